This design comes from an exercise in tuning for small area, a short achievable clock period and few clock cycles per item on the open sky130 flow, not from production work.
RTL that was checked went through simulation tests only; none was proved equivalent to the original.
Runs are listed by start time; runs that overlapped did not see each other's results, and the first one shown may already differ from the original design.
The series may have gaps, and a smaller design here may also do less where the tests do not look.
The RTL of runs 2 and 3 was laid out without a check of its function.

<file path="flow/run.sh">
#!/bin/bash
# synth_recipe.tcl (not shown) runs the flow's synth.tcl, then flattens the netlist and writes it again
# the make line also repeats each setting of config.mk as NAME=value (left out here)
make -C /OpenROAD-flow-scripts/flow DESIGN_CONFIG=/design/flow/config.mk WORK_HOME=/design/flow/orfs CLKGATE_MAP_FILE= SYNTH_SCRIPT=/design/flow/synth_recipe.tcl finish
</file>
<file path="flow/config.mk">
export PLATFORM = sky130hd
export DESIGN_NAME = pxl_color_core
export DESIGN_NICKNAME = pxl_color_core
export VERILOG_FILES = /design/flow/design.v
export SDC_FILE = /design/flow/constraint.sdc
export NUM_CORES = 4
export LEC_CHECK = 0
export CAP_MARGIN = 20
export CORE_MARGIN = 2
export CORE_UTILIZATION = 30
export PLACE_DENSITY = 0.45
export SLEW_MARGIN = 20
</file>
<file path="flow/constraint.sdc">
create_clock -name core_clock -period 24.0 [get_ports {clk}]
set_input_delay 4.8000 -clock core_clock [delete_from_list [all_inputs] [get_ports {clk}]]
set_output_delay 4.8000 -clock core_clock [all_outputs]
set_load 0.01 [all_outputs]
</file>
<file path="flow/design.v">
module color_converter_gray (
    input  wire [1:0]  sz,        
    input  wire [63:0] opd,
    output reg  [15:0] y16
);
    always @(*) begin
        case (sz)
            2'd0:    y16 = {opd[7:0], opd[7:0]};
            2'd1:    y16 = opd[15:0];
            2'd2:    y16 = opd[31:16];
            default: y16 = opd[63:48];
        endcase
    end
endmodule
module rgba_extract_scale (
    input  wire [2:0]   sz,       
    input  wire [255:0] opd,
    output reg  [15:0]  r16,
    output reg  [15:0]  g16,
    output reg  [15:0]  b16,
    output reg  [15:0]  a16
);
    always @(*) begin
        case (sz)
            3'd0: begin   
                r16 = {8{opd[7:6]}};
                g16 = {8{opd[5:4]}};
                b16 = {8{opd[3:2]}};
                a16 = {8{opd[1:0]}};
            end
            3'd1: begin   
                r16 = {4{opd[15:12]}};
                g16 = {4{opd[11:8]}};
                b16 = {4{opd[7:4]}};
                a16 = {4{opd[3:0]}};
            end
            3'd2: begin   
                r16 = {2{opd[31:24]}};
                g16 = {2{opd[23:16]}};
                b16 = {2{opd[15:8]}};
                a16 = {2{opd[7:0]}};
            end
            3'd3: begin   
                r16 = opd[63:48];
                g16 = opd[47:32];
                b16 = opd[31:16];
                a16 = opd[15:0];
            end
            3'd4: begin   
                r16 = opd[127:112];
                g16 = opd[95:80];
                b16 = opd[63:48];
                a16 = opd[31:16];
            end
            default: begin   
                r16 = opd[255:240];
                g16 = opd[191:176];
                b16 = opd[127:112];
                a16 = opd[63:48];
            end
        endcase
    end
endmodule
module premul (
    input  wire [15:0] c16,
    input  wire [15:0] a16,
    output wire [15:0] q16
);
    wire pp0_0 = c16[0] & a16[0];
    wire pp0_1 = c16[0] & a16[1];
    wire pp0_2 = c16[0] & a16[2];
    wire pp0_3 = c16[0] & a16[3];
    wire pp0_4 = c16[0] & a16[4];
    wire pp0_5 = c16[0] & a16[5];
    wire pp0_6 = c16[0] & a16[6];
    wire pp0_7 = c16[0] & a16[7];
    wire pp0_8 = c16[0] & a16[8];
    wire pp0_9 = c16[0] & a16[9];
    wire pp0_10 = c16[0] & a16[10];
    wire pp0_11 = c16[0] & a16[11];
    wire pp0_12 = c16[0] & a16[12];
    wire pp0_13 = c16[0] & a16[13];
    wire pp0_14 = c16[0] & a16[14];
    wire pp0_15 = c16[0] & a16[15];
    wire pp1_0 = c16[1] & a16[0];
    wire pp1_1 = c16[1] & a16[1];
    wire pp1_2 = c16[1] & a16[2];
    wire pp1_3 = c16[1] & a16[3];
    wire pp1_4 = c16[1] & a16[4];
    wire pp1_5 = c16[1] & a16[5];
    wire pp1_6 = c16[1] & a16[6];
    wire pp1_7 = c16[1] & a16[7];
    wire pp1_8 = c16[1] & a16[8];
    wire pp1_9 = c16[1] & a16[9];
    wire pp1_10 = c16[1] & a16[10];
    wire pp1_11 = c16[1] & a16[11];
    wire pp1_12 = c16[1] & a16[12];
    wire pp1_13 = c16[1] & a16[13];
    wire pp1_14 = c16[1] & a16[14];
    wire pp1_15 = c16[1] & a16[15];
    wire pp2_0 = c16[2] & a16[0];
    wire pp2_1 = c16[2] & a16[1];
    wire pp2_2 = c16[2] & a16[2];
    wire pp2_3 = c16[2] & a16[3];
    wire pp2_4 = c16[2] & a16[4];
    wire pp2_5 = c16[2] & a16[5];
    wire pp2_6 = c16[2] & a16[6];
    wire pp2_7 = c16[2] & a16[7];
    wire pp2_8 = c16[2] & a16[8];
    wire pp2_9 = c16[2] & a16[9];
    wire pp2_10 = c16[2] & a16[10];
    wire pp2_11 = c16[2] & a16[11];
    wire pp2_12 = c16[2] & a16[12];
    wire pp2_13 = c16[2] & a16[13];
    wire pp2_14 = c16[2] & a16[14];
    wire pp2_15 = c16[2] & a16[15];
    wire pp3_0 = c16[3] & a16[0];
    wire pp3_1 = c16[3] & a16[1];
    wire pp3_2 = c16[3] & a16[2];
    wire pp3_3 = c16[3] & a16[3];
    wire pp3_4 = c16[3] & a16[4];
    wire pp3_5 = c16[3] & a16[5];
    wire pp3_6 = c16[3] & a16[6];
    wire pp3_7 = c16[3] & a16[7];
    wire pp3_8 = c16[3] & a16[8];
    wire pp3_9 = c16[3] & a16[9];
    wire pp3_10 = c16[3] & a16[10];
    wire pp3_11 = c16[3] & a16[11];
    wire pp3_12 = c16[3] & a16[12];
    wire pp3_13 = c16[3] & a16[13];
    wire pp3_14 = c16[3] & a16[14];
    wire pp3_15 = c16[3] & a16[15];
    wire pp4_0 = c16[4] & a16[0];
    wire pp4_1 = c16[4] & a16[1];
    wire pp4_2 = c16[4] & a16[2];
    wire pp4_3 = c16[4] & a16[3];
    wire pp4_4 = c16[4] & a16[4];
    wire pp4_5 = c16[4] & a16[5];
    wire pp4_6 = c16[4] & a16[6];
    wire pp4_7 = c16[4] & a16[7];
    wire pp4_8 = c16[4] & a16[8];
    wire pp4_9 = c16[4] & a16[9];
    wire pp4_10 = c16[4] & a16[10];
    wire pp4_11 = c16[4] & a16[11];
    wire pp4_12 = c16[4] & a16[12];
    wire pp4_13 = c16[4] & a16[13];
    wire pp4_14 = c16[4] & a16[14];
    wire pp4_15 = c16[4] & a16[15];
    wire pp5_0 = c16[5] & a16[0];
    wire pp5_1 = c16[5] & a16[1];
    wire pp5_2 = c16[5] & a16[2];
    wire pp5_3 = c16[5] & a16[3];
    wire pp5_4 = c16[5] & a16[4];
    wire pp5_5 = c16[5] & a16[5];
    wire pp5_6 = c16[5] & a16[6];
    wire pp5_7 = c16[5] & a16[7];
    wire pp5_8 = c16[5] & a16[8];
    wire pp5_9 = c16[5] & a16[9];
    wire pp5_10 = c16[5] & a16[10];
    wire pp5_11 = c16[5] & a16[11];
    wire pp5_12 = c16[5] & a16[12];
    wire pp5_13 = c16[5] & a16[13];
    wire pp5_14 = c16[5] & a16[14];
    wire pp5_15 = c16[5] & a16[15];
    wire pp6_0 = c16[6] & a16[0];
    wire pp6_1 = c16[6] & a16[1];
    wire pp6_2 = c16[6] & a16[2];
    wire pp6_3 = c16[6] & a16[3];
    wire pp6_4 = c16[6] & a16[4];
    wire pp6_5 = c16[6] & a16[5];
    wire pp6_6 = c16[6] & a16[6];
    wire pp6_7 = c16[6] & a16[7];
    wire pp6_8 = c16[6] & a16[8];
    wire pp6_9 = c16[6] & a16[9];
    wire pp6_10 = c16[6] & a16[10];
    wire pp6_11 = c16[6] & a16[11];
    wire pp6_12 = c16[6] & a16[12];
    wire pp6_13 = c16[6] & a16[13];
    wire pp6_14 = c16[6] & a16[14];
    wire pp6_15 = c16[6] & a16[15];
    wire pp7_0 = c16[7] & a16[0];
    wire pp7_1 = c16[7] & a16[1];
    wire pp7_2 = c16[7] & a16[2];
    wire pp7_3 = c16[7] & a16[3];
    wire pp7_4 = c16[7] & a16[4];
    wire pp7_5 = c16[7] & a16[5];
    wire pp7_6 = c16[7] & a16[6];
    wire pp7_7 = c16[7] & a16[7];
    wire pp7_8 = c16[7] & a16[8];
    wire pp7_9 = c16[7] & a16[9];
    wire pp7_10 = c16[7] & a16[10];
    wire pp7_11 = c16[7] & a16[11];
    wire pp7_12 = c16[7] & a16[12];
    wire pp7_13 = c16[7] & a16[13];
    wire pp7_14 = c16[7] & a16[14];
    wire pp7_15 = c16[7] & a16[15];
    wire pp8_0 = c16[8] & a16[0];
    wire pp8_1 = c16[8] & a16[1];
    wire pp8_2 = c16[8] & a16[2];
    wire pp8_3 = c16[8] & a16[3];
    wire pp8_4 = c16[8] & a16[4];
    wire pp8_5 = c16[8] & a16[5];
    wire pp8_6 = c16[8] & a16[6];
    wire pp8_7 = c16[8] & a16[7];
    wire pp8_8 = c16[8] & a16[8];
    wire pp8_9 = c16[8] & a16[9];
    wire pp8_10 = c16[8] & a16[10];
    wire pp8_11 = c16[8] & a16[11];
    wire pp8_12 = c16[8] & a16[12];
    wire pp8_13 = c16[8] & a16[13];
    wire pp8_14 = c16[8] & a16[14];
    wire pp8_15 = c16[8] & a16[15];
    wire pp9_0 = c16[9] & a16[0];
    wire pp9_1 = c16[9] & a16[1];
    wire pp9_2 = c16[9] & a16[2];
    wire pp9_3 = c16[9] & a16[3];
    wire pp9_4 = c16[9] & a16[4];
    wire pp9_5 = c16[9] & a16[5];
    wire pp9_6 = c16[9] & a16[6];
    wire pp9_7 = c16[9] & a16[7];
    wire pp9_8 = c16[9] & a16[8];
    wire pp9_9 = c16[9] & a16[9];
    wire pp9_10 = c16[9] & a16[10];
    wire pp9_11 = c16[9] & a16[11];
    wire pp9_12 = c16[9] & a16[12];
    wire pp9_13 = c16[9] & a16[13];
    wire pp9_14 = c16[9] & a16[14];
    wire pp9_15 = c16[9] & a16[15];
    wire pp10_0 = c16[10] & a16[0];
    wire pp10_1 = c16[10] & a16[1];
    wire pp10_2 = c16[10] & a16[2];
    wire pp10_3 = c16[10] & a16[3];
    wire pp10_4 = c16[10] & a16[4];
    wire pp10_5 = c16[10] & a16[5];
    wire pp10_6 = c16[10] & a16[6];
    wire pp10_7 = c16[10] & a16[7];
    wire pp10_8 = c16[10] & a16[8];
    wire pp10_9 = c16[10] & a16[9];
    wire pp10_10 = c16[10] & a16[10];
    wire pp10_11 = c16[10] & a16[11];
    wire pp10_12 = c16[10] & a16[12];
    wire pp10_13 = c16[10] & a16[13];
    wire pp10_14 = c16[10] & a16[14];
    wire pp10_15 = c16[10] & a16[15];
    wire pp11_0 = c16[11] & a16[0];
    wire pp11_1 = c16[11] & a16[1];
    wire pp11_2 = c16[11] & a16[2];
    wire pp11_3 = c16[11] & a16[3];
    wire pp11_4 = c16[11] & a16[4];
    wire pp11_5 = c16[11] & a16[5];
    wire pp11_6 = c16[11] & a16[6];
    wire pp11_7 = c16[11] & a16[7];
    wire pp11_8 = c16[11] & a16[8];
    wire pp11_9 = c16[11] & a16[9];
    wire pp11_10 = c16[11] & a16[10];
    wire pp11_11 = c16[11] & a16[11];
    wire pp11_12 = c16[11] & a16[12];
    wire pp11_13 = c16[11] & a16[13];
    wire pp11_14 = c16[11] & a16[14];
    wire pp11_15 = c16[11] & a16[15];
    wire pp12_0 = c16[12] & a16[0];
    wire pp12_1 = c16[12] & a16[1];
    wire pp12_2 = c16[12] & a16[2];
    wire pp12_3 = c16[12] & a16[3];
    wire pp12_4 = c16[12] & a16[4];
    wire pp12_5 = c16[12] & a16[5];
    wire pp12_6 = c16[12] & a16[6];
    wire pp12_7 = c16[12] & a16[7];
    wire pp12_8 = c16[12] & a16[8];
    wire pp12_9 = c16[12] & a16[9];
    wire pp12_10 = c16[12] & a16[10];
    wire pp12_11 = c16[12] & a16[11];
    wire pp12_12 = c16[12] & a16[12];
    wire pp12_13 = c16[12] & a16[13];
    wire pp12_14 = c16[12] & a16[14];
    wire pp12_15 = c16[12] & a16[15];
    wire pp13_0 = c16[13] & a16[0];
    wire pp13_1 = c16[13] & a16[1];
    wire pp13_2 = c16[13] & a16[2];
    wire pp13_3 = c16[13] & a16[3];
    wire pp13_4 = c16[13] & a16[4];
    wire pp13_5 = c16[13] & a16[5];
    wire pp13_6 = c16[13] & a16[6];
    wire pp13_7 = c16[13] & a16[7];
    wire pp13_8 = c16[13] & a16[8];
    wire pp13_9 = c16[13] & a16[9];
    wire pp13_10 = c16[13] & a16[10];
    wire pp13_11 = c16[13] & a16[11];
    wire pp13_12 = c16[13] & a16[12];
    wire pp13_13 = c16[13] & a16[13];
    wire pp13_14 = c16[13] & a16[14];
    wire pp13_15 = c16[13] & a16[15];
    wire pp14_0 = c16[14] & a16[0];
    wire pp14_1 = c16[14] & a16[1];
    wire pp14_2 = c16[14] & a16[2];
    wire pp14_3 = c16[14] & a16[3];
    wire pp14_4 = c16[14] & a16[4];
    wire pp14_5 = c16[14] & a16[5];
    wire pp14_6 = c16[14] & a16[6];
    wire pp14_7 = c16[14] & a16[7];
    wire pp14_8 = c16[14] & a16[8];
    wire pp14_9 = c16[14] & a16[9];
    wire pp14_10 = c16[14] & a16[10];
    wire pp14_11 = c16[14] & a16[11];
    wire pp14_12 = c16[14] & a16[12];
    wire pp14_13 = c16[14] & a16[13];
    wire pp14_14 = c16[14] & a16[14];
    wire pp14_15 = c16[14] & a16[15];
    wire pp15_0 = c16[15] & a16[0];
    wire pp15_1 = c16[15] & a16[1];
    wire pp15_2 = c16[15] & a16[2];
    wire pp15_3 = c16[15] & a16[3];
    wire pp15_4 = c16[15] & a16[4];
    wire pp15_5 = c16[15] & a16[5];
    wire pp15_6 = c16[15] & a16[6];
    wire pp15_7 = c16[15] & a16[7];
    wire pp15_8 = c16[15] & a16[8];
    wire pp15_9 = c16[15] & a16[9];
    wire pp15_10 = c16[15] & a16[10];
    wire pp15_11 = c16[15] & a16[11];
    wire pp15_12 = c16[15] & a16[12];
    wire pp15_13 = c16[15] & a16[13];
    wire pp15_14 = c16[15] & a16[14];
    wire pp15_15 = c16[15] & a16[15];
    wire n1, n2, n3, n4, n5, n6, n7, n8, n9, n10, n11, n12, n13, n14, n15, n16, n17, n18, n19, n20, n21, n22, n23, n24, n25, n26, n27, n28, n29, n30, n31, n32, n33, n34, n35, n36, n37, n38, n39, n40, n41, n42, n43, n44, n45, n46, n47, n48, n49, n50, n51, n52, n53, n54, n55, n56, n57, n58, n59, n60, n61, n62, n63, n64, n65, n66, n67, n68, n69, n70, n71, n72, n73, n74, n75, n76, n77, n78, n79, n80, n81, n82, n83, n84, n85, n86, n87, n88, n89, n90, n91, n92, n93, n94, n95, n96, n97, n98, n99, n100, n101, n102, n103, n104, n105, n106, n107, n108, n109, n110, n111, n112, n113, n114, n115, n116, n117, n118, n119, n120, n121, n122, n123, n124, n125, n126, n127, n128, n129, n130, n131, n132, n133, n134, n135, n136, n137, n138, n139, n140, n141, n142, n143, n144, n145, n146, n147, n148, n149, n150, n151, n152, n153, n154, n155, n156, n157, n158, n159, n160, n161, n162, n163, n164, n165, n166, n167, n168, n169, n170, n171, n172, n173, n174, n175, n176, n177, n178, n179, n180, n181, n182, n183, n184, n185, n186, n187, n188, n189, n190, n191, n192, n193, n194, n195, n196, n197, n198, n199, n200, n201, n202, n203, n204, n205, n206, n207, n208, n209, n210, n211, n212, n213, n214, n215, n216, n217, n218, n219, n220, n221, n222, n223, n224, n225, n226, n227, n228, n229, n230, n231, n232, n233, n234, n235, n236, n237, n238, n239, n240, n241, n242, n243, n244, n245, n246, n247, n248, n249, n250, n251, n252, n253, n254, n255, n256, n257, n258, n259, n260, n261, n262, n263, n264, n265, n266, n267, n268, n269, n270, n271, n272, n273, n274, n275, n276, n277, n278, n279, n280, n281, n282, n283, n284, n285, n286, n287, n288, n289, n290, n291, n292, n293, n294, n295, n296, n297, n298, n299, n300, n301, n302, n303, n304, n305, n306, n307, n308, n309, n310, n311, n312, n313, n314, n315, n316, n317, n318, n319, n320, n321, n322, n323, n324, n325, n326, n327, n328, n329, n330, n331, n332, n333, n334, n335, n336, n337, n338, n339, n340, n341, n342, n343, n344, n345, n346, n347, n348, n349, n350, n351, n352, n353, n354, n355, n356, n357, n358, n359, n360, n361, n362, n363, n364, n365, n366, n367, n368, n369, n370, n371, n372, n373, n374, n375, n376, n377, n378, n379, n380, n381, n382, n383, n384, n385, n386, n387, n388, n389, n390, n391, n392, n393, n394, n395, n396, n397, n398, n399, n400, n401, n402, n403, n404, n405, n406, n407, n408, n409, n410, n411, n412, n413, n414, n415, n416, n417, n418, n419, n420, n421, n422, n423, n424, n425, n426, n427, n428, n429, n430, n431, n432, n433, n434, n435, n436, n437, n438, n439, n440, n441, n442, n443, n444, n445, n446, n447, n448, n449, n450, n451, n452, n453, n454, n455, n456, n457, n458, n459, n460, n461, n462, n463, n464, n465, n466, n467, n468, n469, n470, n471, n472, n473, n474, n475, n476, n477, n478, n479, n480, n481, n482, n483, n484, n485, n486, n487, n488, n489, n490, n491, n492, n493, n494, n495, n496, n497, n498, n499, n500, n501, n502, n503, n504, n505, n506, n507, n508, n509, n510, n511, n512;
    wire [47:0] ra, rb;
    assign n1 = pp0_13 ^ pp1_12;
    assign n2 = pp0_13 & pp1_12;
    assign n3 = pp0_14 ^ pp1_13 ^ pp2_12;
    assign n4 = (pp0_14 & pp1_13) | (pp0_14 & pp2_12) | (pp1_13 & pp2_12);
    assign n5 = pp3_11 ^ pp4_10;
    assign n6 = pp3_11 & pp4_10;
    assign n7 = pp0_15 ^ pp1_14 ^ pp2_13;
    assign n8 = (pp0_15 & pp1_14) | (pp0_15 & pp2_13) | (pp1_14 & pp2_13);
    assign n9 = pp3_12 ^ pp4_11 ^ pp5_10;
    assign n10 = (pp3_12 & pp4_11) | (pp3_12 & pp5_10) | (pp4_11 & pp5_10);
    assign n11 = pp6_9 ^ pp7_8;
    assign n12 = pp6_9 & pp7_8;
    assign n13 = pp1_15 ^ pp2_14 ^ pp3_13;
    assign n14 = (pp1_15 & pp2_14) | (pp1_15 & pp3_13) | (pp2_14 & pp3_13);
    assign n15 = pp4_12 ^ pp5_11 ^ pp6_10;
    assign n16 = (pp4_12 & pp5_11) | (pp4_12 & pp6_10) | (pp5_11 & pp6_10);
    assign n17 = pp7_9 ^ pp8_8;
    assign n18 = pp7_9 & pp8_8;
    assign n19 = pp2_15 ^ pp3_14 ^ pp4_13;
    assign n20 = (pp2_15 & pp3_14) | (pp2_15 & pp4_13) | (pp3_14 & pp4_13);
    assign n21 = pp5_12 ^ pp6_11 ^ pp7_10;
    assign n22 = (pp5_12 & pp6_11) | (pp5_12 & pp7_10) | (pp6_11 & pp7_10);
    assign n23 = pp3_15 ^ pp4_14 ^ pp5_13;
    assign n24 = (pp3_15 & pp4_14) | (pp3_15 & pp5_13) | (pp4_14 & pp5_13);
    assign n25 = pp0_9 ^ pp1_8;
    assign n26 = pp0_9 & pp1_8;
    assign n27 = pp0_10 ^ pp1_9 ^ pp2_8;
    assign n28 = (pp0_10 & pp1_9) | (pp0_10 & pp2_8) | (pp1_9 & pp2_8);
    assign n29 = pp3_7 ^ pp4_6;
    assign n30 = pp3_7 & pp4_6;
    assign n31 = pp0_11 ^ pp1_10 ^ pp2_9;
    assign n32 = (pp0_11 & pp1_10) | (pp0_11 & pp2_9) | (pp1_10 & pp2_9);
    assign n33 = pp3_8 ^ pp4_7 ^ pp5_6;
    assign n34 = (pp3_8 & pp4_7) | (pp3_8 & pp5_6) | (pp4_7 & pp5_6);
    assign n35 = pp6_5 ^ pp7_4;
    assign n36 = pp6_5 & pp7_4;
    assign n37 = pp0_12 ^ pp1_11 ^ pp2_10;
    assign n38 = (pp0_12 & pp1_11) | (pp0_12 & pp2_10) | (pp1_11 & pp2_10);
    assign n39 = pp3_9 ^ pp4_8 ^ pp5_7;
    assign n40 = (pp3_9 & pp4_8) | (pp3_9 & pp5_7) | (pp4_8 & pp5_7);
    assign n41 = pp6_6 ^ pp7_5 ^ pp8_4;
    assign n42 = (pp6_6 & pp7_5) | (pp6_6 & pp8_4) | (pp7_5 & pp8_4);
    assign n43 = pp9_3 ^ pp10_2;
    assign n44 = pp9_3 & pp10_2;
    assign n45 = n1 ^ pp2_11 ^ pp3_10;
    assign n46 = (n1 & pp2_11) | (n1 & pp3_10) | (pp2_11 & pp3_10);
    assign n47 = pp4_9 ^ pp5_8 ^ pp6_7;
    assign n48 = (pp4_9 & pp5_8) | (pp4_9 & pp6_7) | (pp5_8 & pp6_7);
    assign n49 = pp7_6 ^ pp8_5 ^ pp9_4;
    assign n50 = (pp7_6 & pp8_5) | (pp7_6 & pp9_4) | (pp8_5 & pp9_4);
    assign n51 = pp10_3 ^ pp11_2 ^ pp12_1;
    assign n52 = (pp10_3 & pp11_2) | (pp10_3 & pp12_1) | (pp11_2 & pp12_1);
    assign n53 = n2 ^ n3 ^ n5;
    assign n54 = (n2 & n3) | (n2 & n5) | (n3 & n5);
    assign n55 = pp5_9 ^ pp6_8 ^ pp7_7;
    assign n56 = (pp5_9 & pp6_8) | (pp5_9 & pp7_7) | (pp6_8 & pp7_7);
    assign n57 = pp8_6 ^ pp9_5 ^ pp10_4;
    assign n58 = (pp8_6 & pp9_5) | (pp8_6 & pp10_4) | (pp9_5 & pp10_4);
    assign n59 = pp11_3 ^ pp12_2 ^ pp13_1;
    assign n60 = (pp11_3 & pp12_2) | (pp11_3 & pp13_1) | (pp12_2 & pp13_1);
    assign n61 = n4 ^ n6 ^ n7;
    assign n62 = (n4 & n6) | (n4 & n7) | (n6 & n7);
    assign n63 = n9 ^ n11 ^ pp8_7;
    assign n64 = (n9 & n11) | (n9 & pp8_7) | (n11 & pp8_7);
    assign n65 = pp9_6 ^ pp10_5 ^ pp11_4;
    assign n66 = (pp9_6 & pp10_5) | (pp9_6 & pp11_4) | (pp10_5 & pp11_4);
    assign n67 = pp12_3 ^ pp13_2 ^ pp14_1;
    assign n68 = (pp12_3 & pp13_2) | (pp12_3 & pp14_1) | (pp13_2 & pp14_1);
    assign n69 = n8 ^ n10 ^ n12;
    assign n70 = (n8 & n10) | (n8 & n12) | (n10 & n12);
    assign n71 = n13 ^ n15 ^ n17;
    assign n72 = (n13 & n15) | (n13 & n17) | (n15 & n17);
    assign n73 = pp9_7 ^ pp10_6 ^ pp11_5;
    assign n74 = (pp9_7 & pp10_6) | (pp9_7 & pp11_5) | (pp10_6 & pp11_5);
    assign n75 = pp12_4 ^ pp13_3 ^ pp14_2;
    assign n76 = (pp12_4 & pp13_3) | (pp12_4 & pp14_2) | (pp13_3 & pp14_2);
    assign n77 = n14 ^ n16 ^ n18;
    assign n78 = (n14 & n16) | (n14 & n18) | (n16 & n18);
    assign n79 = n19 ^ n21 ^ pp8_9;
    assign n80 = (n19 & n21) | (n19 & pp8_9) | (n21 & pp8_9);
    assign n81 = pp9_8 ^ pp10_7 ^ pp11_6;
    assign n82 = (pp9_8 & pp10_7) | (pp9_8 & pp11_6) | (pp10_7 & pp11_6);
    assign n83 = pp12_5 ^ pp13_4 ^ pp14_3;
    assign n84 = (pp12_5 & pp13_4) | (pp12_5 & pp14_3) | (pp13_4 & pp14_3);
    assign n85 = n20 ^ n22 ^ n23;
    assign n86 = (n20 & n22) | (n20 & n23) | (n22 & n23);
    assign n87 = pp6_12 ^ pp7_11 ^ pp8_10;
    assign n88 = (pp6_12 & pp7_11) | (pp6_12 & pp8_10) | (pp7_11 & pp8_10);
    assign n89 = pp9_9 ^ pp10_8 ^ pp11_7;
    assign n90 = (pp9_9 & pp10_8) | (pp9_9 & pp11_7) | (pp10_8 & pp11_7);
    assign n91 = pp12_6 ^ pp13_5 ^ pp14_4;
    assign n92 = (pp12_6 & pp13_5) | (pp12_6 & pp14_4) | (pp13_5 & pp14_4);
    assign n93 = n24 ^ pp4_15 ^ pp5_14;
    assign n94 = (n24 & pp4_15) | (n24 & pp5_14) | (pp4_15 & pp5_14);
    assign n95 = pp6_13 ^ pp7_12 ^ pp8_11;
    assign n96 = (pp6_13 & pp7_12) | (pp6_13 & pp8_11) | (pp7_12 & pp8_11);
    assign n97 = pp9_10 ^ pp10_9 ^ pp11_8;
    assign n98 = (pp9_10 & pp10_9) | (pp9_10 & pp11_8) | (pp10_9 & pp11_8);
    assign n99 = pp12_7 ^ pp13_6 ^ pp14_5;
    assign n100 = (pp12_7 & pp13_6) | (pp12_7 & pp14_5) | (pp13_6 & pp14_5);
    assign n101 = pp5_15 ^ pp6_14 ^ pp7_13;
    assign n102 = (pp5_15 & pp6_14) | (pp5_15 & pp7_13) | (pp6_14 & pp7_13);
    assign n103 = pp8_12 ^ pp9_11 ^ pp10_10;
    assign n104 = (pp8_12 & pp9_11) | (pp8_12 & pp10_10) | (pp9_11 & pp10_10);
    assign n105 = pp11_9 ^ pp12_8 ^ pp13_7;
    assign n106 = (pp11_9 & pp12_8) | (pp11_9 & pp13_7) | (pp12_8 & pp13_7);
    assign n107 = pp6_15 ^ pp7_14 ^ pp8_13;
    assign n108 = (pp6_15 & pp7_14) | (pp6_15 & pp8_13) | (pp7_14 & pp8_13);
    assign n109 = pp9_12 ^ pp10_11 ^ pp11_10;
    assign n110 = (pp9_12 & pp10_11) | (pp9_12 & pp11_10) | (pp10_11 & pp11_10);
    assign n111 = pp7_15 ^ pp8_14 ^ pp9_13;
    assign n112 = (pp7_15 & pp8_14) | (pp7_15 & pp9_13) | (pp8_14 & pp9_13);
    assign n113 = pp0_6 ^ pp1_5;
    assign n114 = pp0_6 & pp1_5;
    assign n115 = pp0_7 ^ pp1_6 ^ pp2_5;
    assign n116 = (pp0_7 & pp1_6) | (pp0_7 & pp2_5) | (pp1_6 & pp2_5);
    assign n117 = pp3_4 ^ pp4_3;
    assign n118 = pp3_4 & pp4_3;
    assign n119 = pp0_8 ^ pp1_7 ^ pp2_6;
    assign n120 = (pp0_8 & pp1_7) | (pp0_8 & pp2_6) | (pp1_7 & pp2_6);
    assign n121 = pp3_5 ^ pp4_4 ^ pp5_3;
    assign n122 = (pp3_5 & pp4_4) | (pp3_5 & pp5_3) | (pp4_4 & pp5_3);
    assign n123 = pp6_2 ^ pp7_1;
    assign n124 = pp6_2 & pp7_1;
    assign n125 = n25 ^ pp2_7 ^ pp3_6;
    assign n126 = (n25 & pp2_7) | (n25 & pp3_6) | (pp2_7 & pp3_6);
    assign n127 = pp4_5 ^ pp5_4 ^ pp6_3;
    assign n128 = (pp4_5 & pp5_4) | (pp4_5 & pp6_3) | (pp5_4 & pp6_3);
    assign n129 = pp7_2 ^ pp8_1 ^ pp9_0;
    assign n130 = (pp7_2 & pp8_1) | (pp7_2 & pp9_0) | (pp8_1 & pp9_0);
    assign n131 = n26 ^ n27 ^ n29;
    assign n132 = (n26 & n27) | (n26 & n29) | (n27 & n29);
    assign n133 = pp5_5 ^ pp6_4 ^ pp7_3;
    assign n134 = (pp5_5 & pp6_4) | (pp5_5 & pp7_3) | (pp6_4 & pp7_3);
    assign n135 = pp8_2 ^ pp9_1 ^ pp10_0;
    assign n136 = (pp8_2 & pp9_1) | (pp8_2 & pp10_0) | (pp9_1 & pp10_0);
    assign n137 = n28 ^ n30 ^ n31;
    assign n138 = (n28 & n30) | (n28 & n31) | (n30 & n31);
    assign n139 = n33 ^ n35 ^ pp8_3;
    assign n140 = (n33 & n35) | (n33 & pp8_3) | (n35 & pp8_3);
    assign n141 = pp9_2 ^ pp10_1 ^ pp11_0;
    assign n142 = (pp9_2 & pp10_1) | (pp9_2 & pp11_0) | (pp10_1 & pp11_0);
    assign n143 = n32 ^ n34 ^ n36;
    assign n144 = (n32 & n34) | (n32 & n36) | (n34 & n36);
    assign n145 = n37 ^ n39 ^ n41;
    assign n146 = (n37 & n39) | (n37 & n41) | (n39 & n41);
    assign n147 = n43 ^ pp11_1 ^ pp12_0;
    assign n148 = (n43 & pp11_1) | (n43 & pp12_0) | (pp11_1 & pp12_0);
    assign n149 = n38 ^ n40 ^ n42;
    assign n150 = (n38 & n40) | (n38 & n42) | (n40 & n42);
    assign n151 = n44 ^ n45 ^ n47;
    assign n152 = (n44 & n45) | (n44 & n47) | (n45 & n47);
    assign n153 = n49 ^ n51 ^ pp13_0;
    assign n154 = (n49 & n51) | (n49 & pp13_0) | (n51 & pp13_0);
    assign n155 = n46 ^ n48 ^ n50;
    assign n156 = (n46 & n48) | (n46 & n50) | (n48 & n50);
    assign n157 = n52 ^ n53 ^ n55;
    assign n158 = (n52 & n53) | (n52 & n55) | (n53 & n55);
    assign n159 = n57 ^ n59 ^ pp14_0;
    assign n160 = (n57 & n59) | (n57 & pp14_0) | (n59 & pp14_0);
    assign n161 = n54 ^ n56 ^ n58;
    assign n162 = (n54 & n56) | (n54 & n58) | (n56 & n58);
    assign n163 = n60 ^ n61 ^ n63;
    assign n164 = (n60 & n61) | (n60 & n63) | (n61 & n63);
    assign n165 = n65 ^ n67 ^ pp15_0;
    assign n166 = (n65 & n67) | (n65 & pp15_0) | (n67 & pp15_0);
    assign n167 = n62 ^ n64 ^ n66;
    assign n168 = (n62 & n64) | (n62 & n66) | (n64 & n66);
    assign n169 = n68 ^ n69 ^ n71;
    assign n170 = (n68 & n69) | (n68 & n71) | (n69 & n71);
    assign n171 = n73 ^ n75 ^ pp15_1;
    assign n172 = (n73 & n75) | (n73 & pp15_1) | (n75 & pp15_1);
    assign n173 = n70 ^ n72 ^ n74;
    assign n174 = (n70 & n72) | (n70 & n74) | (n72 & n74);
    assign n175 = n76 ^ n77 ^ n79;
    assign n176 = (n76 & n77) | (n76 & n79) | (n77 & n79);
    assign n177 = n81 ^ n83 ^ pp15_2;
    assign n178 = (n81 & n83) | (n81 & pp15_2) | (n83 & pp15_2);
    assign n179 = n78 ^ n80 ^ n82;
    assign n180 = (n78 & n80) | (n78 & n82) | (n80 & n82);
    assign n181 = n84 ^ n85 ^ n87;
    assign n182 = (n84 & n85) | (n84 & n87) | (n85 & n87);
    assign n183 = n89 ^ n91 ^ pp15_3;
    assign n184 = (n89 & n91) | (n89 & pp15_3) | (n91 & pp15_3);
    assign n185 = n86 ^ n88 ^ n90;
    assign n186 = (n86 & n88) | (n86 & n90) | (n88 & n90);
    assign n187 = n92 ^ n93 ^ n95;
    assign n188 = (n92 & n93) | (n92 & n95) | (n93 & n95);
    assign n189 = n97 ^ n99 ^ pp15_4;
    assign n190 = (n97 & n99) | (n97 & pp15_4) | (n99 & pp15_4);
    assign n191 = n94 ^ n96 ^ n98;
    assign n192 = (n94 & n96) | (n94 & n98) | (n96 & n98);
    assign n193 = n100 ^ n101 ^ n103;
    assign n194 = (n100 & n101) | (n100 & n103) | (n101 & n103);
    assign n195 = n105 ^ pp14_6 ^ pp15_5;
    assign n196 = (n105 & pp14_6) | (n105 & pp15_5) | (pp14_6 & pp15_5);
    assign n197 = n102 ^ n104 ^ n106;
    assign n198 = (n102 & n104) | (n102 & n106) | (n104 & n106);
    assign n199 = n107 ^ n109 ^ pp12_9;
    assign n200 = (n107 & n109) | (n107 & pp12_9) | (n109 & pp12_9);
    assign n201 = pp13_8 ^ pp14_7 ^ pp15_6;
    assign n202 = (pp13_8 & pp14_7) | (pp13_8 & pp15_6) | (pp14_7 & pp15_6);
    assign n203 = n108 ^ n110 ^ n111;
    assign n204 = (n108 & n110) | (n108 & n111) | (n110 & n111);
    assign n205 = pp10_12 ^ pp11_11 ^ pp12_10;
    assign n206 = (pp10_12 & pp11_11) | (pp10_12 & pp12_10) | (pp11_11 & pp12_10);
    assign n207 = pp13_9 ^ pp14_8 ^ pp15_7;
    assign n208 = (pp13_9 & pp14_8) | (pp13_9 & pp15_7) | (pp14_8 & pp15_7);
    assign n209 = n112 ^ pp8_15 ^ pp9_14;
    assign n210 = (n112 & pp8_15) | (n112 & pp9_14) | (pp8_15 & pp9_14);
    assign n211 = pp10_13 ^ pp11_12 ^ pp12_11;
    assign n212 = (pp10_13 & pp11_12) | (pp10_13 & pp12_11) | (pp11_12 & pp12_11);
    assign n213 = pp13_10 ^ pp14_9 ^ pp15_8;
    assign n214 = (pp13_10 & pp14_9) | (pp13_10 & pp15_8) | (pp14_9 & pp15_8);
    assign n215 = pp9_15 ^ pp10_14 ^ pp11_13;
    assign n216 = (pp9_15 & pp10_14) | (pp9_15 & pp11_13) | (pp10_14 & pp11_13);
    assign n217 = pp12_12 ^ pp13_11 ^ pp14_10;
    assign n218 = (pp12_12 & pp13_11) | (pp12_12 & pp14_10) | (pp13_11 & pp14_10);
    assign n219 = pp10_15 ^ pp11_14 ^ pp12_13;
    assign n220 = (pp10_15 & pp11_14) | (pp10_15 & pp12_13) | (pp11_14 & pp12_13);
    assign n221 = pp0_4 ^ pp1_3;
    assign n222 = pp0_4 & pp1_3;
    assign n223 = pp0_5 ^ pp1_4 ^ pp2_3;
    assign n224 = (pp0_5 & pp1_4) | (pp0_5 & pp2_3) | (pp1_4 & pp2_3);
    assign n225 = pp3_2 ^ pp4_1;
    assign n226 = pp3_2 & pp4_1;
    assign n227 = n113 ^ pp2_4 ^ pp3_3;
    assign n228 = (n113 & pp2_4) | (n113 & pp3_3) | (pp2_4 & pp3_3);
    assign n229 = pp4_2 ^ pp5_1 ^ pp6_0;
    assign n230 = (pp4_2 & pp5_1) | (pp4_2 & pp6_0) | (pp5_1 & pp6_0);
    assign n231 = n114 ^ n115 ^ n117;
    assign n232 = (n114 & n115) | (n114 & n117) | (n115 & n117);
    assign n233 = pp5_2 ^ pp6_1 ^ pp7_0;
    assign n234 = (pp5_2 & pp6_1) | (pp5_2 & pp7_0) | (pp6_1 & pp7_0);
    assign n235 = n116 ^ n118 ^ n119;
    assign n236 = (n116 & n118) | (n116 & n119) | (n118 & n119);
    assign n237 = n121 ^ n123 ^ pp8_0;
    assign n238 = (n121 & n123) | (n121 & pp8_0) | (n123 & pp8_0);
    assign n239 = n120 ^ n122 ^ n124;
    assign n240 = (n120 & n122) | (n120 & n124) | (n122 & n124);
    assign n241 = n125 ^ n127 ^ n129;
    assign n242 = (n125 & n127) | (n125 & n129) | (n127 & n129);
    assign n243 = n126 ^ n128 ^ n130;
    assign n244 = (n126 & n128) | (n126 & n130) | (n128 & n130);
    assign n245 = n131 ^ n133 ^ n135;
    assign n246 = (n131 & n133) | (n131 & n135) | (n133 & n135);
    assign n247 = n132 ^ n134 ^ n136;
    assign n248 = (n132 & n134) | (n132 & n136) | (n134 & n136);
    assign n249 = n137 ^ n139 ^ n141;
    assign n250 = (n137 & n139) | (n137 & n141) | (n139 & n141);
    assign n251 = n138 ^ n140 ^ n142;
    assign n252 = (n138 & n140) | (n138 & n142) | (n140 & n142);
    assign n253 = n143 ^ n145 ^ n147;
    assign n254 = (n143 & n145) | (n143 & n147) | (n145 & n147);
    assign n255 = n144 ^ n146 ^ n148;
    assign n256 = (n144 & n146) | (n144 & n148) | (n146 & n148);
    assign n257 = n149 ^ n151 ^ n153;
    assign n258 = (n149 & n151) | (n149 & n153) | (n151 & n153);
    assign n259 = n150 ^ n152 ^ n154;
    assign n260 = (n150 & n152) | (n150 & n154) | (n152 & n154);
    assign n261 = n155 ^ n157 ^ n159;
    assign n262 = (n155 & n157) | (n155 & n159) | (n157 & n159);
    assign n263 = n156 ^ n158 ^ n160;
    assign n264 = (n156 & n158) | (n156 & n160) | (n158 & n160);
    assign n265 = n161 ^ n163 ^ n165;
    assign n266 = (n161 & n163) | (n161 & n165) | (n163 & n165);
    assign n267 = n162 ^ n164 ^ n166;
    assign n268 = (n162 & n164) | (n162 & n166) | (n164 & n166);
    assign n269 = n167 ^ n169 ^ n171;
    assign n270 = (n167 & n169) | (n167 & n171) | (n169 & n171);
    assign n271 = n168 ^ n170 ^ n172;
    assign n272 = (n168 & n170) | (n168 & n172) | (n170 & n172);
    assign n273 = n173 ^ n175 ^ n177;
    assign n274 = (n173 & n175) | (n173 & n177) | (n175 & n177);
    assign n275 = n174 ^ n176 ^ n178;
    assign n276 = (n174 & n176) | (n174 & n178) | (n176 & n178);
    assign n277 = n179 ^ n181 ^ n183;
    assign n278 = (n179 & n181) | (n179 & n183) | (n181 & n183);
    assign n279 = n180 ^ n182 ^ n184;
    assign n280 = (n180 & n182) | (n180 & n184) | (n182 & n184);
    assign n281 = n185 ^ n187 ^ n189;
    assign n282 = (n185 & n187) | (n185 & n189) | (n187 & n189);
    assign n283 = n186 ^ n188 ^ n190;
    assign n284 = (n186 & n188) | (n186 & n190) | (n188 & n190);
    assign n285 = n191 ^ n193 ^ n195;
    assign n286 = (n191 & n193) | (n191 & n195) | (n193 & n195);
    assign n287 = n192 ^ n194 ^ n196;
    assign n288 = (n192 & n194) | (n192 & n196) | (n194 & n196);
    assign n289 = n197 ^ n199 ^ n201;
    assign n290 = (n197 & n199) | (n197 & n201) | (n199 & n201);
    assign n291 = n198 ^ n200 ^ n202;
    assign n292 = (n198 & n200) | (n198 & n202) | (n200 & n202);
    assign n293 = n203 ^ n205 ^ n207;
    assign n294 = (n203 & n205) | (n203 & n207) | (n205 & n207);
    assign n295 = n204 ^ n206 ^ n208;
    assign n296 = (n204 & n206) | (n204 & n208) | (n206 & n208);
    assign n297 = n209 ^ n211 ^ n213;
    assign n298 = (n209 & n211) | (n209 & n213) | (n211 & n213);
    assign n299 = n210 ^ n212 ^ n214;
    assign n300 = (n210 & n212) | (n210 & n214) | (n212 & n214);
    assign n301 = n215 ^ n217 ^ pp15_9;
    assign n302 = (n215 & n217) | (n215 & pp15_9) | (n217 & pp15_9);
    assign n303 = n216 ^ n218 ^ n219;
    assign n304 = (n216 & n218) | (n216 & n219) | (n218 & n219);
    assign n305 = pp13_12 ^ pp14_11 ^ pp15_10;
    assign n306 = (pp13_12 & pp14_11) | (pp13_12 & pp15_10) | (pp14_11 & pp15_10);
    assign n307 = n220 ^ pp11_15 ^ pp12_14;
    assign n308 = (n220 & pp11_15) | (n220 & pp12_14) | (pp11_15 & pp12_14);
    assign n309 = pp13_13 ^ pp14_12 ^ pp15_11;
    assign n310 = (pp13_13 & pp14_12) | (pp13_13 & pp15_11) | (pp14_12 & pp15_11);
    assign n311 = pp12_15 ^ pp13_14 ^ pp14_13;
    assign n312 = (pp12_15 & pp13_14) | (pp12_15 & pp14_13) | (pp13_14 & pp14_13);
    assign n313 = pp0_3 ^ pp1_2;
    assign n314 = pp0_3 & pp1_2;
    assign n315 = n221 ^ pp2_2 ^ pp3_1;
    assign n316 = (n221 & pp2_2) | (n221 & pp3_1) | (pp2_2 & pp3_1);
    assign n317 = n222 ^ n223 ^ n225;
    assign n318 = (n222 & n223) | (n222 & n225) | (n223 & n225);
    assign n319 = n224 ^ n226 ^ n227;
    assign n320 = (n224 & n226) | (n224 & n227) | (n226 & n227);
    assign n321 = n228 ^ n230 ^ n231;
    assign n322 = (n228 & n230) | (n228 & n231) | (n230 & n231);
    assign n323 = n232 ^ n234 ^ n235;
    assign n324 = (n232 & n234) | (n232 & n235) | (n234 & n235);
    assign n325 = n236 ^ n238 ^ n239;
    assign n326 = (n236 & n238) | (n236 & n239) | (n238 & n239);
    assign n327 = n240 ^ n242 ^ n243;
    assign n328 = (n240 & n242) | (n240 & n243) | (n242 & n243);
    assign n329 = n244 ^ n246 ^ n247;
    assign n330 = (n244 & n246) | (n244 & n247) | (n246 & n247);
    assign n331 = n248 ^ n250 ^ n251;
    assign n332 = (n248 & n250) | (n248 & n251) | (n250 & n251);
    assign n333 = n252 ^ n254 ^ n255;
    assign n334 = (n252 & n254) | (n252 & n255) | (n254 & n255);
    assign n335 = n256 ^ n258 ^ n259;
    assign n336 = (n256 & n258) | (n256 & n259) | (n258 & n259);
    assign n337 = n260 ^ n262 ^ n263;
    assign n338 = (n260 & n262) | (n260 & n263) | (n262 & n263);
    assign n339 = n264 ^ n266 ^ n267;
    assign n340 = (n264 & n266) | (n264 & n267) | (n266 & n267);
    assign n341 = n268 ^ n270 ^ n271;
    assign n342 = (n268 & n270) | (n268 & n271) | (n270 & n271);
    assign n343 = n272 ^ n274 ^ n275;
    assign n344 = (n272 & n274) | (n272 & n275) | (n274 & n275);
    assign n345 = n276 ^ n278 ^ n279;
    assign n346 = (n276 & n278) | (n276 & n279) | (n278 & n279);
    assign n347 = n280 ^ n282 ^ n283;
    assign n348 = (n280 & n282) | (n280 & n283) | (n282 & n283);
    assign n349 = n284 ^ n286 ^ n287;
    assign n350 = (n284 & n286) | (n284 & n287) | (n286 & n287);
    assign n351 = n288 ^ n290 ^ n291;
    assign n352 = (n288 & n290) | (n288 & n291) | (n290 & n291);
    assign n353 = n292 ^ n294 ^ n295;
    assign n354 = (n292 & n294) | (n292 & n295) | (n294 & n295);
    assign n355 = n296 ^ n298 ^ n299;
    assign n356 = (n296 & n298) | (n296 & n299) | (n298 & n299);
    assign n357 = n300 ^ n302 ^ n303;
    assign n358 = (n300 & n302) | (n300 & n303) | (n302 & n303);
    assign n359 = n304 ^ n306 ^ n307;
    assign n360 = (n304 & n306) | (n304 & n307) | (n306 & n307);
    assign n361 = n308 ^ n310 ^ n311;
    assign n362 = (n308 & n310) | (n308 & n311) | (n310 & n311);
    assign n363 = n312 ^ pp13_15 ^ pp14_14;
    assign n364 = (n312 & pp13_15) | (n312 & pp14_14) | (pp13_15 & pp14_14);
    assign n365 = pp0_2 ^ pp1_1;
    assign n366 = pp0_2 & pp1_1;
    assign n367 = n313 ^ pp2_1 ^ pp3_0;
    assign n368 = (n313 & pp2_1) | (n313 & pp3_0) | (pp2_1 & pp3_0);
    assign n369 = n314 ^ n315 ^ pp4_0;
    assign n370 = (n314 & n315) | (n314 & pp4_0) | (n315 & pp4_0);
    assign n371 = n316 ^ n317 ^ pp5_0;
    assign n372 = (n316 & n317) | (n316 & pp5_0) | (n317 & pp5_0);
    assign n373 = n318 ^ n319 ^ n229;
    assign n374 = (n318 & n319) | (n318 & n229) | (n319 & n229);
    assign n375 = n320 ^ n321 ^ n233;
    assign n376 = (n320 & n321) | (n320 & n233) | (n321 & n233);
    assign n377 = n322 ^ n323 ^ n237;
    assign n378 = (n322 & n323) | (n322 & n237) | (n323 & n237);
    assign n379 = n324 ^ n325 ^ n241;
    assign n380 = (n324 & n325) | (n324 & n241) | (n325 & n241);
    assign n381 = n326 ^ n327 ^ n245;
    assign n382 = (n326 & n327) | (n326 & n245) | (n327 & n245);
    assign n383 = n328 ^ n329 ^ n249;
    assign n384 = (n328 & n329) | (n328 & n249) | (n329 & n249);
    assign n385 = n330 ^ n331 ^ n253;
    assign n386 = (n330 & n331) | (n330 & n253) | (n331 & n253);
    assign n387 = n332 ^ n333 ^ n257;
    assign n388 = (n332 & n333) | (n332 & n257) | (n333 & n257);
    assign n389 = n334 ^ n335 ^ n261;
    assign n390 = (n334 & n335) | (n334 & n261) | (n335 & n261);
    assign n391 = n336 ^ n337 ^ n265;
    assign n392 = (n336 & n337) | (n336 & n265) | (n337 & n265);
    assign n393 = n338 ^ n339 ^ n269;
    assign n394 = (n338 & n339) | (n338 & n269) | (n339 & n269);
    assign n395 = n340 ^ n341 ^ n273;
    assign n396 = (n340 & n341) | (n340 & n273) | (n341 & n273);
    assign n397 = n342 ^ n343 ^ n277;
    assign n398 = (n342 & n343) | (n342 & n277) | (n343 & n277);
    assign n399 = n344 ^ n345 ^ n281;
    assign n400 = (n344 & n345) | (n344 & n281) | (n345 & n281);
    assign n401 = n346 ^ n347 ^ n285;
    assign n402 = (n346 & n347) | (n346 & n285) | (n347 & n285);
    assign n403 = n348 ^ n349 ^ n289;
    assign n404 = (n348 & n349) | (n348 & n289) | (n349 & n289);
    assign n405 = n350 ^ n351 ^ n293;
    assign n406 = (n350 & n351) | (n350 & n293) | (n351 & n293);
    assign n407 = n352 ^ n353 ^ n297;
    assign n408 = (n352 & n353) | (n352 & n297) | (n353 & n297);
    assign n409 = n354 ^ n355 ^ n301;
    assign n410 = (n354 & n355) | (n354 & n301) | (n355 & n301);
    assign n411 = n356 ^ n357 ^ n305;
    assign n412 = (n356 & n357) | (n356 & n305) | (n357 & n305);
    assign n413 = n358 ^ n359 ^ n309;
    assign n414 = (n358 & n359) | (n358 & n309) | (n359 & n309);
    assign n415 = n360 ^ n361 ^ pp15_12;
    assign n416 = (n360 & n361) | (n360 & pp15_12) | (n361 & pp15_12);
    assign n417 = n362 ^ n363 ^ pp15_13;
    assign n418 = (n362 & n363) | (n362 & pp15_13) | (n363 & pp15_13);
    assign n419 = n364 ^ pp14_15 ^ pp15_14;
    assign n420 = (n364 & pp14_15) | (n364 & pp15_14) | (pp14_15 & pp15_14);
    assign n421 = pp0_0 ^ n392;
    assign n422 = pp0_0 & n392;
    assign n423 = pp0_1 ^ pp1_0 ^ n394;
    assign n424 = (pp0_1 & pp1_0) | (pp0_1 & n394) | (pp1_0 & n394);
    assign n425 = n365 ^ pp2_0 ^ n396;
    assign n426 = (n365 & pp2_0) | (n365 & n396) | (pp2_0 & n396);
    assign n427 = n366 ^ n367 ^ n398;
    assign n428 = (n366 & n367) | (n366 & n398) | (n367 & n398);
    assign n429 = n368 ^ n369 ^ n400;
    assign n430 = (n368 & n369) | (n368 & n400) | (n369 & n400);
    assign n431 = n370 ^ n371 ^ n402;
    assign n432 = (n370 & n371) | (n370 & n402) | (n371 & n402);
    assign n433 = n372 ^ n373 ^ n404;
    assign n434 = (n372 & n373) | (n372 & n404) | (n373 & n404);
    assign n435 = n374 ^ n375 ^ n406;
    assign n436 = (n374 & n375) | (n374 & n406) | (n375 & n406);
    assign n437 = n376 ^ n377 ^ n408;
    assign n438 = (n376 & n377) | (n376 & n408) | (n377 & n408);
    assign n439 = n378 ^ n379 ^ n410;
    assign n440 = (n378 & n379) | (n378 & n410) | (n379 & n410);
    assign n441 = n380 ^ n381 ^ n412;
    assign n442 = (n380 & n381) | (n380 & n412) | (n381 & n412);
    assign n443 = n382 ^ n383 ^ n414;
    assign n444 = (n382 & n383) | (n382 & n414) | (n383 & n414);
    assign n445 = n384 ^ n385 ^ n416;
    assign n446 = (n384 & n385) | (n384 & n416) | (n385 & n416);
    assign n447 = n386 ^ n387 ^ n418;
    assign n448 = (n386 & n387) | (n386 & n418) | (n387 & n418);
    assign n449 = n388 ^ n389 ^ n420;
    assign n450 = (n388 & n389) | (n388 & n420) | (n389 & n420);
    assign n451 = n421 ^ n393;
    assign n452 = n421 & n393;
    assign n453 = n422 ^ n423 ^ n395;
    assign n454 = (n422 & n423) | (n422 & n395) | (n423 & n395);
    assign n455 = n424 ^ n425 ^ n397;
    assign n456 = (n424 & n425) | (n424 & n397) | (n425 & n397);
    assign n457 = n426 ^ n427 ^ n399;
    assign n458 = (n426 & n427) | (n426 & n399) | (n427 & n399);
    assign n459 = n428 ^ n429 ^ n401;
    assign n460 = (n428 & n429) | (n428 & n401) | (n429 & n401);
    assign n461 = n430 ^ n431 ^ n403;
    assign n462 = (n430 & n431) | (n430 & n403) | (n431 & n403);
    assign n463 = n432 ^ n433 ^ n405;
    assign n464 = (n432 & n433) | (n432 & n405) | (n433 & n405);
    assign n465 = n434 ^ n435 ^ n407;
    assign n466 = (n434 & n435) | (n434 & n407) | (n435 & n407);
    assign n467 = n436 ^ n437 ^ n409;
    assign n468 = (n436 & n437) | (n436 & n409) | (n437 & n409);
    assign n469 = n438 ^ n439 ^ n411;
    assign n470 = (n438 & n439) | (n438 & n411) | (n439 & n411);
    assign n471 = n440 ^ n441 ^ n413;
    assign n472 = (n440 & n441) | (n440 & n413) | (n441 & n413);
    assign n473 = n442 ^ n443 ^ n415;
    assign n474 = (n442 & n443) | (n442 & n415) | (n443 & n415);
    assign n475 = n444 ^ n445 ^ n417;
    assign n476 = (n444 & n445) | (n444 & n417) | (n445 & n417);
    assign n477 = n446 ^ n447 ^ n419;
    assign n478 = (n446 & n447) | (n446 & n419) | (n447 & n419);
    assign n479 = n448 ^ n449 ^ pp15_15;
    assign n480 = (n448 & n449) | (n448 & pp15_15) | (n449 & pp15_15);
    assign n481 = n450 ^ n390 ^ n391;
    assign n482 = (n450 & n390) | (n450 & n391) | (n390 & n391);
    assign n483 = n392 ^ n393;
    assign n484 = n392 & n393;
    assign n485 = n394 ^ n395;
    assign n486 = n394 & n395;
    assign n487 = n396 ^ n397;
    assign n488 = n396 & n397;
    assign n489 = n398 ^ n399;
    assign n490 = n398 & n399;
    assign n491 = n400 ^ n401;
    assign n492 = n400 & n401;
    assign n493 = n402 ^ n403;
    assign n494 = n402 & n403;
    assign n495 = n404 ^ n405;
    assign n496 = n404 & n405;
    assign n497 = n406 ^ n407;
    assign n498 = n406 & n407;
    assign n499 = n408 ^ n409;
    assign n500 = n408 & n409;
    assign n501 = n410 ^ n411;
    assign n502 = n410 & n411;
    assign n503 = n412 ^ n413;
    assign n504 = n412 & n413;
    assign n505 = n414 ^ n415;
    assign n506 = n414 & n415;
    assign n507 = n416 ^ n417;
    assign n508 = n416 & n417;
    assign n509 = n418 ^ n419;
    assign n510 = n418 & n419;
    assign n511 = n420 ^ pp15_15;
    assign n512 = n420 & pp15_15;
    assign ra[0] = pp0_0;
    assign rb[0] = 1'b1;
    assign ra[1] = pp0_1;
    assign rb[1] = pp1_0;
    assign ra[2] = n365;
    assign rb[2] = pp2_0;
    assign ra[3] = n366;
    assign rb[3] = n367;
    assign ra[4] = n368;
    assign rb[4] = n369;
    assign ra[5] = n370;
    assign rb[5] = n371;
    assign ra[6] = n372;
    assign rb[6] = n373;
    assign ra[7] = n374;
    assign rb[7] = n375;
    assign ra[8] = n376;
    assign rb[8] = n377;
    assign ra[9] = n378;
    assign rb[9] = n379;
    assign ra[10] = n380;
    assign rb[10] = n381;
    assign ra[11] = n382;
    assign rb[11] = n383;
    assign ra[12] = n384;
    assign rb[12] = n385;
    assign ra[13] = n386;
    assign rb[13] = n387;
    assign ra[14] = n388;
    assign rb[14] = n389;
    assign ra[15] = n390;
    assign rb[15] = n391;
    assign ra[16] = n451;
    assign rb[16] = 1'b1;
    assign ra[17] = n452;
    assign rb[17] = n453;
    assign ra[18] = n454;
    assign rb[18] = n455;
    assign ra[19] = n456;
    assign rb[19] = n457;
    assign ra[20] = n458;
    assign rb[20] = n459;
    assign ra[21] = n460;
    assign rb[21] = n461;
    assign ra[22] = n462;
    assign rb[22] = n463;
    assign ra[23] = n464;
    assign rb[23] = n465;
    assign ra[24] = n466;
    assign rb[24] = n467;
    assign ra[25] = n468;
    assign rb[25] = n469;
    assign ra[26] = n470;
    assign rb[26] = n471;
    assign ra[27] = n472;
    assign rb[27] = n473;
    assign ra[28] = n474;
    assign rb[28] = n475;
    assign ra[29] = n476;
    assign rb[29] = n477;
    assign ra[30] = n478;
    assign rb[30] = n479;
    assign ra[31] = n480;
    assign rb[31] = n481;
    assign ra[32] = n482;
    assign rb[32] = n483;
    assign ra[33] = n484;
    assign rb[33] = n485;
    assign ra[34] = n486;
    assign rb[34] = n487;
    assign ra[35] = n488;
    assign rb[35] = n489;
    assign ra[36] = n490;
    assign rb[36] = n491;
    assign ra[37] = n492;
    assign rb[37] = n493;
    assign ra[38] = n494;
    assign rb[38] = n495;
    assign ra[39] = n496;
    assign rb[39] = n497;
    assign ra[40] = n498;
    assign rb[40] = n499;
    assign ra[41] = n500;
    assign rb[41] = n501;
    assign ra[42] = n502;
    assign rb[42] = n503;
    assign ra[43] = n504;
    assign rb[43] = n505;
    assign ra[44] = n506;
    assign rb[44] = n507;
    assign ra[45] = n508;
    assign rb[45] = n509;
    assign ra[46] = n510;
    assign rb[46] = n511;
    assign ra[47] = n512;
    assign rb[47] = 1'b0;
    wire [47:0] y;
    prefix_add #(.W(48), .L(6)) u_add (.a (ra), .b (rb), .ci (1'b0), .s (y), .co ());
    assign q16 = y[47:32];
endmodule
module prefix_add #(parameter W = 48, parameter L = 6) (
    input  wire [W-1:0] a,
    input  wire [W-1:0] b,
    input  wire         ci,
    output wire [W-1:0] s,
    output wire         co
);
    wire [W-1:0] g [0:L];
    wire [W-1:0] p [0:L];
    wire [W-1:0] h = a ^ b;
    assign g[0] = (a & b) | {{(W-1){1'b0}}, ((a[0] | b[0]) & ci)};
    assign p[0] = h;
    genvar l, i;
    generate
        for (l = 0; l < L; l = l + 1) begin : lev
            for (i = 0; i < W; i = i + 1) begin : bt
                if ((i >> l) & 1) begin : comb
                    localparam integer J = ((i >> l) << l) - 1;
                    assign g[l+1][i] = g[l][i] | (p[l][i] & g[l][J]);
                    assign p[l+1][i] = p[l][i] & p[l][J];
                end else begin : thru
                    assign g[l+1][i] = g[l][i];
                    assign p[l+1][i] = p[l][i];
                end
            end
        end
    endgenerate
    assign s  = h ^ {g[L][W-2:0], ci};
    assign co = g[L][W-1];
endmodule
module hex_encoder (
    input  wire [9:0]   fmt,
    input  wire [255:0] opd,
    output reg  [511:0] hex,
    output reg  [6:0]   len
);
    function [7:0] hexdigit(input [3:0] n);
        hexdigit = (n <= 4'd9) ? (8'h30 + {4'd0, n}) : (8'h57 + {4'd0, n});
    endfunction
    reg [255:0] dig;
    reg [63:0]  lv;               
    integer i, s;
    always @(*) begin
        dig = 256'd0;
        lv  = 64'd0;
        len = 7'd0;
        for (s = 0; s < 6; s = s + 1) begin
            if (fmt[s]) begin
                for (i = 0; i < 64; i = i + 1)
                    if (i < (2 << s)) begin
                        dig[4*i +: 4] = dig[4*i +: 4] | opd[4*(((2 << s) - 1 - i) & 63) +: 4];
                        lv[i] = 1'b1;
                    end
                len = len | (2 << s);
            end
            if (s < 4 && fmt[6 + s]) begin
                for (i = 0; i < 64; i = i + 1)
                    if (i < (8 << s)) begin
                        dig[4*i +: 4] = dig[4*i +: 4] | ((i < (6 << s)) ? opd[4*((2 << s) - 1 - i % (2 << s)) +: 4] : 4'hF);
                        lv[i] = 1'b1;
                    end
                len = len | (8 << s);
            end
        end
        for (i = 0; i < 64; i = i + 1)
            hex[8*i +: 8] = lv[i] ? hexdigit(dig[4*i +: 4]) : 8'h00;
    end
endmodule
module pxl_color_core (
    input  wire         clk,
    input  wire         rst,
    input  wire         req_valid,
    output wire         req_ready,
    input  wire [4:0]   req_cmd,
    input  wire [255:0] req_data,
    output wire         rsp_valid,
    input  wire         rsp_ready,
    output wire         rsp_err,
    output wire [31:0]  rsp_r,
    output wire [31:0]  rsp_g,
    output wire [31:0]  rsp_b,
    output wire [31:0]  rsp_a,
    output wire [511:0] rsp_hex,
    output wire [6:0]   rsp_len
);
    localparam DW = 12;
    reg          sk_v, v1, rv;
    reg [DW-1:0] sk_c, c1;
    reg [255:0]  sk_d, d1;
    reg          rsp_err_q;
    reg [15:0]   rsp_r_q, rsp_g_q, rsp_b_q, rsp_a_q;
    reg [511:0]  rsp_hex_q;
    reg [6:0]    rsp_len_q;
    wire rsp_free = ~rv | rsp_ready;         
    wire p1_free  = ~v1 | rsp_free;          
    assign req_ready = ~sk_v;
    wire accept   = req_valid & ~sk_v;
    wire       op  = req_cmd[4];
    wire       fam = req_cmd[3];
    wire [2:0] sz  = req_cmd[2:0];
    wire       reserved = fam ? (sz > 3'd5) : (sz > 3'd3);
    wire [15:0] gy;
    color_converter_gray u_gray (.sz (sz[1:0]), .opd (req_data[63:0]), .y16 (gy));
    wire [15:0] xr, xg, xb, xa;
    rgba_extract_scale u_rgba (.sz (sz), .opd (req_data), .r16 (xr), .g16 (xg), .b16 (xb), .a16 (xa));
    wire [63:0] chans = fam ? {xr, xg, xb, xa} : {gy, gy, gy, 16'hFFFF};
    reg [9:0] fmt;
    integer s;
    always @(*) begin
        for (s = 0; s < 10; s = s + 1)
            fmt[s] = op && (s < 6 ? (fam && sz == s) : (!fam && sz == s - 6));
    end
    wire [DW-1:0] dc = {reserved, ~op & ~reserved, fmt};
    wire [255:0]  dd = {req_data[255:64], op ? req_data[63:0] : chans};
    wire [9:0] fmt1 = c1[9:0];
    wire       pm1  = c1[10];
    wire       err1 = c1[11];
    wire [15:0] qr, qg, qb;
    premul u_pr (.c16 (d1[63:48]), .a16 (d1[15:0]), .q16 (qr));
    premul u_pg (.c16 (d1[47:32]), .a16 (d1[15:0]), .q16 (qg));
    premul u_pb (.c16 (d1[31:16]), .a16 (d1[15:0]), .q16 (qb));
    wire [511:0] hx;
    wire [6:0]   hl;
    hex_encoder u_hex (.fmt (fmt1), .opd (d1), .hex (hx), .len (hl));
    always @(posedge clk) begin
        if (rst) begin
            sk_v <= 1'b0;
            v1   <= 1'b0;
            rv   <= 1'b0;
        end else begin
            if (p1_free)
                sk_v <= 1'b0;
            else if (accept)
                sk_v <= 1'b1;
            if (p1_free)
                v1 <= sk_v | accept;
            if (rsp_free)
                rv <= v1;
        end
    end
    always @(posedge clk) begin
        if (~sk_v) begin
            sk_c <= dc;
            sk_d <= dd;
        end
        if (p1_free) begin
            c1 <= sk_v ? sk_c : dc;
            d1 <= sk_v ? sk_d : dd;
        end
        if (rsp_free) begin
            rsp_err_q <= err1;
            rsp_r_q   <= pm1 ? qr : 16'd0;
            rsp_g_q   <= pm1 ? qg : 16'd0;
            rsp_b_q   <= pm1 ? qb : 16'd0;
            rsp_a_q   <= pm1 ? d1[15:0] : 16'd0;
            rsp_hex_q <= hx;
            rsp_len_q <= hl;
        end
    end
    assign rsp_valid = rv;
    assign rsp_err   = rsp_err_q;
    assign rsp_r     = {16'd0, rsp_r_q};
    assign rsp_g     = {16'd0, rsp_g_q};
    assign rsp_b     = {16'd0, rsp_b_q};
    assign rsp_a     = {16'd0, rsp_a_q};
    assign rsp_hex   = rsp_hex_q;
    assign rsp_len   = rsp_len_q;
endmodule
</file>
==> metrics.md, run 1 <==
| Metric | Value |
|---|---|
| Max Cap Viol | 0 |
| CP endpoint kind | register |
| Cell depth of the worst flop-to-flop path | 25 |
| Vias in the first global route | 53860 |
| Num CTS Buffers | 132 |
| Clk buf depth | 3 |
| Count of warnings emitted by yosys | 7 |
| Fmax | 117 MHz |
| Skew final | 0.0701 ns |
| IO Count | 915 |
| Clock transition at the registers of the reported paths | 0.06 ns |
| HPWL reported at the end of detailed placement | 211 mm |
| Placer congestion estimate | 0.875 |
| Layout cell share with drive strength beyond 1 | 8.17% |
| CTS H-tree depth | 4 |
| Setup TNS | 0 ns |
| Critical Path AT | 8.94 ns |
| Core Area | 237000 um^2 |
| Hold Path Sink | sk_d[5] |
| Worst-path fanout max | 77 |
| Routed len/inst | 27.9 um |
| Outcome | no timing/DRC/antenna violations |
| Fin. Hold Viols | 0 |
| Clock Latency Late Sink | 0.82 ns |
| Initial antenna violation count | 59 |
| Min Hold Slack | 0.460 ns |
| FF-to-FF setup slack | 15.50 ns |
| CTS tree | done |
| Final worst-path cycle share | 35.7% |
| Cts hold-fix bufs | 0 |
| Register area share after synthesis | 40.7% |
| Die Width | 492 um |
| Clock root cell | clkbuf_16 |
| Vias per Instance | 5.05 |
| # setup viols final | 0 |
| Worst r2r src | d1[10] |
| Startpoint types | primary input |
| Congestion Overflow GR | 0 |
| DRT iter0 DRCs | 4795 |
| Die Ht | 492 um |
| FF-to-FF End | rsp_r_q[10] |
| Number of remaining DRC errors | 0 |
| GRT Total Usage | 23.5% |
| Finished Layout Cells | 10450 |
| Antenna viol nets, final | 0 |
| FF+latch count, synth | 1058 |
| Synthesized instance count | 6525 |
| Row cnt | 179 |
| Async SR Flop Fraction | 0% |
| Die area | 242000 um^2 |
| Cell variety after synth | 71 |
| First-pass GRT wire length | 407 mm |
| CTS Sinks | 1058 |
| Ys flop type | edfxtp_1 |
| Mapped Area | 71500 um^2 |
| Worst slew margin | 24.3% |
| RSZ-0062 raised after global routing | false |
| CTS resizes | 0 |
| Origin of the worst min-delay path | sk_d[5] |
| Post-CTS setup buffers | 0 |
| DR vias | 52737 |
| EDFF count, synth | 787 |
| Worst hold path class | reg -> reg |
| I/O Buffers | 785 |
| Max-slew violation count | 0 |
| Post-layout minimum cycle time | 8.57 ns |
| Area delta synth->final | 21.7% |
| Cells after DPL | 10191 |
| Drt total wl | 291 mm |
| Hold Crit Depth | 1 |
| WS Path Type | in -> reg |
| Nets | 8457 |
| Largest net degree at the start of global routing | 174 |
| CP Data Required Time | 24.37 ns |
| Syn avg cell area | 11.0 um^2 |
| Slew @ Worst Pin | 1.12 ns |
| Starting Density | 30.1% |
| First-pass DRT Iterations | 8 |
[final cells by class]
type | count | area, um^2
clock inverter | 72 | 961
multi-input combinational | 4162 | 37100
fill | 23521 | 150000
inverter | 895 | 3370
timing repair buffer | 909 | 8820
tap | 3167 | 3960
sequential | 1058 | 29100
clock buffer | 171 | 3670
antenna | 16 | 40.0
[metal layers]
metal	vias up	GRT usage, %	share of wire [%]
met5	-	0	0.11
met2	2062	38.7	47
li1	22994	-	-
met1	27200	31.0	42
met4	50	7.44	3.5
met3	431	4.70	7.0
[through the flow]
stage          worst slack (ns)  area, um^2  util, %
3_3_place_gp              14.51       82300     34.7
4_1_cts                   15.32       86900     36.6
3_5_place_dp              14.49       82300     34.7
5_1_grt                   15.00       86900     36.6
2_1_floorplan              8.26       71900        -
6_report                  15.43       87000     36.6
[layout by cell type (no fill, tap or decap), types with 24 or more instances in the layout]
cell type / n
a211oi_1: 32
a21o_1: 37
a21oi_1: 324
a221oi_1: 49
a222oi_1: 80
a22o_1: 35
a22oi_1: 110
a31oi_1: 24
and2_1: 503
buf_4: 118
clkbuf_16: 137
clkdlybuf4s50_1: 782
conb_1: 129
dfxtp_1: 270
edfxtp_1: 787
fa_1: 675
ha_1: 359
inv_1: 890
mux2_2: 199
mux2i_1: 32
nand2_1: 611
nand3_1: 25
nand4_1: 30
nor2_1: 218
nor3_1: 30
o21a_1: 26
o21ai_0: 234
o21bai_1: 30
o22ai_1: 53
or2_2: 31
xnor2_1: 51
[synthesized netlist by cell type, drive strengths merged, types with 10 or more instances]
library cell	instances	share of area, %
a21oi	325	2.3
fa	675	19
a41oi	21	0.26
mux4	10	0.32
and2	504	4.4
o21ai	238	1.7
o311a	11	0.15
nor2	221	1.2
a22o	35	0.43
buf	189	1.7
nand3	25	0.18
and3	16	0.14
or2	31	0.27
a211oi	32	0.34
o22ai	53	0.46
o21a	26	0.27
o21bai	30	0.32
a22oi	110	1.2
clkbuf	349	1.8
nand2	612	3.2
xnor2	51	0.63
a222oi	80	1.1
a221oi	50	0.62
mux2	199	3.1
a221o	21	0.29
edfxtp	787	33
mux2i	32	0.45
nor3b	24	0.26
nand2b	14	0.12
a21boi	20	0.21
a21o	37	0.39
ha	359	6.3
xor2	10	0.12
nand4	30	0.26
inv	893	4.7
nor3	30	0.21
a31oi	24	0.21
dfxtp	271	7.6
[worst max-delay path, cell delays in order]
cell             delay (ns)
clkdlybuf4s50_1        0.46
nor2b_1                0.12
inv_8                  0.36
buf_4                  0.72
buf_4                  0.58
buf_4                  0.83
buf_4                  0.84
[worst max-delay path by stage]
stage | cells past startpoint | from | slack [ns] | end
after floorplan | 2 | rsp_ready | 8.26 | rsp_a_q[0]
after global placement | 7 | rsp_ready | 14.51 | rsp_hex_q[460]
after detailed placement | 7 | rsp_ready | 14.49 | rsp_hex_q[460]
after CTS | 7 | rsp_ready | 15.32 | rsp_r_q[10]
after global routing | 27 | d1[15] | 15.00 | rsp_r_q[15]
final | 7 | rsp_ready | 15.43 | rsp_r_q[8]
[cell families (layout without fill, tap and decap cells)]
kind of cell | Yosys count | in the layout | synth area share [%]
mux | 241 | 241 | 3.90
simple gates | 1548 | 1548 | 10.7
xor+xnor | 61 | 61 | 0.748
compound gates | 1149 | 1149 | 10.6
other cells | 1 | 145 | 0.00525
fa+ha+maj | 1034 | 1034 | 25.2
buf+inv | 1433 | 2047 | 8.21
flops | 1058 | 1058 | 40.7
[sequential cells by signal, indices dropped and copies added (netlist names), 6 cells and up]
signal     cells
sk_c          12
d1           256
rsp_a_q       16
rsp_len_q      6
c1            12
rsp_r_q       16
rsp_b_q       16
rsp_g_q       16
rsp_hex_q    448
sk_d         256
Testbench counts, summed over its fixed seeds: cycles 9,616, items 9,600.
Power of run 1 is left out: the tool's default activity adds up to more than one toggle a clock period on the data nets, which glitch-free logic cannot reach.
==> inputs of run 2 (changes only) <==
--- a/flow/design.v
+++ b/flow/design.v
@@ -969,39 +969,57 @@
 module hex_encoder (
     input  wire [9:0]   fmt,
     input  wire [255:0] opd,
-    output reg  [511:0] hex,
+    output reg  [255:0] dig,
+    output reg  [5:0]   grp,
     output reg  [6:0]   len
 );
-    function [7:0] hexdigit(input [3:0] n);
-        hexdigit = (n <= 4'd9) ? (8'h30 + {4'd0, n}) : (8'h57 + {4'd0, n});
-    endfunction
-    reg [255:0] dig;
-    reg [63:0]  lv;               
     integer i, s;
     always @(*) begin
         dig = 256'd0;
-        lv  = 64'd0;
+        grp = 6'd0;
         len = 7'd0;
         for (s = 0; s < 6; s = s + 1) begin
             if (fmt[s]) begin
                 for (i = 0; i < 64; i = i + 1)
-                    if (i < (2 << s)) begin
+                    if (i < (2 << s))
                         dig[4*i +: 4] = dig[4*i +: 4] | opd[4*(((2 << s) - 1 - i) & 63) +: 4];
-                        lv[i] = 1'b1;
-                    end
+                grp = grp | ((2 << s) - 1);
                 len = len | (2 << s);
             end
             if (s < 4 && fmt[6 + s]) begin
                 for (i = 0; i < 64; i = i + 1)
-                    if (i < (8 << s)) begin
+                    if (i < (8 << s))
                         dig[4*i +: 4] = dig[4*i +: 4] | ((i < (6 << s)) ? opd[4*((2 << s) - 1 - i % (2 << s)) +: 4] : 4'hF);
-                        lv[i] = 1'b1;
-                    end
+                grp = grp | ((8 << s) - 1);
                 len = len | (8 << s);
             end
         end
-        for (i = 0; i < 64; i = i + 1)
-            hex[8*i +: 8] = lv[i] ? hexdigit(dig[4*i +: 4]) : 8'h00;
+    end
+endmodule
+module hex_chars (
+    input  wire [255:0] dig,
+    input  wire [5:0]   grp,
+    output reg  [511:0] hex
+);
+    integer i;
+    reg [3:0] n;
+    reg       v, m, h;
+    always @(*) begin
+        for (i = 0; i < 64; i = i + 1) begin
+            n = dig[4*i +: 4];
+            v = (i < 2) ? grp[0] : (i < 4) ? grp[1] : (i < 8) ? grp[2] :
+                (i < 16) ? grp[3] : (i < 32) ? grp[4] : grp[5];
+            m = (i < 16) ? v : 1'b1;
+            h = n[3] & (n[2] | n[1]);
+            hex[8*i + 7] = 1'b0;
+            hex[8*i + 6] = m & h;
+            hex[8*i + 5] = v;
+            hex[8*i + 4] = v & ~h;
+            hex[8*i + 3] = m & n[3] & ~h;
+            hex[8*i + 2] = m & n[2] & (~n[3] | n[1] | n[0]);
+            hex[8*i + 1] = m & (n[3] ? (n[2] ? ~(n[1] ^ n[0]) : (n[1] & n[0])) : n[1]);
+            hex[8*i + 0] = m & (n[0] ^ h);
+        end
     end
 endmodule
 module pxl_color_core (
@@ -1025,9 +1043,9 @@
     reg          sk_v, v1, rv;
     reg [DW-1:0] sk_c, c1;
     reg [255:0]  sk_d, d1;
-    reg          rsp_err_q;
-    reg [15:0]   rsp_r_q, rsp_g_q, rsp_b_q, rsp_a_q;
-    reg [511:0]  rsp_hex_q;
+    reg          rsp_err_q, rsp_pm_q;
+    reg [255:0]  rsp_dig_q;
+    reg [5:0]    rsp_grp_q;
     reg [6:0]    rsp_len_q;
     wire rsp_free = ~rv | rsp_ready;         
     wire p1_free  = ~v1 | rsp_free;          
@@ -1057,9 +1075,10 @@
     premul u_pr (.c16 (d1[63:48]), .a16 (d1[15:0]), .q16 (qr));
     premul u_pg (.c16 (d1[47:32]), .a16 (d1[15:0]), .q16 (qg));
     premul u_pb (.c16 (d1[31:16]), .a16 (d1[15:0]), .q16 (qb));
-    wire [511:0] hx;
+    wire [255:0] hd;
+    wire [5:0]   hg;
     wire [6:0]   hl;
-    hex_encoder u_hex (.fmt (fmt1), .opd (d1), .hex (hx), .len (hl));
+    hex_encoder u_hex (.fmt (fmt1), .opd (d1), .dig (hd), .grp (hg), .len (hl));
     always @(posedge clk) begin
         if (rst) begin
             sk_v <= 1'b0;
@@ -1087,20 +1106,18 @@
         end
         if (rsp_free) begin
             rsp_err_q <= err1;
-            rsp_r_q   <= pm1 ? qr : 16'd0;
-            rsp_g_q   <= pm1 ? qg : 16'd0;
-            rsp_b_q   <= pm1 ? qb : 16'd0;
-            rsp_a_q   <= pm1 ? d1[15:0] : 16'd0;
-            rsp_hex_q <= hx;
+            rsp_pm_q  <= pm1;
+            rsp_dig_q <= {hd[255:64], pm1 ? {qr, qg, qb, d1[15:0]} : hd[63:0]};
+            rsp_grp_q <= hg;
             rsp_len_q <= hl;
         end
     end
     assign rsp_valid = rv;
     assign rsp_err   = rsp_err_q;
-    assign rsp_r     = {16'd0, rsp_r_q};
-    assign rsp_g     = {16'd0, rsp_g_q};
-    assign rsp_b     = {16'd0, rsp_b_q};
-    assign rsp_a     = {16'd0, rsp_a_q};
-    assign rsp_hex   = rsp_hex_q;
+    assign rsp_r     = {16'd0, rsp_dig_q[63:48] & {16{rsp_pm_q}}};
+    assign rsp_g     = {16'd0, rsp_dig_q[47:32] & {16{rsp_pm_q}}};
+    assign rsp_b     = {16'd0, rsp_dig_q[31:16] & {16{rsp_pm_q}}};
+    assign rsp_a     = {16'd0, rsp_dig_q[15:0]  & {16{rsp_pm_q}}};
+    hex_chars u_chars (.dig (rsp_dig_q), .grp (rsp_grp_q), .hex (rsp_hex));
     assign rsp_len   = rsp_len_q;
 endmodule
==> flow/flow/run.sh (new file) <==
#!/bin/bash
# The standard layout, with repair_timing aiming for 16 ns of setup slack
# so that it optimises the critical paths, and
# the ports buffered with buf_2 cells; the clock period and constraints are
# the design's. Make's output goes to make.log; ORFS keeps each step's log
# under orfs/logs/.
set -euo pipefail
bash standard.sh SETUP_SLACK_MARGIN=16 "BUFFER_PORTS_ARGS=-buffer_cell sky130_fd_sc_hd__buf_2" finish > make.log 2>&1
==> flow/standard.sh (new file) <==
#!/bin/bash
# synth_recipe.tcl (not shown) runs the flow's synth.tcl, then flattens the netlist and writes it again
# the make line also repeats each setting of config.mk as NAME=value (left out here)
make -C /OpenROAD-flow-scripts/flow DESIGN_CONFIG=/design/flow/config.mk WORK_HOME=/design/flow/orfs CLKGATE_MAP_FILE= SYNTH_SCRIPT=/design/flow/synth_recipe.tcl "${@:-finish}"
--- a/flow/config.mk
+++ b/flow/config.mk
@@ -7,6 +7,6 @@
 export LEC_CHECK = 0
 export CAP_MARGIN = 20
 export CORE_MARGIN = 2
-export CORE_UTILIZATION = 30
-export PLACE_DENSITY = 0.45
+export CORE_UTILIZATION = 55
+export PLACE_DENSITY = 0.65
 export SLEW_MARGIN = 20
removed: flow/run.sh
==> run 2 against run 1 <==
Against the previous run: clock skew fell by 0.014 ns; synthesized cell count down 3.7%; register-to-register slack improved by 0.76 ns.
==> metrics.md, run 2 <==
| Metric | Value |
|---|---|
| Worst-path fanout max | 19 (-75%) |
| # setup viols final | 0 (unchanged) |
| Fin. Hold Viols | 0 (unchanged) |
| Outcome | no timing/DRC/antenna violations |
| Count of warnings emitted by yosys | 8 (+1) |
| WS Path Type | reg -> reg |
| FF+latch count, synth | 808 (-24%) |
| Post-route cell area | 72200 um^2 (-17%) |
| RSZ-0062 raised after global routing | true |
| Worst Setup SP | d1[21] |
| CTS Sinks | 808 (-24%) |
| Number of remaining DRC errors | 0 (unchanged) |
| Top flop regs | d1: 256 flops, rsp_dig_q: 256 flops, sk_d: 256 flops |
| Crit path to | rsp_dig_q[30] |
| Clock Latency Late Sink | 0.70 ns (-0.12 ns) |
| CTS tree | done |
| Synthesized instance count | 6285 (-3.7%) |
| Clk buf depth | 3 (unchanged) |
| Core Area | 116000 um^2 (-51%) |
| FF-to-FF setup slack | 16.26 ns (+0.76 ns) |
| CP Data Required Time | 24.43 ns (+0.06 ns) |
| Register area share after synthesis | 33.5% (-7.1 points) |
| First-pass DRT Iterations | 8 (unchanged) |
| Num CTS Buffers | 86 (-35%) |
| IO Count | 915 (unchanged) |
| Cell depth of the worst flop-to-flop path | 27 (+8.0%) |
| Worst slew margin | 18.1% (-6.2 points) |
| CP endpoint kind | register |
| Area share of the largest cell type after synthesis | 25.1% (-8.0 points) |
| Fmax | 129 MHz (+11%) |
| Vias in the first global route | 49581 (-7.9%) |
| First-pass GRT wire length | 333 mm (-18%) |
| Placed Area | 68600 um^2 (-17%) |
| Die Ht | 346 um (-30%) |
| Cell taking the most area after synthesis | edfxtp_1 |
| Max-slew violation count | 0 (unchanged) |
| Initial antenna violation count | 44 (-25%) |
| Skew final | 0.0565 ns (-0.0136 ns) |
| Antenna viol nets, final | 0 (unchanged) |
| CTS H-tree depth | 3 (-1) |
| Vias per Instance | 6.01 (+19%) |
| I/O Buffers | 785 (unchanged) |
| Startpoint types | register |
| EDFF count, synth | 537 (-32%) |
| Congestion Overflow GR | 0 (unchanged) |
| Placer congestion estimate | 0.984 (+12%) |
| Largest net degree at the start of global routing | 175 (+0.57%) |
| Ys flop type | edfxtp_1 |
| Max Cap Viol | 0 (unchanged) |
| Layout cell share with drive strength beyond 1 | 19.1% (+11 points) |
| Starting Density | 55.4% (+25 points) |
| Most frequent cells in the layout | inv_1 (860), buf_2 (785), fa_1 (671), and2_1 (616), nand2_1 (551) |
| Most frequent cell after synthesis | inv_1 |
| HPWL reported at the end of detailed placement | 164 mm (-22%) |
| Routed len/inst | 27.3 um (-1.8%) |
| Top cells by area, synth | edfxtp_1 (25%), fa_1 (21%), dfxtp_1 (8.4%) |
| Synth cell count leaders | inv_1 (862), fa_1 (675), and2_1 (616) |
| Clock transition at the registers of the reported paths | 0.06 ns (about the same) |
| Row cnt | 125 (-30%) |
| Worst r2r src | d1[21] |
| DR vias | 50850 (-3.6%) |
| Worst hold path class | reg -> reg |
| Cts hold-fix bufs | 0 (unchanged) |
| Slew @ Worst Pin | 1.23 ns (+0.109 ns) |
| Area delta synth->final | 12.3% |
| Die Width | 346 um (-30%) |
| Setup TNS | 0 ns (unchanged) |
| Mapped Area | 64300 um^2 (-10%) |
| Commonest non-fill, non-tap cell in the layout | inv_1 |
| Nets | 8079 (-4.5%) |
| Drt total wl | 231 mm (-21%) |
| DRT iter0 DRCs | 6013 (+25%) |
| Critical Path AT | 8.17 ns (-0.77 ns) |
| Post-layout minimum cycle time | 7.74 ns (-0.829 ns) |
| GRT Total Usage | 37.9% (+14 points) |
| Cell variety after synth | 72 (+1.4%) |
| Async SR Flop Fraction | 0% (unchanged) |
| Final worst-path cycle share | 32.2% (-3.5 points) |
| Die area | 120000 um^2 (-51%) |
| FF-to-FF End | rsp_dig_q[30] |
| Clock root cell | clkbuf_16 |
| Syn avg cell area | 10.2 um^2 (-6.6%) |
## run 2: changes by cell type after synthesis, moves of 47 or more
cell,change
buf_4,+62
a21o_1,+60
ha_1,-64
and2_1,+113
edfxtp_1,-250
a22oi_1,-47
nand2_1,-60
a21oi_1,-80
## run 2: what timing repair did
| action | 4_1_cts | 5_1_grt |
|---|---|---|
| resized for setup | 17 | 46 |
| cloned | 0 | 6 |
| endpoints found under the setup margin | 35 | 27 |
| pin swaps | 1 | 6 |
| setup buffers | 7 | 25 |
## run 2: layout make-up
| cell class | count | area [um^2] |
|---|---|---|
| antenna | 19 | 47.5 |
| fill | 9837 | 43900 |
| timing repair buffer | 933 | 5380 |
| clock inverter | 46 | 552 |
| multi-input combinational | 4153 | 37100 |
| sequential | 808 | 21600 |
| inverter | 862 | 3240 |
| clock buffer | 116 | 2360 |
| tap | 1524 | 1910 |
## run 2: cell families after synthesis
logic type | Yosys count | synth area share [%]
other cells | 1 | 0.00583
fa+ha+maj | 970 | 26.8
compound gates | 1095 | 11.6
simple gates | 1582 | 12.3
xor+xnor | 100 | 1.36
flops | 808 | 33.5
mux | 277 | 4.87
buf+inv | 1452 | 9.60
## run 2: critical path, cell delays in order (launching register included)
cell,delay (ns)
edfxtp_1,0.54
buf_8,0.30
nand2_1,0.11
fa_1,0.50
inv_1,0.05
fa_1,0.39
fa_1,0.54
inv_1,0.05
fa_1,0.44
fa_1,0.51
inv_1,0.05
fa_1,0.47
fa_1,0.56
inv_1,0.05
fa_1,0.49
inv_1,0.04
ha_1,0.28
a21o_1,0.16
a21o_1,0.16
a21oi_1,0.20
o221ai_1,0.15
a21o_1,0.23
a311oi_2,0.31
o41ai_2,0.18
o41ai_2,0.28
buf_4,0.18
xor2_1,0.15
a21oi_1,0.08
## run 2: routing by layer
layer | share of wire (%) | track usage (%)
met2 | 45 | 58.1
met3 | 12 | 8.80
met1 | 39 | 52.3
met5 | 0.040 | 0
met4 | 4.7 | 15.3
## run 2: how the worst min path moves through the flow
stage	startpoint	endpoint	slack (ns)	cells after the start
final	c1[11]	rsp_err_q	0.43	0
after global routing	c1[11]	rsp_err_q	0.44	0
after CTS	c1[11]	rsp_err_q	0.44	0
after detailed placement	c1[11]	rsp_err_q	0.41	0
after global placement	c1[11]	rsp_err_q	0.40	0
after floorplan	c1[11]	rsp_err_q	0.40	0
## run 2: stage by stage
| stage | utilization [%] | hold WS [ns] | worst slack (ns) | std cells |
|---|---|---|---|---|
| after floorplan | - | 0.400 | 14.65 | 6413 |
| after global placement | 59.1 | 0.404 | 15.74 | 8239 |
| after detailed placement | 59.1 | 0.411 | 15.55 | 8242 |
| after CTS | 61.8 | 0.439 | 16.01 | 8411 |
| after global routing | 62.2 | 0.439 | 15.96 | 8451 |
| final | 62.2 | 0.434 | 16.26 | 8461 |
Power of run 2 is left out for the same reason.
==> inputs of run 3 (changes only) <==
==> flow/flow/run.sh (replaced) <==
#!/bin/bash
# The standard layout, with repair_timing aiming for 17 ns of setup slack
# so that it optimises the critical paths, and
# the ports buffered with buf_2 cells; the clock period and constraints are
# the design's. Make's output goes to make.log; ORFS keeps each step's log
# under orfs/logs/.
set -euo pipefail
bash standard.sh SETUP_SLACK_MARGIN=17 "BUFFER_PORTS_ARGS=-buffer_cell sky130_fd_sc_hd__buf_2" finish > make.log 2>&1
==> run 3 against run 2 <==
Against the previous run: clock skew decreased by 0.0010 ns; count of clock-buffer cells in the layout increased by 3; synthesized cell count unchanged; critical endpoint is now rsp_dig_q[63]; cell count increased by 0.90%; synthesized area unchanged; still clean on timing, DRC and antenna; global-route usage increased by 0.12 points; non-clock buffer count increased by 85; highest routed layer unchanged; via count increased by 0.23%.
==> metrics.md, run 3 <==
| Metric | Value |
|---|---|
| Die Ht | 346 um (unchanged) |
| Num CTS Buffers | 84 (-2.3%) |
| Clock Latency Late Sink | 0.70 ns (about the same) |
| Cells after DPL | 8249 (+0.085%) |
| DRT iter0 DRCs | 5999 (-0.23%) |
| Top flop regs | d1: 256 flops, rsp_dig_q: 256 flops, sk_d: 256 flops |
| Die Width | 346 um (unchanged) |
| Die area | 120000 um^2 (unchanged) |
| Register area share after synthesis | 33.5% (unchanged) |
| Ys flop type | edfxtp_1 |
| WS Path Type | reg -> reg |
| Syn avg cell area | 10.2 um^2 (unchanged) |
| Outcome | no timing/DRC/antenna violations |
| Worst slew margin | 13.9% (-4.2 points) |
| FF+latch count, synth | 808 (unchanged) |
| CP Data Required Time | 24.46 ns (+0.03 ns) |
| Routed len/inst | 27.2 um (-0.39%) |
| Commonest non-fill, non-tap cell in the layout | inv_1 |
| Number of remaining DRC errors | 0 (unchanged) |
| Core Area | 116000 um^2 (unchanged) |
| Synthesized instance count | 6285 (unchanged) |
| Mapped Area | 64300 um^2 (unchanged) |
| Crit path largest cell delay | 0.55 ns (about the same) |
| First-pass DRT Iterations | 9 (+1) |
| Nets | 8163 (+1.0%) |
| CTS Sinks | 808 (unchanged) |
| Startpoint types | register |
| Synth cell count leaders | inv_1 (862), fa_1 (675), and2_1 (616) |
| RSZ-0062 raised after global routing | true |
| Top cells by area, synth | edfxtp_1 (25%), fa_1 (21%), dfxtp_1 (8.4%) |
| Cts hold-fix bufs | 0 (unchanged) |
| # setup viols final | 0 (unchanged) |
| CTS H-tree depth | 3 (unchanged) |
| Critical path's slowest cell | fa_1 |
| Drt total wl | 233 mm (+0.51%) |
| Fmax | 135 MHz (+4.6%) |
| Layout cell share with drive strength beyond 1 | 22.4% (+3.3 points) |
| Worst hold path class | reg -> reg |
| Largest net degree at the start of global routing | 177 (+1.1%) |
| GRT Total Usage | 38.1% (+0.12 points) |
| DR vias | 50969 (+0.23%) |
| HPWL reported at the end of detailed placement | 159 mm (-3.4%) |
| Async SR Flop Fraction | 0% (unchanged) |
| Final worst-path cycle share | 30.8% (-1.4 points) |
| Cell taking the most area after synthesis | edfxtp_1 |
| Fillers | 9492 (-3.5%) |
| Congestion Overflow GR | 0 (unchanged) |
| Post-layout utilization of the core | 64.0% (+1.8 points) |
| Worst-path fanout max | 8 (-11) |
| Placed Area | 68700 um^2 (+0.13%) |
| CTS tree | done |
| Vias per Instance | 5.97 (-0.66%) |
| IO Count | 915 (unchanged) |
| I/O Buffers | 785 (unchanged) |
| Finished Layout Cells | 8537 (+0.90%) |
| CP endpoint kind | register |
| Post-route cell area | 74200 um^2 (+2.8%) |
| Critical Path AT | 7.85 ns (-0.32 ns) |
| Row cnt | 125 (unchanged) |
| Post-layout minimum cycle time | 7.39 ns (-0.344 ns) |
| Vias in the first global route | 50725 (+2.3%) |
| Placer congestion estimate | 1.01 (+2.6%) |
| Clk buf depth | 3 (unchanged) |
| EDFF count, synth | 537 (unchanged) |
| Count of warnings emitted by yosys | 8 (unchanged) |
| Clock root cell | clkbuf_16 |
| Slew @ Worst Pin | 1.29 ns (+0.0636 ns) |
| Skew final | 0.0555 ns (-0.00100 ns) |
| CP most frequent cell | fa_1 |
| FF-to-FF setup slack | 16.61 ns (+0.34 ns) |
| Max-slew violation count | 0 (unchanged) |
| Most frequent cells in the layout | inv_1 (843), buf_2 (785), fa_1 (617), and2_1 (609), nand2_1 (547) |
| Cell variety after synth | 72 (unchanged) |
| Area delta synth->final | 15.5% |
| Setup TNS | 0 ns (unchanged) |
| Most frequent cell after synthesis | inv_1 |
| Area share of the largest cell type after synthesis | 25.1% (unchanged) |
| Clock transition at the registers of the reported paths | 0.07 ns (about the same) |
| Starting Density | 55.4% (unchanged) |
| Initial antenna violation count | 31 (-30%) |
| Fin. Hold Viols | 0 (unchanged) |
| First-pass GRT wire length | 334 mm (+0.43%) |
| Antenna viol nets, final | 0 (unchanged) |
| Max Cap Viol | 0 (unchanged) |
## run 3: repair_timing
action	4_1_cts	5_1_grt
pin swaps	89	79
cloned	11	6
setup endpoints to repair	153	119
setup buffers	58	41
gates resized for setup	183	126
## run 3: layout make-up
class / count / area [um^2] / area share (%)
Multi-Input combinational cell: 4154 / 37900 / 51.1
Sequential cell: 808 / 21600 / 29.0
Timing Repair Buffer: 1018 / 6660 / 8.97
Inverter: 862 / 3240 / 4.36
Clock buffer: 119 / 2400 / 3.24
Tap cell: 1524 / 1910 / 2.57
Clock inverter: 36 / 522 / 0.703
Antenna cell: 16 / 40.0 / 0.0539
## run 3: through the flow
stage,worst slack (ns),hold slack [ns]
2_1_floorplan,14.65,0.400
3_3_place_gp,15.65,0.408
3_5_place_dp,15.58,0.410
4_1_cts,16.58,0.425
5_1_grt,16.36,0.453
6_report,16.61,0.425
## run 3: logic make-up (layout without fill, tap and decap cells)
logic type | after synthesis | in the layout | share of synthesized area [%]
AO/OA/AOI/OAI | 1095 | 1095 | 11.6
XOR/XNOR | 100 | 100 | 1.36
adder cells (fa/ha/maj) | 970 | 970 | 26.8
buffers and inverters | 1452 | 2035 | 9.60
flip-flops | 808 | 808 | 33.5
multiplexers | 277 | 277 | 4.87
other | 1 | 145 | 0.00583
AND/OR/NAND/NOR | 1582 | 1583 | 12.3
## run 3: path summary, 6_finish.rpt
check / start / cells after the start / endpoint
setup reg to reg: d1[15] / 27 / rsp_dig_q[63]
setup / recovery: d1[15] / 27 / rsp_dig_q[63]
hold reg to reg: c1[11] / 0 / rsp_err_q
hold / removal: c1[11] / 0 / rsp_err_q
## run 3: critical path: cells and delay by family, from the launching register on
| kind | cells | cell delay, ns |
|---|---|---|
| flops | 1 | 0.45 |
| compound gates | 5 | 1.13 |
| simple gates | 6 | 0.91 |
| fa+ha+maj | 9 | 4.02 |
| buf+inv | 7 | 0.65 |
## run 3: per-layer routing
layer  vias to the layer above  part of all wire [%]  global-route usage (%)
met5                         -                 0.050                       0
met4                        16                   6.2                    19.1
met3                       658                    11                    8.16
met2                      3117                    46                    60.0
met1                     25375                    37                    49.9
li1                      21803                     -                       -
Power of run 3 is left out for the same reason.
==> inputs of run 4 (changes only) <==
==> flow/design.v (replaced) <==
module color_converter_gray (
    input  wire [1:0]  sz,        
    input  wire [63:0] opd,
    output reg  [15:0] y16
);
    always @(*) begin
        case (sz)
            2'd0:    y16 = {opd[7:0], opd[7:0]};
            2'd1:    y16 = opd[15:0];
            2'd2:    y16 = opd[31:16];
            default: y16 = opd[63:48];
        endcase
    end
endmodule
module rgba_extract_scale (
    input  wire [2:0]   sz,       
    input  wire [255:0] opd,
    output reg  [15:0]  r16,
    output reg  [15:0]  g16,
    output reg  [15:0]  b16,
    output reg  [15:0]  a16
);
    always @(*) begin
        case (sz)
            3'd0: begin   
                r16 = {8{opd[7:6]}};
                g16 = {8{opd[5:4]}};
                b16 = {8{opd[3:2]}};
                a16 = {8{opd[1:0]}};
            end
            3'd1: begin   
                r16 = {4{opd[15:12]}};
                g16 = {4{opd[11:8]}};
                b16 = {4{opd[7:4]}};
                a16 = {4{opd[3:0]}};
            end
            3'd2: begin   
                r16 = {2{opd[31:24]}};
                g16 = {2{opd[23:16]}};
                b16 = {2{opd[15:8]}};
                a16 = {2{opd[7:0]}};
            end
            3'd3: begin   
                r16 = opd[63:48];
                g16 = opd[47:32];
                b16 = opd[31:16];
                a16 = opd[15:0];
            end
            3'd4: begin   
                r16 = opd[127:112];
                g16 = opd[95:80];
                b16 = opd[63:48];
                a16 = opd[31:16];
            end
            default: begin   
                r16 = opd[255:240];
                g16 = opd[191:176];
                b16 = opd[127:112];
                a16 = opd[63:48];
            end
        endcase
    end
endmodule
module premul (
    input  wire [15:0] c16,
    input  wire [8:0]  one,      
    input  wire [8:0]  two,      
    input  wire [8:0]  neg,      
    output wire [15:0] q16
);
    wire [17:0] cx = {1'b0, c16, 1'b0};
    wire [8:0] nneg = ~neg;
    wire bp0_0 = ((one[0] & cx[1]) | (two[0] & cx[0])) ^ neg[0];
    wire bp0_1 = ((one[0] & cx[2]) | (two[0] & cx[1])) ^ neg[0];
    wire bp0_2 = ((one[0] & cx[3]) | (two[0] & cx[2])) ^ neg[0];
    wire bp0_3 = ((one[0] & cx[4]) | (two[0] & cx[3])) ^ neg[0];
    wire bp0_4 = ((one[0] & cx[5]) | (two[0] & cx[4])) ^ neg[0];
    wire bp0_5 = ((one[0] & cx[6]) | (two[0] & cx[5])) ^ neg[0];
    wire bp0_6 = ((one[0] & cx[7]) | (two[0] & cx[6])) ^ neg[0];
    wire bp0_7 = ((one[0] & cx[8]) | (two[0] & cx[7])) ^ neg[0];
    wire bp0_8 = ((one[0] & cx[9]) | (two[0] & cx[8])) ^ neg[0];
    wire bp0_9 = ((one[0] & cx[10]) | (two[0] & cx[9])) ^ neg[0];
    wire bp0_10 = ((one[0] & cx[11]) | (two[0] & cx[10])) ^ neg[0];
    wire bp0_11 = ((one[0] & cx[12]) | (two[0] & cx[11])) ^ neg[0];
    wire bp0_12 = ((one[0] & cx[13]) | (two[0] & cx[12])) ^ neg[0];
    wire bp0_13 = ((one[0] & cx[14]) | (two[0] & cx[13])) ^ neg[0];
    wire bp0_14 = ((one[0] & cx[15]) | (two[0] & cx[14])) ^ neg[0];
    wire bp0_15 = ((one[0] & cx[16]) | (two[0] & cx[15])) ^ neg[0];
    wire bp0_16 = ((one[0] & cx[17]) | (two[0] & cx[16])) ^ neg[0];
    wire bp1_0 = ((one[1] & cx[1]) | (two[1] & cx[0])) ^ neg[1];
    wire bp1_1 = ((one[1] & cx[2]) | (two[1] & cx[1])) ^ neg[1];
    wire bp1_2 = ((one[1] & cx[3]) | (two[1] & cx[2])) ^ neg[1];
    wire bp1_3 = ((one[1] & cx[4]) | (two[1] & cx[3])) ^ neg[1];
    wire bp1_4 = ((one[1] & cx[5]) | (two[1] & cx[4])) ^ neg[1];
    wire bp1_5 = ((one[1] & cx[6]) | (two[1] & cx[5])) ^ neg[1];
    wire bp1_6 = ((one[1] & cx[7]) | (two[1] & cx[6])) ^ neg[1];
    wire bp1_7 = ((one[1] & cx[8]) | (two[1] & cx[7])) ^ neg[1];
    wire bp1_8 = ((one[1] & cx[9]) | (two[1] & cx[8])) ^ neg[1];
    wire bp1_9 = ((one[1] & cx[10]) | (two[1] & cx[9])) ^ neg[1];
    wire bp1_10 = ((one[1] & cx[11]) | (two[1] & cx[10])) ^ neg[1];
    wire bp1_11 = ((one[1] & cx[12]) | (two[1] & cx[11])) ^ neg[1];
    wire bp1_12 = ((one[1] & cx[13]) | (two[1] & cx[12])) ^ neg[1];
    wire bp1_13 = ((one[1] & cx[14]) | (two[1] & cx[13])) ^ neg[1];
    wire bp1_14 = ((one[1] & cx[15]) | (two[1] & cx[14])) ^ neg[1];
    wire bp1_15 = ((one[1] & cx[16]) | (two[1] & cx[15])) ^ neg[1];
    wire bp1_16 = ((one[1] & cx[17]) | (two[1] & cx[16])) ^ neg[1];
    wire bp2_0 = ((one[2] & cx[1]) | (two[2] & cx[0])) ^ neg[2];
    wire bp2_1 = ((one[2] & cx[2]) | (two[2] & cx[1])) ^ neg[2];
    wire bp2_2 = ((one[2] & cx[3]) | (two[2] & cx[2])) ^ neg[2];
    wire bp2_3 = ((one[2] & cx[4]) | (two[2] & cx[3])) ^ neg[2];
    wire bp2_4 = ((one[2] & cx[5]) | (two[2] & cx[4])) ^ neg[2];
    wire bp2_5 = ((one[2] & cx[6]) | (two[2] & cx[5])) ^ neg[2];
    wire bp2_6 = ((one[2] & cx[7]) | (two[2] & cx[6])) ^ neg[2];
    wire bp2_7 = ((one[2] & cx[8]) | (two[2] & cx[7])) ^ neg[2];
    wire bp2_8 = ((one[2] & cx[9]) | (two[2] & cx[8])) ^ neg[2];
    wire bp2_9 = ((one[2] & cx[10]) | (two[2] & cx[9])) ^ neg[2];
    wire bp2_10 = ((one[2] & cx[11]) | (two[2] & cx[10])) ^ neg[2];
    wire bp2_11 = ((one[2] & cx[12]) | (two[2] & cx[11])) ^ neg[2];
    wire bp2_12 = ((one[2] & cx[13]) | (two[2] & cx[12])) ^ neg[2];
    wire bp2_13 = ((one[2] & cx[14]) | (two[2] & cx[13])) ^ neg[2];
    wire bp2_14 = ((one[2] & cx[15]) | (two[2] & cx[14])) ^ neg[2];
    wire bp2_15 = ((one[2] & cx[16]) | (two[2] & cx[15])) ^ neg[2];
    wire bp2_16 = ((one[2] & cx[17]) | (two[2] & cx[16])) ^ neg[2];
    wire bp3_0 = ((one[3] & cx[1]) | (two[3] & cx[0])) ^ neg[3];
    wire bp3_1 = ((one[3] & cx[2]) | (two[3] & cx[1])) ^ neg[3];
    wire bp3_2 = ((one[3] & cx[3]) | (two[3] & cx[2])) ^ neg[3];
    wire bp3_3 = ((one[3] & cx[4]) | (two[3] & cx[3])) ^ neg[3];
    wire bp3_4 = ((one[3] & cx[5]) | (two[3] & cx[4])) ^ neg[3];
    wire bp3_5 = ((one[3] & cx[6]) | (two[3] & cx[5])) ^ neg[3];
    wire bp3_6 = ((one[3] & cx[7]) | (two[3] & cx[6])) ^ neg[3];
    wire bp3_7 = ((one[3] & cx[8]) | (two[3] & cx[7])) ^ neg[3];
    wire bp3_8 = ((one[3] & cx[9]) | (two[3] & cx[8])) ^ neg[3];
    wire bp3_9 = ((one[3] & cx[10]) | (two[3] & cx[9])) ^ neg[3];
    wire bp3_10 = ((one[3] & cx[11]) | (two[3] & cx[10])) ^ neg[3];
    wire bp3_11 = ((one[3] & cx[12]) | (two[3] & cx[11])) ^ neg[3];
    wire bp3_12 = ((one[3] & cx[13]) | (two[3] & cx[12])) ^ neg[3];
    wire bp3_13 = ((one[3] & cx[14]) | (two[3] & cx[13])) ^ neg[3];
    wire bp3_14 = ((one[3] & cx[15]) | (two[3] & cx[14])) ^ neg[3];
    wire bp3_15 = ((one[3] & cx[16]) | (two[3] & cx[15])) ^ neg[3];
    wire bp3_16 = ((one[3] & cx[17]) | (two[3] & cx[16])) ^ neg[3];
    wire bp4_0 = ((one[4] & cx[1]) | (two[4] & cx[0])) ^ neg[4];
    wire bp4_1 = ((one[4] & cx[2]) | (two[4] & cx[1])) ^ neg[4];
    wire bp4_2 = ((one[4] & cx[3]) | (two[4] & cx[2])) ^ neg[4];
    wire bp4_3 = ((one[4] & cx[4]) | (two[4] & cx[3])) ^ neg[4];
    wire bp4_4 = ((one[4] & cx[5]) | (two[4] & cx[4])) ^ neg[4];
    wire bp4_5 = ((one[4] & cx[6]) | (two[4] & cx[5])) ^ neg[4];
    wire bp4_6 = ((one[4] & cx[7]) | (two[4] & cx[6])) ^ neg[4];
    wire bp4_7 = ((one[4] & cx[8]) | (two[4] & cx[7])) ^ neg[4];
    wire bp4_8 = ((one[4] & cx[9]) | (two[4] & cx[8])) ^ neg[4];
    wire bp4_9 = ((one[4] & cx[10]) | (two[4] & cx[9])) ^ neg[4];
    wire bp4_10 = ((one[4] & cx[11]) | (two[4] & cx[10])) ^ neg[4];
    wire bp4_11 = ((one[4] & cx[12]) | (two[4] & cx[11])) ^ neg[4];
    wire bp4_12 = ((one[4] & cx[13]) | (two[4] & cx[12])) ^ neg[4];
    wire bp4_13 = ((one[4] & cx[14]) | (two[4] & cx[13])) ^ neg[4];
    wire bp4_14 = ((one[4] & cx[15]) | (two[4] & cx[14])) ^ neg[4];
    wire bp4_15 = ((one[4] & cx[16]) | (two[4] & cx[15])) ^ neg[4];
    wire bp4_16 = ((one[4] & cx[17]) | (two[4] & cx[16])) ^ neg[4];
    wire bp5_0 = ((one[5] & cx[1]) | (two[5] & cx[0])) ^ neg[5];
    wire bp5_1 = ((one[5] & cx[2]) | (two[5] & cx[1])) ^ neg[5];
    wire bp5_2 = ((one[5] & cx[3]) | (two[5] & cx[2])) ^ neg[5];
    wire bp5_3 = ((one[5] & cx[4]) | (two[5] & cx[3])) ^ neg[5];
    wire bp5_4 = ((one[5] & cx[5]) | (two[5] & cx[4])) ^ neg[5];
    wire bp5_5 = ((one[5] & cx[6]) | (two[5] & cx[5])) ^ neg[5];
    wire bp5_6 = ((one[5] & cx[7]) | (two[5] & cx[6])) ^ neg[5];
    wire bp5_7 = ((one[5] & cx[8]) | (two[5] & cx[7])) ^ neg[5];
    wire bp5_8 = ((one[5] & cx[9]) | (two[5] & cx[8])) ^ neg[5];
    wire bp5_9 = ((one[5] & cx[10]) | (two[5] & cx[9])) ^ neg[5];
    wire bp5_10 = ((one[5] & cx[11]) | (two[5] & cx[10])) ^ neg[5];
    wire bp5_11 = ((one[5] & cx[12]) | (two[5] & cx[11])) ^ neg[5];
    wire bp5_12 = ((one[5] & cx[13]) | (two[5] & cx[12])) ^ neg[5];
    wire bp5_13 = ((one[5] & cx[14]) | (two[5] & cx[13])) ^ neg[5];
    wire bp5_14 = ((one[5] & cx[15]) | (two[5] & cx[14])) ^ neg[5];
    wire bp5_15 = ((one[5] & cx[16]) | (two[5] & cx[15])) ^ neg[5];
    wire bp5_16 = ((one[5] & cx[17]) | (two[5] & cx[16])) ^ neg[5];
    wire bp6_0 = ((one[6] & cx[1]) | (two[6] & cx[0])) ^ neg[6];
    wire bp6_1 = ((one[6] & cx[2]) | (two[6] & cx[1])) ^ neg[6];
    wire bp6_2 = ((one[6] & cx[3]) | (two[6] & cx[2])) ^ neg[6];
    wire bp6_3 = ((one[6] & cx[4]) | (two[6] & cx[3])) ^ neg[6];
    wire bp6_4 = ((one[6] & cx[5]) | (two[6] & cx[4])) ^ neg[6];
    wire bp6_5 = ((one[6] & cx[6]) | (two[6] & cx[5])) ^ neg[6];
    wire bp6_6 = ((one[6] & cx[7]) | (two[6] & cx[6])) ^ neg[6];
    wire bp6_7 = ((one[6] & cx[8]) | (two[6] & cx[7])) ^ neg[6];
    wire bp6_8 = ((one[6] & cx[9]) | (two[6] & cx[8])) ^ neg[6];
    wire bp6_9 = ((one[6] & cx[10]) | (two[6] & cx[9])) ^ neg[6];
    wire bp6_10 = ((one[6] & cx[11]) | (two[6] & cx[10])) ^ neg[6];
    wire bp6_11 = ((one[6] & cx[12]) | (two[6] & cx[11])) ^ neg[6];
    wire bp6_12 = ((one[6] & cx[13]) | (two[6] & cx[12])) ^ neg[6];
    wire bp6_13 = ((one[6] & cx[14]) | (two[6] & cx[13])) ^ neg[6];
    wire bp6_14 = ((one[6] & cx[15]) | (two[6] & cx[14])) ^ neg[6];
    wire bp6_15 = ((one[6] & cx[16]) | (two[6] & cx[15])) ^ neg[6];
    wire bp6_16 = ((one[6] & cx[17]) | (two[6] & cx[16])) ^ neg[6];
    wire bp7_0 = ((one[7] & cx[1]) | (two[7] & cx[0])) ^ neg[7];
    wire bp7_1 = ((one[7] & cx[2]) | (two[7] & cx[1])) ^ neg[7];
    wire bp7_2 = ((one[7] & cx[3]) | (two[7] & cx[2])) ^ neg[7];
    wire bp7_3 = ((one[7] & cx[4]) | (two[7] & cx[3])) ^ neg[7];
    wire bp7_4 = ((one[7] & cx[5]) | (two[7] & cx[4])) ^ neg[7];
    wire bp7_5 = ((one[7] & cx[6]) | (two[7] & cx[5])) ^ neg[7];
    wire bp7_6 = ((one[7] & cx[7]) | (two[7] & cx[6])) ^ neg[7];
    wire bp7_7 = ((one[7] & cx[8]) | (two[7] & cx[7])) ^ neg[7];
    wire bp7_8 = ((one[7] & cx[9]) | (two[7] & cx[8])) ^ neg[7];
    wire bp7_9 = ((one[7] & cx[10]) | (two[7] & cx[9])) ^ neg[7];
    wire bp7_10 = ((one[7] & cx[11]) | (two[7] & cx[10])) ^ neg[7];
    wire bp7_11 = ((one[7] & cx[12]) | (two[7] & cx[11])) ^ neg[7];
    wire bp7_12 = ((one[7] & cx[13]) | (two[7] & cx[12])) ^ neg[7];
    wire bp7_13 = ((one[7] & cx[14]) | (two[7] & cx[13])) ^ neg[7];
    wire bp7_14 = ((one[7] & cx[15]) | (two[7] & cx[14])) ^ neg[7];
    wire bp7_15 = ((one[7] & cx[16]) | (two[7] & cx[15])) ^ neg[7];
    wire bp7_16 = ((one[7] & cx[17]) | (two[7] & cx[16])) ^ neg[7];
    wire bp8_0 = one[8] & c16[0];
    wire bp8_1 = one[8] & c16[1];
    wire bp8_2 = one[8] & c16[2];
    wire bp8_3 = one[8] & c16[3];
    wire bp8_4 = one[8] & c16[4];
    wire bp8_5 = one[8] & c16[5];
    wire bp8_6 = one[8] & c16[6];
    wire bp8_7 = one[8] & c16[7];
    wire bp8_8 = one[8] & c16[8];
    wire bp8_9 = one[8] & c16[9];
    wire bp8_10 = one[8] & c16[10];
    wire bp8_11 = one[8] & c16[11];
    wire bp8_12 = one[8] & c16[12];
    wire bp8_13 = one[8] & c16[13];
    wire bp8_14 = one[8] & c16[14];
    wire bp8_15 = one[8] & c16[15];
    wire n1, n2, n3, n4, n5, n6, n7, n8, n9, n10, n11, n12, n13, n14, n15, n16, n17, n18, n19, n20, n21, n22, n23, n24, n25, n26, n27, n28, n29, n30, n31, n32, n33, n34, n35, n36, n37, n38, n39, n40, n41, n42, n43, n44, n45, n46, n47, n48, n49, n50, n51, n52, n53, n54, n55, n56, n57, n58, n59, n60, n61, n62, n63, n64, n65, n66, n67, n68, n69, n70, n71, n72, n73, n74, n75, n76, n77, n78, n79, n80, n81, n82, n83, n84, n85, n86, n87, n88, n89, n90, n91, n92, n93, n94, n95, n96, n97, n98, n99, n100, n101, n102, n103, n104, n105, n106, n107, n108, n109, n110, n111, n112, n113, n114, n115, n116, n117, n118, n119, n120, n121, n122, n123, n124, n125, n126, n127, n128, n129, n130, n131, n132, n133, n134, n135, n136, n137, n138, n139, n140, n141, n142, n143, n144, n145, n146, n147, n148, n149, n150, n151, n152, n153, n154, n155, n156, n157, n158, n159, n160, n161, n162, n163, n164, n165, n166, n167, n168, n169, n170, n171, n172, n173, n174, n175, n176, n177, n178, n179, n180, n181, n182, n183, n184, n185, n186, n187, n188, n189, n190, n191, n192, n193, n194, n195, n196, n197, n198, n199, n200, n201, n202, n203, n204, n205, n206, n207, n208, n209, n210, n211, n212, n213, n214, n215, n216, n217, n218, n219, n220, n221, n222, n223, n224, n225, n226, n227, n228, n229, n230, n231, n232, n233, n234, n235, n236, n237, n238, n239, n240, n241, n242, n243, n244, n245, n246, n247, n248, n249, n250, n251, n252, n253, n254, n255, n256, n257, n258, n259, n260, n261, n262, n263, n264, n265, n266, n267, n268, n269, n270, n271, n272, n273, n274, n275, n276, n277, n278, n279, n280, n281, n282, n283, n284, n285, n286, n287, n288, n289, n290, n291, n292, n293, n294, n295, n296, n297, n298, n299, n300, n301, n302, n303, n304, n305, n306, n307, n308, n309, n310, n311, n312, n313, n314, n315, n316, n317, n318, n319, n320, n321, n322, n323, n324, n325, n326, n327, n328, n329, n330, n331, n332, n333, n334, n335, n336, n337, n338, n339, n340, n341, n342, n343, n344, n345, n346, n347, n348, n349, n350, n351, n352, n353, n354, n355, n356, n357, n358, n359, n360, n361, n362, n363, n364, n365, n366, n367, n368, n369, n370, n371, n372, n373, n374, n375, n376, n377, n378, n379, n380, n381, n382, n383, n384, n385, n386, n387, n388, n389, n390, n391, n392, n393, n394;
    wire [47:0] ra, rb;
    assign n1 = bp0_10 ^ bp1_8;
    assign n2 = bp0_10 & bp1_8;
    assign n3 = bp0_11 ^ bp1_9;
    assign n4 = bp0_11 & bp1_9;
    assign n5 = bp0_12 ^ bp1_10 ^ bp2_8;
    assign n6 = (bp0_12 & bp1_10) | (bp0_12 & bp2_8) | (bp1_10 & bp2_8);
    assign n7 = bp3_6 ^ bp4_4;
    assign n8 = bp3_6 & bp4_4;
    assign n9 = bp0_13 ^ bp1_11 ^ bp2_9;
    assign n10 = (bp0_13 & bp1_11) | (bp0_13 & bp2_9) | (bp1_11 & bp2_9);
    assign n11 = bp3_7 ^ bp4_5;
    assign n12 = bp3_7 & bp4_5;
    assign n13 = bp0_14 ^ bp1_12 ^ bp2_10;
    assign n14 = (bp0_14 & bp1_12) | (bp0_14 & bp2_10) | (bp1_12 & bp2_10);
    assign n15 = bp3_8 ^ bp4_6 ^ bp5_4;
    assign n16 = (bp3_8 & bp4_6) | (bp3_8 & bp5_4) | (bp4_6 & bp5_4);
    assign n17 = bp6_2 ^ bp7_0;
    assign n18 = bp6_2 & bp7_0;
    assign n19 = bp0_15 ^ bp1_13 ^ bp2_11;
    assign n20 = (bp0_15 & bp1_13) | (bp0_15 & bp2_11) | (bp1_13 & bp2_11);
    assign n21 = bp3_9 ^ bp4_7 ^ bp5_5;
    assign n22 = (bp3_9 & bp4_7) | (bp3_9 & bp5_5) | (bp4_7 & bp5_5);
    assign n23 = bp6_3 ^ bp7_1;
    assign n24 = bp6_3 & bp7_1;
    assign n25 = bp0_16 ^ bp1_14 ^ bp2_12;
    assign n26 = (bp0_16 & bp1_14) | (bp0_16 & bp2_12) | (bp1_14 & bp2_12);
    assign n27 = bp3_10 ^ bp4_8 ^ bp5_6;
    assign n28 = (bp3_10 & bp4_8) | (bp3_10 & bp5_6) | (bp4_8 & bp5_6);
    assign n29 = bp6_4 ^ bp7_2 ^ bp8_0;
    assign n30 = (bp6_4 & bp7_2) | (bp6_4 & bp8_0) | (bp7_2 & bp8_0);
    assign n31 = bp1_15 ^ bp2_13 ^ bp3_11;
    assign n32 = (bp1_15 & bp2_13) | (bp1_15 & bp3_11) | (bp2_13 & bp3_11);
    assign n33 = bp4_9 ^ bp5_7 ^ bp6_5;
    assign n34 = (bp4_9 & bp5_7) | (bp4_9 & bp6_5) | (bp5_7 & bp6_5);
    assign n35 = bp7_3 ^ bp8_1 ^ neg[0];
    assign n36 = (bp7_3 & bp8_1) | (bp7_3 & neg[0]) | (bp8_1 & neg[0]);
    assign n37 = bp1_16 ^ bp2_14 ^ bp3_12;
    assign n38 = (bp1_16 & bp2_14) | (bp1_16 & bp3_12) | (bp2_14 & bp3_12);
    assign n39 = bp4_10 ^ bp5_8 ^ bp6_6;
    assign n40 = (bp4_10 & bp5_8) | (bp4_10 & bp6_6) | (bp5_8 & bp6_6);
    assign n41 = bp7_4 ^ bp8_2 ^ neg[0];
    assign n42 = (bp7_4 & bp8_2) | (bp7_4 & neg[0]) | (bp8_2 & neg[0]);
    assign n43 = nneg[1] ^ bp2_15 ^ bp3_13;
    assign n44 = (nneg[1] & bp2_15) | (nneg[1] & bp3_13) | (bp2_15 & bp3_13);
    assign n45 = bp4_11 ^ bp5_9 ^ bp6_7;
    assign n46 = (bp4_11 & bp5_9) | (bp4_11 & bp6_7) | (bp5_9 & bp6_7);
    assign n47 = bp7_5 ^ bp8_3 ^ nneg[0];
    assign n48 = (bp7_5 & bp8_3) | (bp7_5 & nneg[0]) | (bp8_3 & nneg[0]);
    assign n49 = bp2_16 ^ bp3_14 ^ bp4_12;
    assign n50 = (bp2_16 & bp3_14) | (bp2_16 & bp4_12) | (bp3_14 & bp4_12);
    assign n51 = bp5_10 ^ bp6_8 ^ bp7_6;
    assign n52 = (bp5_10 & bp6_8) | (bp5_10 & bp7_6) | (bp6_8 & bp7_6);
    assign n53 = bp8_4 ^ 1'b1;
    assign n54 = bp8_4 & 1'b1;
    assign n55 = nneg[2] ^ bp3_15 ^ bp4_13;
    assign n56 = (nneg[2] & bp3_15) | (nneg[2] & bp4_13) | (bp3_15 & bp4_13);
    assign n57 = bp5_11 ^ bp6_9 ^ bp7_7;
    assign n58 = (bp5_11 & bp6_9) | (bp5_11 & bp7_7) | (bp6_9 & bp7_7);
    assign n59 = bp3_16 ^ bp4_14 ^ bp5_12;
    assign n60 = (bp3_16 & bp4_14) | (bp3_16 & bp5_12) | (bp4_14 & bp5_12);
    assign n61 = bp6_10 ^ bp7_8;
    assign n62 = bp6_10 & bp7_8;
    assign n63 = nneg[3] ^ bp4_15 ^ bp5_13;
    assign n64 = (nneg[3] & bp4_15) | (nneg[3] & bp5_13) | (bp4_15 & bp5_13);
    assign n65 = bp4_16 ^ bp5_14;
    assign n66 = bp4_16 & bp5_14;
    assign n67 = bp0_6 ^ bp1_4;
    assign n68 = bp0_6 & bp1_4;
    assign n69 = bp0_7 ^ bp1_5;
    assign n70 = bp0_7 & bp1_5;
    assign n71 = bp0_8 ^ bp1_6 ^ bp2_4;
    assign n72 = (bp0_8 & bp1_6) | (bp0_8 & bp2_4) | (bp1_6 & bp2_4);
    assign n73 = bp3_2 ^ bp4_0;
    assign n74 = bp3_2 & bp4_0;
    assign n75 = bp0_9 ^ bp1_7 ^ bp2_5;
    assign n76 = (bp0_9 & bp1_7) | (bp0_9 & bp2_5) | (bp1_7 & bp2_5);
    assign n77 = bp3_3 ^ bp4_1;
    assign n78 = bp3_3 & bp4_1;
    assign n79 = n1 ^ bp2_6 ^ bp3_4;
    assign n80 = (n1 & bp2_6) | (n1 & bp3_4) | (bp2_6 & bp3_4);
    assign n81 = bp4_2 ^ bp5_0 ^ neg[5];
    assign n82 = (bp4_2 & bp5_0) | (bp4_2 & neg[5]) | (bp5_0 & neg[5]);
    assign n83 = n2 ^ n3 ^ bp2_7;
    assign n84 = (n2 & n3) | (n2 & bp2_7) | (n3 & bp2_7);
    assign n85 = bp3_5 ^ bp4_3 ^ bp5_1;
    assign n86 = (bp3_5 & bp4_3) | (bp3_5 & bp5_1) | (bp4_3 & bp5_1);
    assign n87 = n4 ^ n5 ^ n7;
    assign n88 = (n4 & n5) | (n4 & n7) | (n5 & n7);
    assign n89 = bp5_2 ^ bp6_0 ^ neg[6];
    assign n90 = (bp5_2 & bp6_0) | (bp5_2 & neg[6]) | (bp6_0 & neg[6]);
    assign n91 = n6 ^ n8 ^ n9;
    assign n92 = (n6 & n8) | (n6 & n9) | (n8 & n9);
    assign n93 = n11 ^ bp5_3 ^ bp6_1;
    assign n94 = (n11 & bp5_3) | (n11 & bp6_1) | (bp5_3 & bp6_1);
    assign n95 = n10 ^ n12 ^ n13;
    assign n96 = (n10 & n12) | (n10 & n13) | (n12 & n13);
    assign n97 = n15 ^ n17 ^ neg[7];
    assign n98 = (n15 & n17) | (n15 & neg[7]) | (n17 & neg[7]);
    assign n99 = n14 ^ n16 ^ n18;
    assign n100 = (n14 & n16) | (n14 & n18) | (n16 & n18);
    assign n101 = n19 ^ n21 ^ n23;
    assign n102 = (n19 & n21) | (n19 & n23) | (n21 & n23);
    assign n103 = n20 ^ n22 ^ n24;
    assign n104 = (n20 & n22) | (n20 & n24) | (n22 & n24);
    assign n105 = n25 ^ n27 ^ n29;
    assign n106 = (n25 & n27) | (n25 & n29) | (n27 & n29);
    assign n107 = n26 ^ n28 ^ n30;
    assign n108 = (n26 & n28) | (n26 & n30) | (n28 & n30);
    assign n109 = n31 ^ n33 ^ n35;
    assign n110 = (n31 & n33) | (n31 & n35) | (n33 & n35);
    assign n111 = n32 ^ n34 ^ n36;
    assign n112 = (n32 & n34) | (n32 & n36) | (n34 & n36);
    assign n113 = n37 ^ n39 ^ n41;
    assign n114 = (n37 & n39) | (n37 & n41) | (n39 & n41);
    assign n115 = n38 ^ n40 ^ n42;
    assign n116 = (n38 & n40) | (n38 & n42) | (n40 & n42);
    assign n117 = n43 ^ n45 ^ n47;
    assign n118 = (n43 & n45) | (n43 & n47) | (n45 & n47);
    assign n119 = n44 ^ n46 ^ n48;
    assign n120 = (n44 & n46) | (n44 & n48) | (n46 & n48);
    assign n121 = n49 ^ n51 ^ n53;
    assign n122 = (n49 & n51) | (n49 & n53) | (n51 & n53);
    assign n123 = n50 ^ n52 ^ n54;
    assign n124 = (n50 & n52) | (n50 & n54) | (n52 & n54);
    assign n125 = n55 ^ n57 ^ bp8_5;
    assign n126 = (n55 & n57) | (n55 & bp8_5) | (n57 & bp8_5);
    assign n127 = n56 ^ n58 ^ n59;
    assign n128 = (n56 & n58) | (n56 & n59) | (n58 & n59);
    assign n129 = n61 ^ bp8_6 ^ 1'b1;
    assign n130 = (n61 & bp8_6) | (n61 & 1'b1) | (bp8_6 & 1'b1);
    assign n131 = n60 ^ n62 ^ n63;
    assign n132 = (n60 & n62) | (n60 & n63) | (n62 & n63);
    assign n133 = bp6_11 ^ bp7_9 ^ bp8_7;
    assign n134 = (bp6_11 & bp7_9) | (bp6_11 & bp8_7) | (bp7_9 & bp8_7);
    assign n135 = n64 ^ n65 ^ bp6_12;
    assign n136 = (n64 & n65) | (n64 & bp6_12) | (n65 & bp6_12);
    assign n137 = bp7_10 ^ bp8_8 ^ 1'b1;
    assign n138 = (bp7_10 & bp8_8) | (bp7_10 & 1'b1) | (bp8_8 & 1'b1);
    assign n139 = n66 ^ nneg[4] ^ bp5_15;
    assign n140 = (n66 & nneg[4]) | (n66 & bp5_15) | (nneg[4] & bp5_15);
    assign n141 = bp6_13 ^ bp7_11 ^ bp8_9;
    assign n142 = (bp6_13 & bp7_11) | (bp6_13 & bp8_9) | (bp7_11 & bp8_9);
    assign n143 = bp5_16 ^ bp6_14 ^ bp7_12;
    assign n144 = (bp5_16 & bp6_14) | (bp5_16 & bp7_12) | (bp6_14 & bp7_12);
    assign n145 = bp8_10 ^ 1'b1;
    assign n146 = bp8_10 & 1'b1;
    assign n147 = nneg[5] ^ bp6_15 ^ bp7_13;
    assign n148 = (nneg[5] & bp6_15) | (nneg[5] & bp7_13) | (bp6_15 & bp7_13);
    assign n149 = bp6_16 ^ bp7_14;
    assign n150 = bp6_16 & bp7_14;
    assign n151 = bp0_4 ^ bp1_2;
    assign n152 = bp0_4 & bp1_2;
    assign n153 = bp0_5 ^ bp1_3;
    assign n154 = bp0_5 & bp1_3;
    assign n155 = n67 ^ bp2_2 ^ bp3_0;
    assign n156 = (n67 & bp2_2) | (n67 & bp3_0) | (bp2_2 & bp3_0);
    assign n157 = n68 ^ n69 ^ bp2_3;
    assign n158 = (n68 & n69) | (n68 & bp2_3) | (n69 & bp2_3);
    assign n159 = n70 ^ n71 ^ n73;
    assign n160 = (n70 & n71) | (n70 & n73) | (n71 & n73);
    assign n161 = n72 ^ n74 ^ n75;
    assign n162 = (n72 & n74) | (n72 & n75) | (n74 & n75);
    assign n163 = n76 ^ n78 ^ n79;
    assign n164 = (n76 & n78) | (n76 & n79) | (n78 & n79);
    assign n165 = n80 ^ n82 ^ n83;
    assign n166 = (n80 & n82) | (n80 & n83) | (n82 & n83);
    assign n167 = n84 ^ n86 ^ n87;
    assign n168 = (n84 & n86) | (n84 & n87) | (n86 & n87);
    assign n169 = n88 ^ n90 ^ n91;
    assign n170 = (n88 & n90) | (n88 & n91) | (n90 & n91);
    assign n171 = n92 ^ n94 ^ n95;
    assign n172 = (n92 & n94) | (n92 & n95) | (n94 & n95);
    assign n173 = n96 ^ n98 ^ n99;
    assign n174 = (n96 & n98) | (n96 & n99) | (n98 & n99);
    assign n175 = n100 ^ n102 ^ n103;
    assign n176 = (n100 & n102) | (n100 & n103) | (n102 & n103);
    assign n177 = n104 ^ n106 ^ n107;
    assign n178 = (n104 & n106) | (n104 & n107) | (n106 & n107);
    assign n179 = n108 ^ n110 ^ n111;
    assign n180 = (n108 & n110) | (n108 & n111) | (n110 & n111);
    assign n181 = n112 ^ n114 ^ n115;
    assign n182 = (n112 & n114) | (n112 & n115) | (n114 & n115);
    assign n183 = n116 ^ n118 ^ n119;
    assign n184 = (n116 & n118) | (n116 & n119) | (n118 & n119);
    assign n185 = n120 ^ n122 ^ n123;
    assign n186 = (n120 & n122) | (n120 & n123) | (n122 & n123);
    assign n187 = n124 ^ n126 ^ n127;
    assign n188 = (n124 & n126) | (n124 & n127) | (n126 & n127);
    assign n189 = n128 ^ n130 ^ n131;
    assign n190 = (n128 & n130) | (n128 & n131) | (n130 & n131);
    assign n191 = n132 ^ n134 ^ n135;
    assign n192 = (n132 & n134) | (n132 & n135) | (n134 & n135);
    assign n193 = n136 ^ n138 ^ n139;
    assign n194 = (n136 & n138) | (n136 & n139) | (n138 & n139);
    assign n195 = n140 ^ n142 ^ n143;
    assign n196 = (n140 & n142) | (n140 & n143) | (n142 & n143);
    assign n197 = n144 ^ n146 ^ n147;
    assign n198 = (n144 & n146) | (n144 & n147) | (n146 & n147);
    assign n199 = n148 ^ n149 ^ bp8_12;
    assign n200 = (n148 & n149) | (n148 & bp8_12) | (n149 & bp8_12);
    assign n201 = n150 ^ nneg[6] ^ bp7_15;
    assign n202 = (n150 & nneg[6]) | (n150 & bp7_15) | (nneg[6] & bp7_15);
    assign n203 = bp7_16 ^ bp8_14;
    assign n204 = bp7_16 & bp8_14;
    assign n205 = bp0_0 ^ neg[0];
    assign n206 = bp0_0 & neg[0];
    assign n207 = bp0_2 ^ bp1_0;
    assign n208 = bp0_2 & bp1_0;
    assign n209 = bp0_3 ^ bp1_1;
    assign n210 = bp0_3 & bp1_1;
    assign n211 = n151 ^ bp2_0 ^ neg[2];
    assign n212 = (n151 & bp2_0) | (n151 & neg[2]) | (bp2_0 & neg[2]);
    assign n213 = n152 ^ n153 ^ bp2_1;
    assign n214 = (n152 & n153) | (n152 & bp2_1) | (n153 & bp2_1);
    assign n215 = n154 ^ n155 ^ neg[3];
    assign n216 = (n154 & n155) | (n154 & neg[3]) | (n155 & neg[3]);
    assign n217 = n156 ^ n157 ^ bp3_1;
    assign n218 = (n156 & n157) | (n156 & bp3_1) | (n157 & bp3_1);
    assign n219 = n158 ^ n159 ^ neg[4];
    assign n220 = (n158 & n159) | (n158 & neg[4]) | (n159 & neg[4]);
    assign n221 = n160 ^ n161 ^ n77;
    assign n222 = (n160 & n161) | (n160 & n77) | (n161 & n77);
    assign n223 = n162 ^ n163 ^ n81;
    assign n224 = (n162 & n163) | (n162 & n81) | (n163 & n81);
    assign n225 = n164 ^ n165 ^ n85;
    assign n226 = (n164 & n165) | (n164 & n85) | (n165 & n85);
    assign n227 = n166 ^ n167 ^ n89;
    assign n228 = (n166 & n167) | (n166 & n89) | (n167 & n89);
    assign n229 = n168 ^ n169 ^ n93;
    assign n230 = (n168 & n169) | (n168 & n93) | (n169 & n93);
    assign n231 = n170 ^ n171 ^ n97;
    assign n232 = (n170 & n171) | (n170 & n97) | (n171 & n97);
    assign n233 = n172 ^ n173 ^ n101;
    assign n234 = (n172 & n173) | (n172 & n101) | (n173 & n101);
    assign n235 = n174 ^ n175 ^ n105;
    assign n236 = (n174 & n175) | (n174 & n105) | (n175 & n105);
    assign n237 = n176 ^ n177 ^ n109;
    assign n238 = (n176 & n177) | (n176 & n109) | (n177 & n109);
    assign n239 = n178 ^ n179 ^ n113;
    assign n240 = (n178 & n179) | (n178 & n113) | (n179 & n113);
    assign n241 = n180 ^ n181 ^ n117;
    assign n242 = (n180 & n181) | (n180 & n117) | (n181 & n117);
    assign n243 = n182 ^ n183 ^ n121;
    assign n244 = (n182 & n183) | (n182 & n121) | (n183 & n121);
    assign n245 = n184 ^ n185 ^ n125;
    assign n246 = (n184 & n185) | (n184 & n125) | (n185 & n125);
    assign n247 = n186 ^ n187 ^ n129;
    assign n248 = (n186 & n187) | (n186 & n129) | (n187 & n129);
    assign n249 = n188 ^ n189 ^ n133;
    assign n250 = (n188 & n189) | (n188 & n133) | (n189 & n133);
    assign n251 = n190 ^ n191 ^ n137;
    assign n252 = (n190 & n191) | (n190 & n137) | (n191 & n137);
    assign n253 = n192 ^ n193 ^ n141;
    assign n254 = (n192 & n193) | (n192 & n141) | (n193 & n141);
    assign n255 = n194 ^ n195 ^ n145;
    assign n256 = (n194 & n195) | (n194 & n145) | (n195 & n145);
    assign n257 = n196 ^ n197 ^ bp8_11;
    assign n258 = (n196 & n197) | (n196 & bp8_11) | (n197 & bp8_11);
    assign n259 = n198 ^ n199 ^ 1'b1;
    assign n260 = (n198 & n199) | (n198 & 1'b1) | (n199 & 1'b1);
    assign n261 = n200 ^ n201 ^ bp8_13;
    assign n262 = (n200 & n201) | (n200 & bp8_13) | (n201 & bp8_13);
    assign n263 = n202 ^ n203 ^ 1'b1;
    assign n264 = (n202 & n203) | (n202 & 1'b1) | (n203 & 1'b1);
    assign n265 = n204 ^ nneg[7] ^ bp8_15;
    assign n266 = (n204 & nneg[7]) | (n204 & bp8_15) | (nneg[7] & bp8_15);
    assign n267 = n234 ^ n235;
    assign n268 = n234 & n235;
    assign n269 = n236 ^ n237 ^ n206;
    assign n270 = (n236 & n237) | (n236 & n206) | (n237 & n206);
    assign n271 = n238 ^ n239 ^ n207;
    assign n272 = (n238 & n239) | (n238 & n207) | (n239 & n207);
    assign n273 = n240 ^ n241 ^ n208;
    assign n274 = (n240 & n241) | (n240 & n208) | (n241 & n208);
    assign n275 = n242 ^ n243 ^ n210;
    assign n276 = (n242 & n243) | (n242 & n210) | (n243 & n210);
    assign n277 = n244 ^ n245 ^ n212;
    assign n278 = (n244 & n245) | (n244 & n212) | (n245 & n212);
    assign n279 = n246 ^ n247 ^ n214;
    assign n280 = (n246 & n247) | (n246 & n214) | (n247 & n214);
    assign n281 = n248 ^ n249 ^ n216;
    assign n282 = (n248 & n249) | (n248 & n216) | (n249 & n216);
    assign n283 = n250 ^ n251 ^ n218;
    assign n284 = (n250 & n251) | (n250 & n218) | (n251 & n218);
    assign n285 = n252 ^ n253 ^ n220;
    assign n286 = (n252 & n253) | (n252 & n220) | (n253 & n220);
    assign n287 = n254 ^ n255 ^ n222;
    assign n288 = (n254 & n255) | (n254 & n222) | (n255 & n222);
    assign n289 = n256 ^ n257 ^ n224;
    assign n290 = (n256 & n257) | (n256 & n224) | (n257 & n224);
    assign n291 = n258 ^ n259 ^ n226;
    assign n292 = (n258 & n259) | (n258 & n226) | (n259 & n226);
    assign n293 = n260 ^ n261 ^ n228;
    assign n294 = (n260 & n261) | (n260 & n228) | (n261 & n228);
    assign n295 = n262 ^ n263 ^ n230;
    assign n296 = (n262 & n263) | (n262 & n230) | (n263 & n230);
    assign n297 = n264 ^ n265 ^ n232;
    assign n298 = (n264 & n265) | (n264 & n232) | (n265 & n232);
    assign n299 = n266 ^ 1'b1 ^ n234;
    assign n300 = (n266 & 1'b1) | (n266 & n234) | (1'b1 & n234);
    assign n301 = 1'b1 ^ n236;
    assign n302 = 1'b1 & n236;
    assign n303 = 1'b1 ^ n238;
    assign n304 = 1'b1 & n238;
    assign n305 = 1'b1 ^ n240;
    assign n306 = 1'b1 & n240;
    assign n307 = 1'b1 ^ n242;
    assign n308 = 1'b1 & n242;
    assign n309 = 1'b1 ^ n244;
    assign n310 = 1'b1 & n244;
    assign n311 = 1'b1 ^ n246;
    assign n312 = 1'b1 & n246;
    assign n313 = 1'b1 ^ n248;
    assign n314 = 1'b1 & n248;
    assign n315 = 1'b1 ^ n250;
    assign n316 = 1'b1 & n250;
    assign n317 = 1'b1 ^ n252;
    assign n318 = 1'b1 & n252;
    assign n319 = 1'b1 ^ n254;
    assign n320 = 1'b1 & n254;
    assign n321 = 1'b1 ^ n256;
    assign n322 = 1'b1 & n256;
    assign n323 = 1'b1 ^ n258;
    assign n324 = 1'b1 & n258;
    assign n325 = 1'b1 ^ n260;
    assign n326 = 1'b1 & n260;
    assign n327 = 1'b1 ^ n262;
    assign n328 = 1'b1 & n262;
    assign n329 = 1'b1 ^ n264;
    assign n330 = 1'b1 & n264;
    assign n331 = n267 ^ n205;
    assign n332 = n267 & n205;
    assign n333 = n268 ^ n269 ^ bp0_1;
    assign n334 = (n268 & n269) | (n268 & bp0_1) | (n269 & bp0_1);
    assign n335 = n270 ^ n271 ^ neg[1];
    assign n336 = (n270 & n271) | (n270 & neg[1]) | (n271 & neg[1]);
    assign n337 = n272 ^ n273 ^ n209;
    assign n338 = (n272 & n273) | (n272 & n209) | (n273 & n209);
    assign n339 = n274 ^ n275 ^ n211;
    assign n340 = (n274 & n275) | (n274 & n211) | (n275 & n211);
    assign n341 = n276 ^ n277 ^ n213;
    assign n342 = (n276 & n277) | (n276 & n213) | (n277 & n213);
    assign n343 = n278 ^ n279 ^ n215;
    assign n344 = (n278 & n279) | (n278 & n215) | (n279 & n215);
    assign n345 = n280 ^ n281 ^ n217;
    assign n346 = (n280 & n281) | (n280 & n217) | (n281 & n217);
    assign n347 = n282 ^ n283 ^ n219;
    assign n348 = (n282 & n283) | (n282 & n219) | (n283 & n219);
    assign n349 = n284 ^ n285 ^ n221;
    assign n350 = (n284 & n285) | (n284 & n221) | (n285 & n221);
    assign n351 = n286 ^ n287 ^ n223;
    assign n352 = (n286 & n287) | (n286 & n223) | (n287 & n223);
    assign n353 = n288 ^ n289 ^ n225;
    assign n354 = (n288 & n289) | (n288 & n225) | (n289 & n225);
    assign n355 = n290 ^ n291 ^ n227;
    assign n356 = (n290 & n291) | (n290 & n227) | (n291 & n227);
    assign n357 = n292 ^ n293 ^ n229;
    assign n358 = (n292 & n293) | (n292 & n229) | (n293 & n229);
    assign n359 = n294 ^ n295 ^ n231;
    assign n360 = (n294 & n295) | (n294 & n231) | (n295 & n231);
    assign n361 = n296 ^ n297 ^ n233;
    assign n362 = (n296 & n297) | (n296 & n233) | (n297 & n233);
    assign n363 = n298 ^ n299 ^ n235;
    assign n364 = (n298 & n299) | (n298 & n235) | (n299 & n235);
    assign n365 = n300 ^ n301 ^ n237;
    assign n366 = (n300 & n301) | (n300 & n237) | (n301 & n237);
    assign n367 = n302 ^ n303 ^ n239;
    assign n368 = (n302 & n303) | (n302 & n239) | (n303 & n239);
    assign n369 = n304 ^ n305 ^ n241;
    assign n370 = (n304 & n305) | (n304 & n241) | (n305 & n241);
    assign n371 = n306 ^ n307 ^ n243;
    assign n372 = (n306 & n307) | (n306 & n243) | (n307 & n243);
    assign n373 = n308 ^ n309 ^ n245;
    assign n374 = (n308 & n309) | (n308 & n245) | (n309 & n245);
    assign n375 = n310 ^ n311 ^ n247;
    assign n376 = (n310 & n311) | (n310 & n247) | (n311 & n247);
    assign n377 = n312 ^ n313 ^ n249;
    assign n378 = (n312 & n313) | (n312 & n249) | (n313 & n249);
    assign n379 = n314 ^ n315 ^ n251;
    assign n380 = (n314 & n315) | (n314 & n251) | (n315 & n251);
    assign n381 = n316 ^ n317 ^ n253;
    assign n382 = (n316 & n317) | (n316 & n253) | (n317 & n253);
    assign n383 = n318 ^ n319 ^ n255;
    assign n384 = (n318 & n319) | (n318 & n255) | (n319 & n255);
    assign n385 = n320 ^ n321 ^ n257;
    assign n386 = (n320 & n321) | (n320 & n257) | (n321 & n257);
    assign n387 = n322 ^ n323 ^ n259;
    assign n388 = (n322 & n323) | (n322 & n259) | (n323 & n259);
    assign n389 = n324 ^ n325 ^ n261;
    assign n390 = (n324 & n325) | (n324 & n261) | (n325 & n261);
    assign n391 = n326 ^ n327 ^ n263;
    assign n392 = (n326 & n327) | (n326 & n263) | (n327 & n263);
    assign n393 = n328 ^ n329 ^ n265;
    assign n394 = (n328 & n329) | (n328 & n265) | (n329 & n265);
    assign ra[0] = n205;
    assign rb[0] = 1'b1;
    assign ra[1] = n206;
    assign rb[1] = bp0_1;
    assign ra[2] = n207;
    assign rb[2] = neg[1];
    assign ra[3] = n208;
    assign rb[3] = n209;
    assign ra[4] = n210;
    assign rb[4] = n211;
    assign ra[5] = n212;
    assign rb[5] = n213;
    assign ra[6] = n214;
    assign rb[6] = n215;
    assign ra[7] = n216;
    assign rb[7] = n217;
    assign ra[8] = n218;
    assign rb[8] = n219;
    assign ra[9] = n220;
    assign rb[9] = n221;
    assign ra[10] = n222;
    assign rb[10] = n223;
    assign ra[11] = n224;
    assign rb[11] = n225;
    assign ra[12] = n226;
    assign rb[12] = n227;
    assign ra[13] = n228;
    assign rb[13] = n229;
    assign ra[14] = n230;
    assign rb[14] = n231;
    assign ra[15] = n232;
    assign rb[15] = n233;
    assign ra[16] = n331;
    assign rb[16] = 1'b1;
    assign ra[17] = n332;
    assign rb[17] = n333;
    assign ra[18] = n334;
    assign rb[18] = n335;
    assign ra[19] = n336;
    assign rb[19] = n337;
    assign ra[20] = n338;
    assign rb[20] = n339;
    assign ra[21] = n340;
    assign rb[21] = n341;
    assign ra[22] = n342;
    assign rb[22] = n343;
    assign ra[23] = n344;
    assign rb[23] = n345;
    assign ra[24] = n346;
    assign rb[24] = n347;
    assign ra[25] = n348;
    assign rb[25] = n349;
    assign ra[26] = n350;
    assign rb[26] = n351;
    assign ra[27] = n352;
    assign rb[27] = n353;
    assign ra[28] = n354;
    assign rb[28] = n355;
    assign ra[29] = n356;
    assign rb[29] = n357;
    assign ra[30] = n358;
    assign rb[30] = n359;
    assign ra[31] = n360;
    assign rb[31] = n361;
    assign ra[32] = n362;
    assign rb[32] = n363;
    assign ra[33] = n364;
    assign rb[33] = n365;
    assign ra[34] = n366;
    assign rb[34] = n367;
    assign ra[35] = n368;
    assign rb[35] = n369;
    assign ra[36] = n370;
    assign rb[36] = n371;
    assign ra[37] = n372;
    assign rb[37] = n373;
    assign ra[38] = n374;
    assign rb[38] = n375;
    assign ra[39] = n376;
    assign rb[39] = n377;
    assign ra[40] = n378;
    assign rb[40] = n379;
    assign ra[41] = n380;
    assign rb[41] = n381;
    assign ra[42] = n382;
    assign rb[42] = n383;
    assign ra[43] = n384;
    assign rb[43] = n385;
    assign ra[44] = n386;
    assign rb[44] = n387;
    assign ra[45] = n388;
    assign rb[45] = n389;
    assign ra[46] = n390;
    assign rb[46] = n391;
    assign ra[47] = n392;
    assign rb[47] = n393;
    wire [47:0] y;
    prefix_add #(.W(48), .L(6)) u_add (.a (ra), .b (rb), .ci (1'b0), .s (y), .co ());
    assign q16 = y[47:32];
endmodule
module booth_enc (
    input  wire [15:0] a16,
    output wire [8:0]  one,
    output wire [8:0]  two,
    output wire [8:0]  neg
);
    wire [18:0] ax = {2'b00, a16, 1'b0};
    genvar i;
    generate
        for (i = 0; i < 9; i = i + 1) begin : dig
            assign one[i] = ax[2*i+1] ^ ax[2*i];
            assign two[i] = (ax[2*i+2] & ~ax[2*i+1] & ~ax[2*i]) | (~ax[2*i+2] & ax[2*i+1] & ax[2*i]);
            assign neg[i] = ax[2*i+2];
        end
    endgenerate
endmodule
module prefix_add #(parameter W = 48, parameter L = 6) (
    input  wire [W-1:0] a,
    input  wire [W-1:0] b,
    input  wire         ci,
    output wire [W-1:0] s,
    output wire         co
);
    wire [W-1:0] g [0:L];
    wire [W-1:0] p [0:L];
    wire [W-1:0] h = a ^ b;
    assign g[0] = (a & b) | {{(W-1){1'b0}}, ((a[0] | b[0]) & ci)};
    assign p[0] = h;
    genvar l, i;
    generate
        for (l = 0; l < L; l = l + 1) begin : lev
            for (i = 0; i < W; i = i + 1) begin : bt
                if ((i >> l) & 1) begin : comb
                    localparam integer J = ((i >> l) << l) - 1;
                    assign g[l+1][i] = g[l][i] | (p[l][i] & g[l][J]);
                    assign p[l+1][i] = p[l][i] & p[l][J];
                end else begin : thru
                    assign g[l+1][i] = g[l][i];
                    assign p[l+1][i] = p[l][i];
                end
            end
        end
    endgenerate
    assign s  = h ^ {g[L][W-2:0], ci};
    assign co = g[L][W-1];
endmodule
module hex_encoder (
    input  wire [9:0]   fmt,
    input  wire [255:0] opd,
    output reg  [255:0] dig,
    output reg  [5:0]   grp,
    output reg  [6:0]   len
);
    integer i, s;
    always @(*) begin
        dig = 256'd0;
        grp = 6'd0;
        len = 7'd0;
        for (s = 0; s < 6; s = s + 1) begin
            if (fmt[s]) begin
                for (i = 0; i < 64; i = i + 1)
                    if (i < (2 << s))
                        dig[4*i +: 4] = dig[4*i +: 4] | opd[4*(((2 << s) - 1 - i) & 63) +: 4];
                grp = grp | ((2 << s) - 1);
                len = len | (2 << s);
            end
            if (s < 4 && fmt[6 + s]) begin
                for (i = 0; i < 64; i = i + 1)
                    if (i < (8 << s))
                        dig[4*i +: 4] = dig[4*i +: 4] | ((i < (6 << s)) ? opd[4*((2 << s) - 1 - i % (2 << s)) +: 4] : 4'hF);
                grp = grp | ((8 << s) - 1);
                len = len | (8 << s);
            end
        end
    end
endmodule
module hex_chars (
    input  wire [255:0] dig,
    input  wire [5:0]   grp,
    output reg  [511:0] hex
);
    integer i;
    reg [3:0] n;
    reg       v, m, h;
    always @(*) begin
        for (i = 0; i < 64; i = i + 1) begin
            n = dig[4*i +: 4];
            v = (i < 2) ? grp[0] : (i < 4) ? grp[1] : (i < 8) ? grp[2] :
                (i < 16) ? grp[3] : (i < 32) ? grp[4] : grp[5];
            m = (i < 16) ? v : 1'b1;
            h = n[3] & (n[2] | n[1]);
            hex[8*i + 7] = 1'b0;
            hex[8*i + 6] = m & h;
            hex[8*i + 5] = v;
            hex[8*i + 4] = v & ~h;
            hex[8*i + 3] = m & n[3] & ~h;
            hex[8*i + 2] = m & n[2] & (~n[3] | n[1] | n[0]);
            hex[8*i + 1] = m & (n[3] ? (n[2] ? ~(n[1] ^ n[0]) : (n[1] & n[0])) : n[1]);
            hex[8*i + 0] = m & (n[0] ^ h);
        end
    end
endmodule
module pxl_color_core (
    input  wire         clk,
    input  wire         rst,
    input  wire         req_valid,
    output wire         req_ready,
    input  wire [4:0]   req_cmd,
    input  wire [255:0] req_data,
    output wire         rsp_valid,
    input  wire         rsp_ready,
    output wire         rsp_err,
    output wire [31:0]  rsp_r,
    output wire [31:0]  rsp_g,
    output wire [31:0]  rsp_b,
    output wire [31:0]  rsp_a,
    output wire [511:0] rsp_hex,
    output wire [6:0]   rsp_len
);
    localparam DW = 12;
    reg          sk_v, v1, rv;
    reg [DW-1:0] sk_c, c1;
    reg [255:0]  sk_d, d1;
    reg          rsp_err_q, rsp_pm_q;
    reg [255:0]  rsp_dig_q;
    reg [5:0]    rsp_grp_q;
    reg [6:0]    rsp_len_q;
    wire rsp_free = ~rv | rsp_ready;         
    wire p1_free  = ~v1 | rsp_free;          
    assign req_ready = ~sk_v;
    wire accept   = req_valid & ~sk_v;
    wire       op  = req_cmd[4];
    wire       fam = req_cmd[3];
    wire [2:0] sz  = req_cmd[2:0];
    wire       reserved = fam ? (sz > 3'd5) : (sz > 3'd3);
    wire [15:0] gy;
    color_converter_gray u_gray (.sz (sz[1:0]), .opd (req_data[63:0]), .y16 (gy));
    wire [15:0] xr, xg, xb, xa;
    rgba_extract_scale u_rgba (.sz (sz), .opd (req_data), .r16 (xr), .g16 (xg), .b16 (xb), .a16 (xa));
    wire [63:0] chans = fam ? {xr, xg, xb, xa} : {gy, gy, gy, 16'hFFFF};
    reg [9:0] fmt;
    integer s;
    always @(*) begin
        for (s = 0; s < 10; s = s + 1)
            fmt[s] = op && (s < 6 ? (fam && sz == s) : (!fam && sz == s - 6));
    end
    wire [DW-1:0] dc = {reserved, ~op & ~reserved, fmt};
    wire [8:0] b_one, b_two, b_neg;
    booth_enc u_benc (.a16 (chans[15:0]), .one (b_one), .two (b_two), .neg (b_neg));
    wire [26:0] benc = {b_neg, b_two, b_one};
    wire [255:0]  dd = op ? req_data : {req_data[255:145], benc, benc, benc, chans};
    wire [9:0] fmt1 = c1[9:0];
    wire       pm1  = c1[10];
    wire       err1 = c1[11];
    wire [15:0] qr, qg, qb;
    premul u_pr (.c16 (d1[63:48]), .one (d1[72:64]),   .two (d1[81:73]),   .neg (d1[90:82]),   .q16 (qr));
    premul u_pg (.c16 (d1[47:32]), .one (d1[99:91]),   .two (d1[108:100]), .neg (d1[117:109]), .q16 (qg));
    premul u_pb (.c16 (d1[31:16]), .one (d1[126:118]), .two (d1[135:127]), .neg (d1[144:136]), .q16 (qb));
    wire [255:0] hd;
    wire [5:0]   hg;
    wire [6:0]   hl;
    hex_encoder u_hex (.fmt (fmt1), .opd (d1), .dig (hd), .grp (hg), .len (hl));
    always @(posedge clk) begin
        if (rst) begin
            sk_v <= 1'b0;
            v1   <= 1'b0;
            rv   <= 1'b0;
        end else begin
            if (p1_free)
                sk_v <= 1'b0;
            else if (accept)
                sk_v <= 1'b1;
            if (p1_free)
                v1 <= sk_v | accept;
            if (rsp_free)
                rv <= v1;
        end
    end
    always @(posedge clk) begin
        if (~sk_v) begin
            sk_c <= dc;
            sk_d <= dd;
        end
        if (p1_free) begin
            c1 <= sk_v ? sk_c : dc;
            d1 <= sk_v ? sk_d : dd;
        end
        if (rsp_free) begin
            rsp_err_q <= err1;
            rsp_pm_q  <= pm1;
            rsp_dig_q <= {hd[255:64], pm1 ? {qr, qg, qb, d1[15:0]} : hd[63:0]};
            rsp_grp_q <= hg;
            rsp_len_q <= hl;
        end
    end
    assign rsp_valid = rv;
    assign rsp_err   = rsp_err_q;
    assign rsp_r     = {16'd0, rsp_dig_q[63:48] & {16{rsp_pm_q}}};
    assign rsp_g     = {16'd0, rsp_dig_q[47:32] & {16{rsp_pm_q}}};
    assign rsp_b     = {16'd0, rsp_dig_q[31:16] & {16{rsp_pm_q}}};
    assign rsp_a     = {16'd0, rsp_dig_q[15:0]  & {16{rsp_pm_q}}};
    hex_chars u_chars (.dig (rsp_dig_q), .grp (rsp_grp_q), .hex (rsp_hex));
    assign rsp_len   = rsp_len_q;
endmodule
==> run 4 against run 3 <==
Against the previous run: fmax grew 0.76%; first-iteration DRC count grew 36%; still clean; design area shrank 1.5%; largest cell class unchanged.
==> metrics.md, run 4 <==
| Metric | Value |
|---|---|
| Largest net degree at the start of global routing | 133 (-25%) |
| Worst hold path class | reg -> reg |
| Clk buf depth | 3 (unchanged) |
| Nets | 7931 (-2.8%) |
| Top cells by area, synth | edfxtp_1 (26%), fa_1 (14%), dfxtp_1 (8.6%) |
| CTS H-tree depth | 3 (unchanged) |
| Ys flop type | edfxtp_1 |
| DR vias | 54716 (+7.4%) |
| CTS tree | done |
| Post-layout utilization of the core | 64.8% (+0.88 points) |
| Clock transition at the registers of the reported paths | 0.06 ns (about the same) |
| Setup WS post-layout | 16.66 ns (+0.0560 ns) |
| Clock root cell | clkbuf_16 |
| WS Path Type | in -> reg |
| Core Area | 113000 um^2 (-2.8%) |
| Cts hold-fix bufs | 0 (unchanged) |
| # setup viols final | 0 (unchanged) |
| CTS Sinks | 808 (unchanged) |
| Area delta synth->final | 16.6% |
| CP Data Required Time | 24.44 ns (-0.02 ns) |
| Drt total wl | 266 mm (+14%) |
| Outcome | no timing/DRC/antenna violations |
| Most frequent cells in the layout | buf_2 (786), inv_1 (675), edfxtp_1 (537), xnor2_1 (444), fa_1 (412) |
| DRT iter0 DRCs | 8134 (+36%) |
| Vias in the first global route | 51522 (+1.6%) |
| IO Count | 915 (unchanged) |
| Fillers | 9250 (-2.5%) |
| Most frequent cell after synthesis | inv_1 |
| Worst slack, placed | 15.55 ns (-0.0241 ns) |
| First-pass GRT wire length | 369 mm (+11%) |
| Skew final | 0.0529 ns (-0.00259 ns) |
| Startpoint types | primary input |
| Antenna viol nets, final | 0 (unchanged) |
| Final worst-path cycle share | 30.6% (-0.23 points) |
| Mapped Area | 62700 um^2 (-2.4%) |
| CP endpoint kind | register |
| I/O Buffers | 785 (unchanged) |
| Congestion Overflow GR | 0 (unchanged) |
| Fin. Hold Viols | 0 (unchanged) |
| RSZ-0062 raised after global routing | true |
| Number of remaining DRC errors | 0 (unchanged) |
| Synthesized instance count | 6286 (+0.016%) |
| Placer congestion estimate | 1.05 (+4.5%) |
| Post-layout minimum cycle time | 7.34 ns (-0.0560 ns) |
| Synth cell count leaders | inv_1 (682), edfxtp_1 (537), xnor2_1 (448) |
| Vias per Instance | 6.41 (+7.4%) |
| Min Hold Slack | 0.429 ns (+0.00380 ns) |
| Starting Density | 55.6% (+0.22 points) |
| Area share of the largest cell type after synthesis | 25.7% (+0.62 points) |
| Die Width | 342 um (-1.2%) |
| Row cnt | 123 (-1.6%) |
| GRT Total Usage | 44.3% (+6.3 points) |
| Routed len/inst | 31.2 um (+14%) |
| Critical Path AT | 7.78 ns (-0.07 ns) |
| Worst slew margin | 7.20% (-6.7 points) |
| Slew @ Worst Pin | 1.39 ns (+0.0999 ns) |
| EDFF count, synth | 537 (unchanged) |
| Cell taking the most area after synthesis | edfxtp_1 |
| Multi-input gate area | 36500 um^2 (-3.8%) |
| Layout cell share with drive strength beyond 1 | 22.2% (-0.16 points) |
| FF+latch count, synth | 808 (unchanged) |
| Initial antenna violation count | 24 (-23%) |
| HPWL reported at the end of detailed placement | 189 mm (+19%) |
| Async SR Flop Fraction | 0% (unchanged) |
| First-pass DRT Iterations | 10 (+1) |
| FF/Latch Area | 21600 um^2 (unchanged) |
| Max Cap Viol | 0 (unchanged) |
| Cell variety after synth | 82 (+14%) |
| Commonest non-fill, non-tap cell in the layout | buf_2 |
| Die area | 117000 um^2 (-2.4%) |
| Worst-path fanout max | 44 (+36) |
| Die Ht | 342 um (-1.2%) |
| Top flop regs | d1: 256 flops, rsp_dig_q: 256 flops, sk_d: 256 flops |
| Max-slew violation count | 0 (unchanged) |
| Count of warnings emitted by yosys | 8 (unchanged) |
| Fmax | 136 MHz (+0.76%) |
| Clock Latency Late Sink | 0.73 ns (+0.03 ns) |
| Syn avg cell area | 9.98 um^2 (-2.4%) |
| Setup TNS | 0 ns (unchanged) |
| Num CTS Buffers | 88 (+4.8%) |
| Register area share after synthesis | 34.4% (+0.83 points) |
[run 4: cell types whose count changed after synthesis, sizes merged, moves of 21 or more]
cell,previous run,this run
xnor2,83,448
a221o,51,108
nor2b,20,49
mux2,198,115
and2,616,202
a21oi,246,267
inv,862,688
clkbuf,353,410
o21ai,255,337
xor2,17,83
fa,675,438
buf,237,266
nand2,552,358
a22oi,63,421
[run 4: area by class of cell]
type,instances,share of cell area (%)
diodes,12,0.0411
clock buffers,117,3.45
clock inverters,49,0.838
inverters,694,3.60
multi-input cells,4238,49.9
flip-flops and latches,808,29.5
well taps,1500,2.57
repair buffers,1113,10.2
[run 4: what timing repair did]
| action | 4_1_cts | 5_1_grt |
|---|---|---|
| gates cloned | 6 | 1 |
| setup buffers | 142 | 31 |
| resized for setup | 154 | 150 |
| pin swaps | 17 | 21 |
| endpoints found under the setup margin | 420 | 230 |
[run 4: path summary, 6_finish.rpt]
| check | depth (start not counted) | end | slack, ns | from |
|---|---|---|---|---|
| max reg2reg | 24 | rsp_dig_q[21] | 16.85 | d1[22] |
| min | 0 | rsp_err_q | 0.43 | c1[11] |
| max | 7 | c1[5] | 16.66 | req_cmd[4] |
| min reg2reg | 0 | rsp_err_q | 0.43 | c1[11] |
[run 4: kinds of logic (layout without fill, tap and decap cells)]
| logic type | Yosys count | in the layout | share of synthesized area [%] |
|---|---|---|---|
| fa+ha+maj | 724 | 724 | 19.7 |
| other cells | 1 | 141 | 0.00598 |
| simple gates | 1050 | 1052 | 7.97 |
| buf+inv | 1370 | 1973 | 9.34 |
| flops | 808 | 808 | 34.4 |
| xor+xnor | 531 | 531 | 7.41 |
| compound gates | 1602 | 1602 | 17.7 |
| mux | 200 | 200 | 3.52 |
[run 4: critical path: stages]
cell and delay [ns]:
buf_2 0.18, clkinv_2 0.58, buf_4 0.49, nor2_4 0.50, buf_6 0.53, nand2_1 0.15, o31ai_1 0.47
[run 4: routing by layer]
layer,track usage [%],vias to the layer above,share of wire [%]
met4,25.0,22,6.7
met1,56.5,26711,36
met3,18.4,871,15
met2,63.3,4278,42
met5,1.80,-,0.17
li1,-,22834,-
[run 4: stage by stage]
step | instances | area [um^2]
3_3_place_gp | 8166 | 66900
5_1_grt | 8519 | 73100
3_5_place_dp | 8169 | 66900
4_1_cts | 8483 | 72200
6_report | 8531 | 73100
2_1_floorplan | 6414 | 63200
Testbench counts for the RTL of run 4, summed over its fixed seeds: cycles 9,616, items 9,600.
Power of run 4 is left out for the same reason.
==> inputs of run 5 (changes only) <==
==> flow/flow/run.sh (replaced) <==
#!/bin/bash
# The standard layout, with repair_timing aiming for 17 ns of setup slack
# so that it optimises the critical paths, and
# the ports buffered with buf_1 cells; the clock period and constraints are
# the design's. Make's output goes to make.log; ORFS keeps each step's log
# under orfs/logs/.
set -euo pipefail
bash standard.sh SETUP_SLACK_MARGIN=17 "BUFFER_PORTS_ARGS=-buffer_cell sky130_fd_sc_hd__buf_1" finish > make.log 2>&1
--- a/flow/config.mk
+++ b/flow/config.mk
@@ -8,5 +8,6 @@
 export CAP_MARGIN = 20
 export CORE_MARGIN = 2
 export CORE_UTILIZATION = 55
+export CTS_BUF_LIST = sky130_fd_sc_hd__clkbuf_4 sky130_fd_sc_hd__clkbuf_8
 export PLACE_DENSITY = 0.65
 export SLEW_MARGIN = 20
==> run 5 against run 4 <==
Against the previous run: largest cell class unchanged; critical endpoint is now rsp_hex[6]; via count up 1.8%; worst setup slack better by 0.23 ns; clock skew fell by 0.0072 ns; global-route usage grew 0.99 points; non-clock buffer count is 78 higher; register-to-register slack better by 0.05 ns; fmax is 3.2% higher; synthesized cell count stayed put; still clean on timing, DRC and antenna; die area unchanged; critical path depth shrank 3; routed wire length up 2.2%.
==> metrics.md, run 5 <==
| Metric | Value |
|---|---|
| CTS tree | done |
| Fmax | 141 MHz (+3.2%) |
| Fin. Hold Viols | 0 (unchanged) |
| Critical Path AT | 2.31 ns (-5.47 ns) |
| Die Ht | 342 um (unchanged) |
| Most frequent cell after synthesis | inv_1 |
| Syn avg cell area | 9.98 um^2 (unchanged) |
| Area delta synth->final | 16.2% |
| Cell family with most CP delay | flip-flops |
| Worst hold path class | reg -> reg |
| First-pass DRT Iterations | 11 (+1) |
| GRT Total Usage | 45.3% (+0.99 points) |
| Cell taking the most area after synthesis | edfxtp_1 |
| Post-layout minimum cycle time | 7.11 ns (-0.227 ns) |
| Cell variety after synth | 82 (unchanged) |
| Vias per Instance | 6.41 (about the same) |
| Number of remaining DRC errors | 0 (unchanged) |
| Congestion Overflow GR | 0 (unchanged) |
| Ys flop type | edfxtp_1 |
| Drt total wl | 272 mm (+2.2%) |
| IO Count | 915 (unchanged) |
| Starting Density | 55.6% (unchanged) |
| Initial antenna violation count | 26 (+8.3%) |
| Max Cap Viol | 0 (unchanged) |
| Crit path largest cell delay | 0.60 ns (+0.02 ns) |
| RSZ-0062 raised after global routing | true |
| CTS H-tree depth | 4 (+1) |
| Post-route cell area | 72900 um^2 (-0.35%) |
| HPWL reported at the end of detailed placement | 189 mm (about the same) |
| CP Cell Sequence | buf_4 -> nor2_1 -> nor2_1 -> buf_2 |
| Final worst-path cycle share | 29.6% (-0.95 points) |
| Worst slew margin | 21.8% (+15 points) |
| Post-layout utilization of the core | 64.6% (-0.23 points) |
| Most frequent cells in the layout | buf_1 (761), inv_1 (664), edfxtp_1 (537), xnor2_1 (442), fa_1 (397) |
| Clock Latency Late Sink | 0.86 ns (+0.13 ns) |
| Area share of the largest cell type after synthesis | 25.7% (unchanged) |
| Worst Setup SP | rsp_dig_q[1] |
| DR vias | 55693 (+1.8%) |
| Routed len/inst | 31.3 um (+0.35%) |
| CP endpoint kind | output port |
| Cell depth of the worst flop-to-flop path | 25 (+4.2%) |
| Skew final | 0.0457 ns (-0.00718 ns) |
| Mapped Area | 62700 um^2 (unchanged) |
| EDFF count, synth | 537 (unchanged) |
| Top cells by area, synth | edfxtp_1 (26%), fa_1 (14%), dfxtp_1 (8.6%) |
| Layout cell share with drive strength beyond 1 | 13.9% (-8.2 points) |
| FF+latch count, synth | 808 (unchanged) |
| Clock root cell | clkbuf_8 |
| Vias in the first global route | 52301 (+1.5%) |
| Hold Crit Depth | 0 (unchanged) |
| Worst r2r src | d1[121] |
| Nets | 8054 (+1.6%) |
| Cts hold-fix bufs | 0 (unchanged) |
| CP bufs+invs | 2 (-2) |
| Die area | 117000 um^2 (unchanged) |
| Max-slew violation count | 0 (unchanged) |
| Slew @ Worst Pin | 1.17 ns (-0.219 ns) |
| I/O Buffers | 785 (unchanged) |
| Top flop regs | d1: 256 flops, rsp_dig_q: 256 flops, sk_d: 256 flops |
| Setup TNS | 0 ns (unchanged) |
| Clk buf depth | 3 (unchanged) |
| Startpoint types | register |
| DRT iter0 DRCs | 8387 (+3.1%) |
| Worst-path fanout max | 4 (-91%) |
| Count of warnings emitted by yosys | 8 (unchanged) |
| # setup viols final | 0 (unchanged) |
| Outcome | no timing/DRC/antenna violations |
| Crit path to | rsp_hex[6] |
| Num CTS Buffers | 135 (+53%) |
| Die Width | 342 um (unchanged) |
| Placed Area | 66000 um^2 (-1.4%) |
| Commonest non-fill, non-tap cell in the layout | buf_1 |
| Async SR Flop Fraction | 0% (unchanged) |
| CP most frequent cell | nor2_1 |
| Row cnt | 123 (unchanged) |
| Synth cell count leaders | inv_1 (682), edfxtp_1 (537), xnor2_1 (448) |
| Largest net degree at the start of global routing | 178 (+34%) |
| Critical path's slowest cell | edfxtp_1 |
| First-pass GRT wire length | 377 mm (+1.9%) |
| Critical Path Stages | 4 (-3) |
| Register area share after synthesis | 34.4% (unchanged) |
| FF-to-FF End | rsp_dig_q[21] |
| WS Path Type | reg -> out |
| CTS Sinks | 808 (unchanged) |
| FF-to-FF setup slack | 16.90 ns (+0.05 ns) |
| Core Area | 113000 um^2 (unchanged) |
| CP Data Required Time | 19.20 ns (-5.24 ns) |
| Antenna viol nets, final | 0 (unchanged) |
| Synthesized instance count | 6286 (unchanged) |
| Placer congestion estimate | 1.01 (-3.8%) |
| Clock transition at the registers of the reported paths | 0.06 ns (about the same) |
## run 5: cell counts after synthesis
No cell type changed its count.
## run 5: layout make-up
| class | instances | area, um^2 |
|---|---|---|
| fillers | 9409 | 39900 |
| multi-input cells | 4236 | 36600 |
| flip-flops and latches | 808 | 21600 |
| repair buffers | 1191 | 7230 |
| inverters | 694 | 2620 |
| clock buffers | 210 | 2580 |
| well taps | 1500 | 1880 |
| clock inverters | 37 | 408 |
| diodes | 11 | 27.5 |
## run 5: worst min path at each step
| stage | from | end | slack, ns |
|---|---|---|---|
| 3_3_place_gp | c1[11] | rsp_err_q | 0.40 |
| 5_1_grt | c1[11] | rsp_err_q | 0.41 |
| 4_1_cts | c1[11] | rsp_err_q | 0.40 |
| 2_1_floorplan | c1[11] | rsp_err_q | 0.40 |
| 6_report | c1[11] | rsp_err_q | 0.42 |
| 3_5_place_dp | c1[11] | rsp_err_q | 0.41 |
## run 5: stage by stage
stage	cells	hold WS, ns	setup WS, ns
floorplan	6414	0.400	14.65
finish	8687	0.418	16.89
detailed placement	8174	0.412	15.72
CTS	8637	0.403	16.88
global placement	8173	0.404	15.79
global route	8678	0.413	16.71
## run 5: worst reg2reg max path, delay by kind of cell, from the launching register on
| kind | cells | cell delay [ns] |
|---|---|---|
| DFF | 1 | 0.56 |
| buffers and inverters | 6 | 0.58 |
| adders and majority gates | 7 | 3.15 |
| AOI/OAI and AO/OA | 6 | 1.05 |
| and+or+nand+nor | 4 | 1.17 |
| xor gates and xnor gates | 2 | 0.27 |
## run 5: per-layer routing
layer	global-route usage, %	share of wire [%]	up-vias	routed length, um
li1	-	-	23119	-
met1	58.4	36	27195	97600
met2	63.9	41	4401	112000
met4	26.9	7.4	11	20000
met3	18.1	15	967	41900
met5	0.858	0.093	-	254
## run 5: cells by family (layout without fill, tap and decap cells)
group,Yosys count,count (layout),share of synthesized area [%]
DFF,808,808,34.4
AOI/OAI and AO/OA,1602,1602,17.7
and+or+nand+nor,1050,1050,7.97
other,1,140,0.00598
muxes,200,200,3.52
adders and majority gates,724,724,19.7
xor gates and xnor gates,531,531,7.41
buffers and inverters,1370,2132,9.34
## run 5: timing repair
item / 4_1_cts / 5_1_grt
pin swaps: 50 / 56
gates cloned: 10 / 2
setup endpoints to repair: 285 / 159
setup buffers: 206 / 33
resized for setup: 189 / 167
Power of run 5 is left out for the same reason.

afterwards: timing with drivers on the ports:
No port has a modelled driver above. Below, the same layouts with a new extraction and two added sets of constraints.
Step 1 assumes that a clkbuf_16 drives the clock port and a buf_2 every other input.
Step 2 also shifts input and output timing later by t, the mid clock arrival at the registers, as if the neighbouring blocks saw the same clock.
a / b / c = ideal / step 1 / step 2; a / b = the first two.
run	t (ns)	setup slack, ns	hold WS [ns]	worst setup path at the end	latest minus earliest clock arrival (ns)
run 1	0.881	15.433 / 15.495 / 14.614	0.460 / 0.460 / 0.460	input to register	0.086 / 0.085
run 2	0.760	16.262 / 16.262 / 16.038	0.434 / 0.434 / 0.434	input to register	0.070 / 0.070
run 3	0.754	16.605 / 16.605 / 16.508	0.425 / 0.425 / 0.425	input to register	0.066 / 0.065
run 4	0.775	16.661 / 16.713 / 15.938	0.429 / 0.429 / 0.429	input to register	0.058 / 0.058
run 5	0.915	16.888 / 16.809 / 16.178	0.418 / 0.418 / 0.418	input to register	0.057 / 0.057
After both steps setup and hold are still met in every run listed. For run 1, which loses most, drivers alone change the setup slack by +0.062 ns; drivers and shift together by -0.819 ns.
